This design comes from an exercise in tuning for small area on the open sky130 flow, not from production work.
RTL that was checked went through simulation tests only; none was proved equivalent to the original.
The runs stand in the order in which they began. Some may have run side by side, so a run need not build on the results above it, and the first need not be the original design.
Not every run is shown, and edits may drop behaviour that the tests do not exercise.
The RTL of runs 2 to 5 and 21 was laid out without a check of its function.
The clock cells of runs 7 to 22, 24 and 25 come from the design's own scripts or RTL, not from TritonCTS.
No driver is modelled on the clock port, so clock power and skew are understated where the tree is cut down; a real chip needs a root buffer or a tree.

==> flow/design.v <==
module qd_core (
    input  wire        clk,
    input  wire        rst,             
    input  wire        req_valid,
    output wire        req_ready,
    input  wire [31:0] req_value,
    input  wire [31:0] req_cursor,
    input  wire [31:0] req_capacity,
    output wire        wr_valid,
    output wire [31:0] wr_addr,
    output wire [15:0] wr_data,
    output wire [1:0]  wr_be,
    output wire        rsp_valid,
    output wire [31:0] rsp_cursor,
    output wire [3:0]  rsp_len,
    output wire        rsp_status
);
    localparam [6:0] C_IDLE = 7'd0,
                     C_GO   = 7'd3,
                     C_RSP  = 7'd72;
    reg  [6:0]  cnt;
    reg  [38:0] r;        
    reg  [31:0] cur;      
    reg  [3:0]  len;      
    reg         st;       
    wire idle   = (cnt == C_IDLE);
    wire dabble = (cnt <= 7'd34);
    wire accept = req_valid & idle & ~rst;
    wire fault  = (req_capacity < 32'd10);
    reg  [38:0] rc;
    integer j, b;
    reg  [3:0] d;
    always @(*) begin
        rc = r;
        for (j = 0; j < 9; j = j + 1) begin
            for (b = 0; b < 4; b = b + 1) d[b] = r[(32 + 4*j + b) % 39];
            if (dabble && cnt >= 4*j && d >= 4'd5) begin
                d = d + 4'd3;
                for (b = 0; b < 4; b = b + 1) rc[(32 + 4*j + b) % 39] = d[b];
            end
        end
    end
    wire        first = (cnt == 7'd35);
    wire [3:0]  win   = {r[32] & ~first, r[31:29]};
    wire        slot  = (cnt[1:0] == 2'd3) && (cnt >= 7'd35) && (cnt <= 7'd71);
    wire        last  = (cnt == 7'd71);
    wire        emit  = slot && ((win != 4'd0) || (len != 4'd0) || last);
    assign wr_valid   = emit & ~rst;
    assign wr_addr    = cur;
    assign wr_data    = {4'h3, win, 4'h3, win};
    assign wr_be      = 2'b01;
    assign req_ready  = idle;
    assign rsp_valid  = (cnt == C_RSP) & ~rst;
    assign rsp_cursor = cur;
    assign rsp_len    = len;
    assign rsp_status = st;
    always @(posedge clk) begin
        if (rst)
            cnt <= C_IDLE;
        else if (accept)
            cnt <= fault ? C_RSP : C_GO;
        else if (cnt == C_RSP)
            cnt <= C_IDLE;
        else if (!idle)
            cnt <= cnt + 7'd1;
        if (accept) begin
            r   <= {7'd0, req_value};
            cur <= req_cursor;
            len <= 4'd0;
            st  <= fault;
        end else begin
            r   <= {rc[37:0], rc[38]};
            if (emit) begin
                cur <= cur + 32'd1;
                len <= len + 4'd1;
            end
        end
    end
endmodule
==> flow/run.sh <==
#!/bin/bash
# synth_recipe.tcl (not shown) runs the flow's synth.tcl, then flattens the netlist and writes it again
# the make line also repeats each setting of config.mk as NAME=value (left out here)
make -C /OpenROAD-flow-scripts/flow DESIGN_CONFIG=/design/flow/config.mk WORK_HOME=/design/flow/orfs CLKGATE_MAP_FILE= SYNTH_SCRIPT=/design/flow/synth_recipe.tcl finish
==> flow/config.mk <==
export PLATFORM = sky130hd
export DESIGN_NAME = qd_core
export DESIGN_NICKNAME = qd_core
export VERILOG_FILES = /design/flow/design.v
export SDC_FILE = /design/flow/constraint.sdc
export NUM_CORES = 4
export LEC_CHECK = 0
export CAP_MARGIN = 20
export CORE_MARGIN = 2
export CORE_UTILIZATION = 40
export SLEW_MARGIN = 20
==> flow/constraint.sdc <==
create_clock -name core_clock -period 16.0 [get_ports {clk}]
set_input_delay 3.2000 -clock core_clock [delete_from_list [all_inputs] [get_ports {clk}]]
set_output_delay 3.2000 -clock core_clock [all_outputs]
set_load 0.01 [all_outputs]
==> results of run 1 <==
[metal layers]
| layer | track usage | vias to the layer above | wire length (um) |
|---|---|---|---|
| met3 | 0.0373 | 10 | 670 |
| met1 | 0.221 | 2183 | 5910 |
| met4 | 0.0459 | 0 | 118 |
| li1 | - | 2316 | - |
| met5 | 0 | - | 0 |
| met2 | 0.345 | 150 | 6650 |
[logic make-up after synthesis]
family / synth area share
AOI/OAI and AO/OA: 0.125
xor gates and xnor gates: 0.0826
adders and majority gates: 0.0578
buffers and inverters: 0.118
DFF: 0.383
muxes: 0.0104
other: 0.00145
and+or+nand+nor: 0.221
[tightest hold or removal path: cells and delay by family, from the launching register on]
kind             cells  cell delay (ns)
DFF                  1             0.33
and+or+nand+nor      2             0.10
[per-stage QoR]
| stage | instance area, um2 | hold slack [ns] | instances |
|---|---|---|---|
| CTS | 7030 | 0.484 | 908 |
| global placement | 6740 | 0.461 | 892 |
| finish | 7030 | 0.483 | 908 |
| global route | 7030 | 0.504 | 908 |
| detailed placement | 6740 | 0.477 | 892 |
| floorplan | 5230 | 0.444 | 617 |
[worst max path at each step]
stage	startpoint	endpoint	slack [ns]	depth (start not counted)
global route	rst	wr_valid	8.16	3
floorplan	rst	rsp_valid	9.22	2
CTS	rst	rsp_valid	8.23	3
detailed placement	rst	rsp_valid	8.25	3
finish	rst	rsp_valid	8.25	3
global placement	rst	wr_valid	8.24	3
[cells in the mapped netlist (8+ instances only)]
library cell,n,share of area
buf_2,9,0.0087
nand3_1,32,0.031
inv_1,32,0.023
or3_1,13,0.016
buf_4,49,0.071
nor4_1,14,0.017
a21oi_1,20,0.019
nand2b_1,11,0.013
nor2_1,26,0.019
xor2_1,24,0.040
ha_1,24,0.058
xnor2_1,25,0.042
clkbuf_1,16,0.012
edfxtp_1,33,0.19
dfxtp_1,50,0.19
or4_1,8,0.012
o21ai_0,63,0.061
nand2_1,79,0.057
nand4_1,11,0.013
[sequential cells by signal, indices dropped and copies added, names as in the netlist]
register / cells
cnt: 7
cur: 32
len: 4
r: 39
st: 1
[area by class of cell]
class | count | area (um2)
Clock inverter | 5 | 53.8
Sequential cell | 83 | 1990
Multi-Input combinational cell | 425 | 2620
Timing Repair Buffer | 180 | 1790
Inverter | 32 | 120
Tap cell | 172 | 215
Fill cell | 1184 | 5640
Clock buffer | 11 | 233
==> flow_metrics.py, run 1 <==
metrics = {
    "outcome": {
        "status": "timing/DRC/antenna clean",
    },
    "drt": {
        "final_antenna_net_count": 0,
        "dr.pass1.iters": 4,
        "detail_route.wl_per_cell_um": 14.7,
        "drc": 0,
        "vias": 4659,
        "drt_iter0_markers": 240,
        "routed_wl_um": 13400,
        "drt-vias-per-instance": 5.13,
    },
    "setup_path": {
        "path_buf_inv": 2,
        "rrSetupSlack_ns": 13.06,
        "r2r_cells": 10,
        "crit_path_cell_trace": "clkdlybuf4s50_1, nor2_1, clkdlybuf4s50_1",
        "cp_slowest_stage_delay_ns": 0.60,
        "critical_path_peak_fanout": 11,
        "critPathKind": "in -> out",
        "worstReg2RegStart": "cnt[0]$_SDFFE_PP0P_",
        "cp_common_cell": "clkdlybuf4s50_1",
        "critPathSlowestCell": "clkdlybuf4s50_1",
        "r2r-end": "r[12]$_DFF_P_",
        "startpoint_type": "primary input",
        "cp-end-kind": "primary output",
        "cp_data_required_time_ns": 12.80,
        "path_delay_family": "buffers and inverters",
        "worstPathArrival_ns": 4.55,
    },
    "run": {
        "maxCapViolCount": 0,
    },
    "sta": {
        "report.final.setup_viol": 0,
        "tns_ns": 0,
        "fmax_mhz": 129,
        "fin_crit_sh": 0.485,
        "rsz0062_at_grt": "no",
        "maxSlewViolCount": 0,
        "worst_pin_slew_ns": 0.968,
        "worst_slack_ns": 8.25,
        "max_slew_margin": 0.349,
        "skew_ns": 0.00775,
        "finalHoldViolCount": 0,
        "period_needed_ns": 7.75,
    },
    "cts": {
        "cts_buffers": 9,
        "clkSinkCount": 83,
        "root_buffer": "clkbuf_16",
        "cts_hold_buf": 0,
        "insertion_delay_ns": 0.34,
        "max-clock-path-buffers": 2,
        "cts_setup_buffers": 0,
        "path_clk_slew_ns": 0.06,
        "cts_tree": "built",
        "h-tree-depth": 3,
        "cts_resized": 0,
    },
    "floorplan": {
        "rows": 41,
        "die_w_um": 118,
        "core_mm2": 0.0127,
        "dieArea_mm2": 0.0139,
        "start_util": 0.410,
        "pin_count": 189,
        "fp.dieH_um": 118,
    },
    "worst_hold_path": {
        "holdPathEnd": "r[30]$_DFF_P_",
        "hp-start": "r[29]$_DFF_P_",
        "hold_path_class": "reg -> reg",
        "hold_depth": 2,
    },
    "synthesis": {
        "async_flop_share": 0,
        "avgSynthCellArea_um2": 8.53,
        "synth_seq_cells": 83,
        "synth_seq_area_share": 0.383,
        "syn_area_mm2": 0.00519,
        "synth_edf_count": 33,
        "synth_cell_type_count": 53,
        "synthFlopType": "dfxtp_1",
        "netlist_instances": 609,
        "ys_warn_count": 1,
    },
    "layout": {
        "final_cell_mix": "clkdlybuf4s50_1 (177), nand2_1 (79), o21ai_0 (63)",
        "finish.utilization": 0.555,
        "layout-drive-gt1-share": 0.0380,
        "mostFrequentLayoutCell": "clkdlybuf4s50_1",
        "fin_nets": 854,
        "area_growth_pct": 35.3,
        "antennaDiodeCount": 0,
    },
    "grt": {
        "grt_use_total": 0.187,
        "antenna_found_initial": 0,
        "grt.overflow.total": 0,
        "grt_pass1_wl_um": 21500,
        "grt_pass1_vias": 4485,
        "grt_max_degree": 89,
    },
    "placed_design": {
        "post-dp-hpwl_um": 9930,
        "dpl_worst_slack_ns": 8.25,
        "finalWeightedCongestion": 0.820,
        "numPortBuffers": 177,
    },
}
Power of run 1 is not shown: the default activity estimate is doubtful for this run.
==> inputs of run 2 (changes only) <==
==> flow/design.v (replaced) <==
module qd_core (
    input  wire        clk,
    input  wire        rst,             
    input  wire        req_valid,
    output wire        req_ready,
    input  wire [31:0] req_value,
    input  wire [31:0] req_cursor,
    input  wire [31:0] req_capacity,
    output wire        wr_valid,
    output wire [31:0] wr_addr,
    output wire [15:0] wr_data,
    output wire [1:0]  wr_be,
    output wire        rsp_valid,
    output wire [31:0] rsp_cursor,
    output wire [3:0]  rsp_len,
    output wire        rsp_status
);
    localparam [6:0] C_GO   = 7'd3,
                     C_RSP  = 7'd72,
                     C_RST  = 7'd80;
    reg  [6:0]  cnt;
    reg  [38:0] r;        
    reg  [31:0] cur;      
    reg  [3:0]  len;      
    wire idle   = (cnt == 7'd0);
    wire dabble = (cnt <= 7'd34);
    wire rotate = (cnt <= 7'd41);     
    wire accept = req_valid & idle & ~rst;
    wire fault  = (req_capacity < 32'd10);
    reg  [38:0] rc;
    integer j, b;
    reg  [3:0] d, o;
    reg        en, g;
    always @(*) begin
        rc = r;
        for (j = 0; j < 9; j = j + 1) begin
            for (b = 0; b < 4; b = b + 1) d[b] = r[(32 + 4*j + b) % 39];
            en = dabble && cnt >= 4*j;
            g  = en & (d[3] | (d[2] & (d[1] | d[0])));
            o[3] = d[3] | g;
            o[2] = d[2] ^ (g & (d[2] | d[0]));
            o[1] = d[1] ^ (g & ~d[0]);
            o[0] = d[0] ^ g;
            for (b = 0; b < 4; b = b + 1) rc[(32 + 4*j + b) % 39] = o[b];
        end
    end
    wire        first = (cnt == 7'd35);
    wire [3:0]  win   = {r[32] & ~first, r[31:29]};
    wire        slot  = (cnt[1:0] == 2'd3) && (cnt >= 7'd35) && (cnt <= 7'd71);
    wire        last  = (cnt == 7'd71);
    wire        emit  = slot && ((win != 4'd0) || (len != 4'd0) || last);
    assign wr_valid   = emit & ~rst;
    assign wr_addr    = cur;
    assign wr_data    = {4'h3, win, 4'h3, win};
    assign wr_be      = 2'b01;
    assign req_ready  = idle;
    assign rsp_valid  = (cnt == C_RSP) & ~rst;
    assign rsp_cursor = cur;
    assign rsp_len    = len;
    assign rsp_status = (len == 4'd0);
    always @(posedge clk) begin
        if (rst)
            cnt <= C_RST;
        else if (accept)
            cnt <= fault ? C_RSP : C_GO;
        else if (!idle)
            cnt <= cnt + 7'd1;
        r   <= {rc[37:0], rc[38] & rotate} | ({39{accept}} & {7'd0, req_value});
        cur <= accept ? req_cursor : cur + {31'd0, emit};
        len <= accept ? 4'd0 : len + {3'd0, emit};
    end
endmodule
==> flow/flow/run.sh (new file) <==
#!/bin/bash
# The standard layout, with the smallest buffer on each port instead of the
# one buffer_ports picks by itself. ORFS's own step logs stay under orfs/logs.
set -euo pipefail
export BUFFER_PORTS_ARGS="-buffer_cell sky130_fd_sc_hd__buf_1"
bash standard.sh > standard.log 2>&1
==> flow/standard.sh (new file) <==
#!/bin/bash
# synth_recipe.tcl (not shown) runs the flow's synth.tcl, then flattens the netlist and writes it again
# the make line also repeats each setting of config.mk as NAME=value (left out here)
make -C /OpenROAD-flow-scripts/flow DESIGN_CONFIG=/design/flow/config.mk WORK_HOME=/design/flow/orfs CLKGATE_MAP_FILE= SYNTH_SCRIPT=/design/flow/synth_recipe.tcl "${@:-finish}"
removed: flow/run.sh
==> run 2 against run 1 <==
Net effect: clock skew rose by 0.0039 ns; cell area fell by 28%; die area fell by 14%; utilization fell by 8.5 points; sequential share of layout area rose by 3.9 points; synthesized area fell by 14%; critical endpoint unchanged; synthesized cell count fell by 11%; global-route usage fell by 0.86 points; via count fell by 10%; critical path depth rose by 1; count of clock-buffer cells in the layout did not move; routed wire length fell by 20%.
==> flow_metrics.py, run 2 <==
metrics = {
    "outcome": {
        "status": "timing/DRC/antenna clean",
    },
    "sta": {
        "finalHoldViolCount": 0,
        "worst_pin_slew_ns": 0.578,
        "max_slew_margin": 0.613,
        "skew_ns": 0.0116,
        "tns_ns": 0,
        "rsz0062_at_grt": "no",
        "fin_crit_sh": 0.458,
        "worst_slack_ns": 8.67,
        "period_needed_ns": 7.33,
        "maxSlewViolCount": 0,
        "fmax_mhz": 137,
        "report.final.setup_viol": 0,
    },
    "drt": {
        "routed_wl_um": 10600,
        "final_antenna_net_count": 0,
        "vias": 4173,
        "drt-vias-per-instance": 5.13,
        "drt_iter0_markers": 225,
        "dr.pass1.iters": 4,
        "drc": 0,
        "detail_route.wl_per_cell_um": 13.1,
    },
    "synthesis": {
        "synth_edf_count": 0,
        "netlist_instances": 540,
        "synth_seq_cells": 82,
        "synthFlopType": "dfxtp_1",
        "synth_common_cells": "dfxtp_1 (82), nand2_1 (74), buf_4 (49)",
        "yosysMostFrequentCell": "dfxtp_1",
        "synth_top_area_share": 0.370,
        "synth_cell_type_count": 51,
        "synth_seq_area_share": 0.370,
        "syn_area_mm2": 0.00444,
        "synthTopCellsByArea": "dfxtp_1 (37%), buf_4 (8.3%), nand2_1 (6.3%), ha_1 (4.8%), o21ai_0 (3.3%)",
        "ys_warn_count": 1,
        "netlist.top_cell.by_area": "dfxtp_1",
        "avgSynthCellArea_um2": 8.23,
        "async_flop_share": 0,
    },
    "grt": {
        "grt_pass1_vias": 3783,
        "grt.overflow.total": 0,
        "grt_max_degree": 39,
        "grt_use_total": 0.178,
        "antenna_found_initial": 0,
        "grt_pass1_wl_um": 17000,
    },
    "run": {
        "maxCapViolCount": 0,
    },
    "setup_path": {
        "worstPathArrival_ns": 4.13,
        "crit_path_cell_trace": "buf_1, nor4b_1, and4b_1, buf_1",
        "critPathSlowestCell": "nor4b_1",
        "cp_common_cell": "buf_1",
        "path_buf_inv": 2,
        "path_delay_family": "simple AND/OR/NAND/NOR gates",
        "cp_slowest_stage_delay_ns": 0.28,
        "critPathKind": "in -> out",
        "startpoint_type": "primary input",
        "critical_path_peak_fanout": 12,
        "cp-end-kind": "primary output",
        "cp_data_required_time_ns": 12.80,
    },
    "layout": {
        "layout-drive-gt1-share": 0.0371,
        "regMostFlops": "r",
        "final_cell_mix": "buf_1 (177), dfxtp_1 (82), nand2_1 (74)",
        "antennaDiodeCount": 0,
        "fin_area_mm2": 0.00509,
        "area_growth_pct": 14.7,
        "largest_reg_flops": 39,
        "largestRegisters": "r: 39 flops, cur: 32 flops, cnt: 7 flops",
        "mostFrequentLayoutCell": "buf_1",
        "fin_nets": 784,
    },
    "cts": {
        "cts_resized": 0,
        "insertion_delay_ns": 0.36,
        "root_buffer": "clkbuf_8",
        "max-clock-path-buffers": 2,
        "cts_buffers": 9,
        "cts_tree": "built",
        "clkSinkCount": 82,
        "cts_setup_buffers": 0,
        "h-tree-depth": 3,
        "path_clk_slew_ns": 0.08,
        "cts_hold_buf": 0,
    },
    "placed_design": {
        "numPortBuffers": 177,
        "post-dp-hpwl_um": 8010,
        "dpl_worst_slack_ns": 8.69,
        "dpl_cell_area_mm2": 0.00487,
        "finalWeightedCongestion": 0.814,
    },
    "floorplan": {
        "start_util": 0.410,
        "dieArea_mm2": 0.0120,
        "core_mm2": 0.0108,
        "pin_count": 189,
        "rows": 38,
        "fp.dieH_um": 109,
        "die_w_um": 109,
    },
    "worst_hold_path": {
        "hold_path_class": "reg -> reg",
    },
}
==> run 2: cell types whose count changed after synthesis, sizes merged, moves of 7 or more <==
cell / change
nand3: -14
ha: -7
o21ai: -34
a21oi: -12
a31oi: +9
or3: -8
dfxtp: +32
nand2b: -8
edfxtp: -33
xor2: -11
xnor2: -9
o31ai: +11
==> run 2: final timing paths <==
| kind | startpoint | to | slack, ns | depth (start not counted) |
|---|---|---|---|---|
| max | rst | rsp_valid | 8.67 | 4 |
| min | r[31]$_DFF_P_ | r[32]$_DFF_P_ | 0.40 | 0 |
| max reg2reg | cnt[6]$_SDFFE_PP1P_ | cur[28]$_DFF_P_ | 12.59 | 9 |
| min reg2reg | r[31]$_DFF_P_ | r[32]$_DFF_P_ | 0.40 | 0 |
==> run 2: stage by stage <==
step | instances | util | hold WS, ns
after CTS | 813 | 0.470 | 0.398
after detailed placement | 797 | 0.450 | 0.388
after global routing | 813 | 0.470 | 0.404
after global placement | 797 | 0.450 | 0.377
final | 813 | 0.470 | 0.397
after floorplan | 548 | - | 0.361
==> run 2: per-layer routing <==
layer	GRT usage	part of all wire	up-vias
met3	0.0439	0.065	10
met5	0	0	-
met4	0.0479	0.011	0
met1	0.211	0.44	1910
li1	-	-	2120
met2	0.320	0.48	133
==> run 2: logic make-up (layout without fill, tap and decap cells) <==
| group | count (synthesis) | in the layout | synth area share |
|---|---|---|---|
| AND/OR/NAND/NOR | 209 | 209 | 0.240 |
| adder cells (fa/ha/maj) | 17 | 17 | 0.0479 |
| buffers and inverters | 96 | 221 | 0.124 |
| AO/OA/AOI/OAI | 105 | 105 | 0.160 |
| flip-flops | 82 | 82 | 0.370 |
| XOR/XNOR | 29 | 29 | 0.0572 |
| other | 2 | 10 | 0.00169 |
==> run 2: worst register-to-register path, delay by kind of cell (launching register included) <==
kind / cells / cell delay [ns]
AOI/OAI and AO/OA: 3 / 0.65
adders and majority gates: 2 / 0.50
DFF: 1 / 0.62
and+or+nand+nor: 4 / 1.58
==> run 2: final cells by class <==
type	count	area, um2
clock buffers	11	141
clock inverters	5	77.6
fillers	1137	5750
inverters	26	97.6
multi-input cells	370	2280
flip-flops and latches	82	1640
well taps	140	175
repair buffers	179	679
Power of run 2 is not shown: the default activity estimate is doubtful for this run.
==> inputs of run 3 (changes only) <==
==> flow/flow/run.sh (replaced) <==
#!/bin/bash
set -euo pipefail
export BUFFER_PORTS_ARGS="-buffer_cell sky130_fd_sc_hd__buf_1"
export CTS_ARGS="-sink_clustering_enable -repair_clock_nets -dont_use_dummy_load -buf_list sky130_fd_sc_hd__clkbuf_8 -sink_clustering_size 20"
bash standard.sh > standard.log 2>&1
==> run 3 against run 2 <==
Net effect: cell count is 0.86% lower; utilization is 0.88 points lower; routed wire length is 0.17% lower; register-to-register slack hardly changed; clock skew is 0.0088 ns higher; synthesized area stayed put; via count is 0.31% lower; worst setup slack better by 0.0012 ns; first-iteration DRC count is 7.1% lower; sequential share of layout area is 0.61 points higher; critical path type unchanged; critical endpoint unchanged; highest routed layer unchanged.
==> flow_metrics.py, run 3 <==
metrics = {
    "outcome": {
        "status": "timing/DRC/antenna clean",
    },
    "setup_path": {
        "critical_path_peak_fanout": 12,
        "path_delay_family": "simple AND/OR/NAND/NOR gates",
        "cp_common_cell": "buf_1",
        "cp_num_cells": 4,
        "cp_data_required_time_ns": 12.80,
        "crit_path_end": "rsp_valid",
        "critPathKind": "in -> out",
        "path_buf_inv": 2,
        "r2r_cells": 9,
        "rrSetupSlack_ns": 12.58,
        "crit_path_cell_trace": "buf_1, nor4b_1, and4b_1, buf_1",
        "worstReg2RegStart": "cnt[6]$_SDFFE_PP1P_",
        "cp_slowest_stage_delay_ns": 0.28,
        "worstPathArrival_ns": 4.12,
        "cp-end-kind": "primary output",
        "critPathSlowestCell": "nor4b_1",
        "startpoint_type": "primary input",
        "r2r-end": "cur[28]$_DFF_P_",
        "crit_start": "rst",
    },
    "layout": {
        "layout-drive-gt1-share": 0.0285,
        "largestRegisters": "r: 39 flops, cur: 32 flops, cnt: 7 flops",
        "largest_reg_flops": 39,
        "final_cell_mix": "buf_1 (177), dfxtp_1 (82), nand2_1 (74)",
        "fin_nets": 784,
        "mostFrequentLayoutCell": "buf_1",
        "regMostFlops": "r",
        "area_growth_pct": 12.5,
        "antennaDiodeCount": 0,
    },
    "synthesis": {
        "ys_warn_count": 1,
        "syn_area_mm2": 0.00444,
        "synth_top_area_share": 0.370,
        "async_flop_share": 0,
        "synthTopCellsByArea": "dfxtp_1 (37%), buf_4 (8.3%), nand2_1 (6.3%), ha_1 (4.8%), o21ai_0 (3.3%)",
        "synth_edf_count": 0,
        "netlist.top_cell.by_area": "dfxtp_1",
        "yosysMostFrequentCell": "dfxtp_1",
        "synth_cell_type_count": 51,
        "netlist_instances": 540,
        "synthFlopType": "dfxtp_1",
        "synth_seq_cells": 82,
        "synth_common_cells": "dfxtp_1 (82), nand2_1 (74), buf_4 (49)",
        "avgSynthCellArea_um2": 8.23,
        "synth_seq_area_share": 0.370,
    },
    "drt": {
        "detail_route.wl_per_cell_um": 13.2,
        "dr.pass1.iters": 4,
        "drt-vias-per-instance": 5.16,
        "final_antenna_net_count": 0,
        "drc": 0,
        "vias": 4160,
        "routed_wl_um": 10600,
        "drt_iter0_markers": 209,
    },
    "sta": {
        "tns_ns": 0,
        "worst_pin_slew_ns": 0.571,
        "fmax_mhz": 137,
        "skew_ns": 0.0204,
        "holdWs_ns": 0.395,
        "report.final.setup_viol": 0,
        "maxSlewViolCount": 0,
        "finalHoldViolCount": 0,
        "fin_crit_sh": 0.458,
        "rsz0062_at_grt": "no",
        "max_slew_margin": 0.617,
        "period_needed_ns": 7.32,
    },
    "cts": {
        "clkSinkCount": 82,
        "h-tree-depth": 3,
        "cts_resized": 0,
        "cts_tree": "built",
        "root_buffer": "clkbuf_8",
        "cts_buffers": 9,
        "insertion_delay_ns": 0.36,
        "cts_setup_buffers": 0,
        "path_clk_slew_ns": 0.08,
        "max-clock-path-buffers": 2,
        "cts_hold_buf": 0,
    },
    "floorplan": {
        "start_util": 0.410,
        "rows": 38,
        "pin_count": 189,
        "dieArea_mm2": 0.0120,
        "die_w_um": 109,
        "fp.dieH_um": 109,
        "core_mm2": 0.0108,
    },
    "worst_hold_path": {
        "hp-start": "r[31]$_DFF_P_",
        "hold_path_class": "reg -> reg",
        "hold_depth": 0,
    },
    "placed_design": {
        "finalWeightedCongestion": 0.814,
        "post-dp-hpwl_um": 8010,
        "numPortBuffers": 177,
    },
    "grt": {
        "antenna_found_initial": 0,
        "grt.overflow.total": 0,
        "grt_pass1_wl_um": 17000,
        "grt_use_total": 0.178,
        "grt_pass1_vias": 3752,
        "grt_max_degree": 39,
    },
    "run": {
        "maxCapViolCount": 0,
    },
}
==> run 3: worst register-to-register path, cell delays in order (launching register included) <==
cell	delay, ns
dfxtp_1	0.62
or4_4	0.25
o21ai_0	0.16
a31oi_1	0.32
ha_1	0.27
ha_1	0.23
and3_1	0.26
nand3_1	0.43
or4_1	0.64
a31oi_1	0.17
==> run 3: routing by layer <==
metal | vias up | part of all wire | global-route usage
li1 | 2114 | - | -
met1 | 1896 | 0.44 | 0.211
met2 | 140 | 0.48 | 0.318
met3 | 10 | 0.068 | 0.0456
met4 | 0 | 0.011 | 0.0470
met5 | - | 0 | 0
==> run 3: logic make-up (layout without fill, tap and decap cells) <==
logic type      Yosys count  in the layout  share of synthesized area
compound gates          105            105                      0.160
xor+xnor                 29             29                     0.0572
fa+ha+maj                17             17                     0.0479
buf+inv                  96            214                      0.124
flops                    82             82                      0.370
other cells               2             10                    0.00169
simple gates            209            209                      0.240
==> run 3: area by class of cell <==
| cell class | instances | area [um2] |
|---|---|---|
| Clock buffer | 9 | 124 |
| Fill cell | 1141 | 5840 |
| Inverter | 26 | 97.6 |
| Multi-Input combinational cell | 370 | 2280 |
| Sequential cell | 82 | 1640 |
| Tap cell | 140 | 175 |
| Timing Repair Buffer | 179 | 679 |
==> run 3: metrics by stage <==
stage	cells	instance area [um2]	utilization	setup WS [ns]
after floorplan	548	4470	-	9.14
after detailed placement	797	4870	0.450	8.69
after global routing	806	5000	0.461	8.59
after CTS	806	5000	0.461	8.68
final	806	5000	0.461	8.68
after global placement	797	4870	0.450	8.70
==> run 3: how the worst min path moves through the flow <==
stage / to
3_3_place_gp: r[32]$_DFF_P_
5_1_grt: r[32]$_DFF_P_
3_5_place_dp: r[32]$_DFF_P_
2_1_floorplan: r[32]$_DFF_P_
4_1_cts: r[32]$_DFF_P_
6_report: r[32]$_DFF_P_
Power of run 3 is not shown: the default activity estimate is doubtful for this run.
==> inputs of run 4 (changes only) <==
--- a/flow/config.mk
+++ b/flow/config.mk
@@ -7,5 +7,5 @@
 export LEC_CHECK = 0
 export CAP_MARGIN = 20
 export CORE_MARGIN = 2
-export CORE_UTILIZATION = 40
+export CORE_UTILIZATION = 65
 export SLEW_MARGIN = 20
==> run 4 against run 3 <==
Net effect: worst setup slack improved by 0.047 ns; synthesized cell count unchanged; register-to-register slack about the same; cell count decreased by 7.7%; largest cell class unchanged; critical path depth unchanged; count of clock-buffer cells in the layout unchanged; sequential cell count unchanged; clock skew increased by 0.0020 ns.
==> flow_metrics.py, run 4 <==
metrics = {
    "synthesis": {
        "synthTopCellsByArea": "dfxtp_1 (37%), buf_4 (8.3%), nand2_1 (6.3%), ha_1 (4.8%), o21ai_0 (3.3%)",
        "synth_top_area_share": 0.370,
        "synth_edf_count": 0,
        "netlist_instances": 540,
        "syn_area_mm2": 0.00444,
        "async_flop_share": 0,
        "synth_common_cells": "dfxtp_1 (82), nand2_1 (74), buf_4 (49)",
        "synth_seq_cells": 82,
        "ys_warn_count": 1,
        "avgSynthCellArea_um2": 8.23,
        "netlist.top_cell.by_area": "dfxtp_1",
        "synth_cell_type_count": 51,
        "yosysMostFrequentCell": "dfxtp_1",
        "synth_seq_area_share": 0.370,
        "synthFlopType": "dfxtp_1",
    },
    "placed_design": {
        "post-dp-hpwl_um": 7600,
        "numPortBuffers": 177,
        "dp_cells": 735,
        "finalWeightedCongestion": 0.819,
    },
    "cts": {
        "max-clock-path-buffers": 2,
        "cts_buffers": 9,
        "cts_tree": "built",
        "root_buffer": "clkbuf_8",
        "h-tree-depth": 3,
        "cts_setup_buffers": 0,
        "cts_resized": 0,
        "clkSinkCount": 82,
        "cts_hold_buf": 0,
        "insertion_delay_ns": 0.35,
        "path_clk_slew_ns": 0.07,
    },
    "layout": {
        "final_cell_mix": "buf_1 (177), dfxtp_1 (82), nand2_1 (74)",
        "fin_nets": 782,
        "area_growth_pct": 10.7,
        "largest_reg_flops": 39,
        "antennaDiodeCount": 0,
        "mostFrequentLayoutCell": "buf_1",
        "largestRegisters": "r: 39 flops, cur: 32 flops, cnt: 7 flops",
        "layout-drive-gt1-share": 0.0271,
        "finish.utilization": 0.732,
        "fill_cells": 611,
        "layout.cells.non_filler": 744,
        "regMostFlops": "r",
    },
    "floorplan": {
        "dieArea_mm2": 0.00751,
        "fp.dieH_um": 86.7,
        "pin_count": 189,
        "start_util": 0.661,
        "die_w_um": 86.7,
        "core_mm2": 0.00672,
        "rows": 30,
    },
    "setup_path": {
        "r2r-end": "cur[28]$_DFF_P_",
        "critical_path_peak_fanout": 12,
        "rrSetupSlack_ns": 12.57,
        "critPathKind": "in -> out",
        "cp-end-kind": "primary output",
        "startpoint_type": "primary input",
        "worstPathArrival_ns": 4.08,
        "r2r_cells": 10,
        "worstReg2RegStart": "cnt[0]$_SDFFE_PP0P_",
        "cp_data_required_time_ns": 12.80,
    },
    "drt": {
        "vias": 4181,
        "drc": 0,
        "final_antenna_net_count": 0,
        "dr.pass1.iters": 5,
        "drt_iter0_markers": 130,
        "drt-vias-per-instance": 5.62,
        "routed_wl_um": 10100,
        "detail_route.wl_per_cell_um": 13.6,
    },
    "grt": {
        "grt_use_total": 0.273,
        "grt_max_degree": 68,
        "antenna_found_initial": 0,
        "grt.overflow.total": 0,
        "grt_pass1_vias": 3707,
        "grt_pass1_wl_um": 16500,
    },
    "worst_hold_path": {
        "hold_path_class": "reg -> reg",
        "hp-start": "r[31]$_DFF_P_",
        "holdPathEnd": "r[32]$_DFF_P_",
        "hold_depth": 0,
    },
    "sta": {
        "fin_crit_sh": 0.455,
        "tns_ns": 0,
        "period_needed_ns": 7.28,
        "max_slew_margin": 0.561,
        "worst_pin_slew_ns": 0.659,
        "maxSlewViolCount": 0,
        "rsz0062_at_grt": "no",
        "report.final.setup_viol": 0,
        "fmax_mhz": 137,
        "skew_ns": 0.0223,
        "finalHoldViolCount": 0,
    },
    "outcome": {
        "status": "timing/DRC/antenna clean",
    },
    "run": {
        "maxCapViolCount": 0,
    },
}
-- run 4: stage by stage --
| step | cell area, um2 | hold slack, ns | worst slack [ns] |
|---|---|---|---|
| 3_3_place_gp | 4780 | 0.395 | 8.74 |
| 4_1_cts | 4910 | 0.415 | 8.72 |
| 2_1_floorplan | 4470 | 0.361 | 9.14 |
| 5_1_grt | 4920 | 0.416 | 8.67 |
| 3_5_place_dp | 4790 | 0.394 | 8.72 |
| 6_report | 4920 | 0.405 | 8.72 |
-- run 4: worst max-delay path by stage --
stage                     from         to  slack (ns)  cells after the start
after global placement     rst  rsp_valid        8.74                      4
final                      rst  rsp_valid        8.72                      4
after global routing       rst  rsp_valid        8.67                      4
after detailed placement   rst  rsp_valid        8.72                      4
after floorplan            rst  rsp_valid        9.14                      2
after CTS                  rst  rsp_valid        8.72                      4
-- run 4: per-layer routing --
layer,global-route usage,vias up,routed length (um)
met5,0,-,0
met4,0.0994,0,113
met3,0.0638,11,602
met2,0.472,134,5130
met1,0.332,1937,4270
li1,-,2099,-
-- run 4: cell type report --
class                   instances  area [um2]  area share
inverters                      26        97.6      0.0198
flip-flops and latches         82        1640       0.334
repair buffers                177         664       0.135
multi-input cells             370        2290       0.466
clock buffers                   9         124      0.0252
well taps                      80         100      0.0204
-- run 4: critical path: stages --
cell and delay, ns:
buf_1 0.21, nor4b_1 0.27, and4b_1 0.23, buf_1 0.15
-- run 4: cells by family (layout without fill, tap and decap cells) --
kind of cell | count (synthesis) | in the layout | share of synthesized area
simple gates | 209 | 209 | 0.240
xor+xnor | 29 | 29 | 0.0572
other cells | 2 | 10 | 0.00169
fa+ha+maj | 17 | 17 | 0.0479
flops | 82 | 82 | 0.370
compound gates | 105 | 105 | 0.160
buf+inv | 96 | 212 | 0.124
Power of run 4 is not shown: the default activity estimate is doubtful for this run.
==> inputs of run 5 (changes only) <==
--- a/flow/design.v
+++ b/flow/design.v
@@ -15,18 +15,27 @@
     output wire [3:0]  rsp_len,
     output wire        rsp_status
 );
-    localparam [6:0] C_GO   = 7'd3,
-                     C_RSP  = 7'd72,
+    localparam [6:0] C_RSP  = 7'd69,
                      C_RST  = 7'd80;
     reg  [6:0]  cnt;
     reg  [38:0] r;        
     reg  [31:0] cur;      
     reg  [3:0]  len;      
-    wire idle   = (cnt == 7'd0);
-    wire dabble = (cnt <= 7'd34);
-    wire rotate = (cnt <= 7'd41);     
+    wire idle   = &cnt;
+    wire dabble = (cnt[6:5] == 2'b00);
+    wire rotate = ~cnt[6];
     wire accept = req_valid & idle & ~rst;
     wire fault  = (req_capacity < 32'd10);
+    wire [4:0]  k = cnt[4:0];
+    wire [8:0]  en_t = {k[4] & k[3] & k[2] & (k[1] | k[0]),   
+                        k[4] & k[3] & (k[2] | k[1]),          
+                        k[4] & (k[3] | (k[2] & k[1])),        
+                        k[4] & (k[3] | k[2] | k[1]),          
+                        k[4],                                 
+                        k[4] | (k[3] & k[2]),                 
+                        k[4] | k[3],                          
+                        k[4] | k[3] | k[2],                   
+                        1'b1};
     reg  [38:0] rc;
     integer j, b;
     reg  [3:0] d, o;
@@ -35,7 +44,7 @@
         rc = r;
         for (j = 0; j < 9; j = j + 1) begin
             for (b = 0; b < 4; b = b + 1) d[b] = r[(32 + 4*j + b) % 39];
-            en = dabble && cnt >= 4*j;
+            en = dabble & en_t[j];
             g  = en & (d[3] | (d[2] & (d[1] | d[0])));
             o[3] = d[3] | g;
             o[2] = d[2] ^ (g & (d[2] | d[0]));
@@ -44,10 +53,10 @@
             for (b = 0; b < 4; b = b + 1) rc[(32 + 4*j + b) % 39] = o[b];
         end
     end
-    wire        first = (cnt == 7'd35);
+    wire        first = (cnt == 7'd32);
     wire [3:0]  win   = {r[32] & ~first, r[31:29]};
-    wire        slot  = (cnt[1:0] == 2'd3) && (cnt >= 7'd35) && (cnt <= 7'd71);
-    wire        last  = (cnt == 7'd71);
+    wire        slot  = (cnt[1:0] == 2'd0) && (cnt >= 7'd32) && (cnt <= 7'd68);
+    wire        last  = (cnt == 7'd68);
     wire        emit  = slot && ((win != 4'd0) || (len != 4'd0) || last);
     assign wr_valid   = emit & ~rst;
     assign wr_addr    = cur;
@@ -61,9 +70,9 @@
     always @(posedge clk) begin
         if (rst)
             cnt <= C_RST;
-        else if (accept)
-            cnt <= fault ? C_RSP : C_GO;
-        else if (!idle)
+        else if (accept & fault)
+            cnt <= C_RSP;
+        else if (!idle || accept)
             cnt <= cnt + 7'd1;
         r   <= {rc[37:0], rc[38] & rotate} | ({39{accept}} & {7'd0, req_value});
         cur <= accept ? req_cursor : cur + {31'd0, emit};
==> run 5 against run 4 <==
Net effect: highest routed layer unchanged; die area shrank 1.3%; synthesized cell count shrank 5.6%; utilization grew 3.3 points; register-to-register slack gained 0.39 ns; first-iteration DRC count shrank 11%; fmax grew 2.7%; still clean; cell count shrank 3.4%; sequential cell count is the same; cell area shrank 0.13%; synthesized area shrank 1.3%; non-clock buffer count grew 3; count of clock-buffer cells in the layout is the same.
==> flow_metrics.py, run 5 <==
metrics = {
    "setup_path": {
        "worstPathArrival_ns": 3.88,
        "critical_path_peak_fanout": 9,
        "cp_data_required_time_ns": 12.80,
        "startpoint_type": "primary input",
        "cp-end-kind": "primary output",
        "critPathKind": "in -> out",
    },
    "floorplan": {
        "fp.dieH_um": 86.1,
        "die_w_um": 86.1,
        "core_mm2": 0.00642,
        "pin_count": 189,
        "rows": 29,
        "start_util": 0.682,
        "dieArea_mm2": 0.00742,
    },
    "synthesis": {
        "synth_edf_count": 0,
        "synth_seq_cells": 82,
        "synth_top_area_share": 0.375,
        "async_flop_share": 0,
        "yosysMostFrequentCell": "dfxtp_1",
        "synthFlopType": "dfxtp_1",
        "synth_common_cells": "dfxtp_1 (82), nand2_1 (62), nor2_1 (56)",
        "synth_cell_type_count": 46,
        "synthTopCellsByArea": "dfxtp_1 (37%), buf_4 (9.2%), nand2_1 (5.3%), nor2_1 (4.8%), xor2_1 (4.8%)",
        "ys_warn_count": 1,
        "netlist_instances": 510,
        "avgSynthCellArea_um2": 8.59,
        "syn_area_mm2": 0.00438,
        "synth_seq_area_share": 0.375,
        "netlist.top_cell.by_area": "dfxtp_1",
    },
    "cts": {
        "max-clock-path-buffers": 2,
        "cts_hold_buf": 0,
        "root_buffer": "clkbuf_8",
        "cts_buffers": 9,
        "cts_setup_buffers": 0,
        "insertion_delay_ns": 0.36,
        "path_clk_slew_ns": 0.08,
        "cts_resized": 0,
        "clkSinkCount": 82,
        "h-tree-depth": 3,
        "cts_tree": "built",
    },
    "sta": {
        "fmax_mhz": 141,
        "tns_ns": 0,
        "skew_ns": 0.0289,
        "report.final.setup_viol": 0,
        "max_slew_margin": 0.585,
        "finalHoldViolCount": 0,
        "maxSlewViolCount": 0,
        "period_needed_ns": 7.08,
        "fin_crit_sh": 0.443,
        "worst_pin_slew_ns": 0.618,
        "rsz0062_at_grt": "no",
        "worst_slack_ns": 8.92,
    },
    "layout": {
        "finish.utilization": 0.765,
        "fin_area_mm2": 0.00491,
        "final_cell_mix": "buf_1 (177), dfxtp_1 (82), nand2_1 (62)",
        "mostFrequentLayoutCell": "buf_1",
        "area_growth_pct": 12.0,
        "layout-drive-gt1-share": 0.0545,
        "largestRegisters": "r: 39 flops, cur: 32 flops, cnt: 7 flops",
        "regMostFlops": "r",
        "fin_nets": 759,
        "largest_reg_flops": 39,
        "antennaDiodeCount": 0,
    },
    "drt": {
        "drt-vias-per-instance": 5.27,
        "wl_met1_um": 3730,
        "drc": 0,
        "vias": 3792,
        "wl_met3_um": 603,
        "drt_iter0_markers": 116,
        "routed_wl_um": 9190,
        "detail_route.wl_per_cell_um": 12.8,
        "top_layer": "met4",
        "dr.pass1.iters": 4,
        "final_antenna_net_count": 0,
        "dr_wl_met2_um": 4700,
    },
    "placed_design": {
        "numPortBuffers": 177,
        "finalWeightedCongestion": 0.830,
        "dpl_cell_area_mm2": 0.00479,
        "post-dp-hpwl_um": 7180,
        "dpl_worst_slack_ns": 8.92,
    },
    "grt": {
        "grt.overflow.total": 0,
        "grt_pass1_vias": 3438,
        "grt_pass1_wl_um": 14600,
        "grt_max_degree": 38,
        "antenna_found_initial": 0,
        "grt_use_total": 0.247,
    },
    "run": {
        "maxCapViolCount": 0,
    },
    "outcome": {
        "status": "timing/DRC/antenna clean",
    },
    "worst_hold_path": {
        "hold_path_class": "reg -> reg",
    },
}
-- run 5: cell types whose count changed in the layout (fill, tap and decap cells not counted), sizes merged, moves of 8 or more --
| cell | delta |
|---|---|
| or4 | -12 |
| nor2 | +25 |
| nand2 | -11 |
| a31oi | -16 |
| xor2 | +11 |
| mux2i | +8 |
| o31ai | -13 |
| o21ai | -16 |
| a21oi | +30 |
-- run 5: stage by stage --
stage | hold slack [ns] | cells
2_1_floorplan | 0.364 | 518
3_5_place_dp | 0.384 | 710
5_1_grt | 0.414 | 719
6_report | 0.401 | 719
3_3_place_gp | 0.383 | 708
4_1_cts | 0.401 | 719
-- run 5: layer usage --
metal / GRT usage / vias up
li1: - / 1927
met1: 0.279 / 1695
met2: 0.462 / 157
met3: 0.0395 / 13
met4: 0.0938 / 0
met5: 0 / -
-- run 5: final cells by class --
| cell class | count | area (um2) |
|---|---|---|
| fillers | 527 | 1510 |
| flip-flops and latches | 82 | 1640 |
| inverters | 23 | 86.3 |
| multi-input cells | 348 | 2240 |
| clock buffers | 9 | 124 |
| well taps | 77 | 96.3 |
| repair buffers | 180 | 719 |
-- run 5: path summary, 6_finish.rpt --
check                       from              end  slack [ns]  depth (start not counted)
min                r[31]$_DFF_P_    r[32]$_DFF_P_        0.40                          0
min reg2reg        r[31]$_DFF_P_    r[32]$_DFF_P_        0.40                          0
max                          rst        rsp_valid        8.92                          3
max reg2reg  cnt[6]$_SDFFE_PP1N_  cur[28]$_DFF_P_       12.96                         11
-- run 5: kinds of logic (layout without fill, tap and decap cells) --
logic type,count (synthesis),count (layout),synth area share
compound gates,75,75,0.114
xor+xnor,44,44,0.0879
fa+ha+maj,16,16,0.0457
buf+inv,88,212,0.124
flops,82,82,0.375
mux,8,8,0.0183
other cells,2,10,0.00171
simple gates,195,195,0.234
-- run 5: critical path: stages --
cell and delay [ns]:
buf_1 0.23, nor3b_1 0.28, buf_1 0.18
Power of run 5 is not shown: the default activity estimate is doubtful for this run.
==> inputs of run 6 (changes only) <==
--- a/flow/design.v
+++ b/flow/design.v
@@ -67,6 +67,15 @@
     assign rsp_cursor = cur;
     assign rsp_len    = len;
     assign rsp_status = (len == 4'd0);
+    reg  [32:0] cc;
+    reg  [4:0]  lc;
+    integer i;
+    always @(*) begin
+        cc[0] = emit;
+        for (i = 0; i < 32; i = i + 1) cc[i+1] = cc[i] & cur[i];
+        lc[0] = emit;
+        for (i = 0; i < 4; i = i + 1) lc[i+1] = lc[i] & len[i];
+    end
     always @(posedge clk) begin
         if (rst)
             cnt <= C_RST;
@@ -75,7 +84,7 @@
         else if (!idle || accept)
             cnt <= cnt + 7'd1;
         r   <= {rc[37:0], rc[38] & rotate} | ({39{accept}} & {7'd0, req_value});
-        cur <= accept ? req_cursor : cur + {31'd0, emit};
-        len <= accept ? 4'd0 : len + {3'd0, emit};
+        cur <= accept ? req_cursor : cur ^ cc[31:0];
+        len <= accept ? 4'd0 : len ^ lc[3:0];
     end
 endmodule
==> run 6 against run 5 <==
Net effect: still clean; register-to-register slack got worse by 4.7 ns; non-clock buffer count decreased by 2; global-route usage decreased by 2.1 points; utilization decreased by 2.3 points; count of clock-buffer cells in the layout unchanged; fmax decreased by 8.0%; highest routed layer unchanged.
==> flow_metrics.py, run 6 <==
metrics = {
    "synthesis": {
        "synthFlopType": "dfxtp_1",
        "synth_fa_ha_area_frac": 0.139,
        "synth_edf_count": 0,
        "async_flop_share": 0,
        "syn_area_mm2": 0.00415,
        "synth-xor-area-share": 0.0274,
        "synth_seq_area_share": 0.395,
        "synth_top_area_share": 0.395,
        "synth_comb_area_leader": "adder cells",
        "netlist_instances": 416,
        "synth_common_cells": "dfxtp_1 (82), buf_4 (49), ha_1 (46)",
        "synth_cell_type_count": 45,
        "synth_compound_area_frac": 0.103,
        "synth_seq_cells": 82,
        "netlist.top_cell.by_area": "dfxtp_1",
        "synthSimpleGateAreaFrac": 0.119,
        "synthTopCellsByArea": "dfxtp_1 (40%), ha_1 (14%), buf_4 (8.9%), mux2_1 (8.7%), nand2_1 (3.4%)",
        "avgSynthCellArea_um2": 9.98,
        "ys_warn_count": 1,
        "synth_mux_area_frac": 0.0916,
        "yosysMostFrequentCell": "dfxtp_1",
    },
    "sta": {
        "fmax_mhz": 130,
        "rsz0062_at_grt": "no",
        "report.final.setup_viol": 0,
        "maxSlewViolCount": 0,
        "period_needed_ns": 7.70,
        "skew_ns": 0.0272,
        "worst_pin_slew_ns": 1.02,
        "fin_crit_sh": 0.481,
        "finalHoldViolCount": 0,
        "max_slew_margin": 0.320,
        "tns_ns": 0,
    },
    "layout": {
        "regMostFlops": "r",
        "largestRegisters": "r: 39 flops, cur: 32 flops, cnt: 7 flops",
        "largest_reg_flops": 39,
        "mostFrequentLayoutCell": "buf_1",
        "final_cell_mix": "buf_1 (177), dfxtp_1 (82), ha_1 (46)",
        "antennaDiodeCount": 0,
        "area_growth_pct": 12.1,
        "fin_nets": 696,
        "fin_area_mm2": 0.00466,
        "fill_cells": 528,
        "layout-drive-gt1-share": 0.0328,
    },
    "floorplan": {
        "fp.dieH_um": 83.9,
        "pin_count": 189,
        "start_util": 0.662,
        "dieArea_mm2": 0.00704,
        "die_w_um": 83.9,
        "core_mm2": 0.00628,
        "rows": 29,
    },
    "cts": {
        "cts_hold_buf": 0,
        "clkSinkCount": 82,
        "path_clk_slew_ns": 0.08,
        "h-tree-depth": 3,
        "root_buffer": "clkbuf_8",
        "cts_buffers": 9,
        "cts_setup_buffers": 0,
        "cts_tree": "built",
        "insertion_delay_ns": 0.35,
        "max-clock-path-buffers": 2,
        "cts_resized": 0,
    },
    "setup_path": {
        "worstPathArrival_ns": 7.92,
        "cp_common_cell": "ha_1",
        "critical_path_peak_fanout": 13,
        "cp_data_required_time_ns": 16.22,
        "r2r-end": "cur[30]$_DFF_P_",
        "worstReg2RegStart": "cnt[2]$_SDFFE_PP0P_",
        "cp-end-kind": "flop",
        "cp_slowest_stage_delay_ns": 0.48,
        "critPathSlowestCell": "or3_1",
        "startpoint_type": "flop",
        "rrSetupSlack_ns": 8.30,
        "r2r_cells": 36,
        "critPathKind": "reg -> reg",
    },
    "drt": {
        "vias": 3284,
        "dr.pass1.iters": 4,
        "drt_iter0_markers": 99,
        "detail_route.wl_per_cell_um": 12.8,
        "final_antenna_net_count": 0,
        "wl_met1_um": 3350,
        "routed_wl_um": 8040,
        "wl_met3_um": 654,
        "top_layer": "met4",
        "drc": 0,
        "drt-vias-per-instance": 5.25,
        "dr_wl_met2_um": 3990,
    },
    "placed_design": {
        "finalWeightedCongestion": 0.833,
        "dpl_cell_area_mm2": 0.00453,
        "post-dp-hpwl_um": 6260,
        "numPortBuffers": 177,
    },
    "worst_hold_path": {
        "holdPathEnd": "r[32]$_DFF_P_",
        "hold_depth": 0,
        "hp-start": "r[31]$_DFF_P_",
        "hold_path_class": "reg -> reg",
    },
    "grt": {
        "grt_max_degree": 50,
        "grt_pass1_vias": 2930,
        "grt_pass1_wl_um": 12900,
        "grt.overflow.total": 0,
        "grt_use_total": 0.226,
        "antenna_found_initial": 0,
    },
    "run": {
        "maxCapViolCount": 0,
    },
    "outcome": {
        "status": "timing/DRC/antenna clean",
    },
}
run 6: cell types whose count changed in the layout (fill, tap and decap cells not counted), sizes merged, moves of 6 or more:
cell	change
nand4	-13
xor2	-21
xnor2	-10
mux2	+32
mux2i	-6
nor2	-42
ha	+30
a221o	+6
and3	-6
nand2	-25
a21oi	-32
nand3	-12
run 6: worst max-delay path by stage:
stage / from / endpoint
floorplan: cnt[2]$_SDFFE_PP0P_ / cur[30]$_DFF_P_
global placement: cnt[2]$_SDFFE_PP0P_ / cur[30]$_DFF_P_
detailed placement: cnt[2]$_SDFFE_PP0P_ / cur[30]$_DFF_P_
CTS: cnt[2]$_SDFFE_PP0P_ / cur[30]$_DFF_P_
global route: cnt[2]$_SDFFE_PP0P_ / cur[30]$_DFF_P_
finish: cnt[2]$_SDFFE_PP0P_ / cur[30]$_DFF_P_
run 6: worst max-delay path, delay by kind of cell (launching register included):
| kind | cells | cell delay [ns] |
|---|---|---|
| adders and majority gates | 31 | 5.73 |
| AOI/OAI and AO/OA | 3 | 0.64 |
| and+or+nand+nor | 1 | 0.48 |
| DFF | 1 | 0.45 |
| muxes | 1 | 0.27 |
run 6: routing by layer:
layer  GRT usage  up-vias
li1            -     1649
met3      0.0544        6
met5           0        -
met4      0.0630        0
met1       0.280     1491
met2       0.391      138
run 6: area by class of cell:
cell class              instances  area (um2)  area share
clock buffers                   9         124      0.0266
inverters                      23        86.3      0.0185
multi-input cells             257        2040       0.437
flip-flops and latches         82        1640       0.353
well taps                      77        96.3      0.0207
repair buffers                178         672       0.144
run 6: through the flow:
step | hold slack (ns) | util | std cells | setup slack, ns
2_1_floorplan | 0.364 | - | 424 | 8.68
3_3_place_gp | 0.380 | 0.722 | 617 | 8.40
3_5_place_dp | 0.383 | 0.722 | 617 | 8.27
4_1_cts | 0.395 | 0.742 | 626 | 8.25
5_1_grt | 0.405 | 0.742 | 626 | 7.90
6_report | 0.399 | 0.742 | 626 | 8.30
run 6: kinds of logic (layout without fill, tap and decap cells):
logic type               count (synthesis)  count (layout)
AND/OR/NAND/NOR                         99              99
buffers and inverters                   85             210
flip-flops                              82              82
AO/OA/AOI/OAI                           55              55
adder cells (fa/ha/maj)                 46              46
multiplexers                            34              34
XOR/XNOR                                13              13
other                                    2              10
Power of run 6 is not shown: the default activity estimate is doubtful for this run.
==> inputs of run 7 (changes only) <==
==> flow/flow/run.sh (replaced) <==
#!/bin/bash
# The standard layout with two changes: the smallest buffer on each port, and
# a one-level clock tree (flow/mcts.tcl, run as ORFS's PRE_CTS hook) of
# $CLKBUF_K buffers driven by the clock port, in place of TritonCTS's tree.
# standard.sh's output goes to standard.log; ORFS's step logs to orfs/logs.
set -euo pipefail
export BUFFER_PORTS_ARGS="-buffer_cell sky130_fd_sc_hd__buf_1"
export CLKBUF=sky130_fd_sc_hd__clkbuf_16
export CLKBUF_K=4
export PRE_CTS_TCL="$(pwd)/flow/mcts.tcl"
bash standard.sh > standard.log 2>&1
==> flow/flow/mcts.tcl (new file) <==
# Clock buffering in place of TritonCTS: the clock port drives $K buffers of
# type $CLKBUF directly, each feeding one k-means cluster of the clock sinks.
set block [ord::get_db_block]
set clknet [$block findNet clk]
set master [[ord::get_db] findMaster $::env(CLKBUF)]
set K $::env(CLKBUF_K)
set sinks {}
foreach it [$clknet getITerms] {
  set bb [[$it getInst] getBBox]
  lappend sinks [list $it [expr {([$bb xMin] + [$bb xMax]) / 2.0}] [expr {([$bb yMin] + [$bb yMax]) / 2.0}]]
}
set n [llength $sinks]
# k-means, seeded with sinks spread over the list sorted by x+y
set sorted [lsort -real -index 1 $sinks]
set cx {}; set cy {}
for {set k 0} {$k < $K} {incr k} {
  set s [lindex $sorted [expr {int(($k + 0.5) * $n / $K)}]]
  lappend cx [lindex $s 1]; lappend cy [lindex $s 2]
}
for {set iter 0} {$iter < 50} {incr iter} {
  set asg {}
  foreach s $sinks {
    set best 0; set bd 1e30
    for {set k 0} {$k < $K} {incr k} {
      set d [expr {abs([lindex $s 1] - [lindex $cx $k]) + abs([lindex $s 2] - [lindex $cy $k])}]
      if {$d < $bd} { set bd $d; set best $k }
    }
    lappend asg $best
  }
  set nx {}; set ny {}
  for {set k 0} {$k < $K} {incr k} {
    set sx 0; set sy 0; set c 0
    foreach s $sinks a $asg { if {$a == $k} { set sx [expr {$sx + [lindex $s 1]}]; set sy [expr {$sy + [lindex $s 2]}]; incr c } }
    if {$c > 0} { lappend nx [expr {$sx / $c}]; lappend ny [expr {$sy / $c}] } else { lappend nx [lindex $cx $k]; lappend ny [lindex $cy $k] }
  }
  set cx $nx; set cy $ny
}
for {set k 0} {$k < $K} {incr k} {
  set buf [odb::dbInst_create $block $master clkbuf_m$k]
  set net [odb::dbNet_create $block clknet_m$k]
  $net setSigType CLOCK
  set c 0
  foreach s $sinks a $asg {
    if {$a == $k} { set it [lindex $s 0]; $it disconnect; $it connect $net; incr c }
  }
  [$buf findITerm A] connect $clknet
  [$buf findITerm X] connect $net
  $buf setLocation [expr {int([lindex $cx $k])}] [expr {int([lindex $cy $k])}]
  $buf setPlacementStatus PLACED
  puts "manual clock buffer clkbuf_m$k: $::env(CLKBUF) driving $c sinks"
}

# the buffers above are the clock tree: make cts.tcl's call a no-op
proc clock_tree_synthesis {args} {
  puts "clock_tree_synthesis skipped: clock buffered by flow/mcts.tcl"
}
==> run 7 against run 6 <==
Net effect: synthesized area did not move; cell area fell by 0.51%; routed wire length fell by 2.2%; highest routed layer unchanged; still clean; first-iteration DRC count rose by 32%; critical path type unchanged.
==> flow_metrics.py, run 7 <==
metrics = {
    "drt": {
        "final_antenna_net_count": 0,
        "vias": 3239,
        "drt-vias-per-instance": 5.22,
        "dr.pass1.iters": 4,
        "detail_route.wl_per_cell_um": 12.7,
        "drc": 0,
        "routed_wl_um": 7860,
        "drt_iter0_markers": 131,
    },
    "layout": {
        "fin_area_mm2": 0.00463,
        "area_growth_pct": 11.5,
        "multi_input_area_mm2": 0.00204,
        "regMostFlops": "r",
        "largestRegisters": "r: 39 flops, cur: 32 flops, cnt: 7 flops",
        "layout-drive-gt1-share": 0.0239,
        "antennaDiodeCount": 0,
        "fill_cells": 522,
        "largest_reg_flops": 39,
        "final_cell_mix": "buf_1 (177), dfxtp_1 (82), ha_1 (46)",
        "mostFrequentLayoutCell": "buf_1",
        "fin_nets": 691,
        "final-seq-area_mm2": 0.00164,
    },
    "floorplan": {
        "rows": 29,
        "pin_count": 189,
        "core_mm2": 0.00628,
        "fp.dieH_um": 83.9,
        "start_util": 0.662,
        "die_w_um": 83.9,
        "dieArea_mm2": 0.00704,
    },
    "cts": {
        "path_clk_slew_ns": 0.09,
        "cts_hold_buf": 0,
        "cts_setup_buffers": 0,
        "insertion_delay_ns": 0.16,
        "cts_resized": 0,
    },
    "worst_hold_path": {
        "holdPathEnd": "r[32]$_DFF_P_",
        "hp-start": "r[31]$_DFF_P_",
        "hold_depth": 0,
        "hold_path_class": "reg -> reg",
    },
    "synthesis": {
        "netlist_instances": 416,
        "synth_cell_type_count": 45,
        "yosysMostFrequentCell": "dfxtp_1",
        "synth_seq_area_share": 0.395,
        "avgSynthCellArea_um2": 9.98,
        "synthFlopType": "dfxtp_1",
        "ys_warn_count": 1,
        "netlist.top_cell.by_area": "dfxtp_1",
        "synth_common_cells": "dfxtp_1 (82), buf_4 (49), ha_1 (46)",
        "synth_top_area_share": 0.395,
        "synth_seq_cells": 82,
        "synthTopCellsByArea": "dfxtp_1 (40%), ha_1 (14%), buf_4 (8.9%), mux2_1 (8.7%), nand2_1 (3.4%)",
        "synth_edf_count": 0,
        "syn_area_mm2": 0.00415,
        "async_flop_share": 0,
    },
    "placed_design": {
        "post-dp-hpwl_um": 6260,
        "dpl_cell_area_mm2": 0.00453,
        "finalWeightedCongestion": 0.833,
        "numPortBuffers": 177,
    },
    "setup_path": {
        "cp-end-kind": "flop",
        "cp_common_cell": "ha_1",
        "critical_path_peak_fanout": 13,
        "cp_data_required_time_ns": 16.04,
        "critPathKind": "reg -> reg",
        "rrSetupSlack_ns": 8.32,
        "critPathSlowestCell": "or3_1",
        "r2r_cells": 36,
        "cp_slowest_stage_delay_ns": 0.48,
        "worstPathArrival_ns": 7.71,
        "r2r-end": "cur[30]$_DFF_P_",
        "worstReg2RegStart": "cnt[2]$_SDFFE_PP0P_",
        "startpoint_type": "flop",
    },
    "run": {
        "maxCapViolCount": 0,
    },
    "grt": {
        "grt_use_total": 0.211,
        "antenna_found_initial": 0,
        "grt_pass1_vias": 2891,
        "grt_max_degree": 50,
        "grt_pass1_wl_um": 12700,
        "grt.overflow.total": 0,
    },
    "sta": {
        "finalHoldViolCount": 0,
        "period_needed_ns": 7.68,
        "fin_crit_sh": 0.480,
        "worst_pin_slew_ns": 1.02,
        "holdWs_ns": 0.395,
        "rsz0062_at_grt": "no",
        "max_slew_margin": 0.317,
        "fmax_mhz": 130,
        "maxSlewViolCount": 0,
        "report.final.setup_viol": 0,
        "skew_ns": 0.0250,
        "tns_ns": 0,
    },
    "outcome": {
        "status": "timing/DRC/antenna clean",
    },
}
## run 7: cell counts after synthesis
No cell type changed its count.
## run 7: per-layer routing
layer | global-route usage | routed length (um) | vias to the layer above
li1 | - | - | 1642
met1 | 0.272 | 3280 | 1476
met2 | 0.394 | 3960 | 118
met3 | 0.0277 | 582 | 3
met4 | 0.0147 | 30 | 0
met5 | 0 | 0 | -
## run 7: kinds of logic after synthesis
logic type,count (synthesis),share of synthesized area
AND/OR/NAND/NOR,99,0.119
buffers and inverters,85,0.123
flip-flops,82,0.395
AO/OA/AOI/OAI,55,0.103
adder cells (fa/ha/maj),46,0.139
multiplexers,34,0.0916
XOR/XNOR,13,0.0274
other,2,0.00181
## run 7: cell type report
type / count / area share
Tap cell: 77 / 0.0208
Multi-Input combinational cell: 257 / 0.439
Buffer: 4 / 0.0216
Inverter: 23 / 0.0186
Timing Repair Buffer: 178 / 0.145
Sequential cell: 82 / 0.354
## run 7: how the worst max path moves through the flow
stage	slack, ns	start	end
floorplan	8.68	cnt[2]$_SDFFE_PP0P_	cur[30]$_DFF_P_
global route	7.92	cnt[2]$_SDFFE_PP0P_	cur[30]$_DFF_P_
global placement	8.40	cnt[2]$_SDFFE_PP0P_	cur[30]$_DFF_P_
CTS	8.25	cnt[2]$_SDFFE_PP0P_	cur[30]$_DFF_P_
finish	8.32	cnt[2]$_SDFFE_PP0P_	cur[30]$_DFF_P_
detailed placement	8.27	cnt[2]$_SDFFE_PP0P_	cur[30]$_DFF_P_
## run 7: worst max-delay path: cells and delay by family (launching register included)
family | cells | cell delay (ns)
multiplexers | 1 | 0.27
flip-flops | 1 | 0.44
AND/OR/NAND/NOR | 1 | 0.48
AO/OA/AOI/OAI | 3 | 0.65
adder cells (fa/ha/maj) | 31 | 5.73
## run 7: per-stage QoR
| stage | worst slack, ns | cells | util |
|---|---|---|---|
| after CTS | 8.25 | 621 | 0.738 |
| after global routing | 7.92 | 621 | 0.738 |
| after floorplan | 8.68 | 424 | - |
| after detailed placement | 8.27 | 617 | 0.722 |
| after global placement | 8.40 | 617 | 0.722 |
| final | 8.32 | 621 | 0.738 |
Power of run 7 is not shown: the default activity estimate is doubtful for this run.
==> inputs of run 8 (changes only) <==
--- a/flow/flow/run.sh
+++ b/flow/flow/run.sh
@@ -6,6 +6,6 @@
 set -euo pipefail
 export BUFFER_PORTS_ARGS="-buffer_cell sky130_fd_sc_hd__buf_1"
 export CLKBUF=sky130_fd_sc_hd__clkbuf_16
-export CLKBUF_K=4
+export CLKBUF_K=3
 export PRE_CTS_TCL="$(pwd)/flow/mcts.tcl"
 bash standard.sh > standard.log 2>&1
--- a/flow/flow/mcts.tcl
+++ b/flow/flow/mcts.tcl
@@ -1,5 +1,9 @@
 # Clock buffering in place of TritonCTS: the clock port drives $K buffers of
 # type $CLKBUF directly, each feeding one k-means cluster of the clock sinks.
+# first size every cell down as far as the (large) timing slack allows
+estimate_parasitics -placement
+repair_timing -recover_power 100
+
 set block [ord::get_db_block]
 set clknet [$block findNet clk]
 set master [[ord::get_db] findMaster $::env(CLKBUF)]
==> run 8 against run 7 <==
Net effect: register-to-register slack lost 0.06 ns; critical endpoint unchanged; worst hold slack improved by 0.0099 ns; routed wire length is 0.10% higher; sequential cell count unchanged; via count is 0.80% lower; still clean on timing, DRC and antenna.
==> flow_metrics.py, run 8 <==
metrics = {
    "setup_path": {
        "worstPathArrival_ns": 7.78,
        "cp_common_cell": "ha_1",
        "cp-end-kind": "flop",
        "startpoint_type": "flop",
        "crit_path_end": "cur[30]$_DFF_P_",
        "critPathKind": "reg -> reg",
        "cp_slowest_stage_delay_ns": 0.48,
        "cp_data_required_time_ns": 16.04,
        "critical_path_peak_fanout": 13,
        "r2r_cells": 36,
        "worstReg2RegStart": "cnt[2]$_SDFFE_PP0P_",
        "critPathSlowestCell": "or3_1",
        "rrSetupSlack_ns": 8.26,
        "r2r-end": "cur[30]$_DFF_P_",
        "crit_start": "cnt[2]$_SDFFE_PP0P_",
    },
    "layout": {
        "regMostFlops": "r",
        "mostFrequentLayoutCell": "buf_1",
        "final-seq-area_mm2": 0.00164,
        "area_growth_pct": 11.6,
        "layout-drive-gt1-share": 0.0275,
        "largest_reg_flops": 39,
        "antennaDiodeCount": 0,
        "final_cell_mix": "buf_1 (176), dfxtp_1 (82), ha_1 (46)",
        "multi_input_area_mm2": 0.00203,
        "fin_nets": 693,
        "largestRegisters": "r: 39 flops, cur: 32 flops, cnt: 7 flops",
        "fill_cells": 521,
    },
    "sta": {
        "worst_pin_slew_ns": 0.695,
        "max_slew_margin": 0.535,
        "period_needed_ns": 7.74,
        "fmax_mhz": 129,
        "tns_ns": 0,
        "holdWs_ns": 0.405,
        "fin_crit_sh": 0.484,
        "maxSlewViolCount": 0,
        "skew_ns": 0.0345,
        "report.final.setup_viol": 0,
        "rsz0062_at_grt": "no",
        "finalHoldViolCount": 0,
    },
    "floorplan": {
        "fp.dieH_um": 83.9,
        "start_util": 0.662,
        "rows": 29,
        "core_mm2": 0.00628,
        "pin_count": 189,
        "dieArea_mm2": 0.00704,
        "die_w_um": 83.9,
    },
    "cts": {
        "cts_hold_buf": 0,
        "cts_resized": 0,
        "insertion_delay_ns": 0.18,
        "path_clk_slew_ns": 0.12,
        "cts_setup_buffers": 0,
    },
    "drt": {
        "drc": 0,
        "detail_route.wl_per_cell_um": 12.6,
        "drt-vias-per-instance": 5.16,
        "drt_iter0_markers": 95,
        "dr.pass1.iters": 4,
        "vias": 3213,
        "routed_wl_um": 7870,
        "final_antenna_net_count": 0,
    },
    "outcome": {
        "status": "timing/DRC/antenna clean",
    },
    "worst_hold_path": {
        "hold_path_class": "reg -> reg",
    },
    "synthesis": {
        "synth_edf_count": 0,
        "synth_seq_cells": 82,
        "synthTopCellsByArea": "dfxtp_1 (40%), ha_1 (14%), buf_4 (8.9%), mux2_1 (8.7%), nand2_1 (3.4%)",
        "netlist_instances": 416,
        "yosysMostFrequentCell": "dfxtp_1",
        "netlist.top_cell.by_area": "dfxtp_1",
        "syn_area_mm2": 0.00415,
        "ys_warn_count": 1,
        "synth_seq_area_share": 0.395,
        "synthFlopType": "dfxtp_1",
        "synth_common_cells": "dfxtp_1 (82), buf_4 (49), ha_1 (46)",
        "synth_cell_type_count": 45,
        "avgSynthCellArea_um2": 9.98,
        "synth_top_area_share": 0.395,
        "async_flop_share": 0,
    },
    "grt": {
        "grt_use_total": 0.212,
        "grt_max_degree": 50,
        "grt_pass1_vias": 2882,
        "grt_pass1_wl_um": 12700,
        "antenna_found_initial": 0,
        "grt.overflow.total": 0,
    },
    "placed_design": {
        "post-dp-hpwl_um": 6260,
        "numPortBuffers": 177,
        "finalWeightedCongestion": 0.833,
    },
    "run": {
        "maxCapViolCount": 0,
    },
}
==> run 8: worst max-delay path, delay by kind of cell (launching register included) <==
family | cells | cell delay, ns
fa+ha+maj | 31 | 5.72
compound gates | 3 | 0.65
simple gates | 1 | 0.48
flops | 1 | 0.47
mux | 1 | 0.27
==> run 8: worst min path at each step <==
stage                             start       endpoint  depth (start not counted)
final                     r[31]$_DFF_P_  r[32]$_DFF_P_                          0
after global routing      r[31]$_DFF_P_  r[32]$_DFF_P_                          0
after CTS                 r[31]$_DFF_P_  r[32]$_DFF_P_                          0
after detailed placement  r[31]$_DFF_P_  r[32]$_DFF_P_                          0
after global placement    r[31]$_DFF_P_  r[32]$_DFF_P_                          0
after floorplan           r[31]$_DFF_P_  r[32]$_DFF_P_                          0
==> run 8: cells by family after synthesis <==
| logic type | after synthesis | synth area share |
|---|---|---|
| other cells | 2 | 0.00181 |
| xor+xnor | 13 | 0.0274 |
| mux | 34 | 0.0916 |
| fa+ha+maj | 46 | 0.139 |
| buf+inv | 85 | 0.123 |
| compound gates | 55 | 0.103 |
| simple gates | 99 | 0.119 |
| flops | 82 | 0.395 |
==> run 8: routing by layer <==
layer / part of all wire / GRT usage
met3: 0.078 / 0.0208
met1: 0.42 / 0.277
met2: 0.50 / 0.391
met4: 0.0046 / 0.0205
met5: 0 / 0
==> run 8: area by class of cell <==
class	count	area share
plain buffers	3	0.0162
well taps	77	0.0208
flip-flops and latches	82	0.354
multi-input cells	257	0.438
repair buffers	181	0.152
inverters	23	0.0186
==> run 8: metrics by stage <==
step | setup slack, ns | utilization | std cells | cell area (um2)
after detailed placement | 8.27 | 0.722 | 617 | 4530
after global placement | 8.40 | 0.722 | 617 | 4530
after floorplan | 8.68 | - | 424 | 4180
final | 8.26 | 0.738 | 623 | 4630
after CTS | 7.75 | 0.732 | 620 | 4590
after global routing | 7.82 | 0.738 | 623 | 4630
Power of run 8 is not shown: the default activity estimate is doubtful for this run.
==> inputs of run 9 (changes only) <==
--- a/flow/flow/run.sh
+++ b/flow/flow/run.sh
@@ -6,6 +6,6 @@
 set -euo pipefail
 export BUFFER_PORTS_ARGS="-buffer_cell sky130_fd_sc_hd__buf_1"
 export CLKBUF=sky130_fd_sc_hd__clkbuf_16
-export CLKBUF_K=3
+export CLKBUF_K=4
 export PRE_CTS_TCL="$(pwd)/flow/mcts.tcl"
 bash standard.sh > standard.log 2>&1
==> run 9 against run 8 <==
Net effect: critical path type unchanged; global-route usage is 0.079 points higher; die area stayed put; critical path depth stayed put; sequential cell count stayed put; utilization is 0.40 points higher; cell count is 0.16% higher; register-to-register slack better by 0.06 ns.
==> flow_metrics.py, run 9 <==
metrics = {
    "outcome": {
        "status": "timing/DRC/antenna clean",
    },
    "synthesis": {
        "syn_area_mm2": 0.00415,
        "yosysMostFrequentCell": "dfxtp_1",
        "async_flop_share": 0,
        "synth_edf_count": 0,
        "synth_top_area_share": 0.395,
        "synthTopCellsByArea": "dfxtp_1 (40%), ha_1 (14%), buf_4 (8.9%), mux2_1 (8.7%), nand2_1 (3.4%)",
        "netlist_instances": 416,
        "synth_cell_type_count": 45,
        "synth_seq_area_share": 0.395,
        "avgSynthCellArea_um2": 9.98,
        "synth_common_cells": "dfxtp_1 (82), buf_4 (49), ha_1 (46)",
        "synthFlopType": "dfxtp_1",
        "ys_warn_count": 1,
        "synth_seq_cells": 82,
        "netlist.top_cell.by_area": "dfxtp_1",
    },
    "worst_hold_path": {
        "holdPathEnd": "r[32]$_DFF_P_",
        "hold_depth": 0,
        "hold_path_class": "reg -> reg",
        "hp-start": "r[31]$_DFF_P_",
    },
    "sta": {
        "tns_ns": 0,
        "maxSlewViolCount": 0,
        "skew_ns": 0.0242,
        "fin_crit_sh": 0.480,
        "fmax_mhz": 130,
        "period_needed_ns": 7.68,
        "max_slew_margin": 0.532,
        "worst_pin_slew_ns": 0.701,
        "report.final.setup_viol": 0,
        "finalHoldViolCount": 0,
        "rsz0062_at_grt": "no",
    },
    "setup_path": {
        "cp-end-kind": "flop",
        "rrSetupSlack_ns": 8.32,
        "cp_slowest_stage_delay_ns": 0.48,
        "critPathKind": "reg -> reg",
        "cp_data_required_time_ns": 16.04,
        "r2r_cells": 36,
        "critical_path_peak_fanout": 13,
        "worstPathArrival_ns": 7.72,
        "r2r-end": "cur[30]$_DFF_P_",
        "startpoint_type": "flop",
        "path_delay_family": "adder cells",
        "path_buf_inv": 0,
        "critPathSlowestCell": "or3_1",
        "cp_common_cell": "ha_1",
        "worstReg2RegStart": "cnt[2]$_SDFFE_PP0P_",
    },
    "floorplan": {
        "core_mm2": 0.00628,
        "fp.dieH_um": 83.9,
        "pin_count": 189,
        "start_util": 0.662,
        "dieArea_mm2": 0.00704,
        "rows": 29,
        "die_w_um": 83.9,
    },
    "layout": {
        "fin_nets": 694,
        "area_growth_pct": 12.2,
        "largest_reg_flops": 39,
        "mostFrequentLayoutCell": "buf_1",
        "antennaDiodeCount": 0,
        "largestRegisters": "r: 39 flops, cur: 32 flops, cnt: 7 flops",
        "final_cell_mix": "buf_1 (176), dfxtp_1 (82), ha_1 (46)",
        "layout-drive-gt1-share": 0.0293,
        "fill_cells": 513,
        "regMostFlops": "r",
    },
    "drt": {
        "detail_route.wl_per_cell_um": 12.7,
        "drt-vias-per-instance": 5.21,
        "dr.pass1.iters": 4,
        "drc": 0,
        "final_antenna_net_count": 0,
        "vias": 3248,
        "drt_iter0_markers": 109,
        "routed_wl_um": 7930,
    },
    "run": {
        "maxCapViolCount": 0,
    },
    "placed_design": {
        "post-dp-hpwl_um": 6260,
        "finalWeightedCongestion": 0.833,
        "numPortBuffers": 177,
    },
    "cts": {
        "cts_hold_buf": 0,
        "cts_setup_buffers": 0,
        "insertion_delay_ns": 0.16,
        "cts_resized": 0,
        "path_clk_slew_ns": 0.09,
    },
    "grt": {
        "antenna_found_initial": 0,
        "grt_pass1_wl_um": 12800,
        "grt_pass1_vias": 2895,
        "grt_max_degree": 50,
        "grt_use_total": 0.212,
        "grt.overflow.total": 0,
    },
}
-- run 9: cell types whose count changed in the layout (fill, tap and decap cells not counted), sizes merged --
cell and delta:
clkbuf +1
-- run 9: area by class of cell --
class | count | area [um2] | area share
Sequential cell | 82 | 1640 | 0.352
Multi-Input combinational cell | 257 | 2030 | 0.436
Timing Repair Buffer | 181 | 704 | 0.151
Buffer | 4 | 100 | 0.0215
Inverter | 23 | 86.3 | 0.0185
Tap cell | 77 | 96.3 | 0.0207
-- run 9: worst max-delay path by stage --
stage / startpoint / to / depth (start not counted)
3_3_place_gp: cnt[2]$_SDFFE_PP0P_ / cur[30]$_DFF_P_ / 36
5_1_grt: cnt[2]$_SDFFE_PP0P_ / cur[30]$_DFF_P_ / 36
4_1_cts: rst / cur[19]$_DFF_P_ / 5
6_report: cnt[2]$_SDFFE_PP0P_ / cur[30]$_DFF_P_ / 36
2_1_floorplan: cnt[2]$_SDFFE_PP0P_ / cur[30]$_DFF_P_ / 37
3_5_place_dp: cnt[2]$_SDFFE_PP0P_ / cur[30]$_DFF_P_ / 36
-- run 9: cell families (layout without fill, tap and decap cells) --
logic type               Yosys count  after routing  share of synthesized area
AND/OR/NAND/NOR                   99             99                      0.119
buffers and inverters             85            208                      0.123
flip-flops                        82             82                      0.395
AO/OA/AOI/OAI                     55             55                      0.103
adder cells (fa/ha/maj)           46             46                      0.139
multiplexers                      34             34                     0.0916
XOR/XNOR                          13             13                     0.0274
other                              2             10                    0.00181
-- run 9: layer usage --
| metal | vias to the layer above | wire length, um | track usage |
|---|---|---|---|
| li1 | 1646 | - | - |
| met2 | 125 | 4000 | 0.396 |
| met3 | 3 | 628 | 0.0277 |
| met5 | - | 0 | 0 |
| met1 | 1474 | 3270 | 0.273 |
| met4 | 0 | 30 | 0.0147 |
-- run 9: per-stage QoR --
stage / hold slack [ns] / instances / util / setup slack (ns) / area (um2)
after global routing: 0.405 / 624 / 0.742 / 7.92 / 4660
final: 0.397 / 624 / 0.742 / 8.32 / 4660
after CTS: 0.384 / 621 / 0.735 / 7.77 / 4620
after floorplan: 0.364 / 424 / - / 8.68 / 4180
after detailed placement: 0.383 / 617 / 0.722 / 8.27 / 4530
after global placement: 0.380 / 617 / 0.722 / 8.40 / 4530
Power of run 9 is not shown: the default activity estimate is doubtful for this run.
==> inputs of run 10 (changes only) <==
--- a/flow/flow/run.sh
+++ b/flow/flow/run.sh
@@ -7,5 +7,6 @@
 export BUFFER_PORTS_ARGS="-buffer_cell sky130_fd_sc_hd__buf_1"
 export CLKBUF=sky130_fd_sc_hd__clkbuf_16
 export CLKBUF_K=4
+export DOWNSIZE_MAX_FANOUT=6
 export PRE_CTS_TCL="$(pwd)/flow/mcts.tcl"
 bash standard.sh > standard.log 2>&1
--- a/flow/flow/mcts.tcl
+++ b/flow/flow/mcts.tcl
@@ -1,10 +1,31 @@
 # Clock buffering in place of TritonCTS: the clock port drives $K buffers of
 # type $CLKBUF directly, each feeding one k-means cluster of the clock sinks.
-# first size every cell down as far as the (large) timing slack allows
-estimate_parasitics -placement
-repair_timing -recover_power 100
+set block [ord::get_db_block]
 
-set block [ord::get_db_block]
+# Synthesis upsizes some logic cells; with a 16 ns clock, any cell that
+# drives few pins can be its smallest size (detailed_placement after this
+# hook legalizes the changed widths).
+set db [ord::get_db]
+set nsw 0
+foreach inst [$block getInsts] {
+  set name [[$inst getMaster] getName]
+  if {![regexp {^(sky130_fd_sc_hd__[a-z0-9]+)_([0-9]+)$} $name -> base drv]} continue
+  if {$drv < 2 || [string match "*buf*" $base] || [string match "*inv*" $base]} continue
+  set fo -1
+  foreach it [$inst getITerms] {
+    if {[$it isOutputSignal] && [$it getNet] ne "NULL"} {
+      set net [$it getNet]
+      set fo [expr {[llength [$net getITerms]] + [llength [$net getBTerms]] - 1}]
+    }
+  }
+  if {$fo < 0 || $fo > $::env(DOWNSIZE_MAX_FANOUT)} continue
+  foreach d {1 0} {
+    set nm [$db findMaster ${base}_$d]
+    if {$nm ne "NULL"} { $inst swapMaster $nm; incr nsw; break }
+  }
+}
+puts "downsized $nsw cells"
+
 set clknet [$block findNet clk]
 set master [[ord::get_db] findMaster $::env(CLKBUF)]
 set K $::env(CLKBUF_K)
==> run 10 against run 9 <==
Net effect: worst hold slack lost 0.0016 ns; fmax about the same; critical endpoint unchanged; largest cell class unchanged; register-to-register slack about the same; cell area decreased by 1.4%; sequential share of layout area increased by 0.51 points; still clean on timing, DRC and antenna; worst setup slack improved by 0.0038 ns; first-iteration DRC count up 17%; die area is the same; synthesized cell count is the same; clock skew up 0.00088 ns; via count decreased by 1.0%.
==> flow_metrics.py, run 10 <==
metrics = {
    "synthesis": {
        "synthFlopType": "dfxtp_1",
        "yosysMostFrequentCell": "dfxtp_1",
        "synth_edf_count": 0,
        "netlist.top_cell.by_area": "dfxtp_1",
        "netlist_instances": 416,
        "synth_cell_type_count": 45,
        "synth_top_area_share": 0.395,
        "synthTopCellsByArea": "dfxtp_1 (40%), ha_1 (14%), buf_4 (8.9%), mux2_1 (8.7%), nand2_1 (3.4%)",
        "avgSynthCellArea_um2": 9.98,
        "synth_common_cells": "dfxtp_1 (82), buf_4 (49), ha_1 (46)",
        "synth_seq_area_share": 0.395,
        "ys_warn_count": 1,
        "syn_area_mm2": 0.00415,
        "async_flop_share": 0,
        "synth_seq_cells": 82,
    },
    "layout": {
        "layout-drive-gt1-share": 0.0110,
        "mostFrequentLayoutCell": "buf_1",
        "largest_reg_flops": 39,
        "area_growth_pct": 10.6,
        "final_cell_mix": "buf_1 (177), dfxtp_1 (82), ha_1 (46)",
        "largestRegisters": "r: 39 flops, cur: 32 flops, cnt: 7 flops",
        "regMostFlops": "r",
        "antennaDiodeCount": 0,
        "fin_nets": 691,
    },
    "grt": {
        "grt_max_degree": 50,
        "grt_pass1_wl_um": 12700,
        "antenna_found_initial": 0,
        "grt_pass1_vias": 2896,
        "grt_use_total": 0.211,
        "grt.overflow.total": 0,
    },
    "sta": {
        "report.final.setup_viol": 0,
        "finalHoldViolCount": 0,
        "max_slew_margin": 0.323,
        "fin_crit_sh": 0.480,
        "skew_ns": 0.0251,
        "tns_ns": 0,
        "worst_pin_slew_ns": 1.01,
        "maxSlewViolCount": 0,
        "rsz0062_at_grt": "no",
        "period_needed_ns": 7.68,
        "fmax_mhz": 130,
    },
    "run": {
        "maxCapViolCount": 0,
    },
    "floorplan": {
        "dieArea_mm2": 0.00704,
        "pin_count": 189,
        "start_util": 0.662,
        "die_w_um": 83.9,
        "fp.dieH_um": 83.9,
        "rows": 29,
        "core_mm2": 0.00628,
    },
    "drt": {
        "vias": 3214,
        "drt_iter0_markers": 127,
        "drc": 0,
        "final_antenna_net_count": 0,
        "drt-vias-per-instance": 5.18,
        "detail_route.wl_per_cell_um": 12.7,
        "routed_wl_um": 7890,
        "dr.pass1.iters": 4,
    },
    "cts": {
        "cts_setup_buffers": 0,
        "cts_hold_buf": 0,
        "insertion_delay_ns": 0.16,
        "cts_resized": 0,
        "path_clk_slew_ns": 0.09,
    },
    "setup_path": {
        "critPathKind": "reg -> reg",
        "cp_common_cell": "ha_1",
        "r2r_cells": 36,
        "cp_num_cells": 36,
        "cp_data_required_time_ns": 16.04,
        "critPathSlowestCell": "or3_1",
        "worstPathArrival_ns": 7.71,
        "cp_slowest_stage_delay_ns": 0.47,
        "critical_path_peak_fanout": 13,
        "path_buf_inv": 0,
        "cp-end-kind": "flop",
        "startpoint_type": "flop",
        "path_delay_family": "adder cells",
    },
    "placed_design": {
        "post-dp-hpwl_um": 6260,
        "numPortBuffers": 177,
        "finalWeightedCongestion": 0.833,
    },
    "worst_hold_path": {
        "hold_depth": 0,
        "hold_path_class": "reg -> reg",
    },
    "outcome": {
        "status": "timing/DRC/antenna clean",
    },
}
==> run 10: area by class of cell <==
| cell class | count | area [um2] |
|---|---|---|
| buffer | 4 | 100 |
| fill | 529 | 1690 |
| inverter | 23 | 86.3 |
| multi-input combinational | 257 | 2000 |
| sequential | 82 | 1640 |
| tap | 77 | 96.3 |
| timing repair buffer | 178 | 672 |
==> run 10: routing by layer <==
metal | share of wire | up-vias | track usage
li1 | - | 1638 | -
met1 | 0.42 | 1449 | 0.271
met2 | 0.50 | 124 | 0.393
met3 | 0.073 | 3 | 0.0277
met4 | 0.0038 | 0 | 0.0147
met5 | 0 | - | 0
==> run 10: kinds of logic after synthesis <==
group / after synthesis / share of synthesized area
AND/OR/NAND/NOR: 99 / 0.119
buffers and inverters: 85 / 0.123
flip-flops: 82 / 0.395
AO/OA/AOI/OAI: 55 / 0.103
adder cells (fa/ha/maj): 46 / 0.139
multiplexers: 34 / 0.0916
XOR/XNOR: 13 / 0.0274
other: 2 / 0.00181
==> run 10: through the flow <==
stage	utilization	hold WS (ns)	setup WS [ns]	std cells	cell area [um2]
after floorplan	-	0.364	8.68	424	4180
after global placement	0.722	0.380	8.40	617	4530
after global routing	0.732	0.405	7.93	621	4590
final	0.732	0.396	8.32	621	4590
after CTS	0.732	0.384	8.25	621	4590
after detailed placement	0.722	0.383	8.27	617	4530
==> run 10: worst paths after layout <==
check | end | startpoint | slack, ns
worst max-delay path | cur[30]$_DFF_P_ | cnt[2]$_SDFFE_PP0P_ | 8.32
worst min-delay path | r[32]$_DFF_P_ | r[31]$_DFF_P_ | 0.40
worst max register to register | cur[30]$_DFF_P_ | cnt[2]$_SDFFE_PP0P_ | 8.32
worst min register to register | r[32]$_DFF_P_ | r[31]$_DFF_P_ | 0.40
Power of run 10 is not shown: the default activity estimate is doubtful for this run.
==> inputs of run 11 (changes only) <==
--- a/flow/flow/run.sh
+++ b/flow/flow/run.sh
@@ -8,5 +8,6 @@
 export CLKBUF=sky130_fd_sc_hd__clkbuf_16
 export CLKBUF_K=4
 export DOWNSIZE_MAX_FANOUT=6
+export SKIP_REPAIR_TIE_FANOUT=1
 export PRE_CTS_TCL="$(pwd)/flow/mcts.tcl"
 bash standard.sh > standard.log 2>&1
==> run 11 against run 10 <==
Net effect: global-route usage grew 0.18 points; synthesized area is the same; still clean; synthesized cell count is the same; largest cell class unchanged; routed wire length shrank 0.86%.
==> flow_metrics.py, run 11 <==
metrics = {
    "drt": {
        "drt-vias-per-instance": 5.16,
        "dr.pass1.iters": 4,
        "drt_iter0_markers": 74,
        "vias": 3167,
        "drc": 0,
        "detail_route.wl_per_cell_um": 12.7,
        "final_antenna_net_count": 0,
        "routed_wl_um": 7830,
    },
    "worst_hold_path": {
        "holdPathEnd": "r[32]$_DFF_P_",
        "hold_depth": 0,
        "hp-start": "r[31]$_DFF_P_",
        "hold_path_class": "reg -> reg",
    },
    "setup_path": {
        "startpoint_type": "flop",
        "cp_num_cells": 36,
        "worstPathArrival_ns": 7.76,
        "path_delay_family": "adder cells",
        "r2r_cells": 36,
        "cp_common_cell": "ha_1",
        "cp_slowest_stage_delay_ns": 0.46,
        "critical_path_peak_fanout": 13,
        "path_buf_inv": 0,
        "cp-end-kind": "flop",
        "cp_data_required_time_ns": 16.05,
        "critPathSlowestCell": "or3_1",
        "r2r-end": "cur[30]$_DFF_P_",
        "critPathKind": "reg -> reg",
        "worstReg2RegStart": "cnt[2]$_SDFFE_PP0P_",
        "rrSetupSlack_ns": 8.29,
    },
    "synthesis": {
        "ys_warn_count": 1,
        "syn_area_mm2": 0.00415,
        "yosysMostFrequentCell": "dfxtp_1",
        "synth_compound_area_frac": 0.103,
        "synth_fa_ha_area_frac": 0.139,
        "synth_edf_count": 0,
        "synth_cell_type_count": 45,
        "synth_top_area_share": 0.395,
        "synth_mux_area_frac": 0.0916,
        "synth_seq_cells": 82,
        "avgSynthCellArea_um2": 9.98,
        "synth_common_cells": "dfxtp_1 (82), buf_4 (49), ha_1 (46)",
        "synthSimpleGateAreaFrac": 0.119,
        "synth_seq_area_share": 0.395,
        "synthTopCellsByArea": "dfxtp_1 (40%), ha_1 (14%), buf_4 (8.9%), mux2_1 (8.7%), nand2_1 (3.4%)",
        "netlist.top_cell.by_area": "dfxtp_1",
        "netlist_instances": 416,
        "synth_comb_area_leader": "adder cells",
        "synth-xor-area-share": 0.0274,
        "synthFlopType": "dfxtp_1",
        "async_flop_share": 0,
    },
    "cts": {
        "path_clk_slew_ns": 0.09,
        "cts_setup_buffers": 0,
        "insertion_delay_ns": 0.15,
        "cts_resized": 0,
        "cts_hold_buf": 0,
    },
    "floorplan": {
        "fp.dieH_um": 83.9,
        "pin_count": 189,
        "start_util": 0.662,
        "rows": 29,
        "dieArea_mm2": 0.00704,
        "die_w_um": 83.9,
        "core_mm2": 0.00628,
    },
    "layout": {
        "largest_reg_flops": 39,
        "antennaDiodeCount": 0,
        "mostFrequentLayoutCell": "buf_1",
        "fill_cells": 523,
        "fin_nets": 684,
        "regMostFlops": "r",
        "layout-drive-gt1-share": 0.0130,
        "final_cell_mix": "buf_1 (177), dfxtp_1 (82), ha_1 (46)",
        "area_growth_pct": 10.1,
        "largestRegisters": "r: 39 flops, cur: 32 flops, cnt: 7 flops",
    },
    "sta": {
        "period_needed_ns": 7.71,
        "finalHoldViolCount": 0,
        "worst_pin_slew_ns": 0.766,
        "rsz0062_at_grt": "no",
        "skew_ns": 0.0297,
        "fmax_mhz": 130,
        "tns_ns": 0,
        "fin_crit_sh": 0.482,
        "maxSlewViolCount": 0,
        "report.final.setup_viol": 0,
        "holdWs_ns": 0.394,
        "max_slew_margin": 0.488,
    },
    "placed_design": {
        "finalWeightedCongestion": 0.864,
        "numPortBuffers": 177,
        "post-dp-hpwl_um": 6260,
    },
    "grt": {
        "grt_pass1_wl_um": 12800,
        "grt.overflow.total": 0,
        "grt_max_degree": 48,
        "grt_use_total": 0.213,
        "grt_pass1_vias": 2933,
        "antenna_found_initial": 0,
    },
    "outcome": {
        "status": "timing/DRC/antenna clean",
    },
    "run": {
        "maxCapViolCount": 0,
    },
}
[run 11: stage by stage]
step	worst slack [ns]	cell area, um2	utilization	cells
after floorplan	8.68	4150	-	416
after global placement	8.40	4500	0.717	609
after detailed placement	8.25	4500	0.717	609
after CTS	8.20	4560	0.727	613
after global routing	7.88	4570	0.729	614
final	8.29	4570	0.729	614
[run 11: final cells by class]
type	count	area (um2)	share of cell area
inverter	23	86.3	0.0189
buffer	4	100	0.0219
multi-input combinational	249	1970	0.430
timing repair buffer	179	683	0.149
sequential	82	1640	0.359
tap	77	96.3	0.0211
[run 11: cells by family after synthesis]
group / count (synthesis)
compound gates: 55
xor+xnor: 13
fa+ha+maj: 46
buf+inv: 85
flops: 82
mux: 34
other cells: 2
simple gates: 99
[run 11: worst max-delay path by stage]
stage	end	from
2_1_floorplan	cur[30]$_DFF_P_	cnt[2]$_SDFFE_PP0P_
3_3_place_gp	cur[30]$_DFF_P_	cnt[2]$_SDFFE_PP0P_
3_5_place_dp	cur[30]$_DFF_P_	cnt[2]$_SDFFE_PP0P_
4_1_cts	cur[30]$_DFF_P_	cnt[2]$_SDFFE_PP0P_
5_1_grt	cur[30]$_DFF_P_	cnt[2]$_SDFFE_PP0P_
6_report	cur[30]$_DFF_P_	cnt[2]$_SDFFE_PP0P_
[run 11: layer usage]
metal | track usage | share of wire | up-vias | wire length [um]
met5 | 0 | 0 | - | 0
met4 | 0.0117 | 0.0050 | 0 | 39
met3 | 0.0188 | 0.055 | 5 | 433
met2 | 0.400 | 0.50 | 101 | 3900
met1 | 0.277 | 0.44 | 1427 | 3450
li1 | - | - | 1634 | -
Power of run 11 is not shown: the default activity estimate is doubtful for this run.
==> inputs of run 12 (changes only) <==
--- a/flow/flow/mcts.tcl
+++ b/flow/flow/mcts.tcl
@@ -19,10 +19,12 @@
     }
   }
   if {$fo < 0 || $fo > $::env(DOWNSIZE_MAX_FANOUT)} continue
-  foreach d {1 0} {
+  set best NULL
+  foreach d {0 1} {
     set nm [$db findMaster ${base}_$d]
-    if {$nm ne "NULL"} { $inst swapMaster $nm; incr nsw; break }
+    if {$nm ne "NULL" && ($best eq "NULL" || [$nm getWidth] < [$best getWidth])} { set best $nm }
   }
+  if {$best ne "NULL"} { $inst swapMaster $best; incr nsw }
 }
 puts "downsized $nsw cells"
 
--- a/flow/config.mk
+++ b/flow/config.mk
@@ -5,7 +5,7 @@
 export SDC_FILE = /design/flow/constraint.sdc
 export NUM_CORES = 4
 export LEC_CHECK = 0
-export CAP_MARGIN = 20
+export CAP_MARGIN = 0
 export CORE_MARGIN = 2
 export CORE_UTILIZATION = 65
-export SLEW_MARGIN = 20
+export SLEW_MARGIN = 0
==> run 12 against run 11 <==
Net effect: worst hold slack improved by 0.0022 ns; routed wire length rose by 0.42%; fmax fell by 0.10%; cell count fell by 0.16%; clock skew fell by 0.0013 ns; synthesized cell count did not move; critical path depth did not move; global-route usage did not move; cell area fell by 0.30%; sequential cell count did not move; sequential share of layout area rose by 0.11 points; largest cell class unchanged.
==> flow_metrics.py, run 12 <==
metrics = {
    "sta": {
        "fmax_mhz": 130,
        "max_slew_margin": 0.234,
        "rsz0062_at_grt": "no",
        "maxSlewViolCount": 0,
        "fin_crit_sh": 0.482,
        "skew_ns": 0.0284,
        "finalHoldViolCount": 0,
        "period_needed_ns": 7.72,
        "report.final.setup_viol": 0,
        "tns_ns": 0,
        "worst_pin_slew_ns": 1.15,
    },
    "cts": {
        "cts_setup_buffers": 0,
        "insertion_delay_ns": 0.15,
        "path_clk_slew_ns": 0.09,
        "cts_resized": 0,
        "cts_hold_buf": 0,
    },
    "synthesis": {
        "synth_compound_area_frac": 0.103,
        "synth_fa_ha_area_frac": 0.139,
        "async_flop_share": 0,
        "synth_cell_type_count": 45,
        "synth_mux_area_frac": 0.0916,
        "synth_seq_area_share": 0.395,
        "synthFlopType": "dfxtp_1",
        "yosysMostFrequentCell": "dfxtp_1",
        "avgSynthCellArea_um2": 9.98,
        "synth_common_cells": "dfxtp_1 (82), buf_4 (49), ha_1 (46)",
        "netlist.top_cell.by_area": "dfxtp_1",
        "netlist_instances": 416,
        "syn_area_mm2": 0.00415,
        "ys_warn_count": 1,
        "synth_top_area_share": 0.395,
        "synth_edf_count": 0,
        "synthTopCellsByArea": "dfxtp_1 (40%), ha_1 (14%), buf_4 (8.9%), mux2_1 (8.7%), nand2_1 (3.4%)",
        "synthSimpleGateAreaFrac": 0.119,
        "synth_comb_area_leader": "adder cells",
        "synth-xor-area-share": 0.0274,
        "synth_seq_cells": 82,
    },
    "placed_design": {
        "post-dp-hpwl_um": 6260,
        "dp_cells": 609,
        "numPortBuffers": 177,
        "finalWeightedCongestion": 0.864,
    },
    "layout": {
        "antennaDiodeCount": 0,
        "final_cell_mix": "buf_1 (177), dfxtp_1 (82), ha_1 (46)",
        "mostFrequentLayoutCell": "buf_1",
        "layout.cells.non_filler": 613,
        "area_growth_pct": 9.79,
        "fin_nets": 683,
        "largest_reg_flops": 39,
        "layout-drive-gt1-share": 0.0112,
        "regMostFlops": "r",
        "largestRegisters": "r: 39 flops, cur: 32 flops, cnt: 7 flops",
    },
    "setup_path": {
        "cp_common_cell": "ha_1",
        "critical_path_peak_fanout": 13,
        "cp_data_required_time_ns": 16.05,
        "critPathKind": "reg -> reg",
        "rrSetupSlack_ns": 8.28,
        "worstPathArrival_ns": 7.76,
        "startpoint_type": "flop",
        "cp-end-kind": "flop",
        "cp_slowest_stage_delay_ns": 0.46,
        "critPathSlowestCell": "or3_1",
    },
    "grt": {
        "antenna_found_initial": 0,
        "grt_use_total": 0.213,
        "grt_use_met2": 0.399,
        "grt_pass1_wl_um": 12700,
        "grt.overflow.total": 0,
        "grt_max_degree": 48,
        "busiest_layer": "met2",
        "use_met3": 0.0188,
        "grt_pass1_vias": 2928,
        "met1_usage": 0.278,
    },
    "drt": {
        "drc": 0,
        "vias": 3213,
        "detail_route.wl_per_cell_um": 12.8,
        "final_antenna_net_count": 0,
        "dr.pass1.iters": 4,
        "drt-vias-per-instance": 5.24,
        "drt_iter0_markers": 79,
        "routed_wl_um": 7860,
    },
    "run": {
        "maxCapViolCount": 0,
    },
    "floorplan": {
        "die_w_um": 83.9,
        "fp.dieH_um": 83.9,
        "start_util": 0.662,
        "rows": 29,
        "dieArea_mm2": 0.00704,
        "core_mm2": 0.00628,
        "pin_count": 189,
    },
    "outcome": {
        "status": "timing/DRC/antenna clean",
    },
    "worst_hold_path": {
        "hold_path_class": "reg -> reg",
    },
}
[run 12: cell counts after synthesis]
Identical to the previous run, type by type.
[run 12: final timing paths]
| path | cells past startpoint | end | start |
|---|---|---|---|
| max | 36 | cur[30]$_DFF_P_ | cnt[2]$_SDFFE_PP0P_ |
| min | 0 | r[32]$_DFF_P_ | r[31]$_DFF_P_ |
| max reg2reg | 36 | cur[30]$_DFF_P_ | cnt[2]$_SDFFE_PP0P_ |
| min reg2reg | 0 | r[32]$_DFF_P_ | r[31]$_DFF_P_ |
[run 12: cell type report]
class | instances | area, um2
Tap cell | 77 | 96.3
Timing Repair Buffer | 178 | 672
Multi-Input combinational cell | 249 | 1960
Buffer | 4 | 100
Fill cell | 523 | 1720
Inverter | 23 | 86.3
Sequential cell | 82 | 1640
[run 12: cells by family (layout without fill, tap and decap cells)]
family	Yosys count	count (layout)
AO/OA/AOI/OAI	55	55
XOR/XNOR	13	13
adder cells (fa/ha/maj)	46	46
buffers and inverters	85	205
flip-flops	82	82
multiplexers	34	34
other	2	2
AND/OR/NAND/NOR	99	99
[run 12: through the flow]
| stage | cell area, um2 | setup WS (ns) | util | hold slack, ns |
|---|---|---|---|---|
| finish | 4560 | 8.28 | 0.726 | 0.396 |
| global route | 4560 | 7.88 | 0.726 | 0.404 |
| CTS | 4560 | 8.20 | 0.726 | 0.383 |
| detailed placement | 4500 | 8.25 | 0.717 | 0.382 |
| global placement | 4500 | 8.40 | 0.717 | 0.381 |
| floorplan | 4150 | 8.68 | - | 0.364 |
[run 12: critical path, delay by kind of cell, from the launching register on]
family / cells / cell delay (ns)
adder cells (fa/ha/maj): 31 / 5.80
flip-flops: 1 / 0.44
AO/OA/AOI/OAI: 3 / 0.65
AND/OR/NAND/NOR: 1 / 0.46
multiplexers: 1 / 0.27
[run 12: metal layers]
layer,vias up,share of wire
met1,1443,0.43
met4,0,0.0052
met2,127,0.50
met5,-,0
li1,1636,-
met3,7,0.071
Power of run 12 is not shown: the default activity estimate is doubtful for this run.
==> inputs of run 13 (changes only) <==
--- a/flow/flow/run.sh
+++ b/flow/flow/run.sh
@@ -6,7 +6,7 @@
 set -euo pipefail
 export BUFFER_PORTS_ARGS="-buffer_cell sky130_fd_sc_hd__buf_1"
 export CLKBUF=sky130_fd_sc_hd__clkbuf_16
-export CLKBUF_K=4
+export CLKBUF_K=3
 export DOWNSIZE_MAX_FANOUT=6
 export SKIP_REPAIR_TIE_FANOUT=1
 export PRE_CTS_TCL="$(pwd)/flow/mcts.tcl"
--- a/flow/config.mk
+++ b/flow/config.mk
@@ -7,5 +7,5 @@
 export LEC_CHECK = 0
 export CAP_MARGIN = 0
 export CORE_MARGIN = 2
-export CORE_UTILIZATION = 65
+export CORE_UTILIZATION = 80
 export SLEW_MARGIN = 0
==> run 13 against run 12 <==
Net effect: largest cell class unchanged; worst setup slack got worse by 0.074 ns; fmax decreased by 0.96%; via count is 6.0% higher; critical path depth stayed put; cell count is 1.3% lower; synthesized cell count stayed put; register-to-register slack got worse by 0.07 ns; sequential cell count stayed put; die area is 18% lower.
==> flow_metrics.py, run 13 <==
metrics = {
    "synthesis": {
        "netlist_instances": 416,
        "syn_area_mm2": 0.00415,
        "async_flop_share": 0,
        "synth_common_cells": "dfxtp_1 (82), buf_4 (49), ha_1 (46)",
        "synth_edf_count": 0,
        "synth_seq_cells": 82,
        "netlist.top_cell.by_area": "dfxtp_1",
        "synthFlopType": "dfxtp_1",
        "avgSynthCellArea_um2": 9.98,
        "synth_cell_type_count": 45,
        "synth_top_area_share": 0.395,
        "synth_seq_area_share": 0.395,
        "ys_warn_count": 1,
        "yosysMostFrequentCell": "dfxtp_1",
        "synthTopCellsByArea": "dfxtp_1 (40%), ha_1 (14%), buf_4 (8.9%), mux2_1 (8.7%), nand2_1 (3.4%)",
    },
    "floorplan": {
        "start_util": 0.824,
        "core_mm2": 0.00504,
        "dieArea_mm2": 0.00578,
        "die_w_um": 76.1,
        "rows": 26,
        "pin_count": 189,
        "fp.dieH_um": 76.1,
    },
    "layout": {
        "layout-drive-gt1-share": 0.00935,
        "finish.utilization": 0.898,
        "largest_reg_flops": 39,
        "regMostFlops": "r",
        "antennaDiodeCount": 0,
        "fin_area_mm2": 0.00453,
        "mostFrequentLayoutCell": "buf_1",
        "fill_cells": 253,
        "largestRegisters": "r: 39 flops, cur: 32 flops, cnt: 7 flops",
        "area_growth_pct": 8.98,
        "fin_nets": 682,
        "final_cell_mix": "buf_1 (177), dfxtp_1 (82), ha_1 (46)",
    },
    "grt": {
        "grt_pass1_wl_um": 14600,
        "grt_pass1_vias": 3389,
        "grt_use_total": 0.299,
        "antenna_found_initial": 0,
        "grt_max_degree": 57,
        "grt.overflow.total": 0,
    },
    "placed_design": {
        "finalWeightedCongestion": 0.843,
        "numPortBuffers": 177,
        "post-dp-hpwl_um": 7060,
        "dpl_cell_area_mm2": 0.00449,
    },
    "drt": {
        "vias": 3405,
        "drt-vias-per-instance": 5.63,
        "drt_iter0_markers": 172,
        "dr.pass1.iters": 4,
        "drc": 0,
        "detail_route.wl_per_cell_um": 15.2,
        "routed_wl_um": 9190,
        "final_antenna_net_count": 0,
    },
    "sta": {
        "worst_pin_slew_ns": 1.05,
        "rsz0062_at_grt": "no",
        "finalHoldViolCount": 0,
        "period_needed_ns": 7.79,
        "tns_ns": 0,
        "max_slew_margin": 0.281,
        "fin_crit_sh": 0.487,
        "report.final.setup_viol": 0,
        "fmax_mhz": 128,
        "maxSlewViolCount": 0,
        "skew_ns": 0.0189,
        "holdWs_ns": 0.395,
    },
    "cts": {
        "cts_resized": 0,
        "cts_setup_buffers": 0,
        "insertion_delay_ns": 0.17,
        "cts_hold_buf": 0,
        "path_clk_slew_ns": 0.11,
    },
    "setup_path": {
        "r2r-end": "cur[30]$_DFF_P_",
        "worstPathArrival_ns": 7.84,
        "cp-end-kind": "flop",
        "cp_slowest_stage_delay_ns": 0.49,
        "rrSetupSlack_ns": 8.21,
        "cp_data_required_time_ns": 16.05,
        "r2r_cells": 36,
        "worstReg2RegStart": "cnt[2]$_SDFFE_PP0P_",
        "cp_common_cell": "ha_1",
        "critical_path_peak_fanout": 13,
        "critPathKind": "reg -> reg",
        "startpoint_type": "flop",
        "critPathSlowestCell": "or3_1",
    },
    "outcome": {
        "status": "timing/DRC/antenna clean",
    },
    "worst_hold_path": {
        "hp-start": "r[31]$_DFF_P_",
        "hold_depth": 0,
        "hold_path_class": "reg -> reg",
        "holdPathEnd": "r[32]$_DFF_P_",
    },
    "run": {
        "maxCapViolCount": 0,
    },
}
run 13: cells by family (layout without fill, tap and decap cells):
logic type,count (synthesis),count (layout),share of synthesized area
XOR/XNOR,13,13,0.0274
flip-flops,82,82,0.395
multiplexers,34,34,0.0916
AO/OA/AOI/OAI,55,55,0.103
other,2,2,0.00181
buffers and inverters,85,204,0.123
AND/OR/NAND/NOR,99,99,0.119
adder cells (fa/ha/maj),46,46,0.139
run 13: worst max-delay path, delay by kind of cell (launching register included):
family | cells | cell delay, ns
multiplexers | 1 | 0.28
adder cells (fa/ha/maj) | 31 | 5.78
AND/OR/NAND/NOR | 1 | 0.49
flip-flops | 1 | 0.46
AO/OA/AOI/OAI | 3 | 0.68
run 13: through the flow:
step,setup WS (ns),instances
floorplan,8.68,416
global placement,8.47,602
detailed placement,8.28,602
CTS,8.22,605
global route,7.83,605
finish,8.21,605
run 13: area by class of cell:
| type | instances | area [um2] | share of cell area |
|---|---|---|---|
| flip-flops and latches | 82 | 1640 | 0.363 |
| plain buffers | 3 | 75.1 | 0.0166 |
| well taps | 70 | 87.6 | 0.0194 |
| repair buffers | 178 | 672 | 0.148 |
| multi-input cells | 249 | 1960 | 0.434 |
| inverters | 23 | 86.3 | 0.0191 |
run 13: worst max-delay path by stage:
stage	to	startpoint	cells past startpoint	slack, ns
floorplan	cur[30]$_DFF_P_	cnt[2]$_SDFFE_PP0P_	37	8.68
global placement	cur[30]$_DFF_P_	cnt[2]$_SDFFE_PP0P_	36	8.47
detailed placement	cur[30]$_DFF_P_	cnt[2]$_SDFFE_PP0P_	36	8.28
CTS	cur[30]$_DFF_P_	cnt[2]$_SDFFE_PP0P_	36	8.22
global route	cur[30]$_DFF_P_	cnt[2]$_SDFFE_PP0P_	36	7.83
finish	cur[30]$_DFF_P_	cnt[2]$_SDFFE_PP0P_	36	8.21
run 13: metal layers:
metal,vias to the layer above,share of wire,global-route usage
li1,1623,-,-
met2,169,0.53,0.589
met1,1584,0.37,0.336
met3,29,0.066,0.0296
met5,-,0,0
met4,0,0.034,0.0945
Power of run 13 is not shown: the default activity estimate is doubtful for this run.
==> inputs of run 14 (changes only) <==
--- a/flow/design.v
+++ b/flow/design.v
@@ -60,7 +60,7 @@
     wire        emit  = slot && ((win != 4'd0) || (len != 4'd0) || last);
     assign wr_valid   = emit & ~rst;
     assign wr_addr    = cur;
-    assign wr_data    = {4'h3, win, 4'h3, win};
+    assign wr_data    = {8'h30, 4'h3, win};    
     assign wr_be      = 2'b01;
     assign req_ready  = idle;
     assign rsp_valid  = (cnt == C_RSP) & ~rst;
--- a/flow/flow/run.sh
+++ b/flow/flow/run.sh
@@ -6,7 +6,7 @@
 set -euo pipefail
 export BUFFER_PORTS_ARGS="-buffer_cell sky130_fd_sc_hd__buf_1"
 export CLKBUF=sky130_fd_sc_hd__clkbuf_16
-export CLKBUF_K=3
+export CLKBUF_K=4
 export DOWNSIZE_MAX_FANOUT=6
 export SKIP_REPAIR_TIE_FANOUT=1
 export PRE_CTS_TCL="$(pwd)/flow/mcts.tcl"
--- a/flow/config.mk
+++ b/flow/config.mk
@@ -7,5 +7,5 @@
 export LEC_CHECK = 0
 export CAP_MARGIN = 0
 export CORE_MARGIN = 2
-export CORE_UTILIZATION = 80
+export CORE_UTILIZATION = 65
 export SLEW_MARGIN = 0
==> run 14 against run 13 <==
Net effect: still clean on timing, DRC and antenna; fmax increased by 3.3%; first-iteration DRC count decreased by 67%; via count decreased by 6.8%; sequential share of layout area decreased by 0.15 points; clock skew increased by 0.0067 ns; synthesized area unchanged; register-to-register slack improved by 0.25 ns; synthesized cell count unchanged; worst hold slack got worse by 0.014 ns; highest routed layer unchanged.
==> flow_metrics.py, run 14 <==
metrics = {
    "synthesis": {
        "synth_common_cells": "dfxtp_1 (82), buf_4 (49), ha_1 (46)",
        "syn_area_mm2": 0.00415,
        "yosysMostFrequentCell": "dfxtp_1",
        "synthTopCellsByArea": "dfxtp_1 (40%), ha_1 (14%), buf_4 (8.9%), mux2_1 (8.7%), nand2_1 (3.4%)",
        "synth_edf_count": 0,
        "synth_top_area_share": 0.395,
        "ys_warn_count": 1,
        "synth_cell_type_count": 45,
        "netlist_instances": 416,
        "synthFlopType": "dfxtp_1",
        "netlist.top_cell.by_area": "dfxtp_1",
        "async_flop_share": 0,
        "synth_seq_area_share": 0.395,
        "avgSynthCellArea_um2": 9.98,
        "synth_seq_cells": 82,
    },
    "cts": {
        "insertion_delay_ns": 0.16,
        "path_clk_slew_ns": 0.10,
        "cts_resized": 0,
        "cts_setup_buffers": 0,
        "cts_hold_buf": 0,
    },
    "layout": {
        "final_cell_mix": "buf_1 (173), dfxtp_1 (82), ha_1 (46)",
        "multi_input_area_mm2": 0.00196,
        "final-seq-area_mm2": 0.00164,
        "layout-drive-gt1-share": 0.0113,
        "regMostFlops": "r",
        "fill_cells": 530,
        "antennaDiodeCount": 0,
        "largest_reg_flops": 39,
        "area_growth_pct": 9.43,
        "fin_nets": 679,
        "largestRegisters": "r: 39 flops, cur: 32 flops, cnt: 7 flops",
        "mostFrequentLayoutCell": "buf_1",
    },
    "drt": {
        "dr.pass1.iters": 4,
        "drt_iter0_markers": 56,
        "drc": 0,
        "detail_route.wl_per_cell_um": 12.5,
        "routed_wl_um": 7590,
        "drt-vias-per-instance": 5.21,
        "vias": 3174,
        "final_antenna_net_count": 0,
    },
    "grt": {
        "grt_use_total": 0.211,
        "busiest_layer": "met2",
        "met1_usage": 0.267,
        "grt_use_met2": 0.400,
        "grt_pass1_wl_um": 12900,
        "antenna_found_initial": 0,
        "grt_pass1_vias": 3074,
        "use_met3": 0.0257,
        "grt_max_degree": 62,
        "grt.overflow.total": 0,
    },
    "setup_path": {
        "critPathKind": "reg -> reg",
        "critical_path_peak_fanout": 13,
        "r2r-end": "cur[30]$_DFF_P_",
        "startpoint_type": "flop",
        "worstPathArrival_ns": 7.60,
        "r2r_cells": 36,
        "cp_common_cell": "ha_1",
        "critPathSlowestCell": "or3_1",
        "rrSetupSlack_ns": 8.46,
        "cp_data_required_time_ns": 16.06,
        "crit_start": "cnt[2]$_SDFFE_PP0P_",
        "crit_path_end": "cur[30]$_DFF_P_",
        "cp-end-kind": "flop",
        "worstReg2RegStart": "cnt[2]$_SDFFE_PP0P_",
        "cp_slowest_stage_delay_ns": 0.47,
    },
    "floorplan": {
        "rows": 29,
        "start_util": 0.662,
        "core_mm2": 0.00628,
        "fp.dieH_um": 83.9,
        "die_w_um": 83.9,
        "pin_count": 189,
        "dieArea_mm2": 0.00704,
    },
    "outcome": {
        "status": "timing/DRC/antenna clean",
    },
    "sta": {
        "maxSlewViolCount": 0,
        "period_needed_ns": 7.54,
        "rsz0062_at_grt": "no",
        "tns_ns": 0,
        "fmax_mhz": 133,
        "skew_ns": 0.0256,
        "fin_crit_sh": 0.471,
        "max_slew_margin": 0.265,
        "worst_pin_slew_ns": 1.07,
        "finalHoldViolCount": 0,
        "report.final.setup_viol": 0,
    },
    "placed_design": {
        "post-dp-hpwl_um": 5990,
        "finalWeightedCongestion": 0.878,
        "numPortBuffers": 173,
    },
    "run": {
        "maxCapViolCount": 0,
    },
    "worst_hold_path": {
        "hold_path_class": "reg -> reg",
    },
}
-- run 14: changes by cell type in the layout (fill, tap and decap cells not counted), sizes merged --
| cell | before | now |
|---|---|---|
| buf | 178 | 174 |
| clkbuf | 3 | 4 |
-- run 14: through the flow --
stage          cell area, um2   util  setup slack (ns)  std cells  hold WS [ns]
2_1_floorplan            4150      -              8.69        416         0.351
3_3_place_gp             4490  0.715              8.43        605         0.369
3_5_place_dp             4490  0.715              8.38        605         0.372
4_1_cts                  4540  0.724              8.36        609         0.372
5_1_grt                  4540  0.724              7.97        609         0.387
6_report                 4540  0.724              8.46        609         0.380
-- run 14: worst max-delay path, delay by kind of cell, from the launching register on --
| family | cells | cell delay, ns |
|---|---|---|
| compound gates | 3 | 0.60 |
| flops | 1 | 0.45 |
| fa+ha+maj | 31 | 5.65 |
| mux | 1 | 0.27 |
| simple gates | 1 | 0.47 |
-- run 14: final cells by class --
cell class                      count  share of cell area
Multi-Input combinational cell    249               0.432
Sequential cell                    82               0.361
Timing Repair Buffer              174               0.145
Buffer                              4              0.0220
Tap cell                           77              0.0212
Inverter                           23              0.0190
-- run 14: worst min-delay path by stage --
stage / start / endpoint / slack [ns] / cells past startpoint
floorplan: r[31]$_DFF_P_ / r[32]$_DFF_P_ / 0.35 / 0
global placement: r[31]$_DFF_P_ / r[32]$_DFF_P_ / 0.37 / 0
finish: r[31]$_DFF_P_ / r[32]$_DFF_P_ / 0.38 / 0
global route: r[31]$_DFF_P_ / r[32]$_DFF_P_ / 0.39 / 0
detailed placement: r[31]$_DFF_P_ / r[32]$_DFF_P_ / 0.37 / 0
CTS: r[31]$_DFF_P_ / r[32]$_DFF_P_ / 0.37 / 0
-- run 14: cells by family (layout without fill, tap and decap cells) --
group | Yosys count | after routing | share of synthesized area
and+or+nand+nor | 99 | 99 | 0.119
buffers and inverters | 85 | 201 | 0.123
DFF | 82 | 82 | 0.395
AOI/OAI and AO/OA | 55 | 55 | 0.103
adders and majority gates | 46 | 46 | 0.139
muxes | 34 | 34 | 0.0916
xor gates and xnor gates | 13 | 13 | 0.0274
other | 2 | 2 | 0.00181
-- run 14: metal layers --
| metal | vias to the layer above | part of all wire |
|---|---|---|
| met4 | 0 | 0.0071 |
| met1 | 1451 | 0.43 |
| li1 | 1620 | - |
| met2 | 98 | 0.50 |
| met5 | - | 0 |
| met3 | 5 | 0.065 |
Power of run 14 is not shown: the default activity estimate is doubtful for this run.
==> inputs of run 15 (changes only) <==
--- a/flow/flow/run.sh
+++ b/flow/flow/run.sh
@@ -6,7 +6,7 @@
 set -euo pipefail
 export BUFFER_PORTS_ARGS="-buffer_cell sky130_fd_sc_hd__buf_1"
 export CLKBUF=sky130_fd_sc_hd__clkbuf_16
-export CLKBUF_K=4
+export CLKBUF_K=3
 export DOWNSIZE_MAX_FANOUT=6
 export SKIP_REPAIR_TIE_FANOUT=1
 export PRE_CTS_TCL="$(pwd)/flow/mcts.tcl"
--- a/flow/config.mk
+++ b/flow/config.mk
@@ -7,5 +7,5 @@
 export LEC_CHECK = 0
 export CAP_MARGIN = 0
 export CORE_MARGIN = 2
-export CORE_UTILIZATION = 65
+export CORE_UTILIZATION = 80
 export SLEW_MARGIN = 0
==> run 15 against run 14 <==
Net effect: synthesized area stayed put; routed wire length is 23% higher; first-iteration DRC count grew to 3.5 times the previous value; critical endpoint unchanged; critical path type unchanged; fmax is 3.5% lower; worst hold slack better by 0.0074 ns; utilization is 17 points higher; sequential share of layout area is 0.27 points higher; sequential cell count stayed put; via count is 6.0% higher.
==> flow_metrics.py, run 15 <==
metrics = {
    "outcome": {
        "status": "timing/DRC/antenna clean",
    },
    "drt": {
        "drt-vias-per-instance": 5.60,
        "detail_route.wl_per_cell_um": 15.5,
        "drc": 0,
        "final_antenna_net_count": 0,
        "vias": 3363,
        "dr.pass1.iters": 4,
        "routed_wl_um": 9320,
        "drt_iter0_markers": 196,
    },
    "placed_design": {
        "post-dp-hpwl_um": 7270,
        "dp_cells": 598,
        "numPortBuffers": 173,
        "finalWeightedCongestion": 0.850,
        "dpl_worst_slack_ns": 8.25,
    },
    "synthesis": {
        "syn_area_mm2": 0.00415,
        "netlist_instances": 416,
        "synth_seq_cells": 82,
        "synth_top_area_share": 0.395,
        "yosysMostFrequentCell": "dfxtp_1",
        "synthFlopType": "dfxtp_1",
        "synth_seq_area_share": 0.395,
        "synthTopCellsByArea": "dfxtp_1 (40%), ha_1 (14%), buf_4 (8.9%), mux2_1 (8.7%), nand2_1 (3.4%)",
        "async_flop_share": 0,
        "ys_warn_count": 1,
        "avgSynthCellArea_um2": 9.98,
        "netlist.top_cell.by_area": "dfxtp_1",
        "synth_edf_count": 0,
        "synth_common_cells": "dfxtp_1 (82), buf_4 (49), ha_1 (46)",
        "synth_cell_type_count": 45,
    },
    "layout": {
        "fin_nets": 678,
        "regMostFlops": "r",
        "mostFrequentLayoutCell": "buf_1",
        "largestRegisters": "r: 39 flops, cur: 32 flops, cnt: 7 flops",
        "layout-drive-gt1-share": 0.00942,
        "final_cell_mix": "buf_1 (173), dfxtp_1 (82), ha_1 (46)",
        "layout.cells.non_filler": 601,
        "largest_reg_flops": 39,
        "antennaDiodeCount": 0,
        "area_growth_pct": 8.62,
        "fill_cells": 265,
    },
    "setup_path": {
        "cp_data_required_time_ns": 16.05,
        "worstPathArrival_ns": 7.86,
        "critPathSlowestCell": "or3_1",
        "path_delay_family": "adder cells",
        "startpoint_type": "flop",
        "path_buf_inv": 0,
        "cp_common_cell": "ha_1",
        "critPathKind": "reg -> reg",
        "cp_slowest_stage_delay_ns": 0.48,
        "critical_path_peak_fanout": 13,
        "cp-end-kind": "flop",
    },
    "sta": {
        "fin_crit_sh": 0.488,
        "fmax_mhz": 128,
        "worst_pin_slew_ns": 1.03,
        "skew_ns": 0.0150,
        "finalHoldViolCount": 0,
        "max_slew_margin": 0.295,
        "report.final.setup_viol": 0,
        "rsz0062_at_grt": "no",
        "holdWs_ns": 0.388,
        "worst_slack_ns": 8.19,
        "maxSlewViolCount": 0,
        "tns_ns": 0,
        "period_needed_ns": 7.81,
    },
    "grt": {
        "grt_pass1_wl_um": 14800,
        "grt_pass1_vias": 3302,
        "grt_max_degree": 50,
        "antenna_found_initial": 0,
        "grt.overflow.total": 0,
        "grt_use_total": 0.308,
    },
    "floorplan": {
        "core_mm2": 0.00504,
        "pin_count": 189,
        "start_util": 0.824,
        "fp.dieH_um": 76.1,
        "dieArea_mm2": 0.00578,
        "die_w_um": 76.1,
        "rows": 26,
    },
    "worst_hold_path": {
        "hold_path_class": "reg -> reg",
    },
    "cts": {
        "path_clk_slew_ns": 0.11,
        "cts_resized": 0,
        "insertion_delay_ns": 0.17,
        "cts_setup_buffers": 0,
        "cts_hold_buf": 0,
    },
    "run": {
        "maxCapViolCount": 0,
    },
}
==> run 15: cell counts after synthesis <==
No cell type changed its count.
==> run 15: per-layer routing <==
| metal | part of all wire | GRT usage | routed length (um) |
|---|---|---|---|
| met1 | 0.37 | 0.339 | 3480 |
| met2 | 0.54 | 0.620 | 5050 |
| met3 | 0.057 | 0.0344 | 535 |
| met4 | 0.027 | 0.0836 | 256 |
| met5 | 0 | 0 | 0 |
==> run 15: area by class of cell <==
cell class | count | area [um2] | area share
Buffer | 3 | 75.1 | 0.0166
Inverter | 23 | 86.3 | 0.0191
Multi-Input combinational cell | 249 | 1960 | 0.435
Sequential cell | 82 | 1640 | 0.364
Tap cell | 70 | 87.6 | 0.0194
Timing Repair Buffer | 174 | 657 | 0.146
==> run 15: worst reg2reg max path: cells and delay by family (launching register included) <==
family          cells  cell delay [ns]
flops               1             0.47
simple gates        1             0.48
fa+ha+maj          31             5.83
compound gates      3             0.63
mux                 1             0.28
==> run 15: cells by family (layout without fill, tap and decap cells) <==
kind of cell | after synthesis | in the layout | share of synthesized area
and+or+nand+nor | 99 | 99 | 0.119
buffers and inverters | 85 | 200 | 0.123
DFF | 82 | 82 | 0.395
AOI/OAI and AO/OA | 55 | 55 | 0.103
adders and majority gates | 46 | 46 | 0.139
muxes | 34 | 34 | 0.0916
xor gates and xnor gates | 13 | 13 | 0.0274
other | 2 | 2 | 0.00181
==> run 15: stage by stage <==
stage	utilization	cell area (um2)
2_1_floorplan	-	4150
3_3_place_gp	0.888	4480
3_5_place_dp	0.888	4480
4_1_cts	0.895	4510
5_1_grt	0.895	4510
6_report	0.895	4510
==> run 15: path summary, 6_finish.rpt <==
| check | slack [ns] | endpoint | depth (start not counted) | startpoint |
|---|---|---|---|---|
| setup / recovery | 8.19 | cur[30]$_DFF_P_ | 36 | cnt[2]$_SDFFE_PP0P_ |
| hold / removal | 0.39 | r[32]$_DFF_P_ | 0 | r[31]$_DFF_P_ |
| setup reg to reg | 8.19 | cur[30]$_DFF_P_ | 36 | cnt[2]$_SDFFE_PP0P_ |
| hold reg to reg | 0.39 | r[32]$_DFF_P_ | 0 | r[31]$_DFF_P_ |
Power of run 15 is not shown: the default activity estimate is doubtful for this run.
==> inputs of run 16 (changes only) <==
--- a/flow/flow/mcts.tcl
+++ b/flow/flow/mcts.tcl
@@ -1,6 +1,9 @@
 # Clock buffering in place of TritonCTS: the clock port drives $K buffers of
 # type $CLKBUF directly, each feeding one k-means cluster of the clock sinks.
 set block [ord::get_db_block]
+
+source [file join [file dirname [info script]] remap.tcl]
+remap_muxes
 
 # Synthesis upsizes some logic cells; with a 16 ns clock, any cell that
 # drives few pins can be its smallest size (detailed_placement after this
==> flow/flow/remap.tcl (new file) <==
proc remap_muxes {} {
  set block [ord::get_db_block]
  set db [ord::get_db]
  set pairs {sky130_fd_sc_hd__mux2_1 {sky130_fd_sc_hd__a22o_1 X X} sky130_fd_sc_hd__mux2i_1 {sky130_fd_sc_hd__a22oi_1 Y Y}}
  set groups [dict create]
  foreach inst [$block getInsts] {
    set m [[$inst getMaster] getName]
    if {![dict exists $pairs $m]} continue
    set s [[$inst findITerm S] getNet]
    if {$s eq "NULL"} continue
    dict lappend groups [$s getName] $inst
  }
  set nrep 0
  set ninv 0
  dict for {sname insts} $groups {
    if {[llength $insts] < 2} continue
    set snet [$block findNet $sname]
    set inv [odb::dbInst_create $block [$db findMaster sky130_fd_sc_hd__inv_2] "muxsel_inv_$ninv"]
    set nsnet [odb::dbNet_create $block "muxsel_n_$ninv"]
    incr ninv
    [$inv findITerm A] connect $snet
    [$inv findITerm Y] connect $nsnet
    set sx 0; set sy 0
    foreach inst $insts {
      set m [[$inst getMaster] getName]
      lassign [dict get $pairs $m] nm opin npin
      set a0 [[$inst findITerm A0] getNet]
      set a1 [[$inst findITerm A1] getNet]
      set out [[$inst findITerm $opin] getNet]
      set loc [$inst getLocation]
      set name [$inst getName]
      set sx [expr {$sx + [lindex $loc 0]}]; set sy [expr {$sy + [lindex $loc 1]}]
      odb::dbInst_destroy $inst
      set new [odb::dbInst_create $block [$db findMaster $nm] $name]
      [$new findITerm A1] connect $a1
      [$new findITerm A2] connect $snet
      [$new findITerm B1] connect $a0
      [$new findITerm B2] connect $nsnet
      if {$out ne "NULL"} { [$new findITerm $npin] connect $out }
      $new setLocation [lindex $loc 0] [lindex $loc 1]
      $new setPlacementStatus PLACED
      incr nrep
    }
    set n [llength $insts]
    $inv setLocation [expr {$sx / $n}] [expr {$sy / $n}]
    $inv setPlacementStatus PLACED
  }
  puts "remapped $nrep muxes with $ninv select inverters"
}
==> run 16 against run 15 <==
Net effect: critical path depth unchanged; first-iteration DRC count is 16% lower; sequential cell count is the same; worst hold slack lost 0.0072 ns; synthesized area did not move; clock skew rose by 0.00086 ns; register-to-register slack improved by 0.04 ns; via count rose by 1.4%; cell count increased by 0.33%; utilization decreased by 1.4 points; die area did not move; largest cell class unchanged.
==> flow_metrics.py, run 16 <==
metrics = {
    "outcome": {
        "status": "timing/DRC/antenna clean",
    },
    "layout": {
        "finish.utilization": 0.881,
        "final-seq-area_mm2": 0.00164,
        "layout-drive-gt1-share": 0.0131,
        "largestRegisters": "r: 39 flops, cur: 32 flops, cnt: 7 flops",
        "multi_input_area_mm2": 0.00189,
        "antennaDiodeCount": 0,
        "layout.cells.non_filler": 603,
        "area_growth_pct": 6.93,
        "regMostFlops": "r",
        "final_cell_mix": "buf_1 (173), dfxtp_1 (82), ha_1 (46)",
        "fill_cells": 291,
        "largest_reg_flops": 39,
        "mostFrequentLayoutCell": "buf_1",
        "fin_nets": 680,
    },
    "synthesis": {
        "netlist_instances": 416,
        "synth_seq_cells": 82,
        "synth_top_area_share": 0.395,
        "synthSimpleGateAreaFrac": 0.119,
        "ys_warn_count": 1,
        "avgSynthCellArea_um2": 9.98,
        "synth_compound_area_frac": 0.103,
        "async_flop_share": 0,
        "synthTopCellsByArea": "dfxtp_1 (40%), ha_1 (14%), buf_4 (8.9%), mux2_1 (8.7%), nand2_1 (3.4%)",
        "netlist.top_cell.by_area": "dfxtp_1",
        "synth_mux_area_frac": 0.0916,
        "synth_seq_area_share": 0.395,
        "synth-xor-area-share": 0.0274,
        "synthFlopType": "dfxtp_1",
        "synth_edf_count": 0,
        "synth_comb_area_leader": "adder cells",
        "synth_cell_type_count": 45,
        "yosysMostFrequentCell": "dfxtp_1",
        "syn_area_mm2": 0.00415,
        "synth_fa_ha_area_frac": 0.139,
        "synth_common_cells": "dfxtp_1 (82), buf_4 (49), ha_1 (46)",
    },
    "setup_path": {
        "cp_common_cell": "ha_1",
        "critPathSlowestCell": "or3_1",
        "cp-end-kind": "flop",
        "cp_data_required_time_ns": 16.06,
        "cp_slowest_stage_delay_ns": 0.48,
        "worstPathArrival_ns": 7.84,
        "startpoint_type": "flop",
        "critical_path_peak_fanout": 13,
        "r2r_cells": 36,
        "critPathKind": "reg -> reg",
    },
    "drt": {
        "final_antenna_net_count": 0,
        "drt-vias-per-instance": 5.66,
        "drt_iter0_markers": 164,
        "detail_route.wl_per_cell_um": 15.8,
        "vias": 3411,
        "routed_wl_um": 9540,
        "drc": 0,
        "dr.pass1.iters": 4,
    },
    "floorplan": {
        "dieArea_mm2": 0.00578,
        "pin_count": 189,
        "core_mm2": 0.00504,
        "rows": 26,
        "die_w_um": 76.1,
        "start_util": 0.824,
        "fp.dieH_um": 76.1,
    },
    "grt": {
        "grt_pass1_vias": 3336,
        "grt_pass1_wl_um": 15200,
        "grt_use_total": 0.314,
        "grt.overflow.total": 0,
        "grt_max_degree": 51,
        "antenna_found_initial": 0,
    },
    "placed_design": {
        "post-dp-hpwl_um": 7270,
        "finalWeightedCongestion": 0.850,
        "numPortBuffers": 173,
        "dp_cells": 598,
    },
    "cts": {
        "path_clk_slew_ns": 0.11,
        "cts_hold_buf": 0,
        "insertion_delay_ns": 0.17,
        "cts_resized": 0,
        "cts_setup_buffers": 0,
    },
    "sta": {
        "maxSlewViolCount": 0,
        "max_slew_margin": 0.301,
        "fmax_mhz": 129,
        "report.final.setup_viol": 0,
        "period_needed_ns": 7.78,
        "worst_pin_slew_ns": 1.02,
        "skew_ns": 0.0158,
        "rsz0062_at_grt": "no",
        "finalHoldViolCount": 0,
        "tns_ns": 0,
        "fin_crit_sh": 0.486,
    },
    "worst_hold_path": {
        "hold_depth": 0,
        "hold_path_class": "reg -> reg",
    },
    "run": {
        "maxCapViolCount": 0,
    },
}
-- run 16: cell counts after synthesis --
Identical to the previous run, type by type.
-- run 16: layout make-up --
cell class              count  share of cell area
multi-input cells         249               0.425
flip-flops and latches     82               0.370
repair buffers            174               0.148
inverters                  25              0.0211
well taps                  70              0.0197
plain buffers               3              0.0169
-- run 16: worst max-delay path, delay by kind of cell, from the launching register on --
kind | cells | cell delay [ns]
adders and majority gates | 31 | 5.93
AOI/OAI and AO/OA | 4 | 0.80
and+or+nand+nor | 1 | 0.48
DFF | 1 | 0.47
-- run 16: logic make-up after synthesis --
family                     count (synthesis)
AOI/OAI and AO/OA                         55
muxes                                     34
buffers and inverters                     85
xor gates and xnor gates                  13
other                                      2
and+or+nand+nor                           99
DFF                                       82
adders and majority gates                 46
-- run 16: final timing paths --
kind | from | end | slack, ns
setup / recovery | cnt[2]$_SDFFE_PP0P_ | cur[30]$_DFF_P_ | 8.22
hold / removal | r[31]$_DFF_P_ | r[32]$_DFF_P_ | 0.38
setup reg to reg | cnt[2]$_SDFFE_PP0P_ | cur[30]$_DFF_P_ | 8.22
hold reg to reg | r[31]$_DFF_P_ | r[32]$_DFF_P_ | 0.38
-- run 16: per-stage QoR --
stage               hold slack, ns  setup slack (ns)  cell area (um2)
finish                       0.381              8.22             4440
global route                 0.390              7.91             4440
CTS                          0.363              8.25             4440
detailed placement           0.362              8.25             4480
global placement             0.359              8.47             4480
floorplan                    0.351              8.69             4150
-- run 16: layer usage --
metal	vias up	share of wire	track usage
met5	-	0	0
met4	0	0.024	0.0727
met3	23	0.062	0.0391
met2	141	0.53	0.619
met1	1593	0.38	0.358
li1	1654	-	-
Power of run 16 is not shown: the default activity estimate is doubtful for this run.
==> inputs of run 17 (changes only) <==
==> flow/flow/run.sh (replaced) <==
#!/bin/bash
# The standard layout with these changes:
# - synthesis: the standard flow's own synthesis script, but ABC maps the logic with an
#   area-oriented script (flow/synth_area.tcl, flow/abc_area.script);
# - the smallest buffer (buf_1) on each port, and tie cells left unsplit;
# - after placement (ORFS's PRE_CTS hook, flow/mcts.tcl): 2:1 muxes that share
#   a select become AND-OR cells plus one inverter (flow/remap.tcl), cells
#   with few loads are sized down, and the clock port drives $CLKBUF_K clock
#   buffers directly, one per cluster of flip-flops, in place of TritonCTS.
# Each make run's output goes to its own log here; ORFS's step logs are in
# orfs/logs.
set -euo pipefail
W="$(pwd)"
export BUFFER_PORTS_ARGS="-buffer_cell sky130_fd_sc_hd__buf_1"
export CLKBUF=sky130_fd_sc_hd__clkbuf_16
export CLKBUF_K=3
export DOWNSIZE_MAX_FANOUT=6
export SKIP_REPAIR_TIE_FANOUT=1
export PRE_CTS_TCL="$W/flow/mcts.tcl"
export FLOW_ABC_SCRIPT="$W/flow/abc_area.script"
export FLOW_SYNTH_TCL="$W/synth_recipe.tcl"
sed "s#SYNTH_SCRIPT=[^ ]*#SYNTH_SCRIPT=$W/flow/synth_area.tcl#" standard.sh > synth_area.sh
bash synth_area.sh synth > synth.log 2>&1
bash standard.sh > standard.log 2>&1
==> flow/flow/abc_area.script (new file) <==
strash
dch -f
amap
==> flow/flow/synth_area.tcl (new file) <==
# The standard synthesis (synth_recipe.tcl, unchanged) with one change:
# ABC maps the logic with flow/abc_area.script, an area-oriented script, in
# place of ORFS's speed script. Registers are mapped before ABC runs, so they
# are the standard synthesis's.
proc abc {args} {
  set i [lsearch -exact $args -script]
  if {$i >= 0} { lset args [expr {$i + 1}] $::env(FLOW_ABC_SCRIPT) }
  yosys abc {*}$args
}
source $::env(FLOW_SYNTH_TCL)
==> run 17 against run 16 <==
Net effect: still clean; cell count did not move; via count rose by 3.5%; utilization rose by 4.0 points; routed wire length rose by 2.4%; register-to-register slack improved by 0.10 ns; critical path depth rose by 4; clock skew rose by 0.0054 ns; synthesized cell count fell by 1.9%; cell area fell by 2.1%; critical endpoint unchanged; highest routed layer unchanged.
==> flow_metrics.py, run 17 <==
metrics = {
    "layout": {
        "layout.cells.non_filler": 603,
        "final-seq-area_mm2": 0.00164,
        "fin_nets": 683,
        "antennaDiodeCount": 0,
        "fill_cells": 202,
        "mostFrequentLayoutCell": "buf_1",
        "final_cell_mix": "buf_1 (173), dfxtp_1 (82), ha_1 (46)",
        "largest_reg_flops": 39,
        "multi_input_area_mm2": 0.00172,
        "layout-drive-gt1-share": 0.00746,
        "area_growth_pct": 11.5,
        "largestRegisters": "r: 39 flops, cur: 32 flops, cnt: 7 flops",
        "regMostFlops": "r",
        "finish.utilization": 0.921,
    },
    "synthesis": {
        "synth_top_area_share": 0.421,
        "synth_comb_area_leader": "compound AO/OA/AOI/OAI gates",
        "netlist.top_cell.by_area": "dfxtp_1",
        "synth-xor-area-share": 0,
        "synth_compound_area_frac": 0.201,
        "synth_seq_cells": 82,
        "async_flop_share": 0,
        "ys_warn_count": 1,
        "netlist_instances": 408,
        "synthFlopType": "dfxtp_1",
        "synth_cell_type_count": 31,
        "synthSimpleGateAreaFrac": 0.0905,
        "avgSynthCellArea_um2": 9.56,
        "synthTopCellsByArea": "dfxtp_1 (42%), ha_1 (15%), buf_4 (9.4%), o22a_1 (7.0%), clkinv_1 (4.3%)",
        "syn_area_mm2": 0.00390,
        "synth_seq_area_share": 0.421,
        "synth_edf_count": 0,
        "synth_common_cells": "dfxtp_1 (82), buf_4 (49), ha_1 (46)",
        "synth_fa_ha_area_frac": 0.148,
        "yosysMostFrequentCell": "dfxtp_1",
        "synth_mux_area_frac": 0,
    },
    "grt": {
        "grt_pass1_vias": 3353,
        "grt_max_degree": 65,
        "antenna_found_initial": 0,
        "grt_pass1_wl_um": 15000,
        "grt_use_total": 0.348,
        "grt.overflow.total": 0,
    },
    "setup_path": {
        "startpoint_type": "flop",
        "critPathSlowestCell": "dfxtp_1",
        "cp_data_required_time_ns": 16.07,
        "path_delay_family": "adder cells",
        "critPathKind": "reg -> reg",
        "cp-end-kind": "flop",
        "cp_common_cell": "ha_1",
        "worstPathArrival_ns": 7.74,
        "path_buf_inv": 1,
        "critical_path_peak_fanout": 7,
        "cp_slowest_stage_delay_ns": 0.40,
    },
    "drt": {
        "vias": 3530,
        "drc": 0,
        "final_antenna_net_count": 0,
        "dr.pass1.iters": 5,
        "detail_route.wl_per_cell_um": 16.2,
        "drt-vias-per-instance": 5.85,
        "routed_wl_um": 9770,
        "drt_iter0_markers": 214,
    },
    "floorplan": {
        "die_w_um": 73.8,
        "dieArea_mm2": 0.00545,
        "rows": 25,
        "core_mm2": 0.00472,
        "start_util": 0.825,
        "fp.dieH_um": 73.8,
        "pin_count": 189,
    },
    "sta": {
        "rsz0062_at_grt": "no",
        "finalHoldViolCount": 0,
        "max_slew_margin": 0.285,
        "worst_slack_ns": 8.32,
        "skew_ns": 0.0213,
        "fin_crit_sh": 0.480,
        "period_needed_ns": 7.68,
        "tns_ns": 0,
        "maxSlewViolCount": 0,
        "report.final.setup_viol": 0,
        "fmax_mhz": 130,
        "worst_pin_slew_ns": 1.07,
    },
    "cts": {
        "cts_hold_buf": 0,
        "cts_setup_buffers": 0,
        "cts_resized": 0,
        "path_clk_slew_ns": 0.11,
        "insertion_delay_ns": 0.17,
    },
    "placed_design": {
        "numPortBuffers": 173,
        "finalWeightedCongestion": 0.840,
        "post-dp-hpwl_um": 7030,
        "dp_cells": 600,
        "dpl_worst_slack_ns": 8.39,
    },
    "worst_hold_path": {
        "hold_path_class": "reg -> reg",
    },
    "outcome": {
        "status": "timing/DRC/antenna clean",
    },
    "run": {
        "maxCapViolCount": 0,
    },
}
==> run 17: per-stage QoR <==
stage	area, um2	hold slack, ns
4_1_cts	4350	0.362
5_1_grt	4350	0.394
6_report	4350	0.381
2_1_floorplan	3900	0.352
3_3_place_gp	4280	0.360
3_5_place_dp	4280	0.363
==> run 17: kinds of logic (layout without fill, tap and decap cells) <==
logic type	count (synthesis)	in the layout
AND/OR/NAND/NOR	80	80
adder cells (fa/ha/maj)	46	46
AO/OA/AOI/OAI	104	104
other	2	2
flip-flops	82	82
buffers and inverters	94	222
==> run 17: final cells by class <==
cell class | instances | share of cell area
buffer | 3 | 0.0173
tap | 67 | 0.0193
inverter | 45 | 0.0388
multi-input combinational | 232 | 0.396
timing repair buffer | 174 | 0.151
sequential | 82 | 0.378
==> run 17: final timing paths <==
check | startpoint | end | slack [ns] | cells after the start
max | cnt[3]$_SDFFE_PP0N_ | cur[30]$_DFF_P_ | 8.32 | 40
min | r[31]$_DFF_P_ | r[32]$_DFF_P_ | 0.38 | 0
max reg2reg | cnt[3]$_SDFFE_PP0N_ | cur[30]$_DFF_P_ | 8.32 | 40
min reg2reg | r[31]$_DFF_P_ | r[32]$_DFF_P_ | 0.38 | 0
==> run 17: per-layer routing <==
| metal | wire length [um] | track usage | up-vias |
|---|---|---|---|
| met2 | 5120 | 0.645 | 195 |
| met1 | 3490 | 0.386 | 1623 |
| met4 | 448 | 0.164 | 0 |
| met3 | 704 | 0.0521 | 43 |
| li1 | - | - | 1669 |
| met5 | 0 | 0 | - |
Power of run 17 is not shown: the default activity estimate is doubtful for this run.
==> inputs of run 18 (changes only) <==
==> flow/flow/abc_area.script (replaced) <==
&get -n
&st
&dch
&nf -R 1000
&put
==> run 18 against run 17 <==
Net effect: sequential share of layout area down 0.60 points; highest routed layer unchanged; critical endpoint is now cur[31]$_DFF_P_; critical path depth down 3; still clean on timing, DRC and antenna; critical path type unchanged; first-iteration DRC count up 43%.
==> flow_metrics.py, run 18 <==
metrics = {
    "setup_path": {
        "r2r_cells": 37,
        "critPathSlowestCell": "nor4_1",
        "path_delay_family": "adder cells",
        "path_buf_inv": 0,
        "crit_start": "len[0]$_SDFF_PP0_",
        "critical_path_peak_fanout": 3,
        "critPathKind": "reg -> reg",
        "cp-end-kind": "flop",
        "cp_common_cell": "ha_1",
        "cp_slowest_stage_delay_ns": 0.48,
        "worstPathArrival_ns": 8.07,
        "startpoint_type": "flop",
        "cp_num_cells": 37,
        "r2r-end": "cur[31]$_DFF_P_",
        "rrSetupSlack_ns": 7.97,
        "cp_data_required_time_ns": 16.04,
        "worstReg2RegStart": "len[0]$_SDFF_PP0_",
    },
    "cts": {
        "insertion_delay_ns": 0.17,
        "path_clk_slew_ns": 0.11,
        "cts_resized": 0,
        "cts_hold_buf": 0,
        "cts_setup_buffers": 0,
    },
    "synthesis": {
        "synth_cell_type_count": 32,
        "synth_top_area_share": 0.415,
        "synthTopCellsByArea": "dfxtp_1 (42%), ha_1 (15%), nand2_1 (13%), buf_4 (9.3%), o21ai_0 (3.2%)",
        "yosysMostFrequentCell": "nand2_1",
        "avgSynthCellArea_um2": 8.58,
        "syn_area_mm2": 0.00396,
        "synth_seq_cells": 82,
        "ys_warn_count": 1,
        "synth_common_cells": "nand2_1 (133), dfxtp_1 (82), buf_4 (49)",
        "netlist.top_cell.by_area": "dfxtp_1",
        "synth_edf_count": 0,
        "synthFlopType": "dfxtp_1",
        "async_flop_share": 0,
        "synth_seq_area_share": 0.415,
        "netlist_instances": 461,
    },
    "layout": {
        "regMostFlops": "r",
        "final-seq-area_mm2": 0.00164,
        "mostFrequentLayoutCell": "buf_1",
        "area_growth_pct": 11.7,
        "largest_reg_flops": 39,
        "largestRegisters": "r: 39 flops, cur: 32 flops, cnt: 7 flops",
        "fin_nets": 737,
        "multi_input_area_mm2": 0.00186,
        "final_cell_mix": "buf_1 (173), nand2_1 (133), dfxtp_1 (82)",
        "antennaDiodeCount": 0,
        "fill_cells": 194,
        "layout-drive-gt1-share": 0.0102,
    },
    "sta": {
        "report.final.setup_viol": 0,
        "skew_ns": 0.00970,
        "period_needed_ns": 8.03,
        "rsz0062_at_grt": "no",
        "finalHoldViolCount": 0,
        "worst_pin_slew_ns": 1.29,
        "maxSlewViolCount": 0,
        "fin_crit_sh": 0.502,
        "tns_ns": 0,
        "fmax_mhz": 125,
        "max_slew_margin": 0.117,
    },
    "drt": {
        "detail_route.wl_per_cell_um": 18.4,
        "drt_iter0_markers": 306,
        "vias": 3956,
        "drc": 0,
        "dr.pass1.iters": 5,
        "routed_wl_um": 12100,
        "final_antenna_net_count": 0,
        "drt-vias-per-instance": 6.02,
    },
    "floorplan": {
        "fp.dieH_um": 74.3,
        "rows": 25,
        "core_mm2": 0.00475,
        "dieArea_mm2": 0.00552,
        "start_util": 0.832,
        "pin_count": 189,
        "die_w_um": 74.3,
    },
    "grt": {
        "grt_pass1_vias": 3886,
        "antenna_found_initial": 0,
        "grt_pass1_wl_um": 18800,
        "grt.overflow.total": 0,
        "grt_max_degree": 37,
        "grt_use_total": 0.453,
    },
    "worst_hold_path": {
        "hold_path_class": "reg -> reg",
        "holdPathEnd": "r[32]$_DFF_P_",
        "hp-start": "r[31]$_DFF_P_",
        "hold_depth": 0,
    },
    "outcome": {
        "status": "timing/DRC/antenna clean",
    },
    "placed_design": {
        "post-dp-hpwl_um": 8410,
        "finalWeightedCongestion": 0.904,
        "numPortBuffers": 173,
    },
    "run": {
        "maxCapViolCount": 0,
    },
}
==> run 18: per-stage QoR <==
stage | util | cell area (um2) | hold slack, ns | worst slack [ns] | cells
after floorplan | - | 3960 | 0.351 | 9.08 | 461
after global placement | 0.913 | 4340 | 0.368 | 8.88 | 654
after detailed placement | 0.913 | 4340 | 0.364 | 8.37 | 654
after CTS | 0.929 | 4420 | 0.381 | 8.18 | 657
after global routing | 0.929 | 4420 | 0.395 | 7.67 | 657
final | 0.929 | 4420 | 0.401 | 7.97 | 657
==> run 18: worst max path at each step <==
stage                            to
finish              cur[31]$_DFF_P_
global route        cur[31]$_DFF_P_
CTS                 cur[31]$_DFF_P_
detailed placement  cur[31]$_DFF_P_
global placement    cur[31]$_DFF_P_
floorplan           cur[31]$_DFF_P_
==> run 18: layout make-up <==
class / instances / share of cell area
multi-input cells: 306 / 0.422
flip-flops and latches: 82 / 0.372
repair buffers: 175 / 0.150
inverters: 24 / 0.0204
well taps: 67 / 0.0190
plain buffers: 3 / 0.0170
==> run 18: worst reg2reg max path: cells and delay by family (launching register included) <==
kind	cells	cell delay [ns]
and+or+nand+nor	2	0.65
AOI/OAI and AO/OA	3	0.45
adders and majority gates	31	6.32
DFF	1	0.34
xor gates and xnor gates	1	0.17
==> run 18: logic make-up (layout without fill, tap and decap cells) <==
group,count (synthesis),in the layout,synth area share
other,2,2,0.00190
DFF,82,82,0.415
adders and majority gates,46,46,0.146
buffers and inverters,73,202,0.116
xor gates and xnor gates,15,15,0.0332
and+or+nand+nor,184,184,0.196
AOI/OAI and AO/OA,59,59,0.0930
==> run 18: metal layers <==
metal,share of wire,vias to the layer above,routed length [um],track usage
met5,0,-,0,0.0741
met4,0.083,0,1010,0.323
met3,0.096,94,1160,0.176
met2,0.50,322,6070,0.808
met1,0.32,1797,3830,0.413
li1,-,1743,-,-
Power of run 18 is not shown: the default activity estimate is doubtful for this run.
==> inputs of run 19 (changes only) <==
==> flow/flow/abc_area.script (replaced) <==
strash
dch -f
amap
strash
dch -f
amap
==> run 19 against run 18 <==
Net effect: register-to-register slack improved by 0.13 ns; synthesized area decreased by 1.5%; global-route usage decreased by 9.9 points; fmax increased by 1.6%; worst hold slack got worse by 0.016 ns; critical path type unchanged; critical path depth increased by 3; still clean; first-iteration DRC count decreased by 28%; critical endpoint unchanged.
==> flow_metrics.py, run 19 <==
metrics = {
    "worst_hold_path": {
        "hold_depth": 0,
        "holdPathEnd": "r[32]$_DFF_P_",
        "hp-start": "r[31]$_DFF_P_",
        "hold_path_class": "reg -> reg",
    },
    "layout": {
        "multi_input_area_mm2": 0.00173,
        "regMostFlops": "r",
        "antennaDiodeCount": 0,
        "final_cell_mix": "buf_1 (173), dfxtp_1 (82), ha_1 (46)",
        "mostFrequentLayoutCell": "buf_1",
        "largest_reg_flops": 39,
        "largestRegisters": "r: 39 flops, cur: 32 flops, cnt: 7 flops",
        "final-seq-area_mm2": 0.00164,
        "area_growth_pct": 11.4,
        "fin_nets": 680,
        "fill_cells": 193,
        "layout-drive-gt1-share": 0.00938,
    },
    "grt": {
        "grt_use_total": 0.353,
        "grt_pass1_wl_um": 15200,
        "grt.overflow.total": 0,
        "grt_max_degree": 65,
        "grt_pass1_vias": 3354,
        "antenna_found_initial": 0,
    },
    "synthesis": {
        "synth_edf_count": 0,
        "ys_warn_count": 1,
        "async_flop_share": 0,
        "synth_cell_type_count": 33,
        "avgSynthCellArea_um2": 9.59,
        "netlist.top_cell.by_area": "dfxtp_1",
        "synth_seq_area_share": 0.421,
        "synthFlopType": "dfxtp_1",
        "synth_seq_cells": 82,
        "yosysMostFrequentCell": "dfxtp_1",
        "synth_top_area_share": 0.421,
        "synthTopCellsByArea": "dfxtp_1 (42%), ha_1 (15%), buf_4 (9.4%), a22o_1 (7.0%), clkinv_1 (4.2%)",
        "netlist_instances": 406,
        "syn_area_mm2": 0.00389,
        "synth_common_cells": "dfxtp_1 (82), buf_4 (49), ha_1 (46)",
    },
    "sta": {
        "rsz0062_at_grt": "no",
        "finalHoldViolCount": 0,
        "worst_pin_slew_ns": 1.09,
        "worst_slack_ns": 8.10,
        "report.final.setup_viol": 0,
        "skew_ns": 0.0174,
        "tns_ns": 0,
        "max_slew_margin": 0.271,
        "period_needed_ns": 7.90,
        "fin_crit_sh": 0.494,
        "maxSlewViolCount": 0,
        "fmax_mhz": 127,
        "holdWs_ns": 0.385,
    },
    "setup_path": {
        "cp_data_required_time_ns": 16.01,
        "critPathKind": "reg -> reg",
        "r2r_cells": 40,
        "worstPathArrival_ns": 7.91,
        "cp-end-kind": "flop",
        "critPathSlowestCell": "dfxtp_1",
        "rrSetupSlack_ns": 8.10,
        "critical_path_peak_fanout": 6,
        "worstReg2RegStart": "cnt[3]$_SDFFE_PP0N_",
        "cp_common_cell": "ha_1",
        "startpoint_type": "flop",
        "r2r-end": "cur[31]$_DFF_P_",
        "cp_slowest_stage_delay_ns": 0.38,
    },
    "drt": {
        "vias": 3525,
        "drt_iter0_markers": 221,
        "routed_wl_um": 10100,
        "final_antenna_net_count": 0,
        "detail_route.wl_per_cell_um": 16.9,
        "dr.pass1.iters": 4,
        "drc": 0,
        "drt-vias-per-instance": 5.88,
    },
    "cts": {
        "insertion_delay_ns": 0.17,
        "cts_hold_buf": 0,
        "cts_setup_buffers": 0,
        "path_clk_slew_ns": 0.11,
        "cts_resized": 0,
    },
    "placed_design": {
        "dpl_worst_slack_ns": 8.26,
        "finalWeightedCongestion": 0.847,
        "post-dp-hpwl_um": 7240,
        "numPortBuffers": 173,
    },
    "floorplan": {
        "pin_count": 189,
        "start_util": 0.825,
        "fp.dieH_um": 73.8,
        "die_w_um": 73.8,
        "dieArea_mm2": 0.00544,
        "core_mm2": 0.00472,
        "rows": 25,
    },
    "run": {
        "maxCapViolCount": 0,
    },
    "outcome": {
        "status": "timing/DRC/antenna clean",
    },
}
run 19: kinds of logic (layout without fill, tap and decap cells):
kind of cell,count (synthesis),after routing,synth area share
other,2,2,0.00193
adder cells (fa/ha/maj),46,46,0.148
AND/OR/NAND/NOR,78,78,0.0925
AO/OA/AOI/OAI,105,105,0.199
buffers and inverters,93,220,0.137
flip-flops,82,82,0.421
run 19: cell type report:
| cell class | instances | area share |
|---|---|---|
| sequential | 82 | 0.378 |
| tap | 67 | 0.0193 |
| timing repair buffer | 173 | 0.150 |
| multi-input combinational | 231 | 0.398 |
| buffer | 3 | 0.0173 |
| inverter | 44 | 0.0381 |
run 19: how the worst max path moves through the flow:
stage                                   start               to  depth (start not counted)
after CTS                 cnt[3]$_SDFFE_PP0N_  cur[31]$_DFF_P_                         40
after global placement    cnt[3]$_SDFFE_PP0N_  cur[31]$_DFF_P_                         40
after floorplan             len[1]$_SDFF_PP0_  cur[30]$_DFF_P_                         37
after global routing      cnt[3]$_SDFFE_PP0N_  cur[31]$_DFF_P_                         40
after detailed placement  cnt[3]$_SDFFE_PP0N_  cur[31]$_DFF_P_                         40
final                     cnt[3]$_SDFFE_PP0N_  cur[31]$_DFF_P_                         40
run 19: critical path: cells and delay by family, from the launching register on:
kind | cells | cell delay (ns)
AO/OA/AOI/OAI | 5 | 1.02
adder cells (fa/ha/maj) | 31 | 5.86
buffers and inverters | 1 | 0.11
flip-flops | 1 | 0.38
AND/OR/NAND/NOR | 3 | 0.39
run 19: through the flow:
step | std cells | utilization | instance area, um2
floorplan | 406 | - | 3890
global placement | 597 | 0.903 | 4270
detailed placement | 597 | 0.903 | 4270
CTS | 600 | 0.919 | 4340
global route | 600 | 0.919 | 4340
finish | 600 | 0.919 | 4340
run 19: metal layers:
metal / global-route usage / vias to the layer above / share of wire
li1: - / 1655 / -
met2: 0.696 / 192 / 0.53
met1: 0.356 / 1631 / 0.36
met3: 0.0562 / 47 / 0.070
met4: 0.158 / 0 / 0.045
met5: 0 / - / 0
Power of run 19 is not shown: the default activity estimate is doubtful for this run.
==> inputs of run 20 (changes only) <==
--- a/flow/flow/mcts.tcl
+++ b/flow/flow/mcts.tcl
@@ -1,5 +1,9 @@
-# Clock buffering in place of TritonCTS: the clock port drives $K buffers of
-# type $CLKBUF directly, each feeding one k-means cluster of the clock sinks.
+# Run as ORFS's PRE_CTS hook, on the placed design:
+# 1. remap 2:1 muxes that share a select onto AND-OR cells (flow/remap.tcl);
+# 2. size cells that drive few pins down to their smallest size;
+# 3. clock buffering in place of TritonCTS: the clock port drives $CLKBUF_K
+#    buffers of type $CLKBUF directly, each feeding one k-means cluster of the
+#    clock sinks; clock_tree_synthesis is then made a no-op.
 set block [ord::get_db_block]
 
 source [file join [file dirname [info script]] remap.tcl]
==> run 20 against run 19 <==
Net effect: still clean; synthesized area is the same; clock skew is the same; fmax is the same; sequential cell count is the same; highest routed layer unchanged.
==> flow_metrics.py, run 20 <==
metrics = {
    "outcome": {
        "status": "timing/DRC/antenna clean",
    },
    "setup_path": {
        "r2r_cells": 40,
        "path_buf_inv": 1,
        "r2r-end": "cur[31]$_DFF_P_",
        "rrSetupSlack_ns": 8.10,
        "cp_common_cell": "ha_1",
        "critPathKind": "reg -> reg",
        "path_delay_family": "adder cells",
        "startpoint_type": "flop",
        "critPathSlowestCell": "dfxtp_1",
        "cp_slowest_stage_delay_ns": 0.38,
        "cp-end-kind": "flop",
        "worstPathArrival_ns": 7.91,
        "critical_path_peak_fanout": 6,
        "worstReg2RegStart": "cnt[3]$_SDFFE_PP0N_",
        "cp_data_required_time_ns": 16.01,
    },
    "sta": {
        "maxSlewViolCount": 0,
        "skew_ns": 0.0174,
        "fmax_mhz": 127,
        "rsz0062_at_grt": "no",
        "tns_ns": 0,
        "worst_pin_slew_ns": 1.09,
        "holdWs_ns": 0.385,
        "max_slew_margin": 0.271,
        "period_needed_ns": 7.90,
        "finalHoldViolCount": 0,
        "fin_crit_sh": 0.494,
        "report.final.setup_viol": 0,
    },
    "layout": {
        "antennaDiodeCount": 0,
        "area_growth_pct": 11.4,
        "largestRegisters": "r: 39 flops, cur: 32 flops, cnt: 7 flops",
        "regMostFlops": "r",
        "largest_reg_flops": 39,
        "final_cell_mix": "buf_1 (173), dfxtp_1 (82), ha_1 (46)",
        "mostFrequentLayoutCell": "buf_1",
        "layout-drive-gt1-share": 0.00938,
        "fin_nets": 680,
    },
    "drt": {
        "dr.pass1.iters": 4,
        "final_antenna_net_count": 0,
        "vias": 3525,
        "routed_wl_um": 10100,
        "detail_route.wl_per_cell_um": 16.9,
        "drt_iter0_markers": 221,
        "drc": 0,
        "drt-vias-per-instance": 5.88,
    },
    "synthesis": {
        "synth_common_cells": "dfxtp_1 (82), buf_4 (49), ha_1 (46)",
        "netlist_instances": 406,
        "yosysMostFrequentCell": "dfxtp_1",
        "avgSynthCellArea_um2": 9.59,
        "synthFlopType": "dfxtp_1",
        "synthTopCellsByArea": "dfxtp_1 (42%), ha_1 (15%), buf_4 (9.4%), a22o_1 (7.0%), clkinv_1 (4.2%)",
        "synth_cell_type_count": 33,
        "synth_seq_area_share": 0.421,
        "ys_warn_count": 1,
        "netlist.top_cell.by_area": "dfxtp_1",
        "synth_edf_count": 0,
        "syn_area_mm2": 0.00389,
        "async_flop_share": 0,
        "synth_seq_cells": 82,
        "synth_top_area_share": 0.421,
    },
    "cts": {
        "cts_hold_buf": 0,
        "cts_setup_buffers": 0,
        "insertion_delay_ns": 0.17,
        "path_clk_slew_ns": 0.11,
        "cts_resized": 0,
    },
    "grt": {
        "grt_pass1_vias": 3354,
        "antenna_found_initial": 0,
        "grt_use_total": 0.353,
        "grt_max_degree": 65,
        "grt.overflow.total": 0,
        "grt_pass1_wl_um": 15200,
    },
    "floorplan": {
        "dieArea_mm2": 0.00544,
        "rows": 25,
        "die_w_um": 73.8,
        "core_mm2": 0.00472,
        "start_util": 0.825,
        "pin_count": 189,
        "fp.dieH_um": 73.8,
    },
    "placed_design": {
        "post-dp-hpwl_um": 7240,
        "numPortBuffers": 173,
        "finalWeightedCongestion": 0.847,
    },
    "worst_hold_path": {
        "hold_depth": 0,
        "hold_path_class": "reg -> reg",
        "hp-start": "r[31]$_DFF_P_",
        "holdPathEnd": "r[32]$_DFF_P_",
    },
    "run": {
        "maxCapViolCount": 0,
    },
}
==> run 20: cell counts after synthesis <==
Identical to the previous run, type by type.
==> run 20: cells by family after synthesis <==
family | after synthesis | share of synthesized area
other | 2 | 0.00193
and+or+nand+nor | 78 | 0.0925
adders and majority gates | 46 | 0.148
AOI/OAI and AO/OA | 105 | 0.199
DFF | 82 | 0.421
buffers and inverters | 93 | 0.137
==> run 20: metal layers <==
metal	share of wire	GRT usage	vias up
met5	0	0	-
met3	0.070	0.0562	47
met1	0.36	0.356	1631
met2	0.53	0.696	192
li1	-	-	1655
met4	0.045	0.158	0
==> run 20: layout make-up <==
class                           count  area [um2]
Multi-Input combinational cell    231        1730
Timing Repair Buffer              173         649
Sequential cell                    82        1640
Tap cell                           67        83.8
Fill cell                         193         383
Buffer                              3        75.1
Inverter                           44         165
==> run 20: worst max-delay path by stage <==
| stage | to | slack [ns] | depth (start not counted) | from |
|---|---|---|---|---|
| after floorplan | cur[30]$_DFF_P_ | 8.73 | 37 | len[1]$_SDFF_PP0_ |
| after global placement | cur[31]$_DFF_P_ | 8.54 | 40 | cnt[3]$_SDFFE_PP0N_ |
| after detailed placement | cur[31]$_DFF_P_ | 8.26 | 40 | cnt[3]$_SDFFE_PP0N_ |
| after CTS | cur[31]$_DFF_P_ | 8.12 | 40 | cnt[3]$_SDFFE_PP0N_ |
| after global routing | cur[31]$_DFF_P_ | 7.70 | 40 | cnt[3]$_SDFFE_PP0N_ |
| final | cur[31]$_DFF_P_ | 8.10 | 40 | cnt[3]$_SDFFE_PP0N_ |
==> run 20: worst reg2reg max path, delay by kind of cell (launching register included) <==
kind	cells	cell delay [ns]
buf+inv	1	0.11
fa+ha+maj	31	5.86
compound gates	5	1.02
flops	1	0.38
simple gates	3	0.39
==> run 20: stage by stage <==
stage | utilization | instance area [um2] | setup slack (ns) | std cells
after detailed placement | 0.903 | 4270 | 8.26 | 597
final | 0.919 | 4340 | 8.10 | 600
after global placement | 0.903 | 4270 | 8.54 | 597
after global routing | 0.919 | 4340 | 7.70 | 600
after CTS | 0.919 | 4340 | 8.12 | 600
after floorplan | - | 3890 | 8.73 | 406
Power of run 20 is not shown: the default activity estimate is doubtful for this run.
==> inputs of run 21 (changes only) <==
--- a/flow/design.v
+++ b/flow/design.v
@@ -48,7 +48,7 @@
             g  = en & (d[3] | (d[2] & (d[1] | d[0])));
             o[3] = d[3] | g;
             o[2] = d[2] ^ (g & (d[2] | d[0]));
-            o[1] = d[1] ^ (g & ~d[0]);
+            o[1] = d[1] ^ (en & ~d[0] & (d[3] | (d[2] & d[1])));    
             o[0] = d[0] ^ g;
             for (b = 0; b < 4; b = b + 1) rc[(32 + 4*j + b) % 39] = o[b];
         end
==> run 21 against run 20 <==
Net effect: still clean on timing, DRC and antenna; register-to-register slack about the same; sequential cell count unchanged; sequential share of layout area increased by 0.73 points; critical path depth unchanged; cell count decreased by 3.2%; worst setup slack improved by 0.0013 ns; utilization decreased by 0.54 points; critical endpoint unchanged.
==> flow_metrics.py, run 21 <==
metrics = {
    "outcome": {
        "status": "timing/DRC/antenna clean",
    },
    "synthesis": {
        "netlist_instances": 399,
        "synth_edf_count": 0,
        "synthTopCellsByArea": "dfxtp_1 (43%), ha_1 (12%), buf_4 (9.6%), a22o_1 (7.1%), nor2_1 (3.3%)",
        "ys_warn_count": 1,
        "async_flop_share": 0,
        "synth_common_cells": "dfxtp_1 (82), buf_4 (49), ha_1 (37)",
        "synth_top_area_share": 0.429,
        "netlist.top_cell.by_area": "dfxtp_1",
        "yosysMostFrequentCell": "dfxtp_1",
        "synth_seq_cells": 82,
        "syn_area_mm2": 0.00383,
        "avgSynthCellArea_um2": 9.59,
        "synth_cell_type_count": 37,
        "synth_seq_area_share": 0.429,
        "synthFlopType": "dfxtp_1",
    },
    "floorplan": {
        "die_w_um": 73.2,
        "dieArea_mm2": 0.00535,
        "rows": 25,
        "start_util": 0.821,
        "pin_count": 189,
        "core_mm2": 0.00466,
        "fp.dieH_um": 73.2,
    },
    "placed_design": {
        "numPortBuffers": 173,
        "finalWeightedCongestion": 0.811,
        "post-dp-hpwl_um": 7730,
        "dpl_cell_area_mm2": 0.00419,
    },
    "grt": {
        "antenna_found_initial": 0,
        "grt_max_degree": 68,
        "grt_use_total": 0.396,
        "grt_pass1_wl_um": 16400,
        "grt_pass1_vias": 3484,
        "grt.overflow.total": 0,
    },
    "cts": {
        "insertion_delay_ns": 0.17,
        "path_clk_slew_ns": 0.11,
        "cts_setup_buffers": 0,
        "cts_resized": 0,
        "cts_hold_buf": 0,
    },
    "setup_path": {
        "path_delay_family": "adder cells",
        "worstReg2RegStart": "cnt[3]$_SDFFE_PP0N_",
        "cp_slowest_stage_delay_ns": 0.39,
        "r2r_cells": 40,
        "cp-end-kind": "flop",
        "cp_common_cell": "ha_1",
        "startpoint_type": "flop",
        "crit_start": "cnt[3]$_SDFFE_PP0N_",
        "critPathKind": "reg -> reg",
        "rrSetupSlack_ns": 8.10,
        "cp_num_cells": 40,
        "crit_path_end": "cur[31]$_DFF_P_",
        "critical_path_peak_fanout": 6,
        "r2r-end": "cur[31]$_DFF_P_",
        "critPathSlowestCell": "dfxtp_1",
        "path_buf_inv": 1,
        "cp_data_required_time_ns": 16.04,
        "worstPathArrival_ns": 7.94,
    },
    "drt": {
        "drt_iter0_markers": 276,
        "detail_route.wl_per_cell_um": 18.2,
        "routed_wl_um": 10600,
        "dr.pass1.iters": 6,
        "final_antenna_net_count": 0,
        "drc": 0,
        "drt-vias-per-instance": 6.20,
        "vias": 3601,
    },
    "layout": {
        "largest_reg_flops": 39,
        "largestRegisters": "r: 39 flops, cur: 32 flops, cnt: 7 flops",
        "area_growth_pct": 11.3,
        "mostFrequentLayoutCell": "buf_1",
        "layout-drive-gt1-share": 0.00759,
        "fin_nets": 665,
        "final_cell_mix": "buf_1 (173), dfxtp_1 (82), ha_1 (37)",
        "regMostFlops": "r",
        "antennaDiodeCount": 0,
        "fin_area_mm2": 0.00426,
    },
    "sta": {
        "maxSlewViolCount": 0,
        "max_slew_margin": 0.369,
        "rsz0062_at_grt": "no",
        "finalHoldViolCount": 0,
        "tns_ns": 0,
        "report.final.setup_viol": 0,
        "fmax_mhz": 127,
        "skew_ns": 0.0166,
        "worst_pin_slew_ns": 0.941,
        "period_needed_ns": 7.90,
        "fin_crit_sh": 0.494,
    },
    "worst_hold_path": {
        "hold_path_class": "reg -> reg",
    },
    "run": {
        "maxCapViolCount": 0,
    },
}
## run 21: worst min path at each step
stage	from	end	slack (ns)	depth (start not counted)
2_1_floorplan	r[31]$_DFF_P_	r[32]$_DFF_P_	0.35	0
3_3_place_gp	r[31]$_DFF_P_	r[32]$_DFF_P_	0.36	0
3_5_place_dp	r[31]$_DFF_P_	r[32]$_DFF_P_	0.36	0
4_1_cts	r[31]$_DFF_P_	r[32]$_DFF_P_	0.37	0
5_1_grt	r[31]$_DFF_P_	r[32]$_DFF_P_	0.39	0
6_report	r[31]$_DFF_P_	r[32]$_DFF_P_	0.38	0
## run 21: cell type report
type	instances	area, um2
Tap cell	54	67.6
Sequential cell	82	1640
Fill cell	206	403
Multi-Input combinational cell	237	1700
Buffer	3	75.1
Timing Repair Buffer	174	657
Inverter	31	116
## run 21: logic make-up (layout without fill, tap and decap cells)
family	Yosys count	after routing	share of synthesized area
and+or+nand+nor	87	87	0.105
DFF	82	82	0.429
AOI/OAI and AO/OA	111	111	0.216
buffers and inverters	80	208	0.127
adders and majority gates	37	37	0.121
other	2	2	0.00196
## run 21: routing by layer
layer / track usage / routed length, um / up-vias
li1: - / - / 1663
met2: 0.743 / 5510 / 200
met1: 0.384 / 3430 / 1660
met5: 0.0404 / 0 / -
met3: 0.116 / 968 / 78
met4: 0.202 / 676 / 0
## run 21: through the flow
stage,worst slack [ns],instances,hold slack (ns),util
2_1_floorplan,6.06,399,0.351,-
3_3_place_gp,8.54,578,0.360,0.899
3_5_place_dp,8.24,578,0.365,0.899
4_1_cts,8.15,581,0.368,0.914
5_1_grt,7.70,581,0.390,0.914
6_report,8.10,581,0.382,0.914
Power of run 21 is not shown: the default activity estimate is doubtful for this run.
==> inputs of run 22 (changes only) <==
--- a/flow/design.v
+++ b/flow/design.v
@@ -81,10 +81,10 @@
             cnt <= C_RST;
         else if (accept & fault)
             cnt <= C_RSP;
-        else if (!idle || accept)
+        else if (!idle || req_valid)
             cnt <= cnt + 7'd1;
         r   <= {rc[37:0], rc[38] & rotate} | ({39{accept}} & {7'd0, req_value});
         cur <= accept ? req_cursor : cur ^ cc[31:0];
-        len <= accept ? 4'd0 : len ^ lc[3:0];
+        len <= (len ^ lc[3:0]) & {4{~idle}};
     end
 endmodule
==> run 22 against run 21 <==
Net effect: sequential share of layout area increased by 0.10 points; via count shrank 2.5%; register-to-register slack improved by 0.20 ns; synthesized cell count fell by 1.0%; critical endpoint unchanged; clock skew grew 0.0099 ns; global-route usage decreased by 5.0 points; still clean on timing, DRC and antenna; worst setup slack improved by 0.20 ns; routed wire length shrank 9.5%; highest routed layer unchanged.
==> flow_metrics.py, run 22 <==
metrics = {
    "outcome": {
        "status": "timing/DRC/antenna clean",
    },
    "layout": {
        "largestRegisters": "r: 39 flops, cur: 32 flops, cnt: 7 flops",
        "layout-drive-gt1-share": 0.00956,
        "regMostFlops": "r",
        "fin_nets": 661,
        "area_growth_pct": 11.3,
        "mostFrequentLayoutCell": "buf_1",
        "final_cell_mix": "buf_1 (173), dfxtp_1 (82), ha_1 (37)",
        "finish.utilization": 0.911,
        "largest_reg_flops": 39,
        "antennaDiodeCount": 0,
    },
    "synthesis": {
        "synth_cell_type_count": 32,
        "synthTopCellsByArea": "dfxtp_1 (43%), ha_1 (12%), buf_4 (9.6%), a22o_1 (7.1%), a221o_1 (3.7%)",
        "syn_area_mm2": 0.00381,
        "synth_top_area_share": 0.430,
        "avgSynthCellArea_um2": 9.66,
        "netlist.top_cell.by_area": "dfxtp_1",
        "ys_warn_count": 1,
        "async_flop_share": 0,
        "synth_common_cells": "dfxtp_1 (82), buf_4 (49), ha_1 (37)",
        "synthFlopType": "dfxtp_1",
        "synth_seq_area_share": 0.430,
        "synth_edf_count": 0,
        "netlist_instances": 395,
        "synth_seq_cells": 82,
        "yosysMostFrequentCell": "dfxtp_1",
    },
    "sta": {
        "rsz0062_at_grt": "no",
        "maxSlewViolCount": 0,
        "max_slew_margin": 0.285,
        "period_needed_ns": 7.70,
        "fmax_mhz": 130,
        "tns_ns": 0,
        "worst_pin_slew_ns": 1.07,
        "skew_ns": 0.0265,
        "finalHoldViolCount": 0,
        "report.final.setup_viol": 0,
        "fin_crit_sh": 0.481,
    },
    "setup_path": {
        "worstPathArrival_ns": 7.72,
        "critical_path_peak_fanout": 8,
        "startpoint_type": "flop",
        "critPathSlowestCell": "dfxtp_1",
        "cp_slowest_stage_delay_ns": 0.32,
        "critPathKind": "reg -> reg",
        "cp_common_cell": "ha_1",
        "cp-end-kind": "flop",
        "cp_data_required_time_ns": 16.02,
    },
    "drt": {
        "routed_wl_um": 9580,
        "final_antenna_net_count": 0,
        "drc": 0,
        "drt-vias-per-instance": 6.08,
        "vias": 3510,
        "dr.pass1.iters": 4,
        "drt_iter0_markers": 178,
        "detail_route.wl_per_cell_um": 16.6,
    },
    "grt": {
        "grt_use_total": 0.346,
        "grt.overflow.total": 0,
        "grt_pass1_vias": 3359,
        "grt_max_degree": 66,
        "antenna_found_initial": 0,
        "grt_pass1_wl_um": 14900,
    },
    "floorplan": {
        "pin_count": 189,
        "die_w_um": 73.1,
        "fp.dieH_um": 73.1,
        "start_util": 0.819,
        "rows": 25,
        "dieArea_mm2": 0.00534,
        "core_mm2": 0.00466,
    },
    "run": {
        "maxCapViolCount": 0,
    },
    "cts": {
        "cts_setup_buffers": 0,
        "cts_resized": 0,
        "insertion_delay_ns": 0.18,
        "cts_hold_buf": 0,
        "path_clk_slew_ns": 0.12,
    },
    "placed_design": {
        "numPortBuffers": 173,
        "post-dp-hpwl_um": 7300,
        "finalWeightedCongestion": 0.895,
    },
    "worst_hold_path": {
        "hold_path_class": "reg -> reg",
    },
}
-- run 22: kinds of logic after synthesis --
logic type | share of synthesized area
AND/OR/NAND/NOR | 0.103
flip-flops | 0.430
buffers and inverters | 0.124
adder cells (fa/ha/maj) | 0.121
AO/OA/AOI/OAI | 0.219
other | 0.00197
-- run 22: final timing paths --
path,endpoint,depth (start not counted),slack [ns],from
setup reg to reg,cur[31]$_DFF_P_,41,8.30,cnt[3]$_SDFFE_PP0N_
setup / recovery,cur[31]$_DFF_P_,41,8.30,cnt[3]$_SDFFE_PP0N_
hold / removal,r[32]$_DFF_P_,0,0.39,r[31]$_DFF_P_
hold reg to reg,r[32]$_DFF_P_,0,0.39,r[31]$_DFF_P_
-- run 22: cell type report --
cell class / count / area [um2]
Sequential cell: 82 / 1640
Buffer: 3 / 75.1
Inverter: 28 / 105
Fill cell: 206 / 414
Multi-Input combinational cell: 236 / 1700
Tap cell: 54 / 67.6
Timing Repair Buffer: 174 / 657
-- run 22: worst max-delay path, delay by kind of cell, from the launching register on --
kind                       cells  cell delay [ns]
adders and majority gates     31             5.73
AOI/OAI and AO/OA              5             0.80
buffers and inverters          2             0.22
and+or+nand+nor                3             0.48
DFF                            1             0.32
-- run 22: through the flow --
step / std cells / setup WS [ns] / hold slack (ns) / cell area [um2]
floorplan: 395 / 8.99 / 0.351 / 3810
global placement: 574 / 8.62 / 0.368 / 4170
detailed placement: 574 / 8.35 / 0.368 / 4170
CTS: 577 / 8.31 / 0.372 / 4250
global route: 577 / 7.87 / 0.400 / 4250
finish: 577 / 8.30 / 0.391 / 4250
-- run 22: routing by layer --
metal  vias to the layer above  share of wire  track usage  wire length, um
met5                         -              0            0                0
met4                         0          0.044        0.146              418
met3                        45          0.074       0.0401              712
met2                       193           0.52        0.627             4970
met1                      1624           0.36        0.408             3480
li1                       1648              -            -                -
Power of run 22 is not shown: the default activity estimate is doubtful for this run.
==> inputs of run 23 (changes only) <==
--- a/flow/config.mk
+++ b/flow/config.mk
@@ -7,5 +7,5 @@
 export LEC_CHECK = 0
 export CAP_MARGIN = 0
 export CORE_MARGIN = 2
-export CORE_UTILIZATION = 80
+export CORE_UTILIZATION = 90
 export SLEW_MARGIN = 0
==> run 23 against run 22 <==
Net effect: the run now fails in global placement without I/O; synthesized area unchanged; synthesized cell count did not move.
==> flow_metrics.py, run 23 <==
metrics = {
    "synthesis": {
        "yosysMostFrequentCell": "dfxtp_1",
        "synth_seq_cells": 82,
        "synth_top_area_share": 0.430,
        "syn_area_mm2": 0.00381,
        "synthFlopType": "dfxtp_1",
        "synth_cell_type_count": 32,
        "avgSynthCellArea_um2": 9.66,
        "ys_warn_count": 1,
        "synthTopCellsByArea": "dfxtp_1 (43%), ha_1 (12%), buf_4 (9.6%), a22o_1 (7.1%), a221o_1 (3.7%)",
        "synth_common_cells": "dfxtp_1 (82), buf_4 (49), ha_1 (37)",
        "synth_edf_count": 0,
        "netlist_instances": 395,
        "async_flop_share": 0,
        "netlist.top_cell.by_area": "dfxtp_1",
        "synth_seq_area_share": 0.430,
    },
    "floorplan": {
        "die_w_um": 69.1,
        "fp.dieH_um": 69.1,
        "rows": 23,
        "start_util": 0.947,
    },
    "outcome": {
        "tool.error": "[ERROR GPL-0301] Utilization 104.583 % exceeds 100%.",
        "haltStage": "global placement without I/O",
        "status": "stopped before the end",
    },
}
-- run 23: cell counts after synthesis --
No cell type changed its count.
-- run 23: cells by family after synthesis --
logic type / share of synthesized area
AND/OR/NAND/NOR: 0.103
flip-flops: 0.430
buffers and inverters: 0.124
adder cells (fa/ha/maj): 0.121
other: 0.00197
AO/OA/AOI/OAI: 0.219
==> inputs of run 24 (changes only) <==
--- a/flow/design.v
+++ b/flow/design.v
@@ -15,8 +15,8 @@
     output wire [3:0]  rsp_len,
     output wire        rsp_status
 );
-    localparam [6:0] C_RSP  = 7'd69,
-                     C_RST  = 7'd80;
+    localparam [6:0] C_RSP  = 7'd84,
+                     C_RST  = 7'd88;
     reg  [6:0]  cnt;
     reg  [38:0] r;        
     reg  [31:0] cur;      
--- a/flow/config.mk
+++ b/flow/config.mk
@@ -7,5 +7,5 @@
 export LEC_CHECK = 0
 export CAP_MARGIN = 0
 export CORE_MARGIN = 2
-export CORE_UTILIZATION = 90
+export CORE_UTILIZATION = 80
 export SLEW_MARGIN = 0
==> run 24 against run 23 <==
Net effect: now clean on timing, DRC and antenna; synthesized cell count is 2.0% lower; synthesized area is 0.69% lower.
==> flow_metrics.py, run 24 <==
metrics = {
    "grt": {
        "grt.overflow.total": 0,
        "grt_max_degree": 66,
        "grt_pass1_vias": 3501,
        "grt_use_total": 0.416,
        "antenna_found_initial": 0,
        "grt_pass1_wl_um": 17100,
    },
    "synthesis": {
        "avgSynthCellArea_um2": 9.79,
        "synth-xor-area-share": 0,
        "synthTopCellsByArea": "dfxtp_1 (43%), ha_1 (12%), buf_4 (9.7%), a22o_1 (7.2%), a221o_1 (3.2%)",
        "synth_common_cells": "dfxtp_1 (82), buf_4 (49), ha_1 (36)",
        "synth_mux_area_frac": 0,
        "netlist.top_cell.by_area": "dfxtp_1",
        "ys_warn_count": 1,
        "synth_compound_area_frac": 0.224,
        "synth_cell_type_count": 34,
        "async_flop_share": 0,
        "synth_edf_count": 0,
        "synth_seq_area_share": 0.433,
        "synth_comb_area_leader": "compound AO/OA/AOI/OAI gates",
        "synthFlopType": "dfxtp_1",
        "syn_area_mm2": 0.00379,
        "yosysMostFrequentCell": "dfxtp_1",
        "synth_top_area_share": 0.433,
        "synthSimpleGateAreaFrac": 0.0987,
        "synth_seq_cells": 82,
        "netlist_instances": 387,
        "synth_fa_ha_area_frac": 0.119,
    },
    "setup_path": {
        "critPathSlowestCell": "o41ai_1",
        "cp_common_cell": "ha_1",
        "cp_data_required_time_ns": 16.03,
        "startpoint_type": "flop",
        "critPathKind": "reg -> reg",
        "critical_path_peak_fanout": 5,
        "worstPathArrival_ns": 8.20,
        "cp_slowest_stage_delay_ns": 0.52,
        "cp-end-kind": "flop",
    },
    "sta": {
        "tns_ns": 0,
        "report.final.setup_viol": 0,
        "maxSlewViolCount": 0,
        "worst_pin_slew_ns": 0.906,
        "rsz0062_at_grt": "no",
        "fin_crit_sh": 0.511,
        "holdWs_ns": 0.404,
        "skew_ns": 0.0165,
        "finalHoldViolCount": 0,
        "period_needed_ns": 8.17,
        "max_slew_margin": 0.392,
        "fmax_mhz": 122,
    },
    "drt": {
        "drt_iter0_markers": 415,
        "detail_route.wl_per_cell_um": 18.8,
        "dr.pass1.iters": 5,
        "final_antenna_net_count": 0,
        "routed_wl_um": 10700,
        "drc": 0,
        "vias": 3604,
        "drt-vias-per-instance": 6.33,
    },
    "layout": {
        "mostFrequentLayoutCell": "buf_1",
        "antennaDiodeCount": 0,
        "final_cell_mix": "buf_1 (173), dfxtp_1 (82), ha_1 (36)",
        "regMostFlops": "r",
        "layout-drive-gt1-share": 0.00777,
        "largest_reg_flops": 39,
        "largestRegisters": "r: 39 flops, cur: 32 flops, cnt: 7 flops",
        "multi_input_area_mm2": 0.00168,
        "fill_cells": 211,
        "area_growth_pct": 11.4,
        "fin_nets": 652,
        "final-seq-area_mm2": 0.00164,
    },
    "outcome": {
        "status": "timing/DRC/antenna clean",
    },
    "cts": {
        "cts_setup_buffers": 0,
        "cts_resized": 0,
        "cts_hold_buf": 0,
        "insertion_delay_ns": 0.17,
        "path_clk_slew_ns": 0.11,
    },
    "run": {
        "maxCapViolCount": 0,
    },
    "placed_design": {
        "post-dp-hpwl_um": 7300,
        "numPortBuffers": 173,
        "finalWeightedCongestion": 0.876,
    },
    "worst_hold_path": {
        "hold_path_class": "reg -> reg",
    },
    "floorplan": {
        "core_mm2": 0.00463,
        "die_w_um": 72.8,
        "dieArea_mm2": 0.00530,
        "pin_count": 189,
        "fp.dieH_um": 72.8,
        "rows": 25,
        "start_util": 0.818,
    },
}
[run 24: cell count changes after synthesis, sizes merged, moves of 2 or more]
cell,change
a31oi,-2
clkinv,-2
nand3,+3
o221ai,+2
nor2,-4
nand2,-5
a41oi,-2
a221o,-2
nor4,+2
nor3,-2
[run 24: area by class of cell]
class                           instances  area share
Multi-Input combinational cell        230       0.398
Sequential cell                        82       0.389
Timing Repair Buffer                  174       0.156
Inverter                               26      0.0231
Buffer                                  3      0.0178
Tap cell                               54      0.0160
[run 24: metrics by stage]
step / worst slack, ns / utilization / cells / area [um2]
floorplan: 8.36 / - / 387 / 3790
global placement: 8.40 / 0.897 / 566 / 4150
detailed placement: 8.02 / 0.897 / 566 / 4150
CTS: 7.92 / 0.912 / 569 / 4220
global route: 7.38 / 0.912 / 569 / 4220
finish: 7.83 / 0.912 / 569 / 4220
[run 24: worst max-delay path, delay by kind of cell (launching register included)]
family / cells / cell delay (ns)
adder cells (fa/ha/maj): 32 / 6.11
AO/OA/AOI/OAI: 3 / 1.03
AND/OR/NAND/NOR: 2 / 0.28
flip-flops: 1 / 0.37
buffers and inverters: 2 / 0.26
[run 24: routing by layer]
metal / GRT usage / part of all wire
met1: 0.476 / 0.34
met4: 0.235 / 0.068
met2: 0.715 / 0.50
met3: 0.0912 / 0.088
met5: 0 / 0
[run 24: path summary, 6_finish.rpt]
check / from / end / slack (ns) / depth (start not counted)
max reg2reg: cnt[0]$_SDFFE_PP0N_ / cur[30]$_DFF_P_ / 7.83 / 39
min reg2reg: r[31]$_DFF_P_ / r[32]$_DFF_P_ / 0.40 / 0
min: r[31]$_DFF_P_ / r[32]$_DFF_P_ / 0.40 / 0
max: cnt[0]$_SDFFE_PP0N_ / cur[30]$_DFF_P_ / 7.83 / 39
[run 24: kinds of logic (layout without fill, tap and decap cells)]
family,after synthesis,count (layout)
other cells,2,2
fa+ha+maj,36,36
simple gates,79,79
compound gates,113,113
flops,82,82
buf+inv,75,203
Power of run 24 is not shown: the default activity estimate is doubtful for this run.
==> inputs of run 25 (changes only) <==
--- a/flow/flow/run.sh
+++ b/flow/flow/run.sh
@@ -6,7 +6,9 @@
 # - after placement (ORFS's PRE_CTS hook, flow/mcts.tcl): 2:1 muxes that share
 #   a select become AND-OR cells plus one inverter (flow/remap.tcl), cells
 #   with few loads are sized down, and the clock port drives $CLKBUF_K clock
-#   buffers directly, one per cluster of flip-flops, in place of TritonCTS.
+#   buffers directly (one more if the estimated clock slew at a flip-flop is
+#   above $CLKBUF_MAX_SLEW_NS), one per cluster of flip-flops, in place of
+#   TritonCTS.
 # Each make run's output goes to its own log here; ORFS's step logs are in
 # orfs/logs.
 set -euo pipefail
@@ -14,6 +16,7 @@
 export BUFFER_PORTS_ARGS="-buffer_cell sky130_fd_sc_hd__buf_1"
 export CLKBUF=sky130_fd_sc_hd__clkbuf_16
 export CLKBUF_K=3
+export CLKBUF_MAX_SLEW_NS=0.112
 export DOWNSIZE_MAX_FANOUT=6
 export SKIP_REPAIR_TIE_FANOUT=1
 export PRE_CTS_TCL="$W/flow/mcts.tcl"
==> flow/flow/mcts.tcl (replaced) <==
# Run as ORFS's PRE_CTS hook, on the placed design:
# 1. remap 2:1 muxes that share a select onto AND-OR cells (flow/remap.tcl);
# 2. size cells that drive few pins down to their smallest size;
# 3. clock buffering in place of TritonCTS: the clock port drives $CLKBUF_K
#    buffers of type $CLKBUF directly, each feeding one k-means cluster of the
#    clock sinks; clock_tree_synthesis is then made a no-op.
set block [ord::get_db_block]

source [file join [file dirname [info script]] remap.tcl]
remap_muxes

# Synthesis upsizes some logic cells; with a 16 ns clock, any cell that
# drives few pins can be its smallest size (detailed_placement after this
# hook legalizes the changed widths).
set db [ord::get_db]
set nsw 0
foreach inst [$block getInsts] {
  set name [[$inst getMaster] getName]
  if {![regexp {^(sky130_fd_sc_hd__[a-z0-9]+)_([0-9]+)$} $name -> base drv]} continue
  if {$drv < 2 || [string match "*buf*" $base] || [string match "*inv*" $base]} continue
  set fo -1
  foreach it [$inst getITerms] {
    if {[$it isOutputSignal] && [$it getNet] ne "NULL"} {
      set net [$it getNet]
      set fo [expr {[llength [$net getITerms]] + [llength [$net getBTerms]] - 1}]
    }
  }
  if {$fo < 0 || $fo > $::env(DOWNSIZE_MAX_FANOUT)} continue
  set best NULL
  foreach d {0 1} {
    set nm [$db findMaster ${base}_$d]
    if {$nm ne "NULL" && ($best eq "NULL" || [$nm getWidth] < [$best getWidth])} { set best $nm }
  }
  if {$best ne "NULL"} { $inst swapMaster $best; incr nsw }
}
puts "downsized $nsw cells"

# Clock sinks, k-means clustered with at most ceil(n/K) sinks per cluster;
# returns the cluster of each sink and the cluster centres.
proc clock_clusters {sinks K} {
  set n [llength $sinks]
  set cap [expr {($n + $K - 1) / $K}]
  set sorted [lsort -real -index 1 $sinks]
  set cx {}; set cy {}
  for {set k 0} {$k < $K} {incr k} {
    set s [lindex $sorted [expr {int(($k + 0.5) * $n / $K)}]]
    lappend cx [lindex $s 1]; lappend cy [lindex $s 2]
  }
  for {set iter 0} {$iter < 50} {incr iter} {
    # assign sinks in order of how much they lose by not getting their
    # nearest centre, each to the nearest centre that still has room
    set order {}
    set i 0
    foreach s $sinks {
      set ds {}
      for {set k 0} {$k < $K} {incr k} {
        lappend ds [list $k [expr {abs([lindex $s 1] - [lindex $cx $k]) + abs([lindex $s 2] - [lindex $cy $k])}]]
      }
      set ds [lsort -real -index 1 $ds]
      set regret [expr {[lindex $ds 1 1] - [lindex $ds 0 1]}]
      lappend order [list $i $regret $ds]
      incr i
    }
    set asg [lrepeat $n 0]
    set fill [lrepeat $K 0]
    foreach o [lsort -real -decreasing -index 1 $order] {
      foreach kd [lindex $o 2] {
        set k [lindex $kd 0]
        if {[lindex $fill $k] < $cap} {
          lset asg [lindex $o 0] $k
          lset fill $k [expr {[lindex $fill $k] + 1}]
          break
        }
      }
    }
    set nx {}; set ny {}
    for {set k 0} {$k < $K} {incr k} {
      set sx 0; set sy 0; set c 0
      foreach s $sinks a $asg { if {$a == $k} { set sx [expr {$sx + [lindex $s 1]}]; set sy [expr {$sy + [lindex $s 2]}]; incr c } }
      if {$c > 0} { lappend nx [expr {$sx / $c}]; lappend ny [expr {$sy / $c}] } else { lappend nx [lindex $cx $k]; lappend ny [lindex $cy $k] }
    }
    set cx $nx; set cy $ny
  }
  return [list $asg $cx $cy]
}

# Buffer the clock: the clock port drives K buffers, one per cluster.
proc buffer_clock {K} {
  set block [ord::get_db_block]
  set clknet [$block findNet clk]
  set master [[ord::get_db] findMaster $::env(CLKBUF)]
  set sinks {}
  foreach it [$clknet getITerms] {
    set bb [[$it getInst] getBBox]
    lappend sinks [list $it [expr {([$bb xMin] + [$bb xMax]) / 2.0}] [expr {([$bb yMin] + [$bb yMax]) / 2.0}]]
  }
  lassign [clock_clusters $sinks $K] asg cx cy
  set bufs {}
  for {set k 0} {$k < $K} {incr k} {
    set buf [odb::dbInst_create $block $master clkbuf_m$k]
    set net [odb::dbNet_create $block clknet_m$k]
    $net setSigType CLOCK
    set c 0
    foreach s $sinks a $asg {
      if {$a == $k} { set it [lindex $s 0]; $it disconnect; $it connect $net; incr c }
    }
    [$buf findITerm A] connect $clknet
    [$buf findITerm X] connect $net
    $buf setLocation [expr {int([lindex $cx $k])}] [expr {int([lindex $cy $k])}]
    $buf setPlacementStatus PLACED
    lappend bufs $buf
    puts "manual clock buffer clkbuf_m$k: $::env(CLKBUF) driving $c sinks"
  }
  return $bufs
}

# Undo buffer_clock: the sinks go back onto the clock port's net.
proc unbuffer_clock {bufs} {
  set block [ord::get_db_block]
  set clknet [$block findNet clk]
  foreach buf $bufs {
    set net [[$buf findITerm X] getNet]
    foreach it [$net getITerms] {
      if {[$it getInst] ne $buf} { $it disconnect; $it connect $clknet }
    }
    odb::dbInst_destroy $buf
    odb::dbNet_destroy $net
  }
}

# Worst clock slew at a flip-flop clock pin, estimated from the placement.
proc worst_clock_pin_slew {} {
  set_propagated_clock [all_clocks]
  estimate_parasitics -placement
  set w 0
  foreach p [get_pins -hierarchical */CLK] {
    set s [get_property $p slew_max]
    if {$s > $w} { set w $s }
  }
  unset_propagated_clock [all_clocks]
  return $w
}

set K $::env(CLKBUF_K)
while 1 {
  set bufs [buffer_clock $K]
  set w [worst_clock_pin_slew]
  puts "clock buffers: $K, estimated worst clock pin slew $w ns"
  if {$w <= $::env(CLKBUF_MAX_SLEW_NS) || $K >= 4} break
  unbuffer_clock $bufs
  incr K
}

# the buffers above are the clock tree: make cts.tcl's call a no-op
proc clock_tree_synthesis {args} {
  puts "clock_tree_synthesis skipped: clock buffered by flow/mcts.tcl"
}
==> run 25 against run 24 <==
Net effect: global-route usage fell by 4.1 points; largest cell class unchanged; still clean; fmax rose by 0.63%; highest routed layer unchanged; utilization stayed put.
==> flow_metrics.py, run 25 <==
metrics = {
    "outcome": {
        "status": "timing/DRC/antenna clean",
    },
    "grt": {
        "grt_pass1_wl_um": 15800,
        "grt_max_degree": 66,
        "antenna_found_initial": 0,
        "grt_use_total": 0.375,
        "grt.overflow.total": 0,
        "grt_pass1_vias": 3326,
    },
    "synthesis": {
        "netlist.top_cell.by_area": "dfxtp_1",
        "synth_fa_ha_area_frac": 0.119,
        "avgSynthCellArea_um2": 9.79,
        "synth_compound_area_frac": 0.224,
        "async_flop_share": 0,
        "synth_mux_area_frac": 0,
        "yosysMostFrequentCell": "dfxtp_1",
        "synth_seq_cells": 82,
        "synth_seq_area_share": 0.433,
        "synthTopCellsByArea": "dfxtp_1 (43%), ha_1 (12%), buf_4 (9.7%), a22o_1 (7.2%), a221o_1 (3.2%)",
        "synth-xor-area-share": 0,
        "syn_area_mm2": 0.00379,
        "synth_cell_type_count": 34,
        "synthFlopType": "dfxtp_1",
        "synth_comb_area_leader": "compound AO/OA/AOI/OAI gates",
        "netlist_instances": 387,
        "synth_top_area_share": 0.433,
        "synth_edf_count": 0,
        "ys_warn_count": 1,
        "synth_common_cells": "dfxtp_1 (82), buf_4 (49), ha_1 (36)",
        "synthSimpleGateAreaFrac": 0.0987,
    },
    "layout": {
        "largest_reg_flops": 39,
        "area_growth_pct": 11.4,
        "largestRegisters": "r: 39 flops, cur: 32 flops, cnt: 7 flops",
        "final_cell_mix": "buf_1 (173), dfxtp_1 (82), ha_1 (36)",
        "fin_area_mm2": 0.00422,
        "layout-drive-gt1-share": 0.00777,
        "regMostFlops": "r",
        "fin_nets": 652,
        "antennaDiodeCount": 0,
        "mostFrequentLayoutCell": "buf_1",
    },
    "cts": {
        "cts_resized": 0,
        "cts_setup_buffers": 0,
        "path_clk_slew_ns": 0.11,
        "insertion_delay_ns": 0.17,
        "cts_hold_buf": 0,
    },
    "drt": {
        "drt_iter0_markers": 266,
        "drt-vias-per-instance": 6.17,
        "routed_wl_um": 10000,
        "drc": 0,
        "final_antenna_net_count": 0,
        "dr.pass1.iters": 5,
        "detail_route.wl_per_cell_um": 17.7,
        "vias": 3510,
    },
    "setup_path": {
        "critPathSlowestCell": "o41ai_1",
        "cp-end-kind": "flop",
        "worstReg2RegStart": "cnt[0]$_SDFFE_PP0N_",
        "cp_data_required_time_ns": 16.02,
        "critPathKind": "reg -> reg",
        "startpoint_type": "flop",
        "cp_slowest_stage_delay_ns": 0.51,
        "worstPathArrival_ns": 8.14,
        "critical_path_peak_fanout": 5,
        "cp_common_cell": "ha_1",
        "crit_start": "cnt[0]$_SDFFE_PP0N_",
    },
    "sta": {
        "fmax_mhz": 123,
        "worst_pin_slew_ns": 0.890,
        "fin_crit_sh": 0.507,
        "max_slew_margin": 0.403,
        "rsz0062_at_grt": "no",
        "maxSlewViolCount": 0,
        "report.final.setup_viol": 0,
        "period_needed_ns": 8.12,
        "tns_ns": 0,
        "worst_slack_ns": 7.88,
        "finalHoldViolCount": 0,
        "skew_ns": 0.00882,
    },
    "placed_design": {
        "finalWeightedCongestion": 0.876,
        "dpl_worst_slack_ns": 8.02,
        "dpl_cell_area_mm2": 0.00415,
        "post-dp-hpwl_um": 7300,
        "numPortBuffers": 173,
    },
    "worst_hold_path": {
        "hp-start": "r[31]$_DFF_P_",
        "hold_path_class": "reg -> reg",
    },
    "floorplan": {
        "rows": 25,
        "pin_count": 189,
        "start_util": 0.818,
        "die_w_um": 72.8,
        "fp.dieH_um": 72.8,
        "core_mm2": 0.00463,
        "dieArea_mm2": 0.00530,
    },
    "run": {
        "maxCapViolCount": 0,
    },
}
## run 25: cell counts in the layout (fill, tap and decap cells not counted)
No cell type changed its count.
## run 25: cell families after synthesis
kind of cell,Yosys count
adder cells (fa/ha/maj),36
other,2
AND/OR/NAND/NOR,79
flip-flops,82
buffers and inverters,75
AO/OA/AOI/OAI,113
## run 25: metal layers
metal	vias to the layer above	share of wire	GRT usage
met5	-	0	0
met4	0	0.047	0.169
met3	56	0.074	0.0760
met2	207	0.53	0.682
met1	1619	0.35	0.419
li1	1628	-	-
## run 25: layout make-up
class | count | area, um2
Buffer | 3 | 75.1
Multi-Input combinational cell | 230 | 1680
Tap cell | 54 | 67.6
Sequential cell | 82 | 1640
Inverter | 26 | 97.6
Timing Repair Buffer | 174 | 657
Fill cell | 212 | 409
## run 25: worst max-delay path, delay by kind of cell, from the launching register on
| kind | cells | cell delay, ns |
|---|---|---|
| fa+ha+maj | 32 | 5.98 |
| compound gates | 4 | 1.07 |
| buf+inv | 2 | 0.26 |
| simple gates | 2 | 0.28 |
| flops | 1 | 0.37 |
## run 25: path summary, 6_finish.rpt
path | to | slack [ns] | cells past startpoint
setup / recovery | cur[31]$_DFF_P_ | 7.88 | 40
hold reg to reg | r[32]$_DFF_P_ | 0.40 | 0
hold / removal | r[32]$_DFF_P_ | 0.40 | 0
setup reg to reg | cur[31]$_DFF_P_ | 7.88 | 40
## run 25: stage by stage
step / hold WS, ns / utilization / instances
3_3_place_gp: 0.370 / 0.897 / 566
4_1_cts: 0.377 / 0.912 / 569
5_1_grt: 0.405 / 0.912 / 569
6_report: 0.398 / 0.912 / 569
2_1_floorplan: 0.351 / - / 387
3_5_place_dp: 0.373 / 0.897 / 566
Power of run 25 is not shown: the default activity estimate is doubtful for this run.
==> inputs of run 26 (changes only) <==
--- a/flow/config.mk
+++ b/flow/config.mk
@@ -7,5 +7,5 @@
 export LEC_CHECK = 0
 export CAP_MARGIN = 0
 export CORE_MARGIN = 2
-export CORE_UTILIZATION = 80
+export CORE_UTILIZATION = 85
 export SLEW_MARGIN = 0
==> run 26 against run 25 <==
Net effect: the run now fails in global placement; synthesized area unchanged; synthesized cell count is the same.
==> flow_metrics.py, run 26 <==
metrics = {
    "outcome": {
        "status": "stopped before the end",
        "haltStage": "global placement",
        "tool.error": "[ERROR GPL-0301] Utilization 102.855 % exceeds 100%.",
    },
    "floorplan": {
        "fp.dieH_um": 70.8,
        "rows": 24,
        "pin_count": 189,
        "start_util": 0.876,
        "die_w_um": 70.8,
    },
    "synthesis": {
        "syn_area_mm2": 0.00379,
        "synth_edf_count": 0,
        "netlist_instances": 387,
        "synth_seq_cells": 82,
        "netlist.top_cell.by_area": "dfxtp_1",
        "ys_warn_count": 1,
        "synthFlopType": "dfxtp_1",
        "async_flop_share": 0,
        "yosysMostFrequentCell": "dfxtp_1",
        "synth_cell_type_count": 34,
        "synth_seq_area_share": 0.433,
        "synth_top_area_share": 0.433,
        "avgSynthCellArea_um2": 9.79,
        "synthTopCellsByArea": "dfxtp_1 (43%), ha_1 (12%), buf_4 (9.7%), a22o_1 (7.2%), a221o_1 (3.2%)",
        "synth_common_cells": "dfxtp_1 (82), buf_4 (49), ha_1 (36)",
    },
    "placed_design": {
        "numPortBuffers": 173,
    },
}
run 26: kinds of logic after synthesis:
family	after synthesis	synth area share
DFF	82	0.433
buffers and inverters	75	0.123
adders and majority gates	36	0.119
and+or+nand+nor	79	0.0987
other	2	0.00198
AOI/OAI and AO/OA	113	0.224

## port drivers added, routing unchanged
The flow's constraints put no driver on any port. The routed layouts listed below were extracted and timed again, unchanged, in two steps.
Step 1: set_driving_cell puts a clkbuf_16 on clk and a buf_2 on each other input, an assumption about the parent block.
Step 2 moves the port delays by t, midway between the first and last clock arrival at a register: inputs arrive t later, outputs are due t later. That takes back most of the time a late clock gives input paths.
Three values: no drivers, after step 1, after step 2; two values: the first two.
run	t, ns	setup slack, ns	worst setup path after step 2	clock arrival spread, ns
run 1	0.367	8.245 / 8.217 / 8.217	input to output	0.008 / 0.007
run 2	0.385	8.674 / 8.655 / 8.655	input to output	0.018 / 0.018
run 3	0.380	8.676 / 8.656 / 8.656	input to output	0.023 / 0.023
run 4	0.367	8.723 / 8.704 / 8.704	input to output	0.023 / 0.022
run 5	0.374	8.916 / 8.894 / 8.894	input to output	0.029 / 0.029
run 6	0.361	8.303 / 8.303 / 8.303	register to register	0.027 / 0.028
run 7	0.216	8.323 / 8.323 / 8.323	register to register	0.025 / 0.025
run 8	0.232	8.262 / 8.262 / 8.262	register to register	0.034 / 0.035
run 9	0.215	8.321 / 8.320 / 8.320	register to register	0.024 / 0.024
run 10	0.216	8.324 / 8.324 / 8.324	register to register	0.025 / 0.026
run 11	0.212	8.291 / 8.291 / 8.291	register to register	0.030 / 0.029
run 12	0.213	8.284 / 8.284 / 8.284	register to register	0.029 / 0.029
run 13	0.225	8.209 / 8.209 / 8.209	register to register	0.019 / 0.019
run 14	0.217	8.460 / 8.460 / 8.460	register to register	0.026 / 0.026
run 15	0.218	8.185 / 8.185 / 8.185	register to register	0.015 / 0.015
run 16	0.220	8.222 / 8.222 / 8.222	register to register	0.016 / 0.016
run 17	0.227	8.324 / 8.324 / 8.324	register to register	0.022 / 0.022
run 18	0.230	7.970 / 7.970 / 7.970	register to register	0.009 / 0.009
run 19	0.224	8.099 / 8.099 / 8.099	register to register	0.017 / 0.017
run 20	0.224	8.099 / 8.099 / 8.099	register to register	0.017 / 0.017
run 21	0.220	8.101 / 8.100 / 8.100	register to register	0.016 / 0.017
run 22	0.226	8.302 / 8.302 / 8.302	register to register	0.027 / 0.026
run 24	0.224	7.831 / 7.831 / 7.831	register to register	0.017 / 0.017
run 25	0.222	7.882 / 7.882 / 7.882	register to register	0.009 / 0.009
After both steps every run listed still meets setup and hold. For run 1, which loses most, drivers alone change the setup slack by -0.028 ns; drivers and shift together by -0.028 ns.
